What follows belongs to an exercise in optimizing a design on an open flow for small area, a short achievable clock period and few clock cycles; a production flow would make more cautious choices. Where RTL was checked, it was by simulation tests only, not by an equivalence proof against the original. Order is by start time. A run may have started before the one above it ended, and the first run may already hold edits. The series may have gaps, and a smaller design here may also do less where the tests do not look. The RTL of runs 3 to 8, 10 to 13, 15 and 21 was laid out without a check of its function.

==> design/flow/config.mk <==
export PLATFORM = sky130hd
export DESIGN_NAME = xvcd_clkdiv
export DESIGN_NICKNAME = xvcd_clkdiv
export VERILOG_FILES = /design/flow/design.v
export SDC_FILE = /design/flow/constraint.sdc
export NUM_CORES = 4
export LEC_CHECK = 0
export CAP_MARGIN = 20
export CORE_MARGIN = 2
export CORE_UTILIZATION = 40
export PLACE_DENSITY = 0.6
export SLEW_MARGIN = 20
==> design/flow/constraint.sdc <==
create_clock -name core_clock -period 8.0 [get_ports {clk}]
set_input_delay 1.6000 -clock core_clock [delete_from_list [all_inputs] [get_ports {clk}]]
set_output_delay 1.6000 -clock core_clock [all_outputs]
set_load 0.01 [all_outputs]
==> design/flow/design.v <==
module xvcd_clkdiv (
    input  wire        clk,
    input  wire        rst,           
    input  wire        in_valid,
    output wire        in_ready,
    input  wire [31:0] in_hz,         
    input  wire        in_hs,         
    output reg         out_valid,
    input  wire        out_ready,
    output reg  [15:0] out_divisor,
    output reg  [31:0] out_achieved,  
    output reg         out_base_high,
    output reg         out_clamped,
    output reg         out_err        
);
    localparam [31:0] BASE_STD_HZ  = 32'd6_000_000;
    localparam [31:0] BASE_HIGH_HZ = 32'd30_000_000;
    localparam [2:0] S_IDLE = 3'd0,
                     S_DIV1 = 3'd1,    
                     S_CHK  = 3'd2,    
                     S_DIV2 = 3'd3,    
                     S_DONE = 3'd4;
    reg  [2:0]  state;
    reg  [25:0] base;        
    reg  [25:0] den;         
    reg  [25:0] num;         
    reg  [26:0] rem;         
    reg  [25:0] quo;         
    reg  [4:0]  cnt;         
    assign in_ready = (state == S_IDLE);
    wire [31:0] max_hz    = in_hs ? BASE_HIGH_HZ : BASE_STD_HZ;
    wire        clamp     = (in_hz > max_hz);
    wire [31:0] r         = clamp ? max_hz : in_hz;
    wire        high      = in_hs && (r > BASE_STD_HZ);
    wire [31:0] b_sel     = high ? BASE_HIGH_HZ : BASE_STD_HZ;
    wire [31:0] num1      = b_sel + r - 32'd1;      
    wire [26:0] rem_sh    = {rem[25:0], num[25]};
    wire [26:0] rem_sub   = rem_sh - {1'b0, den};
    wire        q_bit     = !rem_sub[26];
    wire [25:0] q_next    = {quo[24:0], q_bit};
    always @(posedge clk) begin
        if (rst) begin
            state     <= S_IDLE;
            out_valid <= 1'b0;
        end else begin
            case (state)
            S_IDLE: begin
                if (in_valid) begin
                    out_clamped   <= clamp;
                    out_base_high <= high;
                    base          <= b_sel[25:0];
                    if (in_hz == 32'd0) begin
                        out_err   <= 1'b1;
                        out_valid <= 1'b1;
                        state     <= S_DONE;
                    end else begin
                        out_err <= 1'b0;
                        num     <= num1[25:0];
                        den     <= r[25:0];
                        rem     <= 27'd0;
                        quo     <= 26'd0;
                        cnt     <= 5'd25;
                        state   <= S_DIV1;
                    end
                end
            end
            S_DIV1, S_DIV2: begin
                rem <= q_bit ? rem_sub : rem_sh;
                num <= {num[24:0], 1'b0};
                quo <= q_next;
                if (cnt == 5'd0) begin
                    if (state == S_DIV1) begin
                        state <= S_CHK;
                    end else begin
                        out_achieved <= {6'd0, q_next};
                        out_valid    <= 1'b1;
                        state        <= S_DONE;
                    end
                end else begin
                    cnt <= cnt - 5'd1;
                end
            end
            S_CHK: begin
                if (quo > 26'd65536) begin
                    out_err   <= 1'b1;
                    out_valid <= 1'b1;
                    state     <= S_DONE;
                end else begin
                    out_divisor <= quo[15:0] - 16'd1;
                    num         <= base + quo - 26'd1;
                    den         <= quo;
                    rem         <= 27'd0;
                    quo         <= 26'd0;
                    cnt         <= 5'd25;
                    state       <= S_DIV2;
                end
            end
            S_DONE: begin
                if (out_ready) begin
                    out_valid <= 1'b0;
                    state     <= S_IDLE;
                end
            end
            default: state <= S_IDLE;
            endcase
        end
    end
endmodule
==> design/flow/run.sh <==
#!/bin/bash
# synth_recipe.tcl (not shown) runs the flow's synth.tcl, then flattens the netlist and writes it again
# the make line also repeats each setting of config.mk as NAME=value (left out here)
make -C /OpenROAD-flow-scripts/flow DESIGN_CONFIG=/design/flow/config.mk WORK_HOME=/design/flow/orfs CLKGATE_MAP_FILE= SYNTH_SCRIPT=/design/flow/synth_recipe.tcl finish
==> results of run 1 <==
## Yosys cell counts, types with 23 or more instances
| library cell | instances | area [um^2] |
|---|---|---|
| o21ai_0 | 23 | 115 |
| inv_1 | 50 | 188 |
| mux2i_1 | 25 | 250 |
| nor2_1 | 99 | 372 |
| a21oi_1 | 52 | 260 |
| xor2_1 | 27 | 236 |
| o21ai_1 | 27 | 135 |
| nor3_1 | 38 | 190 |
| and2_1 | 28 | 175 |
| nand2_1 | 90 | 338 |
| xnor2_1 | 37 | 324 |
| edfxtp_1 | 155 | 4650 |
| clkbuf_1 | 35 | 131 |
| ha_1 | 54 | 676 |
## layout make-up
cell class                      instances  area [um^2]
Fill cell                            2293        12700
Multi-Input combinational cell        733         4860
Sequential cell                       159         4730
Timing Repair Buffer                   98          943
Clock buffer                           17          425
Tap cell                              324          405
Inverter                               51          191
Clock inverter                         15          164
## worst max-delay path by stage
stage / end / slack [ns] / cells past startpoint
finish: num[21]$_DFFE_PP_ / 0.82 / 22
global route: num[21]$_DFFE_PP_ / 0.43 / 22
global placement: num[21]$_DFFE_PP_ / 0.59 / 22
floorplan: num[21]$_DFFE_PP_ / 1.29 / 22
CTS: num[21]$_DFFE_PP_ / 0.89 / 22
detailed placement: num[21]$_DFFE_PP_ / 0.45 / 22
## worst min-delay path: cells and delay by family, from the launching register on
kind	cells	cell delay, ns
DFF	1	0.33
muxes	1	0.07
and+or+nand+nor	1	0.07
## sequential cells by signal, summed over array words and instances (netlist names)
name / cells
den: 26
num: 26
out_achieved: 26
quo: 26
rem: 26
out_divisor: 16
cnt: 5
state: 3
base: 2
out_clamped: 1
out_err: 1
out_valid: 1
## cells by family after synthesis
logic type	count (synthesis)	share of synthesized area (%)
and+or+nand+nor	355	17.4
AOI/OAI and AO/OA	223	15.1
DFF	159	47.6
buffers and inverters	101	4.15
xor gates and xnor gates	64	5.64
adders and majority gates	55	6.99
muxes	30	3.08
other	1	0.0377
## through the flow
stage / utilization [%] / cell area [um^2] / hold WS (ns)
floorplan: - / 9970 / 0.424
global placement: 45.7 / 11100 / 0.500
detailed placement: 45.7 / 11100 / 0.493
CTS: 48.1 / 11700 / 0.510
global route: 48.1 / 11700 / 0.542
finish: 48.1 / 11700 / 0.500
## metal layers
layer  share of wire (%)  track usage (%)
met1                  47             30.1
met2                  46             31.6
met3                 5.4             3.04
met4                 1.5             5.67
met5                   0                0
==> run summary, run 1 <==
CP most frequent cell ha_1; share of cells above drive strength 1 6.90%; nets between 1000 and 1500; ys async rst share 0%; die boundary width ~160 um; Max Slew Vio Count 0; Clock Skew approximately 0.012 ns; I/O pins 90; Worst R2R End quo[19]$_SDFFCE_PP0P_; Clock Latency Late Sink between 0.4 and 0.5 ns; Main synth FF type edfxtp_1; post-route setup TNS 0 ns; Die Span Y approximately 160 um; largest net degree at the start of global routing 51; first-pass GRT wire length approximately 41 mm; Seq/Total Area, Yosys approximately 48%; Initial Utilization about two fifths; post-layout worst setup margin ~0.82 ns; Worst Setup Start Kind input port; Max Clk Rate ~0.14 GHz; cell area after synthesis 9950 um^2; fin cells around 1400; Worst-path clk slew about 0.080 ns; worst reg2reg startpoint quo[2]$_SDFFCE_PP0P_; placer's final routability congestion estimate between 0.9 and 1; CP bufs+invs 2; Final min period about 7.2 ns; initial antenna violation count 0; Syn-to-layout area delta 17.9%; most frequent cells in the layout edfxtp_1 (155), nor2_1 (96), nand2_1 (90), clkdlybuf4s50_1 (83), ha_1 (54); EDFF count, synth 155; dpl ws between 0.4 and 0.5 ns; Mean Syn Cell Area ~10 um^2; Inserted Diodes 0; final hold vios 0; Final HPWL DP approximately 19 mm; critical path's slowest cell clkdlybuf4s50_1; Synth Warn # 1; IO buf count 83; PostCTS Resize Cnt 0; DRT Wirelength ~26 mm; setup bufs post-CTS 0; TritonCTS Buffers 17; DRC 0; critical path, cell by cell clkdlybuf4s50_1, inv_1, ha_1, nand4_1, or4_4, o211ai_2, o31ai_2, or2_1, nand2_1, ha_1, nand3_1, nor4_1, a31oi_1, o21ai_1, ha_1, o21a_1, o21ai_0, a221oi_4, a31oi_4, nor3b_1, or4b_1, o311ai_1; htree depth 4; Synth cell types 76; Finish-stage setup viols 0; CP Max Fanout 15; critical path data required time ~8.3 ns; Core ar. between 20000 and 25000 um^2; status timing/DRC/antenna clean; DP Cell Count roughly 1400; relative slew slack between 40% and 50%; Root Buffer clkbuf_16; Crit Path Class input port to register; FF+latch count, synth 159; hold path startpoint out_valid$_SDFFE_PP0P_; Hold Path Cell Cnt 2; Hold-fix buffers, CTS 0; Critical Path Max Stage Delay around 0.7 ns; Worst Hold Endpoint out_valid$_SDFFE_PP0P_; Max Root-Sink Buffers 2; crit-path leading delay family simple AND/OR/NAND/NOR gates; worst hold-check path type register to register; reg2reg path depth 8; Post-Syn Instances about 990; element type at the critical path end register; DR iter-0 viols a little over 600; crit path from in_hs; Routed Antenna Nets 0; unrepaired setup endpoints after global routing no; routed vias/inst 5.58; die area approximately 26000 um^2; grt total ovfl 0; Via Count approximately 7800; Routed WL per cell 18.8 um; num rows 57; GR Util All Layers between 20% and 30%; Worst Tran Pin Value just over 0.8 ns; Sinks on Clock Net ~160; via count of the first global-routing pass ~7300; max-cap check violation count 0; TritonRoute pass-1 iters 4; WP data arrival between 7 and 8 ns; TritonCTS clock tree built; commonest non-fill, non-tap cell in the layout edfxtp_1; R2R setup slack about 3.3 ns; Final Cycle Share approximately 90%
Testbench counts, summed over its fixed seeds: cycles 66,000.
Power of run 1 is not shown: the default activity estimate is doubtful for this run.
==> run 2, diff against run 1 <==
==> design/flow/design.v (replaced) <==
module xvcd_clkdiv (
    input  wire        clk,
    input  wire        rst,           
    input  wire        in_valid,
    output wire        in_ready,
    input  wire [31:0] in_hz,         
    input  wire        in_hs,         
    output reg         out_valid,
    input  wire        out_ready,
    output wire [15:0] out_divisor,
    output wire [31:0] out_achieved,  
    output reg         out_base_high,
    output reg         out_clamped,
    output reg         out_err        
);
    localparam [22:0] M_STD = 23'd5_999_999;    
    localparam [2:0] S_IDLE  = 3'd0,
                     S_SETUP = 3'd1,    
                     S_DIV1  = 3'd2,    
                     S_DIV2  = 3'd3,    
                     S_TAB   = 3'd4,    
                     S_DONE  = 3'd5;
    reg  [2:0]  state;
    reg  [22:0] rem;         
    reg  [22:0] den;         
    reg  [24:0] quo;         
    reg  [4:0]  cnt;         
    assign in_ready     = (state == S_IDLE);
    assign out_divisor  = den[15:0];
    assign out_achieved = {7'd0, quo + 25'd1};
    wire ge_92    = (in_hz >= 32'd92);
    wire ge_6m    = (in_hz >= 32'd6_000_000);
    wire gt_6m    = (in_hz >  32'd6_000_000);
    wire gt_30m   = (in_hz >  32'd30_000_000);
    wire ge_30m   = (in_hz >= 32'd30_000_000);
    wire ge_15m   = (in_hz >= 32'd15_000_000);
    wire ge_10m   = (in_hz >= 32'd10_000_000);
    wire ge_7m5   = (in_hz >= 32'd7_500_000);
    wire high     = in_hs & gt_6m;
    wire [2:0] hdiv = ge_30m ? 3'd0 : ge_15m ? 3'd1 : ge_10m ? 3'd2 :
                      ge_7m5 ? 3'd3 : 3'd4;
    wire [22:0] lz_in = {quo[21:0], 1'b1};
    reg  [4:0]  len;
    integer i;
    always @(*) begin
        len = 5'd1;
        for (i = 1; i < 23; i = i + 1)
            if (lz_in[i]) len = i[4:0] + 5'd1;
    end
    wire [4:0]  k_start  = 5'd23 - len;               
    wire [22:0] rem_init = M_STD >> (5'd24 - len);     
    wire        m_bit   = M_STD[cnt];
    wire [23:0] rem_sh  = {rem, m_bit};
    wire [24:0] rem_sub = {1'b0, rem_sh} - {2'b0, den} - {24'd0, state == S_DIV2};
    wire        q_bit   = !rem_sub[24];
    wire [22:0] rem_nxt = q_bit ? rem_sub[22:0] : rem_sh[22:0];
    wire [24:0] q_next  = {quo[23:0], q_bit};
    reg [24:0] tab;
    always @(*) begin
        case ({out_base_high, den[2:0]})
        4'b0_000: tab = 25'd5_999_999;
        4'b0_001: tab = 25'd2_999_999;
        4'b0_010: tab = 25'd1_999_999;
        4'b0_011: tab = 25'd1_499_999;
        4'b0_100: tab = 25'd1_199_999;
        4'b0_101: tab = 25'd999_999;
        4'b0_110: tab = 25'd857_142;
        4'b0_111: tab = 25'd749_999;
        4'b1_000: tab = 25'd29_999_999;
        4'b1_001: tab = 25'd14_999_999;
        4'b1_010: tab = 25'd9_999_999;
        4'b1_011: tab = 25'd7_499_999;
        default:  tab = 25'd5_999_999;
        endcase
    end
    always @(posedge clk) begin
        if (rst) begin
            state     <= S_IDLE;
            out_valid <= 1'b0;
        end else begin
            case (state)
            S_IDLE: begin
                if (in_valid) begin
                    out_err       <= !ge_92;
                    out_base_high <= high;
                    out_clamped   <= in_hs ? gt_30m : gt_6m;
                    if (!ge_92) begin
                        out_valid <= 1'b1;
                        state     <= S_DONE;
                    end else if (ge_6m) begin
                        den   <= high ? {20'd0, hdiv} : 23'd0;
                        state <= S_TAB;
                    end else begin
                        den   <= in_hz[22:0];
                        quo   <= {3'd0, in_hz[22:1]};
                        state <= S_SETUP;
                    end
                end
            end
            S_SETUP: begin
                rem   <= rem_init;
                cnt   <= k_start;
                quo   <= 25'd0;
                state <= S_DIV1;
            end
            S_DIV1: begin
                cnt <= cnt - 5'd1;
                if (cnt == 5'd0) begin
                    den <= q_next[22:0];
                    if (quo[23:2] == 22'd0) begin
                        state <= S_TAB;
                    end else begin
                        rem   <= rem_init;
                        cnt   <= k_start;
                        quo   <= 25'd0;
                        state <= S_DIV2;
                    end
                end else begin
                    rem <= rem_nxt;
                    quo <= q_next;
                end
            end
            S_DIV2: begin
                rem <= rem_nxt;
                quo <= q_next;
                cnt <= cnt - 5'd1;
                if (cnt == 5'd0) begin
                    out_valid <= 1'b1;
                    state     <= S_DONE;
                end
            end
            S_TAB: begin
                quo       <= tab;
                out_valid <= 1'b1;
                state     <= S_DONE;
            end
            S_DONE: begin
                if (out_ready) begin
                    out_valid <= 1'b0;
                    state     <= S_IDLE;
                end
            end
            default: state <= S_IDLE;
            endcase
        end
    end
endmodule
==> run 2 against run 1 <==
  * Synthesized cell count up 5.8%
  * Clock skew is essentially flat
  * Utilization is 1.6 points lower
  * Critical path depth shrank 3
  * Worst setup slack better by 1.7 ns
  * Via count is 2.4% higher
  * Final cell count decreased by 4.5%
  * Still clean
==> run summary, run 2 <==
max-cap check violation count 0; I/O pins 90; Routed Antenna Nets 0; Max Root-Sink Buffers 2; cell area after synthesis 8380 um^2; num rows 52; Sinks on Clock Net 83; Main synth FF type edfxtp_1; Die Span Y between 100 and 150 um; dominant cell type by area after synthesis edfxtp_1; Syn-to-layout area delta 13.1%; Root Buffer clkbuf_16; FF+latch count, synth just over 80; Seq/Total Area, Yosys between 20% and 30%; TritonCTS clock tree built; die boundary width 149 um; highest routing layer actually used met4; Initial Utilization between 40 and 50%; nets approximately 1200; GR Util All Layers 23.7%; critical path data required time about 8.1 ns; Mean Syn Cell Area roughly 8 um^2; max reg flops 25; ys async rst share 0%; EDFF count, synth just under 80; Final Cycle Share roughly two thirds; TritonCTS Buffers 9; Clock Skew around 0.012 ns; status timing/DRC/antenna clean; placed cell area about 9000 um^2; Worst Tran Pin Value 1.08 ns; Clock Latency Late Sink around 0.35 ns; Core ar. between 20000 and 25000 um^2; IO buf count 82; Synth Warn # 1; largest net degree at the start of global routing 40; routed vias/inst approximately 6.0; metal1 wirelength roughly 11 mm; commonest non-fill, non-tap cell in the layout nand2_1; most frequent cells in the layout nand2_1 (105), inv_1 (96), clkdlybuf4s50_1 (82), edfxtp_1 (79), nor2_1 (76); Final min period roughly 5.4 ns; routed length on met3 around 1.9 mm; DRC 0; DP Cell Count between 1000 and 1500; grt total ovfl 0; die area ~22000 um^2; Worst-path clk slew around 0.070 ns; fin cells about 1300; Finish-stage setup viols 0; element type at the critical path end register; Hold WS 0.540 ns; Post-Syn Instances approximately 1000; Final HPWL DP between 15 and 20 mm; initial antenna violation count 0; DR iter-0 viols between 800 and 900; Synth cell types 80; via count of the first global-routing pass between 7000 and 8000; Crit Path Class register to register; WL met2 approximately 12 mm; Via Count approximately 8000; CP Max Fanout 19; top cell type's share of synthesized area 28.3%; Max Clk Rate 0.184 GHz; TritonRoute pass-1 iters 5; fin area around 9500 um^2; largest registers quo (25), den (23), rem (23); first-pass GRT wire length between 40 and 50 mm; most common cell in the synthesized netlist nand2_1; unrepaired setup endpoints after global routing no; final hold vios 0; Max Slew Vio Count 0; DRT Wirelength between 20 and 30 mm; post-route setup TNS 0 ns; relative slew slack 27.2%; htree depth 3; share of cells above drive strength 1 around 4.8%; Worst Setup Start Kind register; setup bufs post-CTS 0; WP data arrival between 5 and 6 ns; Post-synth top cells nand2_1 (105), inv_1 (96), edfxtp_1 (79); placer's final routability congestion estimate 0.933; Routed WL per cell just under 20 um; PostCTS Resize Cnt 0; Area contributors post-synth edfxtp_1 (28%), ha_1 (9.1%), nand2_1 (4.7%); Inserted Diodes 0; Hold-fix buffers, CTS 0; worst hold-check path type register to register; largest register by flop count quo
==> run 2: cell types whose count changed in the layout (fill, tap and decap cells not counted), sizes merged, moves of 11 or more <==
cell    delta
a221oi    +11
nor3      -11
nand2     +15
o21ai     +18
or3       -11
a21oi     +17
a21o      -12
inv       +37
nand3     +22
and2      -22
nor2      -21
edfxtp    -76
xor2      -18
==> run 2: final cells by class <==
type	count	area [um^2]
fill	2063	10900
timing repair buffer	96	926
tap	270	338
multi-input combinational	772	5110
clock buffer	10	229
clock inverter	6	50.0
inverter	97	364
sequential	83	2450
==> run 2: per-layer routing <==
metal | track usage, % | up-vias
met1 | 32.3 | 3778
met4 | 8.62 | 0
met5 | 0 | -
met3 | 3.16 | 58
met2 | 38.5 | 350
li1 | - | 3794
==> run 2: final timing paths <==
check	start	to	slack [ns]	cells after the start
worst max-delay path	cnt[0]$_DFFE_PP_	rem[13]$_DFFE_PP_	2.56	19
worst min register to register	out_valid$_SDFFE_PP0P_	out_valid$_SDFFE_PP0P_	0.54	2
worst max register to register	cnt[0]$_DFFE_PP_	rem[13]$_DFFE_PP_	2.56	19
worst min-delay path	out_valid$_SDFFE_PP0P_	out_valid$_SDFFE_PP0P_	0.54	2
==> run 2: logic make-up after synthesis <==
family,share of synthesized area (%)
XOR/XNOR,5.44
multiplexers,3.26
other,0.0448
AND/OR/NAND/NOR,19.7
flip-flops,29.3
AO/OA/AOI/OAI,22.4
buffers and inverters,10.4
adder cells (fa/ha/maj),9.59
==> run 2: per-stage QoR <==
stage	utilization [%]	setup slack, ns
after floorplan	-	1.13
after global placement	45.1	2.75
after detailed placement	45.1	2.59
after CTS	46.5	2.53
after global routing	46.5	2.18
final	46.5	2.56
==> run 2: worst max-delay path: stages (launching register included) <==
cell and delay, ns:
edfxtp_1 0.44, inv_1 0.12, ha_1 0.24, nor2_1 0.09
a22oi_1 0.09, o221ai_1 0.26, fa_1 0.48, inv_1 0.07
ha_1 0.15, nor2_1 0.05, fa_1 0.41, nand2_1 0.12
a31oi_1 0.16, o221a_2 0.33, a211oi_1 0.44, a31oi_1 0.34
o31ai_4 0.63, buf_4 0.37, mux2i_1 0.26, o22ai_2 0.10
Testbench counts for the RTL of run 2, summed over its fixed seeds: cycles 20,860.
Power of run 2 is not shown: the default activity estimate is doubtful for this run.
==> run 3, diff against run 2 <==
==> design/flow/design.v (replaced) <==
module xvcd_clkdiv (
    input  wire        clk,
    input  wire        rst,           
    input  wire        in_valid,
    output wire        in_ready,
    input  wire [31:0] in_hz,         
    input  wire        in_hs,         
    output reg         out_valid,
    input  wire        out_ready,
    output wire [15:0] out_divisor,
    output wire [31:0] out_achieved,  
    output reg         out_base_high,
    output reg         out_clamped,
    output reg         out_err        
);
    localparam [22:0] M_STD = 23'd5_999_999;    
    localparam [2:0] S_IDLE  = 3'd0,
                     S_SETUP = 3'd1,    
                     S_DIV1  = 3'd2,    
                     S_DIV2  = 3'd3,    
                     S_TAB   = 3'd4,    
                     S_DONE  = 3'd5;
    reg  [2:0]  state;
    reg  [22:0] rem;         
    reg  [22:0] den;         
    reg  [24:0] quo;         
    reg  [4:0]  cnt;         
    reg         m_bit;       
    assign in_ready     = (state == S_IDLE);
    assign out_divisor  = den[15:0];
    wire [25:0] inc_c;
    assign inc_c[0] = 1'b1;
    genvar g;
    generate
        for (g = 0; g < 25; g = g + 1) begin : g_inc
            assign inc_c[g + 1] = inc_c[g] & quo[g];
        end
    endgenerate
    assign out_achieved = {7'd0, quo ^ inc_c[24:0]};
    function automatic ge_c(input [31:0] x, input [31:0] c);
        integer j;
        reg     r;
        begin
            r = 1'b1;
            for (j = 0; j < 32; j = j + 1)
                r = c[j] ? (x[j] & r) : (x[j] | r);
            ge_c = r;
        end
    endfunction
    wire ge_92    = ge_c(in_hz, 32'd92);
    wire ge_6m    = ge_c(in_hz, 32'd6_000_000);
    wire gt_6m    = ge_c(in_hz, 32'd6_000_001);
    wire gt_30m   = ge_c(in_hz, 32'd30_000_001);
    wire ge_30m   = ge_c(in_hz, 32'd30_000_000);
    wire ge_15m   = ge_c(in_hz, 32'd15_000_000);
    wire ge_10m   = ge_c(in_hz, 32'd10_000_000);
    wire ge_7m5   = ge_c(in_hz, 32'd7_500_000);
    wire high     = in_hs & gt_6m;
    wire [2:0] hdiv = ge_30m ? 3'd0 : ge_15m ? 3'd1 : ge_10m ? 3'd2 :
                      ge_7m5 ? 3'd3 : 3'd4;
    wire [22:0] lz_in = {quo[21:0], 1'b1};
    wire [23:0] above;                        
    assign above[23] = 1'b0;
    generate
        for (g = 22; g >= 0; g = g - 1) begin : g_above
            assign above[g] = above[g + 1] | lz_in[g];
        end
    endgenerate
    wire [22:0] lead = lz_in & ~above[23:1];   
    reg [4:0]  k_start;
    reg [22:0] rem_init;
    reg        m_init;
    integer    i;
    always @(*) begin
        k_start  = 5'd0;
        rem_init = 23'd0;
        m_init   = 1'b0;
        for (i = 0; i < 23; i = i + 1) begin
            k_start  = k_start  | ({5{lead[i]}} & (5'd22 - i[4:0]));
            rem_init = rem_init | ({23{lead[i]}} & (M_STD >> (23 - i)));
            m_init   = m_init   | (lead[i] & M_STD[22 - i]);
        end
    end
    wire [4:0]  cnt_dec = cnt - 5'd1;
    wire [23:0] rem_sh  = {rem, m_bit};
    wire [23:0] sb_b = {1'b1, ~den};
    wire [24:0] sb_c;
    assign sb_c[0] = (state != S_DIV2);
    generate
        for (g = 0; g < 24; g = g + 1) begin : g_sub
            assign sb_c[g + 1] = (rem_sh[g] & sb_b[g]) | ((rem_sh[g] | sb_b[g]) & sb_c[g]);
        end
    endgenerate
    wire [24:0] rem_sub = {~sb_c[24], rem_sh ^ sb_b ^ sb_c[23:0]};
    wire        q_bit   = sb_c[24];
    wire [22:0] rem_nxt = q_bit ? rem_sub[22:0] : rem_sh[22:0];
    wire [24:0] q_next  = {quo[23:0], q_bit};
    wire        last    = (cnt == 5'd0);
    wire        start2  = (state == S_DIV1) && last && (quo[23:2] != 22'd0);
    wire [2:0]  ti = den[2:0];
    wire [24:0] tab_std =
        ti[2] ? (ti[1] ? (ti[0] ? 25'd749_999   : 25'd857_142)
                       : (ti[0] ? 25'd999_999   : 25'd1_199_999))
              : (ti[1] ? (ti[0] ? 25'd1_499_999 : 25'd1_999_999)
                       : (ti[0] ? 25'd2_999_999 : 25'd5_999_999));
    wire [24:0] tab_high =
        ti[2] ? 25'd5_999_999
              : (ti[1] ? (ti[0] ? 25'd7_499_999 : 25'd9_999_999)
                       : (ti[0] ? 25'd14_999_999 : 25'd29_999_999));
    wire [24:0] tab = out_base_high ? tab_high : tab_std;
    always @(posedge clk) begin
        if (state == S_SETUP || start2) begin
            rem   <= rem_init;
            cnt   <= k_start;
            m_bit <= m_init;
        end else begin
            rem   <= rem_nxt;
            cnt   <= cnt_dec;
            m_bit <= M_STD[cnt_dec];
        end
    end
    always @(posedge clk) begin
        if (rst) begin
            state     <= S_IDLE;
            out_valid <= 1'b0;
        end else begin
            case (state)
            S_IDLE: begin
                if (in_valid) begin
                    out_err       <= !ge_92;
                    out_base_high <= high;
                    out_clamped   <= in_hs ? gt_30m : gt_6m;
                    if (!ge_92) begin
                        out_valid <= 1'b1;
                        state     <= S_DONE;
                    end else if (ge_6m) begin
                        den   <= high ? {20'd0, hdiv} : 23'd0;
                        state <= S_TAB;
                    end else begin
                        den   <= in_hz[22:0];
                        quo   <= {3'd0, in_hz[22:1]};
                        state <= S_SETUP;
                    end
                end
            end
            S_SETUP: begin
                quo   <= 25'd0;
                state <= S_DIV1;
            end
            S_DIV1: begin
                if (last) begin
                    den <= q_next[22:0];
                    quo <= 25'd0;
                    state <= start2 ? S_DIV2 : S_TAB;
                end else begin
                    quo <= q_next;
                end
            end
            S_DIV2: begin
                quo <= q_next;
                if (last) begin
                    out_valid <= 1'b1;
                    state     <= S_DONE;
                end
            end
            S_TAB: begin
                quo       <= tab;
                out_valid <= 1'b1;
                state     <= S_DONE;
            end
            S_DONE: begin
                if (out_ready) begin
                    out_valid <= 1'b0;
                    state     <= S_IDLE;
                end
            end
            default: state <= S_IDLE;
            endcase
        end
    end
endmodule
==> run 3 against run 2 <==
  * The layout now fails its checks (setup timing)
  * Synthesized area fell by 19%
  * Worst setup slack got worse by 3.8 ns
  * Die area fell by 19%
  * Cell area fell by 13%
  * Clock skew rose by 0.0024 ns
  * First-iteration DRC count fell by 43%
  * Clock-buffer cell count fell by 1
  * Maximum frequency fell by 41%
  * Critical endpoint is now rem[6]$_DFF_P_
==> run summary, run 3 <==
reg2reg path depth 33; area occupied by registers 2190 um^2; Crit Path Class register to register; initial antenna violation count 0; unrepaired setup endpoints after global routing yes; largest register by flop count quo; Max Root-Sink Buffers 2; cell area after synthesis roughly 6800 um^2; num rows 47; Hold Path Cell Cnt 2; DR iter-0 viols 500; die boundary width 134 um; Worst-path clk slew 0.08 ns; GR Util All Layers approximately a quarter; WP data arrival between 9 and 10 ns; placer's final routability congestion estimate around 0.9; Final HPWL DP ~16 mm; first-pass GRT wire length 33.1 mm; CP most frequent cell fa_2; final hold vios 0; CP Max Fanout 8; Initial Utilization around 40%; layout check faults setup timing; TritonCTS Buffers 9; IO buf count around 80; placed cell area 7790 um^2; Max Clk Rate between 0.1 and 0.15 GHz; commonest non-fill, non-tap cell in the layout clkdlybuf4s50_1; fin cells 1030; grt total ovfl 0; htree depth 3; nets roughly 900; TritonCTS clock tree built; TritonRoute pass-1 iters 5; largest registers quo (25), den (23), rem (23); Util after Layout ~50%; Post-synth top cells clkbuf_1 (54), nand2_1 (54), nor2_1 (54); critical path data required time 8.21 ns; die area 18000 um^2; dominant cell type by area after synthesis edfxtp_1; Main synth FF type edfxtp_1; Worst Setup Start Kind register; Worst Tran Pin Value 1.14 ns; largest net degree at the start of global routing 50; Max Slew Vio Count 0; FF+latch count, synth 84; Via Count around 6200; Finish-stage setup viols 25; critical path's slowest cell fa_2; fin area between 8000 and 9000 um^2; Hold WS approximately 0.50 ns; top cell type's share of synthesized area a little under a quarter; Post-Syn Instances 763; DP Cell Count around 1000; Final Cycle Share 115%; Clock Latency Late Sink 0.36 ns; Synth Warn # 1; Routed WL per cell roughly 21 um; Clock Skew about 0.015 ns; DRC 0; EDFF count, synth 51; Routed Antenna Nets 0; Final min period just over 9 ns; max-cap check violation count 0; most frequent cells in the layout clkdlybuf4s50_1 (82), nor2_1 (51), edfxtp_1 (51), nand2_1 (48), a21oi_1 (47); max reg flops 25; multi-input logic area roughly 4300 um^2; share of cells above drive strength 1 between 10% and 20%; Mean Syn Cell Area a little under 9 um^2; Seq/Total Area, Yosys 32.3%; Synth cell types 76; status finished with violations; Root Buffer clkbuf_16; via count of the first global-routing pass ~5900; Critical Path Max Stage Delay between 0.3 and 0.4 ns; I/O pins 90; worst hold-check path type register to register; Area contributors post-synth edfxtp_1 (23%), dfxtp_1 (9.7%), fa_1 (6.8%); Sinks on Clock Net 84; Die Span Y between 100 and 150 um; routed vias/inst 5.97; Inserted Diodes 0; DRT Wirelength 21.3 mm; element type at the critical path end register; relative slew slack 23.7%; Hold-fix buffers, CTS 0; ys async rst share 0%; Core ar. roughly 17000 um^2; Syn-to-layout area delta 21.3%; fill count 1579; post-layout worst setup margin -1.22 ns
[run 3: cell types whose count changed after synthesis, moves of 10 or more]
cell	before	now
nand3_1	40	23
a22oi_1	12	2
xnor2_1	43	3
nand2_1	105	54
o21ai_0	67	46
ha_1	61	33
dfxtp_1	4	33
a21oi_1	69	49
edfxtp_1	79	51
inv_1	96	42
o31ai_1	12	1
fa_1	2	23
a22o_1	2	21
nor2_1	77	54
[run 3: path summary, 6_finish.rpt]
| kind | from | to | slack, ns |
|---|---|---|---|
| max | state[2]$_SDFFE_PP0P_ | rem[6]$_DFF_P_ | -1.22 |
| min | rem[21]$_DFF_P_ | rem[22]$_SDFF_PN0_ | 0.50 |
| max reg2reg | state[2]$_SDFFE_PP0P_ | rem[6]$_DFF_P_ | -1.22 |
| min reg2reg | rem[21]$_DFF_P_ | rem[22]$_SDFF_PN0_ | 0.50 |
[run 3: final cells by class]
cell class	count	area share (%)
Sequential cell	84	26.6
Tap cell	220	3.34
Clock inverter	7	0.699
Multi-Input combinational cell	559	51.8
Timing Repair Buffer	109	12.9
Clock buffer	9	2.74
Inverter	42	1.91
[run 3: layer usage]
layer	vias up	part of all wire (%)	global-route usage [%]
li1	2891	-	-
met1	2986	45	32.4
met2	236	47	38.5
met3	39	4.7	3.02
met4	0	2.8	9.36
met5	-	0	0
[run 3: cells by family (layout without fill, tap and decap cells)]
| family | Yosys count | count (layout) | share of synthesized area [%] |
|---|---|---|---|
| fa+ha+maj | 56 | 56 | 12.9 |
| flops | 84 | 84 | 32.3 |
| buf+inv | 126 | 167 | 8.35 |
| simple gates | 234 | 234 | 18.1 |
| xor+xnor | 5 | 5 | 0.645 |
| mux | 33 | 33 | 5.00 |
| compound gates | 224 | 224 | 22.7 |
| other cells | 1 | 7 | 0.0553 |
[run 3: per-stage QoR]
step	TNS, ns	setup slack [ns]
after floorplan	-24.47	-1.05
after global placement	-27.11	-1.17
after detailed placement	-28.62	-1.25
after CTS	-27.91	-1.16
after global routing	-33.65	-1.42
final	-28.70	-1.22
[run 3: repair_timing]
item / in CTS / in global routing
pin swaps: 6 / 1
setup buffers: 5 / 1
resized for setup: 26 / 24
gates cloned: 2 / 0
endpoints found under the setup margin: 25 / 25
endpoints found under the hold margin: 0 / 0
[run 3: critical path, delay by kind of cell, from the launching register on]
| kind | cells | cell delay [ns] |
|---|---|---|
| simple gates | 4 | 0.46 |
| buf+inv | 4 | 0.38 |
| flops | 1 | 0.34 |
| fa+ha+maj | 23 | 7.74 |
| compound gates | 1 | 0.05 |
| mux | 1 | 0.07 |
Power of run 3 is not shown: the default activity estimate is doubtful for this run.
==> run 4, diff against run 3 <==
--- a/design/flow/design.v
+++ b/design/flow/design.v
@@ -84,14 +84,7 @@
     wire [4:0]  cnt_dec = cnt - 5'd1;
     wire [23:0] rem_sh  = {rem, m_bit};
-    wire [23:0] sb_b = {1'b1, ~den};
-    wire [24:0] sb_c;
-    assign sb_c[0] = (state != S_DIV2);
-    generate
-        for (g = 0; g < 24; g = g + 1) begin : g_sub
-            assign sb_c[g + 1] = (rem_sh[g] & sb_b[g]) | ((rem_sh[g] | sb_b[g]) & sb_c[g]);
-        end
-    endgenerate
-    wire [24:0] rem_sub = {~sb_c[24], rem_sh ^ sb_b ^ sb_c[23:0]};
-    wire        q_bit   = sb_c[24];
+    wire [25:0] rem_add = {1'b0, rem_sh, 1'b1} + {2'b11, ~den, state != S_DIV2};
+    wire [24:0] rem_sub = rem_add[25:1];
+    wire        q_bit   = !rem_sub[24];
     wire [22:0] rem_nxt = q_bit ? rem_sub[22:0] : rem_sh[22:0];
     wire [24:0] q_next  = {quo[23:0], q_bit};
==> run 4 against run 3 <==
  * The run now finishes clean
  * Worst setup slack better by 1.8 ns
  * Clock-buffer cell count unchanged
  * Register-to-register slack gained 5.1 ns
  * Highest routed layer unchanged
==> run summary, run 4 <==
Core ar. approximately 17000 um^2; commonest non-fill, non-tap cell in the layout nand2_1; num rows 48; R2R setup slack roughly 3.9 ns; most common cell in the synthesized netlist nand2_1; htree depth 3; Worst Setup Start Kind register; Seq/Total Area, Yosys 31.1%; element type at the critical path end output pin; critical path's slowest cell clkdlybuf4s50_1; Initial Utilization approximately two fifths; Synth Warn # 1; relative slew slack 32.8%; Post-Syn Instances about 870; die boundary width between 100 and 150 um; FF+latch count, synth 84; GR Util All Layers approximately a quarter; share of cells above drive strength 1 roughly 4.7%; Max Root-Sink Buffers 2; DR iter-0 viols 547; crit path from quo[1]$_DFFE_PP_; dominant cell type by area after synthesis edfxtp_1; TritonCTS Buffers 9; ys async rst share 0%; Main synth FF type edfxtp_1; Root Buffer clkbuf_16; DRC 0; unrepaired setup endpoints after global routing no; Area contributors post-synth edfxtp_1 (22%), ha_1 (9.9%), dfxtp_1 (9.4%); Syn-to-layout area delta 15.5%; Hold-fix buffers, CTS 0; reg2reg path depth 12; fill count between 1500 and 2000; WP data arrival between 5 and 6 ns; IO buf count 82; Most Crowded Layer GR met2; DRT Wirelength 22.6 mm; Routed Antenna Nets 0; Worst setup endpoint out_achieved[24]; Sinks on Clock Net 84; TritonRoute pass-1 iters 5; Clock Latency Late Sink roughly 0.35 ns; max reg flops 25; PostCTS Resize Cnt 0; Critical Path Max Stage Delay between 0.5 and 0.6 ns; post-route setup TNS 0 ns; max-cap check violation count 0; initial antenna violation count 0; largest net degree at the start of global routing 50; largest registers quo (25), den (23), rem (23); cell area after synthesis 7050 um^2; Max Clk Rate ~0.13 GHz; Worst Tran Pin Value ~1 ns; Inserted Diodes 0; Clock Skew about 0.0095 ns; top cell type's share of synthesized area between 20% and 30%; CP most frequent cell ha_1; Die Span Y 137 um; Max Slew Vio Count 0; Global Route met3 Usage under 10%; Finish-stage setup viols 0; most frequent cells in the layout nand2_1 (98), a21oi_1 (92), clkdlybuf4s50_1 (82), nor2_1 (71), ha_1 (56); Mean Syn Cell Area about 8.1 um^2; Worst R2R End rem[12]$_DFF_P_; critical path data required time between 6 and 7 ns; Final min period between 7 and 8 ns; Routed WL per cell between 20 and 25 um; worst hold-check path type register to register; nets between 900 and 1000; largest register by flop count quo; Final HPWL DP between 15 and 20 mm; worst reg2reg startpoint den[2]$_DFFE_PP_; Synth cell types 73; status timing/DRC/antenna clean; Via Count approximately 6700; final hold vios 0; placer's final routability congestion estimate approximately 0.94; Post-synth top cells nand2_1 (98), a21oi_1 (92), nor2_1 (72); first-pass GRT wire length between 30 and 40 mm; setup bufs post-CTS 0; die area approximately 19000 um^2; CP Max Fanout 3; Worst-path clk slew roughly 0.07 ns; met1 Use GR about a third; I/O pins 90; Crit Path Class register to output pin; met2 Usage GRT approximately 39%; Final Cycle Share 92.9%; EDFF count, synth 51; via count of the first global-routing pass slightly above 6000; TritonCTS clock tree built; routed vias/inst between 5 and 6; grt total ovfl 0
-- run 4: final cells by class --
class	instances	area, um^2	share of cell area, %
Clock inverter	7	98.8	1.21
Multi-Input combinational cell	668	4310	52.9
Inverter	43	161	1.98
Clock buffer	9	225	2.76
Sequential cell	84	2190	26.9
Timing Repair Buffer	90	881	10.8
Tap cell	225	282	3.46
-- run 4: through the flow --
step	instance area, um^2	worst slack, ns	cells	hold WS [ns]	utilization [%]
2_1_floorplan	7070	1.79	878	0.451	-
3_3_place_gp	7820	0.956	1110	0.476	45.4
3_5_place_dp	7820	0.950	1110	0.477	45.4
4_1_cts	8150	0.527	1126	0.494	47.3
5_1_grt	8150	0.336	1126	0.519	47.3
6_report	8150	0.568	1126	0.499	47.3
-- run 4: cells by family (layout without fill, tap and decap cells) --
logic type	after synthesis	after routing	synth area share (%)
flip-flops	84	84	31.1
AND/OR/NAND/NOR	288	288	19.6
buffers and inverters	126	149	8.57
adder cells (fa/ha/maj)	57	57	10.2
AO/OA/AOI/OAI	286	286	26.5
other	1	7	0.0532
XOR/XNOR	20	20	2.48
multiplexers	10	10	1.42
-- run 4: how the worst min path moves through the flow --
stage / from / endpoint / cells after the start / slack, ns
after floorplan: rem[10]$_DFF_P_ / rem[11]$_DFF_P_ / 2 / 0.45
after global placement: rem[18]$_DFF_P_ / rem[19]$_DFF_P_ / 2 / 0.48
after detailed placement: rem[18]$_DFF_P_ / rem[19]$_DFF_P_ / 2 / 0.48
after CTS: rem[18]$_DFF_P_ / rem[19]$_DFF_P_ / 2 / 0.49
after global routing: rem[18]$_DFF_P_ / rem[19]$_DFF_P_ / 2 / 0.52
final: rem[18]$_DFF_P_ / rem[19]$_DFF_P_ / 2 / 0.50
-- run 4: critical path, delay by kind of cell, from the launching register on --
kind	cells	cell delay, ns
flops	1	0.43
buf+inv	1	0.55
fa+ha+maj	23	4.33
xor+xnor	1	0.14
-- run 4: per-layer routing --
layer  wire [um]  vias up
li1            -     3253
met1       10000     3158
met2       10500      272
met3        1400       28
met4         612        0
met5           0        -
Power of run 4 is not shown: the default activity estimate is doubtful for this run.
==> run 5, diff against run 4 <==
--- a/design/flow/design.v
+++ b/design/flow/design.v
@@ -29,13 +29,14 @@
     assign in_ready     = (state == S_IDLE);
     assign out_divisor  = den[15:0];
-    wire [25:0] inc_c;
+    assign out_achieved = {7'd0, quo};
+    wire [20:0] inc_c;
     assign inc_c[0] = 1'b1;
     genvar g;
     generate
-        for (g = 0; g < 25; g = g + 1) begin : g_inc
+        for (g = 0; g < 20; g = g + 1) begin : g_inc
             assign inc_c[g + 1] = inc_c[g] & quo[g];
         end
     endgenerate
-    assign out_achieved = {7'd0, quo ^ inc_c[24:0]};
+    wire [19:0] quo_inc = quo[19:0] ^ inc_c[19:0];
     function automatic ge_c(input [31:0] x, input [31:0] c);
         integer j;
@@ -89,16 +90,17 @@
     wire [22:0] rem_nxt = q_bit ? rem_sub[22:0] : rem_sh[22:0];
     wire [24:0] q_next  = {quo[23:0], q_bit};
+    wire [24:0] q_fin   = q_bit ? {4'd0, quo_inc, 1'b0} : {4'd0, quo[19:0], 1'b1};
     wire        last    = (cnt == 5'd0);
     wire        start2  = (state == S_DIV1) && last && (quo[23:2] != 22'd0);
     wire [2:0]  ti = den[2:0];
     wire [24:0] tab_std =
-        ti[2] ? (ti[1] ? (ti[0] ? 25'd749_999   : 25'd857_142)
-                       : (ti[0] ? 25'd999_999   : 25'd1_199_999))
-              : (ti[1] ? (ti[0] ? 25'd1_499_999 : 25'd1_999_999)
-                       : (ti[0] ? 25'd2_999_999 : 25'd5_999_999));
+        ti[2] ? (ti[1] ? (ti[0] ? 25'd750_000   : 25'd857_143)
+                       : (ti[0] ? 25'd1_000_000   : 25'd1_200_000))
+              : (ti[1] ? (ti[0] ? 25'd1_500_000 : 25'd2_000_000)
+                       : (ti[0] ? 25'd3_000_000 : 25'd6_000_000));
     wire [24:0] tab_high =
-        ti[2] ? 25'd5_999_999
-              : (ti[1] ? (ti[0] ? 25'd7_499_999 : 25'd9_999_999)
-                       : (ti[0] ? 25'd14_999_999 : 25'd29_999_999));
+        ti[2] ? 25'd6_000_000
+              : (ti[1] ? (ti[0] ? 25'd7_500_000 : 25'd10_000_000)
+                       : (ti[0] ? 25'd15_000_000 : 25'd30_000_000));
     wire [24:0] tab = out_base_high ? tab_high : tab_std;
     always @(posedge clk) begin
@@ -121,4 +123,5 @@
             S_IDLE: begin
                 if (in_valid) begin
+                    quo           <= {3'd0, in_hz[22:1]};
                     out_err       <= !ge_92;
                     out_base_high <= high;
@@ -132,5 +135,4 @@
                     end else begin
                         den   <= in_hz[22:0];
-                        quo   <= {3'd0, in_hz[22:1]};
                         state <= S_SETUP;
                     end
@@ -153,4 +155,5 @@
                 quo <= q_next;
                 if (last) begin
+                    quo       <= q_fin;
                     out_valid <= 1'b1;
                     state     <= S_DONE;
--- a/design/flow/config.mk
+++ b/design/flow/config.mk
@@ -6,7 +6,9 @@
 export NUM_CORES = 4
 export LEC_CHECK = 0
+export ABC_CLOCK_PERIOD_IN_PS = 4000
 export CAP_MARGIN = 20
 export CORE_MARGIN = 2
 export CORE_UTILIZATION = 40
 export PLACE_DENSITY = 0.6
+export SETUP_SLACK_MARGIN = 4.0
 export SLEW_MARGIN = 20
==> run 5 against run 4 <==
  * Final cell count is 5.1% higher
  * Maximum frequency grew 89%
  * Via count is 7.7% higher
  * Sequential cell count stayed put
  * Register-to-register slack gained 0.20 ns
  * First-iteration DRC count is 33% higher
  * Routed wire length grew 11%
  * Sequential share of layout area is 1.6 points lower
  * Highest routed layer unchanged
==> run summary, run 5 <==
GR Util All Layers around 25%; grt total ovfl 0; Die Span Y approximately 140 um; worst reg2reg startpoint quo[0]$_DFFE_PP_; Final Cycle Share 49.1%; DR iter-0 viols ~730; nets 1039; critical path, cell by cell ha_2, ha_2, ha_2, ha_2, ha_2, ha_2, ha_2, ha_4, ha_4, ha_4, ha_4, ha_4, ha_4, ha_4, ha_4, ha_4, ha_4, ha_4, nand3_1, xnor2_1, o21ai_1; reg2reg path depth 21; relative slew slack between 20% and 30%; largest family of logic cells by synthesized area compound AO/OA/AOI/OAI gates; die area approximately 19000 um^2; critical path's slowest cell edfxtp_1; max reg flops 25; Routed WL per cell 21.2 um; largest net degree at the start of global routing 51; die boundary width 139 um; Max Slew Vio Count 0; final hold vios 0; EDFF count, synth ~50; via count of the first global-routing pass 6647; Synth Warn # 1; Worst Tran Pin Value ~1.1 ns; Post-Syn Instances about 920; Max Root-Sink Buffers 2; post-synthesis simple-gate area fraction roughly a fifth; num rows slightly below 50; WP data arrival 4.03 ns; worst hold-check path type register to register; largest register by flop count quo; Final HPWL DP 17.9 mm; Critical Path Max Stage Delay 0.47 ns; Routed Antenna Nets 0; Worst path depth 21; first-pass GRT wire length roughly 39 mm; most common cell in the synthesized netlist nand2_1; Worst Setup Start Kind register; Synth cell types 83; Root Buffer clkbuf_16; initial antenna violation count 0; TritonCTS clock tree built; DRC 0; Via Count a little over 7000; Post-synth top cells nand2_1 (98), a21oi_1 (83), nor2_1 (78); Finish-stage setup viols 0; Max Clk Rate 0.255 GHz; Clock Skew approximately 0.011 ns; cell area after synthesis roughly 7300 um^2; Syn-to-layout area delta 18.1%; post-synthesis adder-cell area fraction about 9.3%; commonest non-fill, non-tap cell in the layout nand2_1; Crit Path Class register to register; R2R setup slack between 4 and 5 ns; IO buf count 82; CP most frequent cell ha_4; complex-gate fraction of the synthesized area 26.1%; crit path from quo[0]$_DFFE_PP_; largest registers quo (25), den (23), rem (23); Initial Utilization 40.8%; post-route setup TNS 0 ns; TritonRoute pass-1 iters 5; htree depth 3; Core ar. around 18000 um^2; Seq/Total Area, Yosys 29.9%; Final min period between 3 and 4 ns; routed vias/inst between 6 and 7; ys async rst share 0%; share of cells above drive strength 1 under 10%; CP Max Fanout 2; top cell type's share of synthesized area a little over a fifth; CP bufs+invs 0; TritonCTS Buffers 9; critical path data required time 8.10 ns; Worst-path clk slew around 0.070 ns; DRT Wirelength between 20 and 30 mm; Worst R2R End quo[20]$_DFFE_PP_; mux cell area share after synthesis roughly 2.5%; FF+latch count, synth between 80 and 90; dominant cell type by area after synthesis edfxtp_1; Inserted Diodes 0; Sinks on Clock Net 84; placer's final routability congestion estimate around 0.97; crit-path leading delay family adder cells; status timing/DRC/antenna clean; Hold-fix buffers, CTS 0; I/O pins 90; Clock Latency Late Sink 0.36 ns; Area contributors post-synth edfxtp_1 (21%), dfxtp_1 (9.0%), ha_1 (8.9%); Mean Syn Cell Area about 8 um^2; Worst setup endpoint quo[20]$_DFFE_PP_; element type at the critical path end register; XOR/XNOR share of the synthesized area 2.63%; Main synth FF type edfxtp_1; max-cap check violation count 0; most frequent cells in the layout nand2_1 (98), a21oi_1 (82), nor2_1 (78), clkdlybuf4s50_1 (75), o21ai_0 (64); unrepaired setup endpoints after global routing no
-- run 5: kinds of logic (layout without fill, tap and decap cells) --
| group | after synthesis | after routing |
|---|---|---|
| flip-flops | 84 | 84 |
| other | 1 | 7 |
| XOR/XNOR | 22 | 22 |
| AND/OR/NAND/NOR | 315 | 315 |
| buffers and inverters | 131 | 162 |
| AO/OA/AOI/OAI | 292 | 292 |
| adder cells (fa/ha/maj) | 54 | 54 |
| multiplexers | 18 | 18 |
-- run 5: worst min-delay path by stage --
stage / from / end / depth (start not counted)
finish: out_valid$_SDFFE_PP0P_ / out_valid$_SDFFE_PP0P_ / 2
global route: rem[10]$_DFF_P_ / rem[11]$_DFF_P_ / 2
CTS: out_valid$_SDFFE_PP0P_ / out_valid$_SDFFE_PP0P_ / 2
detailed placement: out_valid$_SDFFE_PP0P_ / out_valid$_SDFFE_PP0P_ / 2
global placement: out_valid$_SDFFE_PP0P_ / out_valid$_SDFFE_PP0P_ / 2
floorplan: rem[10]$_DFF_P_ / rem[11]$_DFF_P_ / 2
-- run 5: worst register-to-register path, delay by kind of cell (launching register included) --
family	cells	cell delay, ns
AND/OR/NAND/NOR	1	0.07
flip-flops	1	0.47
XOR/XNOR	1	0.12
AO/OA/AOI/OAI	1	0.07
adder cells (fa/ha/maj)	18	2.91
-- run 5: cell type report --
class / count / area (um^2)
Fill cell: 1729 / 9310
Multi-Input combinational cell: 708 / 4760
Sequential cell: 84 / 2190
Timing Repair Buffer: 98 / 966
Tap cell: 229 / 287
Clock buffer: 11 / 233
Inverter: 48 / 186
Clock inverter: 5 / 30.0
-- run 5: per-layer routing --
metal  up-vias  part of all wire (%)  GRT usage, %
met5         -                     0             0
met4         0                   5.3          12.7
met3        78                   7.0          2.82
met2       365                    44          38.1
met1      3354                    44          35.5
li1       3432                     -             -
-- run 5: metrics by stage --
step | instances | util (%) | worst slack [ns] | hold WS, ns | cell area (um^2)
finish | 1183 | 48.2 | 4.08 | 0.511 | 8650
global route | 1183 | 48.2 | 3.96 | 0.569 | 8650
CTS | 1180 | 47.1 | 3.84 | 0.514 | 8470
detailed placement | 1161 | 45.4 | 3.47 | 0.498 | 8160
global placement | 1161 | 45.4 | 3.46 | 0.509 | 8160
floorplan | 923 | - | 3.97 | 0.474 | 7380
-- run 5: repair_timing --
action,4_1_cts,5_1_grt
gates resized for setup,7,25
endpoints found under the hold margin,0,0
setup buffers,3,3
pin swaps,2,4
endpoints found under the setup margin,29,49
Power of run 5 is not shown: the default activity estimate is doubtful for this run.
==> run 6, diff against run 5 <==
--- a/design/flow/config.mk
+++ b/design/flow/config.mk
@@ -6,9 +6,9 @@
 export NUM_CORES = 4
 export LEC_CHECK = 0
-export ABC_CLOCK_PERIOD_IN_PS = 4000
+export ABC_CLOCK_PERIOD_IN_PS = 3000
 export CAP_MARGIN = 20
 export CORE_MARGIN = 2
 export CORE_UTILIZATION = 40
 export PLACE_DENSITY = 0.6
-export SETUP_SLACK_MARGIN = 4.0
+export SETUP_SLACK_MARGIN = 5.0
 export SLEW_MARGIN = 20
==> run 6 against run 5 <==
  * Global-route usage rose by 1.9 points
  * Critical path depth did not move
  * Clock skew fell by 0.0040 ns
  * Largest cell class unchanged
  * Register-to-register slack improved by 0.06 ns
  * Via count rose by 6.8%
  * Worst setup slack improved by 0.063 ns
  * Synthesized area did not move
  * Final cell count rose by 6.0%
  * Still clean
  * Critical path type unchanged
  * Synthesized cell count did not move
==> run summary, run 6 <==
Area contributors post-synth edfxtp_1 (21%), dfxtp_1 (9.0%), ha_1 (8.9%); ys async rst share 0%; Core ar. 18000 um^2; Worst-path clk slew roughly 0.06 ns; DRC 0; grt total ovfl 0; worst reg2reg startpoint quo[1]$_DFFE_PP_; Synth Warn # 1; Clock Latency Late Sink about 0.36 ns; Critical Path Max Stage Delay 0.46 ns; Post-synth top cells nand2_1 (98), a21oi_1 (83), nor2_1 (78); Worst Tran Pin Value between 0.6 and 0.7 ns; commonest non-fill, non-tap cell in the layout nand2_1; cell area after synthesis 7320 um^2; Hold Path Cell Cnt 2; Worst Setup Start Kind register; critical path's slowest cell edfxtp_1; Die Span Y roughly 140 um; Final min period between 3 and 4 ns; crit-path leading delay family adder cells; Max Clk Rate around 0.26 GHz; max reg flops 25; status timing/DRC/antenna clean; Max Slew Vio Count 0; Main synth FF type edfxtp_1; largest net degree at the start of global routing between 50 and 60; Routed WL per cell around 22 um; first-pass GRT wire length 41.1 mm; Post-Syn Instances a little over 900; DRT Wirelength 27.4 mm; final hold vios 0; Clock Skew between 0.006 and 0.007 ns; WP data arrival 3.98 ns; Worst path depth 21; CP bufs+invs 0; initial antenna violation count 0; critical path, cell by cell ha_2, ha_4, ha_4, ha_4, ha_4, ha_4, ha_4, ha_4, ha_4, ha_4, ha_4, ha_4, ha_4, ha_4, ha_4, ha_4, ha_4, ha_4, nand3_4, xnor2_2, o21ai_1; nets roughly 1100; post-route setup TNS 0 ns; DP Cell Count about 1200; TritonCTS clock tree built; EDFF count, synth 51; CP Max Fanout 2; GR Util All Layers 27.0%; post-synthesis simple-gate area fraction 20.9%; Worst R2R End quo[20]$_DFFE_PP_; critical path data required time 8.12 ns; top cell type's share of synthesized area between 20% and 30%; I/O pins 90; unrepaired setup endpoints after global routing yes; routed vias/inst about 6.2; num rows about 50; most frequent cells in the layout nand2_1 (94), a21oi_1 (77), nor2_1 (76), buf_4 (66), edfxtp_1 (51); Via Count just under 8000; Final Cycle Share a little under 50%; Final HPWL DP roughly 18 mm; placer's final routability congestion estimate 0.937; reg2reg path depth 21; Initial Utilization 40.8%; complex-gate fraction of the synthesized area approximately a quarter; FF+latch count, synth 84; Synth cell types between 80 and 90; crit path from quo[1]$_DFFE_PP_; largest register by flop count quo; mux cell area share after synthesis under 10%; most common cell in the synthesized netlist nand2_1; post-synthesis adder-cell area fraction ~9.3%; Seq/Total Area, Yosys approximately 30%; Root Buffer clkbuf_16; DR iter-0 viols roughly 940; Routed Antenna Nets 0; Sinks on Clock Net 84; Finish-stage setup viols 0; CP most frequent cell ha_4; fin area roughly 9800 um^2; share of cells above drive strength 1 a little over a fifth; IO buf count 82; Worst setup endpoint quo[20]$_DFFE_PP_; via count of the first global-routing pass slightly above 7000; R2R setup slack roughly 4.1 ns; Max Root-Sink Buffers 2; Crit Path Class register to register; max-cap check violation count 0; relative slew slack 58.6%; TritonCTS Buffers 9; Syn-to-layout area delta 33.2%; die boundary width between 100 and 150 um; XOR/XNOR share of the synthesized area under 10%; worst hold-check path type register to register; TritonRoute pass-1 iters 5; fin cells 1254; htree depth 3; element type at the critical path end register; Mean Syn Cell Area between 7 and 8 um^2; die area between 15000 and 20000 um^2; Inserted Diodes 0; fill count 1676; dominant cell type by area after synthesis edfxtp_1; placed cell area roughly 8400 um^2; largest family of logic cells by synthesized area compound AO/OA/AOI/OAI gates; largest registers quo (25), den (23), rem (23)
## run 6: cell types whose count changed in the layout (fill, tap and decap cells not counted), sizes merged, moves of 2 or more
cell           delta
dlygate4sd2      +14
buf              +74
clkdlybuf4s50    -30
bufbuf            +2
clkdlybuf4s15     +4
clkbuf            +3
or4               +2
## run 6: what timing repair did
action,4_1_cts,5_1_grt
pin swaps,29,25
setup buffers,58,12
setup endpoints to repair,127,96
hold buffers,0,0
resized for setup,124,68
gates cloned,5,1
## run 6: cell families (layout without fill, tap and decap cells)
kind of cell	after synthesis	in the layout
other	1	7
DFF	84	84
and+or+nand+nor	315	319
buffers and inverters	131	229
adders and majority gates	54	54
muxes	18	18
AOI/OAI and AO/OA	292	292
xor gates and xnor gates	22	22
## run 6: cell type report
cell class	count	area, um^2	share of cell area, %
clock buffer	11	233	2.39
clock inverter	5	52.6	0.539
inverter	48	198	2.03
multi-input combinational	712	5230	53.6
sequential	84	2200	22.5
tap	229	287	2.94
timing repair buffer	165	1560	16.0
## run 6: worst reg2reg max path, cell delays in order (launching register included)
cell      delay [ns]
edfxtp_1        0.46
ha_2            0.25
ha_4            0.16
ha_4            0.16
ha_4            0.16
ha_4            0.16
ha_4            0.16
ha_4            0.16
ha_4            0.16
ha_4            0.15
ha_4            0.15
ha_4            0.17
ha_4            0.16
ha_4            0.16
ha_4            0.16
ha_4            0.15
ha_4            0.15
ha_4            0.15
ha_4            0.16
nand3_4         0.06
xnor2_2         0.10
o21ai_1         0.06
## run 6: worst min-delay path by stage
stage	from	end	slack [ns]
after floorplan	rem[10]$_DFF_P_	rem[11]$_DFF_P_	0.47
after global placement	out_valid$_SDFFE_PP0P_	out_valid$_SDFFE_PP0P_	0.50
after detailed placement	rem[10]$_DFF_P_	rem[11]$_DFF_P_	0.51
after CTS	out_valid$_SDFFE_PP0P_	out_valid$_SDFFE_PP0P_	0.52
after global routing	out_valid$_SDFFE_PP0P_	out_valid$_SDFFE_PP0P_	0.54
final	out_valid$_SDFFE_PP0P_	out_valid$_SDFFE_PP0P_	0.51
## run 6: layer usage
layer	vias to the layer above	part of all wire [%]	global-route usage, %
met5	-	0	0
li1	3581	-	-
met3	74	7.3	4.06
met2	359	46	42.6
met4	0	4.1	11.3
met1	3707	43	37.1
## run 6: through the flow
stage          hold WS (ns)  setup slack [ns]  util, %
6_report              0.514              4.14     54.3
5_1_grt               0.541              4.11     54.3
3_3_place_gp          0.498              3.56     46.8
2_1_floorplan         0.474              4.22        -
3_5_place_dp          0.506              3.52     46.8
4_1_cts               0.516              4.16     52.5
Power of run 6 is not shown: the default activity estimate is doubtful for this run.
==> run 7, diff against run 6 <==
--- a/design/flow/design.v
+++ b/design/flow/design.v
@@ -15,11 +15,9 @@
 );
     localparam [22:0] M_STD = 23'd5_999_999;    
-    localparam [2:0] S_IDLE  = 3'd0,
-                     S_SETUP = 3'd1,    
-                     S_DIV1  = 3'd2,    
-                     S_DIV2  = 3'd3,    
-                     S_TAB   = 3'd4,    
-                     S_DONE  = 3'd5;
-    reg  [2:0]  state;
+    localparam [1:0] S_WAIT = 2'd0,     
+                     S_DIV1 = 2'd1,     
+                     S_DIV2 = 2'd2,     
+                     S_TAB  = 2'd3;     
+    reg  [1:0]  state;
     reg  [22:0] rem;         
     reg  [22:0] den;         
@@ -27,5 +25,7 @@
     reg  [4:0]  cnt;         
     reg         m_bit;       
-    assign in_ready     = (state == S_IDLE);
+    wire waiting = (state == S_WAIT);
+    assign in_ready     = waiting && (!out_valid || out_ready);
+    wire accept         = in_valid && in_ready;
     assign out_divisor  = den[15:0];
     assign out_achieved = {7'd0, quo};
@@ -35,5 +35,5 @@
     generate
         for (g = 0; g < 20; g = g + 1) begin : g_inc
-            assign inc_c[g + 1] = inc_c[g] & quo[g];
+            assign inc_c[g + 1] = &quo[g:0];
         end
     endgenerate
@@ -60,5 +60,5 @@
     wire [2:0] hdiv = ge_30m ? 3'd0 : ge_15m ? 3'd1 : ge_10m ? 3'd2 :
                       ge_7m5 ? 3'd3 : 3'd4;
-    wire [22:0] lz_in = {quo[21:0], 1'b1};
+    wire [22:0] lz_in = waiting ? in_hz[22:0] : {quo[21:0], 1'b1};
     wire [23:0] above;                        
     assign above[23] = 1'b0;
@@ -96,14 +96,14 @@
     wire [24:0] tab_std =
         ti[2] ? (ti[1] ? (ti[0] ? 25'd750_000   : 25'd857_143)
-                       : (ti[0] ? 25'd1_000_000   : 25'd1_200_000))
+                       : (ti[0] ? 25'd1_000_000 : 25'd1_200_000))
               : (ti[1] ? (ti[0] ? 25'd1_500_000 : 25'd2_000_000)
                        : (ti[0] ? 25'd3_000_000 : 25'd6_000_000));
     wire [24:0] tab_high =
         ti[2] ? 25'd6_000_000
-              : (ti[1] ? (ti[0] ? 25'd7_500_000 : 25'd10_000_000)
+              : (ti[1] ? (ti[0] ? 25'd7_500_000  : 25'd10_000_000)
                        : (ti[0] ? 25'd15_000_000 : 25'd30_000_000));
     wire [24:0] tab = out_base_high ? tab_high : tab_std;
     always @(posedge clk) begin
-        if (state == S_SETUP || start2) begin
+        if (waiting || start2) begin
             rem   <= rem_init;
             cnt   <= k_start;
@@ -117,11 +117,14 @@
     always @(posedge clk) begin
         if (rst) begin
-            state     <= S_IDLE;
+            state     <= S_WAIT;
             out_valid <= 1'b0;
         end else begin
             case (state)
-            S_IDLE: begin
-                if (in_valid) begin
-                    quo           <= {3'd0, in_hz[22:1]};
+            S_WAIT: begin
+                if (out_ready)
+                    out_valid <= 1'b0;
+                if (accept) begin
+                    quo           <= 25'd0;
+                    den           <= in_hz[22:0];
                     out_err       <= !ge_92;
                     out_base_high <= high;
@@ -129,22 +132,16 @@
                     if (!ge_92) begin
                         out_valid <= 1'b1;
-                        state     <= S_DONE;
                     end else if (ge_6m) begin
                         den   <= high ? {20'd0, hdiv} : 23'd0;
                         state <= S_TAB;
                     end else begin
-                        den   <= in_hz[22:0];
-                        state <= S_SETUP;
+                        state <= S_DIV1;
                     end
                 end
             end
-            S_SETUP: begin
-                quo   <= 25'd0;
-                state <= S_DIV1;
-            end
             S_DIV1: begin
                 if (last) begin
-                    den <= q_next[22:0];
-                    quo <= 25'd0;
+                    den   <= q_next[22:0];
+                    quo   <= 25'd0;
                     state <= start2 ? S_DIV2 : S_TAB;
                 end else begin
@@ -157,19 +154,12 @@
                     quo       <= q_fin;
                     out_valid <= 1'b1;
-                    state     <= S_DONE;
+                    state     <= S_WAIT;
                 end
             end
-            S_TAB: begin
+            default: begin   
                 quo       <= tab;
                 out_valid <= 1'b1;
-                state     <= S_DONE;
+                state     <= S_WAIT;
             end
-            S_DONE: begin
-                if (out_ready) begin
-                    out_valid <= 1'b0;
-                    state     <= S_IDLE;
-                end
-            end
-            default: state <= S_IDLE;
             endcase
         end
--- a/design/flow/config.mk
+++ b/design/flow/config.mk
@@ -6,9 +6,9 @@
 export NUM_CORES = 4
 export LEC_CHECK = 0
-export ABC_CLOCK_PERIOD_IN_PS = 3000
+export ABC_CLOCK_PERIOD_IN_PS = 3500
 export CAP_MARGIN = 20
 export CORE_MARGIN = 2
 export CORE_UTILIZATION = 40
 export PLACE_DENSITY = 0.6
-export SETUP_SLACK_MARGIN = 5.0
+export SETUP_SLACK_MARGIN = 4.5
 export SLEW_MARGIN = 20
==> run 7 against run 6 <==
  * Hold slack lost 0.026 ns
  * Non-clock buffer count shrank 49
  * Cell area shrank 8.9%
  * Clock skew grew 0.0024 ns
  * Die area shrank 0.30%
  * Worst setup slack gained 0.21 ns
  * Critical endpoint is now in_ready
==> run summary, run 7 <==
DP Cell Count between 1000 and 1500; TritonCTS clock tree built; IO buf count around 80; Max Clk Rate 0.274 GHz; Routed Antenna Nets 0; TritonRoute pass-1 iters 6; most frequent cells in the layout nand2_1 (104), nor2_1 (81), a21oi_1 (74), clkdlybuf4s50_1 (56), o21ai_0 (54); Syn-to-layout area delta 21.8%; GR Util All Layers between 20 and 30%; grt total ovfl 0; R2R setup slack 4.62 ns; Post-Syn Instances between 900 and 1000; cell area after synthesis ~7300 um^2; FF+latch count, synth 83; element type at the critical path end output pin; status timing/DRC/antenna clean; Hold-fix buffers, CTS 0; Worst-path clk slew ~0.06 ns; Sinks on Clock Net between 80 and 90; final hold vios 0; worst reg2reg startpoint den[1]$_DFFE_PP_; via count of the first global-routing pass 6916; hold path startpoint rem[15]$_DFF_P_; Max Root-Sink Buffers 2; Via Count between 7000 and 8000; largest register by flop count quo; critical path's slowest cell nand2b_4; Post-synth top cells nand2_1 (105), nor2_1 (85), a21oi_1 (75); EDFF count, synth 51; Critical Path Max Stage Delay between 0.1 and 0.15 ns; Area contributors post-synth edfxtp_1 (21%), dfxtp_1 (8.8%), ha_1 (7.2%); most common cell in the synthesized netlist nand2_1; largest net degree at the start of global routing 53; Synth cell types 84; die boundary width roughly 140 um; Worst Hold Endpoint rem[16]$_DFF_P_; Root Buffer clkbuf_16; post-route setup TNS 0 ns; TritonCTS Buffers 9; initial antenna violation count 1; Crit Path Class input port to output pin; Max Slew Vio Count 0; critical path data required time ~6.4 ns; Core ar. 18000 um^2; unrepaired setup endpoints after global routing yes; placer's final routability congestion estimate 0.898; fin cells 1219; Die Span Y 139 um; commonest non-fill, non-tap cell in the layout nand2_1; CP Max Fanout 2; top cell type's share of synthesized area between 20% and 30%; reg2reg path depth 11; Mean Syn Cell Area a little under 8 um^2; Main synth FF type edfxtp_1; Worst Tran Pin Value ~0.96 ns; relative slew slack between 30 and 40%; num rows between 40 and 50; Final Cycle Share a little under half; share of cells above drive strength 1 around an eighth; Final min period about 3.7 ns; ys async rst share 0%; dominant cell type by area after synthesis edfxtp_1; WP data arrival between 2 and 2.5 ns; DRC 0; largest registers quo (25), den (23), rem (23); Clock Skew 0.00921 ns; Routed WL per cell around 22 um; Hold Path Cell Cnt 2; Synth Warn # 1; Worst R2R End quo[9]$_DFFE_PP_; max-cap check violation count 0; Seq/Total Area, Yosys just under 30%; die area between 15000 and 20000 um^2; max reg flops 25; Worst Setup Start Kind input port; I/O pins 90; DR iter-0 viols 877; Finish-stage setup viols 0; nets ~1100; Clock Latency Late Sink approximately 0.36 ns; routed vias/inst 6.14; CP most frequent cell buf_6; DRT Wirelength 26.4 mm; Final HPWL DP roughly 19 mm; first-pass GRT wire length about 39 mm; worst hold-check path type register to register; htree depth 3; Initial Utilization 40.6%; critical path, cell by cell buf_6, nand2b_4, nand2_4, inv_2, buf_6
-- run 7: timing repair --
item | CTS | global route
endpoints found under the hold margin | 0 | 0
resized for setup | 69 | 34
setup buffers | 8 | 15
endpoints found under the setup margin | 91 | 50
gates cloned | 2 | 3
pin swaps | 2 | 10
-- run 7: area by class of cell --
type / count / area (um^2)
Fill cell: 1773 / 9070
Antenna cell: 1 / 2.50
Inverter: 52 / 206
Timing Repair Buffer: 116 / 1080
Clock buffer: 12 / 289
Clock inverter: 4 / 51.3
Sequential cell: 83 / 2170
Tap cell: 229 / 287
Multi-Input combinational cell: 722 / 4800
-- run 7: kinds of logic (layout without fill, tap and decap cells) --
group                      Yosys count  in the layout  share of synthesized area [%]
AOI/OAI and AO/OA                  274            275                           25.2
xor gates and xnor gates            21             21                           2.52
adders and majority gates           43             43                           7.47
buffers and inverters              124            184                           8.06
DFF                                 83             83                           29.8
muxes                               21             21                           2.91
other                                1              8                         0.0514
and+or+nand+nor                    354            355                           24.0
-- run 7: critical path: cells and delay by family --
family                 cells  cell delay [ns]
AND/OR/NAND/NOR            2             0.21
buffers and inverters      3             0.24
-- run 7: stage by stage --
step / setup WS, ns / instance area [um^2] / utilization, % / hold slack, ns
5_1_grt: 4.33 / 8890 / 49.5 / 0.510
6_report: 4.35 / 8890 / 49.5 / 0.488
4_1_cts: 4.26 / 8670 / 48.3 / 0.491
3_3_place_gp: 3.52 / 8140 / 45.3 / 0.471
3_5_place_dp: 3.52 / 8140 / 45.3 / 0.485
2_1_floorplan: 4.50 / 7360 / - / 0.460
-- run 7: worst max path at each step --
stage	start	to	slack, ns	cells after the start
final	out_ready	in_ready	4.35	5
after global placement	out_ready	in_ready	3.52	5
after detailed placement	out_ready	in_ready	3.52	5
after CTS	out_ready	in_ready	4.26	5
after global routing	out_ready	in_ready	4.33	5
after floorplan	out_ready	den[0]$_DFFE_PP_	4.50	4
-- run 7: metal layers --
metal | routed length (um) | GRT usage (%)
met1 | 11500 | 36.0
met2 | 12200 | 41.4
met3 | 1920 | 3.69
met4 | 851 | 9.14
met5 | 0 | 0
Power of run 7 is not shown: the default activity estimate is doubtful for this run.
==> run 8, diff against run 7 <==
--- a/design/flow/config.mk
+++ b/design/flow/config.mk
@@ -6,9 +6,9 @@
 export NUM_CORES = 4
 export LEC_CHECK = 0
-export ABC_CLOCK_PERIOD_IN_PS = 3500
+export ABC_CLOCK_PERIOD_IN_PS = 4000
 export CAP_MARGIN = 20
 export CORE_MARGIN = 2
 export CORE_UTILIZATION = 40
 export PLACE_DENSITY = 0.6
-export SETUP_SLACK_MARGIN = 4.5
+export SETUP_SLACK_MARGIN = 4.0
 export SLEW_MARGIN = 20
==> run 8 against run 7 <==
  * Routed wire length fell by 5.5%
  * Worst setup slack worse by 0.21 ns
  * Clock-buffer cell count down 1
  * Maximum frequency fell by 5.5%
  * First-iteration DRC count decreased by 13%
  * Register-to-register slack got worse by 0.34 ns
  * Critical endpoint is now den[1]$_DFFE_PP_
  * Highest routed layer unchanged
==> run summary, run 8 <==
TritonCTS clock tree built; TritonCTS Buffers 9; Crit Path Class input port to register; Main synth FF type edfxtp_1; post-route setup TNS 0 ns; worst hold-check path type register to register; Final min period just under 4 ns; DRT Wirelength roughly 25 mm; GR Util All Layers 25.4%; Root Buffer clkbuf_16; grt total ovfl 0; CP Max Fanout 4; Synth cell types 84; Synth Warn # 1; Worst-path clk slew approximately 0.070 ns; final hold vios 0; Mean Syn Cell Area just under 8 um^2; via count of the first global-routing pass between 6000 and 7000; CP most frequent cell or3_1; post-synthesis adder-cell area fraction under 10%; max-cap check violation count 0; R2R setup slack around 4.3 ns; share of cells above drive strength 1 under 10%; critical path, cell by cell clkdlybuf4s50_1, or3_1, or3_1, nor4b_2, o311ai_0, and2_1, nand3_1, o221ai_1, o21a_1; worst reg2reg startpoint den[1]$_DFFE_PP_; Final HPWL DP approximately 19 mm; element type at the critical path end register; TritonRoute pass-1 iters 5; FF+latch count, synth 83; Worst Tran Pin Value 0.988 ns; relative slew slack 34.0%; Worst Setup Start Kind input port; IO buf count 82; crit-path leading delay family simple AND/OR/NAND/NOR gates; Die Span Y about 140 um; Clock Latency Late Sink between 0.3 and 0.4 ns; first-pass GRT wire length a little under 40 mm; XOR/XNOR share of the synthesized area 2.52%; most frequent cells in the layout nand2_1 (104), nor2_1 (83), clkdlybuf4s50_1 (75), a21oi_1 (74), o21ai_0 (53); Clock Skew 0.00894 ns; largest family of logic cells by synthesized area compound AO/OA/AOI/OAI gates; status timing/DRC/antenna clean; Inserted Diodes 0; max reg flops 25; DR iter-0 viols approximately 770; initial antenna violation count 1; ys async rst share 0%; Hold Path Cell Cnt 2; post-synthesis simple-gate area fraction 24.0%; reg2reg path depth 11; Max Root-Sink Buffers 2; Routed Antenna Nets 0; Area contributors post-synth edfxtp_1 (21%), dfxtp_1 (8.8%), ha_1 (7.2%); Seq/Total Area, Yosys between 20 and 30%; Finish-stage setup viols 0; num rows a little under 50; EDFF count, synth 51; Final Cycle Share 48.3%; WP data arrival 3.98 ns; commonest non-fill, non-tap cell in the layout nand2_1; Max Slew Vio Count 0; Post-synth top cells nand2_1 (105), nor2_1 (85), a21oi_1 (75); routed vias/inst around 6; Syn-to-layout area delta 17.0%; CP bufs+invs 1; die boundary width around 140 um; Max Clk Rate around 0.26 GHz; nets between 1000 and 1500; htree depth 3; dominant cell type by area after synthesis edfxtp_1; most common cell in the synthesized netlist nand2_1; cell area after synthesis ~7300 um^2; I/O pins 90; largest register by flop count quo; Critical Path Max Stage Delay ~0.52 ns; placer's final routability congestion estimate about 0.9; Post-Syn Instances a little over 900; unrepaired setup endpoints after global routing yes; Core ar. 18000 um^2; die area 19300 um^2; DRC 0; Routed WL per cell around 21 um; Via Count about 7200; Initial Utilization between 40% and 50%; mux cell area share after synthesis slightly below 3%; Sinks on Clock Net just over 80; top cell type's share of synthesized area between 20% and 30%; critical path data required time slightly above 8 ns; Worst R2R End quo[13]$_DFFE_PP_; largest registers quo (25), den (23), rem (23); hold path startpoint rem[15]$_DFF_P_; complex-gate fraction of the synthesized area around a quarter; Worst Hold Endpoint rem[16]$_DFF_P_; critical path's slowest cell clkdlybuf4s50_1; largest net degree at the start of global routing 53
==> run 8: cell counts after synthesis <==
Identical to the previous run, type by type.
==> run 8: stage by stage <==
step,hold WS [ns],setup slack [ns],utilization [%],instances,cell area [um^2]
2_1_floorplan,0.460,4.24,-,927,7340
3_3_place_gp,0.472,3.45,45.3,1176,8130
3_5_place_dp,0.483,3.38,45.3,1176,8130
4_1_cts,0.489,3.94,47.0,1193,8440
5_1_grt,0.527,3.98,47.5,1200,8540
6_report,0.492,4.14,47.5,1200,8540
==> run 8: kinds of logic (layout without fill, tap and decap cells) <==
| logic type | count (synthesis) | count (layout) |
|---|---|---|
| AOI/OAI and AO/OA | 274 | 274 |
| xor gates and xnor gates | 21 | 21 |
| adders and majority gates | 43 | 43 |
| buffers and inverters | 124 | 168 |
| DFF | 83 | 83 |
| muxes | 21 | 21 |
| other | 1 | 7 |
| and+or+nand+nor | 354 | 354 |
==> run 8: how the worst max path moves through the flow <==
| stage | endpoint | start | slack [ns] | depth (start not counted) |
|---|---|---|---|---|
| 4_1_cts | in_ready | out_ready | 3.94 | 5 |
| 2_1_floorplan | den[0]$_DFFE_PP_ | out_ready | 4.24 | 4 |
| 3_5_place_dp | cnt[1]$_DFF_P_ | in_hz[22] | 3.38 | 9 |
| 6_report | den[1]$_DFFE_PP_ | in_hz[4] | 4.14 | 9 |
| 3_3_place_gp | cnt[1]$_DFF_P_ | in_hz[22] | 3.45 | 9 |
| 5_1_grt | cnt[0]$_DFF_P_ | in_hz[18] | 3.98 | 8 |
==> run 8: final cells by class <==
type                            instances  area (um^2)
Clock buffer                           11          233
Clock inverter                          5         53.8
Fill cell                            1835         9420
Inverter                               52          199
Multi-Input combinational cell        720         4630
Sequential cell                        83         2170
Tap cell                              229          287
Timing Repair Buffer                  100          965
==> run 8: what timing repair did <==
item                                    4_1_cts  5_1_grt
setup buffers                                 1        7
resized for setup                            11       16
hold buffers                                  0        0
pin swaps                                     0        1
endpoints found under the setup margin       32       32
==> run 8: routing by layer <==
layer	global-route usage [%]	vias to the layer above	wire (um)
met5	0	-	0
met4	7.76	0	588
met3	5.35	43	1800
met2	39.7	306	11400
met1	35.4	3390	11200
li1	-	3479	-
==> run 8: worst min-delay path: stages (launching register included) <==
cell and delay, ns:
dfxtp_1 0.32, nand2_1 0.06, a31oi_1 0.07
Power of run 8 is not shown: the default activity estimate is doubtful for this run.
==> run 9, diff against run 8 <==
--- a/design/flow/design.v
+++ b/design/flow/design.v
@@ -17,26 +17,44 @@
     localparam [1:0] S_WAIT = 2'd0,     
                      S_DIV1 = 2'd1,     
-                     S_DIV2 = 2'd2,     
-                     S_TAB  = 2'd3;     
+                     S_DIV2 = 2'd2;     
     reg  [1:0]  state;
     reg  [22:0] rem;         
     reg  [22:0] den;         
-    reg  [24:0] quo;         
+    reg  [18:0] quo;         
     reg  [4:0]  cnt;         
     reg         m_bit;       
+    reg         r_small;       
+    reg         use_tab;     
     wire waiting = (state == S_WAIT);
     assign in_ready     = waiting && (!out_valid || out_ready);
     wire accept         = in_valid && in_ready;
     assign out_divisor  = den[15:0];
-    assign out_achieved = {7'd0, quo};
-    wire [20:0] inc_c;
+    reg [24:0] tab;
+    always @(*) begin
+        if (out_base_high)
+            tab = den[2] ? 25'd6_000_000 :
+                  den[1] ? (den[0] ? 25'd7_500_000  : 25'd10_000_000)
+                         : (den[0] ? 25'd15_000_000 : 25'd30_000_000);
+        else if (den[3])
+            tab = den[2] ? (den[1] ? (den[0] ? 25'd375_000 : 25'd400_000)
+                                   : (den[0] ? 25'd428_572 : 25'd461_539))
+                         : (den[1] ? (den[0] ? 25'd500_000 : 25'd545_455)
+                                   : (den[0] ? 25'd600_000 : 25'd666_667));
+        else
+            tab = den[2] ? (den[1] ? (den[0] ? 25'd750_000   : 25'd857_143)
+                                   : (den[0] ? 25'd1_000_000 : 25'd1_200_000))
+                         : (den[1] ? (den[0] ? 25'd1_500_000 : 25'd2_000_000)
+                                   : (den[0] ? 25'd3_000_000 : 25'd6_000_000));
+    end
+    assign out_achieved = {7'd0, use_tab ? tab : {6'd0, quo}};
+    wire [18:0] inc_c;
     assign inc_c[0] = 1'b1;
     genvar g;
     generate
-        for (g = 0; g < 20; g = g + 1) begin : g_inc
+        for (g = 0; g < 18; g = g + 1) begin : g_inc
             assign inc_c[g + 1] = &quo[g:0];
         end
     endgenerate
-    wire [19:0] quo_inc = quo[19:0] ^ inc_c[19:0];
+    wire [17:0] quo_inc = quo[17:0] ^ inc_c[17:0];
     function automatic ge_c(input [31:0] x, input [31:0] c);
         integer j;
@@ -50,4 +68,5 @@
     endfunction
     wire ge_92    = ge_c(in_hz, 32'd92);
+    wire ge_2457  = ge_c(in_hz, 32'd2457);
     wire ge_6m    = ge_c(in_hz, 32'd6_000_000);
     wire gt_6m    = ge_c(in_hz, 32'd6_000_001);
@@ -60,5 +79,5 @@
     wire [2:0] hdiv = ge_30m ? 3'd0 : ge_15m ? 3'd1 : ge_10m ? 3'd2 :
                       ge_7m5 ? 3'd3 : 3'd4;
-    wire [22:0] lz_in = waiting ? in_hz[22:0] : {quo[21:0], 1'b1};
+    wire [22:0] lz_in = waiting ? in_hz[22:0] : {3'd0, quo, 1'b1};
     wire [23:0] above;                        
     assign above[23] = 1'b0;
@@ -89,19 +108,9 @@
     wire        q_bit   = !rem_sub[24];
     wire [22:0] rem_nxt = q_bit ? rem_sub[22:0] : rem_sh[22:0];
-    wire [24:0] q_next  = {quo[23:0], q_bit};
-    wire [24:0] q_fin   = q_bit ? {4'd0, quo_inc, 1'b0} : {4'd0, quo[19:0], 1'b1};
+    wire [18:0] q_next  = {quo[17:0], q_bit};
+    wire [18:0] q_fin   = q_bit ? {quo_inc, 1'b0} : {quo[17:0], 1'b1};
     wire        last    = (cnt == 5'd0);
-    wire        start2  = (state == S_DIV1) && last && (quo[23:2] != 22'd0);
-    wire [2:0]  ti = den[2:0];
-    wire [24:0] tab_std =
-        ti[2] ? (ti[1] ? (ti[0] ? 25'd750_000   : 25'd857_143)
-                       : (ti[0] ? 25'd1_000_000 : 25'd1_200_000))
-              : (ti[1] ? (ti[0] ? 25'd1_500_000 : 25'd2_000_000)
-                       : (ti[0] ? 25'd3_000_000 : 25'd6_000_000));
-    wire [24:0] tab_high =
-        ti[2] ? 25'd6_000_000
-              : (ti[1] ? (ti[0] ? 25'd7_500_000  : 25'd10_000_000)
-                       : (ti[0] ? 25'd15_000_000 : 25'd30_000_000));
-    wire [24:0] tab = out_base_high ? tab_high : tab_std;
+    wire        big_q   = (quo[18:3] != 16'd0);    
+    wire        start2  = (state == S_DIV1) && last && big_q && !r_small;
     always @(posedge clk) begin
         if (waiting || start2) begin
@@ -125,6 +134,8 @@
                     out_valid <= 1'b0;
                 if (accept) begin
-                    quo           <= 25'd0;
+                    quo           <= 19'd0;
                     den           <= in_hz[22:0];
+                    r_small         <= !ge_2457;
+                    use_tab       <= 1'b1;
                     out_err       <= !ge_92;
                     out_base_high <= high;
@@ -133,8 +144,8 @@
                         out_valid <= 1'b1;
                     end else if (ge_6m) begin
-                        den   <= high ? {20'd0, hdiv} : 23'd0;
-                        state <= S_TAB;
+                        den       <= high ? {20'd0, hdiv} : 23'd0;
+                        out_valid <= 1'b1;
                     end else begin
-                        state <= S_DIV1;
+                        state     <= S_DIV1;
                     end
                 end
@@ -142,23 +153,26 @@
             S_DIV1: begin
                 if (last) begin
-                    den   <= q_next[22:0];
-                    quo   <= 25'd0;
-                    state <= start2 ? S_DIV2 : S_TAB;
+                    den <= q_next[15:0];
+                    if (start2) begin
+                        quo   <= 19'd0;
+                        state <= S_DIV2;
+                    end else begin
+                        quo       <= den[18:0];
+                        use_tab   <= !r_small;
+                        out_valid <= 1'b1;
+                        state     <= S_WAIT;
+                    end
                 end else begin
                     quo <= q_next;
                 end
             end
-            S_DIV2: begin
+            default: begin   
                 quo <= q_next;
                 if (last) begin
                     quo       <= q_fin;
+                    use_tab   <= 1'b0;
                     out_valid <= 1'b1;
                     state     <= S_WAIT;
                 end
-            end
-            default: begin   
-                quo       <= tab;
-                out_valid <= 1'b1;
-                state     <= S_WAIT;
             end
             endcase
--- a/design/flow/config.mk
+++ b/design/flow/config.mk
@@ -6,9 +6,9 @@
 export NUM_CORES = 4
 export LEC_CHECK = 0
-export ABC_CLOCK_PERIOD_IN_PS = 4000
+export ABC_CLOCK_PERIOD_IN_PS = 3500
 export CAP_MARGIN = 20
 export CORE_MARGIN = 2
 export CORE_UTILIZATION = 40
 export PLACE_DENSITY = 0.6
-export SETUP_SLACK_MARGIN = 4.0
+export SETUP_SLACK_MARGIN = 5.0
 export SLEW_MARGIN = 20
==> run 9 against run 8 <==
  * Final cell count rose by 16%
  * Still clean on timing, DRC and antenna
  * First-iteration DRC count up 52%
  * Via count increased by 23%
  * Non-clock buffer count rose by 133
  * Synthesized area up 5.1%
  * Die area grew 5.0%
  * Global-route usage rose by 5.4 points
  * Largest cell class unchanged
  * Clock skew is 0.0033 ns higher
  * Sequential cell count is 4 lower
  * Highest routed layer unchanged
  * Worst setup slack lost 0.046 ns
  * Cell area grew 33%
==> run summary, run 9 <==
Die Span Y roughly 140 um; Worst Setup Start Kind register; post-layout worst setup margin approximately 4.1 ns; final hold vios 0; Seq/Total Area, Yosys about a quarter; share of cells above drive strength 1 38.5%; max-cap check violation count 0; Post-Syn Instances 1000; R2R setup slack around 4.7 ns; dominant cell type by area after synthesis edfxtp_1; largest registers den (23), rem (23), quo (19); CP most frequent cell buf_4; critical path's slowest cell edfxtp_1; critical path, cell by cell buf_4, buf_6, ha_4, buf_4, buf_6, nor2_4, buf_4, a211oi_2, a21oi_2, a21oi_2, buf_2; Max Slew Vio Count 0; element type at the critical path end output pin; Final HPWL DP 20.9 mm; Worst-path clk slew around 0.070 ns; crit-path leading delay family buffers and inverters; Clock Latency Late Sink roughly 0.37 ns; die boundary width about 140 um; Hold WS between 0.4 and 0.5 ns; placer's final routability congestion estimate roughly 0.95; WL met2 14.5 mm; commonest non-fill, non-tap cell in the layout buf_4; TritonCTS clock tree built; num rows 50; Crit Path Class register to output pin; status timing/DRC/antenna clean; unrepaired setup endpoints after global routing yes; FF+latch count, synth about 80; metal1 wirelength ~14 mm; Max Clk Rate roughly 0.26 GHz; Final Cycle Share about half; initial antenna violation count 0; Initial Utilization about two fifths; dpl ws 3.13 ns; die area 20300 um^2; Worst R2R End quo[2]$_DFFE_PP_; Sinks on Clock Net between 70 and 80; DRC 0; hold path startpoint rem[1]$_DFF_P_; Via Count around 8900; Worst Tran Pin Value between 0.7 and 0.8 ns; TritonCTS Buffers 9; Synth cell types 89; post-route setup TNS 0 ns; IO buf count between 80 and 90; CP bufs+invs 6; Final min period about 3.9 ns; Finish-stage setup viols 0; grt total ovfl 0; Syn-to-layout area delta 48.1%; TritonRoute pass-1 iters 5; fill count approximately 1600; most frequent cells in the layout buf_4 (96), nand2_1 (81), nor2_1 (57), buf_6 (49), edfxtp_1 (47); Main synth FF type edfxtp_1; Mean Syn Cell Area roughly 7.7 um^2; DR iter-0 viols ~1200; Area contributors post-synth edfxtp_1 (18%), dfxtp_1 (8.3%), ha_1 (6.5%); Worst Hold Endpoint rem[2]$_DFF_P_; Inserted Diodes 0; I/O pins 90; Synth Warn # 1; GR Util All Layers a little under a third; relative slew slack a little under half; reg2reg path depth 16; cell area after synthesis ~7700 um^2; Routed WL per cell ~23 um; Hold-fix buffers, CTS 0; CP Max Fanout 4; Util after Layout about three fifths; Core ar. 18800 um^2; Clock Skew ~0.012 ns; worst hold-check path type register to register; via count of the first global-routing pass 8259; htree depth 3; highest routing layer actually used met4; Critical Path Max Stage Delay between 0.4 and 0.5 ns; first-pass GRT wire length just under 50 mm; Post-synth top cells nand2_1 (94), nor2_1 (75), o21ai_0 (73); largest net degree at the start of global routing 40; EDFF count, synth 47; top cell type's share of synthesized area a little under a fifth; Routed Antenna Nets 0; nets roughly 1200; routed length on met3 approximately 3.2 mm; worst reg2reg startpoint den[0]$_DFFE_PP_; ys async rst share 0%; WP data arrival roughly 2.3 ns; critical path data required time 6.40 ns; DRT Wirelength roughly 33 mm; Hold Path Cell Cnt 2; routed vias/inst between 6 and 7; Max Root-Sink Buffers 2; Root Buffer clkbuf_16; most common cell in the synthesized netlist nand2_1
==> run 9: cells by family after synthesis <==
group	share of synthesized area, %
fa+ha+maj	6.78
xor+xnor	2.97
buf+inv	8.51
simple gates	26.1
compound gates	25.4
other cells	0.0489
mux	3.49
flops	26.7
==> run 9: worst max path at each step <==
| stage | end | slack [ns] | from | cells after the start |
|---|---|---|---|---|
| after floorplan | den[0]$_DFFE_PP_ | 4.37 | in_hz[6] | 8 |
| after global placement | rem[0]$_DFF_P_ | 3.20 | in_hz[22] | 9 |
| after detailed placement | rem[0]$_DFF_P_ | 3.13 | in_hz[22] | 9 |
| after CTS | out_achieved[17] | 4.14 | den[0]$_DFFE_PP_ | 6 |
| after global routing | out_achieved[18] | 4.05 | den[0]$_DFFE_PP_ | 11 |
| final | out_achieved[18] | 4.09 | den[0]$_DFFE_PP_ | 11 |
==> run 9: metal layers <==
metal  vias up  GRT usage (%)
met4         0           11.5
met1      4275           43.3
met2       509           46.8
met5         -              0
li1       3995              -
met3        92           5.99
==> run 9: through the flow <==
stage,instances,area (um^2)
6_report,1395,11400
5_1_grt,1395,11400
4_1_cts,1355,10500
3_5_place_dp,1241,8750
3_3_place_gp,1241,8750
2_1_floorplan,1006,8070
==> run 9: layout make-up <==
type	count	area [um^2]	share of cell area [%]
Clock inverter	7	80.1	0.705
Timing Repair Buffer	233	2130	18.8
Multi-Input combinational cell	783	6370	56.1
Sequential cell	79	2050	18.1
Clock buffer	9	225	1.98
Tap cell	234	293	2.58
Inverter	50	209	1.84
==> run 9: repair_timing <==
item                                    4_1_cts  5_1_grt
gates cloned                                  5        0
gates resized for setup                     396      171
endpoints found under the setup margin      150      138
setup buffers                                93       40
pin swaps                                    65       91
==> run 9: worst min-delay path, cell delays in order (launching register included) <==
cell,delay [ns]
dfxtp_1,0.32
nand2_1,0.06
a31oi_1,0.07
Testbench counts for the RTL of run 9, summed over its fixed seeds: cycles 14,514.
Power of run 9 is not shown: the default activity estimate is doubtful for this run.
==> run 10, diff against run 9 <==
--- a/design/flow/design.v
+++ b/design/flow/design.v
@@ -15,7 +15,8 @@
 );
     localparam [22:0] M_STD = 23'd5_999_999;    
-    localparam [1:0] S_WAIT = 2'd0,     
-                     S_DIV1 = 2'd1,     
-                     S_DIV2 = 2'd2;     
+    localparam [1:0] S_WAIT  = 2'd0,    
+                     S_SETUP = 2'd3,    
+                     S_DIV1  = 2'd1,    
+                     S_DIV2  = 2'd2;    
     reg  [1:0]  state;
     reg  [22:0] rem;         
@@ -79,5 +80,6 @@
     wire [2:0] hdiv = ge_30m ? 3'd0 : ge_15m ? 3'd1 : ge_10m ? 3'd2 :
                       ge_7m5 ? 3'd3 : 3'd4;
-    wire [22:0] lz_in = waiting ? in_hz[22:0] : {3'd0, quo, 1'b1};
+    wire        setup = (state == S_SETUP);
+    wire [22:0] lz_in = setup ? den : {3'd0, quo, 1'b1};
     wire [23:0] above;                        
     assign above[23] = 1'b0;
@@ -114,5 +116,5 @@
     wire        start2  = (state == S_DIV1) && last && big_q && !r_small;
     always @(posedge clk) begin
-        if (waiting || start2) begin
+        if (setup || start2) begin
             rem   <= rem_init;
             cnt   <= k_start;
@@ -147,7 +149,10 @@
                         out_valid <= 1'b1;
                     end else begin
-                        state     <= S_DIV1;
+                        state     <= S_SETUP;
                     end
                 end
+            end
+            S_SETUP: begin
+                state <= S_DIV1;
             end
             S_DIV1: begin
--- a/design/flow/config.mk
+++ b/design/flow/config.mk
@@ -11,4 +11,4 @@
 export CORE_UTILIZATION = 40
 export PLACE_DENSITY = 0.6
-export SETUP_SLACK_MARGIN = 5.0
+export SETUP_SLACK_MARGIN = 4.5
 export SLEW_MARGIN = 20
==> run 10 against run 9 <==
  * Sequential share of layout area increased by 3.2 points
  * Cell area is 15% lower
  * Utilization is 9.2 points lower
  * Via count fell by 6.5%
  * Final cell count is 2.6% lower
  * Routed wire length fell by 17%
  * Worst setup slack better by 0.14 ns
  * Sequential cell count unchanged
  * Synthesized area increased by 0.96%
  * Die area rose by 0.94%
  * First-iteration DRC count fell by 22%
==> run summary, run 10 <==
crit path from den[0]$_DFFE_PP_; die area 20500 um^2; critical path's slowest cell mux4_2; Critical Path Max Stage Delay roughly 0.46 ns; routed vias/inst slightly above 6; Finish-stage setup viols 0; largest registers den (23), rem (23), quo (19); Main synth FF type edfxtp_1; most common cell in the synthesized netlist nand2_1; TritonCTS Buffers 9; Routed Antenna Nets 0; WP data arrival 2.17 ns; unrepaired setup endpoints after global routing yes; Root Buffer clkbuf_16; GR Util All Layers 26.1%; Die Span Y 143 um; CP Max Fanout 8; commonest non-fill, non-tap cell in the layout nand2_1; IO buf count 82; Post-Syn Instances 1022; critical path data required time ~6.4 ns; ys async rst share 0%; FF+latch count, synth 79; Area contributors post-synth edfxtp_1 (18%), dfxtp_1 (8.3%), ha_1 (7.1%); fin area 9670 um^2; max-cap check violation count 0; worst reg2reg startpoint den[0]$_DFFE_PP_; Clock Skew between 0.01 and 0.015 ns; critical path, cell by cell buf_12, clkinv_8, ha_1, mux4_2, mux2_4, a21oi_2, buf_2; via count of the first global-routing pass around 7600; Global Route met3 Usage ~4.0%; htree depth 3; Syn-to-layout area delta 24.8%; Via Count slightly above 8000; Routed WL per cell around 20 um; Sinks on Clock Net 79; final hold vios 0; mux cell area share after synthesis around 4.5%; XOR/XNOR share of the synthesized area between 2 and 2.5%; Max Clk Rate ~0.26 GHz; Worst Tran Pin Value between 0.9 and 1 ns; complex-gate fraction of the synthesized area 25.5%; share of cells above drive strength 1 between 10% and 20%; placer's final routability congestion estimate 0.901; Hold-fix buffers, CTS 0; I/O pins 90; first-pass GRT wire length around 42 mm; Max Root-Sink Buffers 2; Final Cycle Share between 40% and 50%; largest net degree at the start of global routing 58; die boundary width around 140 um; element type at the critical path end output pin; nets approximately 1200; post-synthesis simple-gate area fraction a little over a quarter; Post-synth top cells nand2_1 (125), nor2_1 (89), o21ai_0 (67); Core ar. ~19000 um^2; Worst Setup Start Kind register; Max Slew Vio Count 0; most frequent cells in the layout nand2_1 (122), nor2_1 (81), o21ai_0 (62), a21oi_1 (58), nand3_1 (49); met1 Use GR around a third; hold path startpoint out_valid$_SDFFE_PP0P_; dominant cell type by area after synthesis edfxtp_1; post-synthesis adder-cell area fraction 7.36%; Most Crowded Layer GR met2; status timing/DRC/antenna clean; post-route setup TNS 0 ns; top cell type's share of synthesized area about 18%; DRT Wirelength around 27 mm; Final min period around 3.8 ns; DRC 0; Inserted Diodes 0; EDFF count, synth 47; relative slew slack around a third; worst hold-check path type register to register; Final HPWL DP just under 20 mm; initial antenna violation count 0; Hold WS ~0.49 ns; num rows 50; largest family of logic cells by synthesized area simple AND/OR/NAND/NOR gates; TritonCTS clock tree built; Util after Layout between 50% and 60%; Worst-path clk slew around 0.070 ns; Crit Path Class register to output pin; cell area after synthesis 7750 um^2; Mean Syn Cell Area 7.58 um^2; TritonRoute pass-1 iters 6; DR iter-0 viols ~900; Clock Latency Late Sink around 0.36 ns; grt total ovfl 0; placed cell area 8610 um^2; met2 Usage GRT about two fifths; Seq/Total Area, Yosys 26.5%; Synth Warn # 1; Synth cell types 79; Initial Utilization between 40% and 50%
-- run 10: cell count changes in the layout (fill, tap and decap cells not counted), moves of 13 or more --
cell | previous run | this run
nand2_1 | 81 | 122
buf_2 | 30 | 17
o21ai_0 | 34 | 62
clkdlybuf4s50_1 | 19 | 32
a21oi_1 | 44 | 58
buf_4 | 96 | 44
o21ai_1 | 30 | 4
a22oi_1 | 20 | 3
nor2_1 | 57 | 81
nand3_1 | 35 | 49
buf_6 | 49 | 14
-- run 10: metrics by stage --
stage | cells | setup slack (ns)
finish | 1359 | 4.23
detailed placement | 1293 | 3.15
CTS | 1342 | 4.21
global route | 1359 | 4.17
global placement | 1293 | 3.19
floorplan | 1028 | 4.16
-- run 10: worst paths after layout --
check | cells past startpoint | slack, ns | endpoint
max reg2reg | 12 | 4.67 | quo[2]$_DFFE_PP_
min | 2 | 0.49 | out_valid$_SDFFE_PP0P_
min reg2reg | 2 | 0.49 | out_valid$_SDFFE_PP0P_
max | 7 | 4.23 | out_achieved[17]
-- run 10: area by class of cell --
type	instances	area (um^2)
Fill cell	1806	9160
Tap cell	260	325
Clock inverter	7	71.3
Timing Repair Buffer	139	1230
Multi-Input combinational cell	817	5560
Clock buffer	9	225
Sequential cell	79	2050
Inverter	48	209
-- run 10: metal layers --
| metal | vias up | part of all wire (%) |
|---|---|---|
| li1 | 3921 | - |
| met1 | 3929 | 44 |
| met2 | 391 | 46 |
| met3 | 54 | 7.3 |
| met4 | 0 | 2.9 |
| met5 | - | 0 |
-- run 10: cell families after synthesis --
family | count (synthesis)
adder cells (fa/ha/maj) | 45
AND/OR/NAND/NOR | 418
flip-flops | 79
buffers and inverters | 134
XOR/XNOR | 18
AO/OA/AOI/OAI | 295
multiplexers | 32
other | 1
-- run 10: worst max-delay path: cells and delay by family (launching register included) --
family,cells,cell delay (ns)
compound gates,1,0.10
mux,2,0.73
fa+ha+maj,1,0.25
buf+inv,3,0.35
flops,1,0.37
-- run 10: timing repair --
item	CTS	global route
setup endpoints to repair	116	75
resized for setup	165	73
cloned	2	0
setup buffers	31	17
pin swaps	28	25
Power of run 10 is not shown: the default activity estimate is doubtful for this run.
==> run 11, diff against run 10 <==
--- a/design/flow/config.mk
+++ b/design/flow/config.mk
@@ -11,4 +11,4 @@
 export CORE_UTILIZATION = 40
 export PLACE_DENSITY = 0.6
-export SETUP_SLACK_MARGIN = 4.5
+export SETUP_SLACK_MARGIN = 4.8
 export SLEW_MARGIN = 20
==> run 11 against run 10 <==
  * Critical endpoint unchanged
  * Die area is the same
  * Cell area rose by 15%
  * Non-clock buffer count rose by 67
  * Clock skew down 0.0026 ns
  * Utilization rose by 7.9 points
  * Largest cell class unchanged
  * Critical path depth decreased by 1
  * Sequential cell count is the same
  * Hold slack improved by 0.037 ns
==> run summary, run 11 <==
routed vias/inst 6.19; Hold Path Cell Cnt 2; Root Buffer clkbuf_16; DRC 0; Die Span Y approximately 140 um; critical path's slowest cell edfxtp_1; met1 Use GR ~40%; element type at the critical path end output pin; max-cap check violation count 0; Mean Syn Cell Area 7.58 um^2; final hold vios 0; via count of the first global-routing pass around 8000; most common cell in the synthesized netlist nand2_1; Final HPWL DP ~20 mm; IO buf count 82; dominant cell type by area after synthesis edfxtp_1; Final Cycle Share about half; Worst-path clk slew around 0.060 ns; Inserted Diodes 0; Clock Skew a little under 0.01 ns; first-pass GRT wire length 46.8 mm; Initial Utilization between 40% and 50%; Worst path depth 6; die boundary width around 140 um; top cell type's share of synthesized area around 18%; worst hold-check path type register to register; die area between 20000 and 25000 um^2; Worst Setup Start Kind register; Worst Tran Pin Value approximately 1.1 ns; num rows 50; DR iter-0 viols 989; Global Route met3 Usage under 10%; Crit Path Class register to output pin; Critical Path Max Stage Delay ~0.52 ns; I/O pins 90; ys async rst share 0%; htree depth 3; Post-synth top cells nand2_1 (125), nor2_1 (89), o21ai_0 (67); GR Util All Layers 29.5%; TritonCTS Buffers 9; critical path data required time about 6.4 ns; Clock Latency Late Sink roughly 0.36 ns; met2 Usage GRT 46.3%; CP bufs+invs 2; nets between 1000 and 1500; crit-path leading delay family multiplexers; most frequent cells in the layout nand2_1 (112), nor2_1 (74), buf_4 (73), a21oi_1 (51), edfxtp_1 (47); TritonCTS clock tree built; largest registers den (23), rem (23), quo (19); placer's final routability congestion estimate between 0.9 and 1; Most Crowded Layer GR met2; Synth Warn # 1; Seq/Total Area, Yosys approximately a quarter; Sinks on Clock Net 79; Max Slew Vio Count 0; post-route setup TNS 0 ns; Core ar. approximately 19000 um^2; Finish-stage setup viols 0; Post-Syn Instances 1022; unrepaired setup endpoints after global routing yes; initial antenna violation count 0; Routed Antenna Nets 0; status timing/DRC/antenna clean; commonest non-fill, non-tap cell in the layout nand2_1; cell area after synthesis 7750 um^2; reg2reg path depth 17; relative slew slack between 20 and 30%; DRT Wirelength around 31 mm; EDFF count, synth 47; WP data arrival roughly 2.3 ns; FF+latch count, synth ~80; Final min period about 3.9 ns; CP Max Fanout 4; share of cells above drive strength 1 31.3%; Max Clk Rate roughly 0.26 GHz; Syn-to-layout area delta 44.1%; largest net degree at the start of global routing 58; Area contributors post-synth edfxtp_1 (18%), dfxtp_1 (8.3%), ha_1 (7.1%); Synth cell types just under 80; Via Count between 8000 and 9000; critical path, cell by cell inv_2, ha_4, mux4_2, mux2_4, a21oi_4, buf_6; Main synth FF type edfxtp_1; Routed WL per cell between 20 and 25 um; TritonRoute pass-1 iters 8; grt total ovfl 0; Max Root-Sink Buffers 2
==> run 11: area by class of cell <==
cell class | count | area, um^2
Clock inverter | 7 | 71.3
Sequential cell | 79 | 2050
Clock buffer | 9 | 225
Multi-Input combinational cell | 818 | 6200
Tap cell | 260 | 325
Timing Repair Buffer | 206 | 2080
Fill cell | 1628 | 7660
Inverter | 48 | 210
==> run 11: path summary, 6_finish.rpt <==
check	slack [ns]	to	startpoint
worst max register to register	4.54	quo[7]$_DFFE_PP_	den[0]$_DFFE_PP_
worst max-delay path	4.10	out_achieved[17]	den[1]$_DFFE_PP_
worst min-delay path	0.52	rem[21]$_DFF_P_	rem[20]$_DFF_P_
worst min register to register	0.52	rem[21]$_DFF_P_	rem[20]$_DFF_P_
==> run 11: cell families after synthesis <==
kind of cell | share of synthesized area, %
mux | 4.52
fa+ha+maj | 7.36
other cells | 0.0484
xor+xnor | 2.03
compound gates | 25.5
simple gates | 26.4
buf+inv | 7.67
flops | 26.5
==> run 11: per-stage QoR <==
step / cell area, um^2 / utilization, % / setup slack [ns] / cells / hold slack [ns]
6_report: 11200 / 59.3 / 4.10 / 1427 / 0.523
5_1_grt: 11200 / 59.3 / 4.03 / 1427 / 0.569
4_1_cts: 10400 / 55.0 / 4.15 / 1392 / 0.527
3_5_place_dp: 8660 / 46.0 / 3.09 / 1292 / 0.519
3_3_place_gp: 8660 / 46.0 / 3.18 / 1292 / 0.511
2_1_floorplan: 7880 / - / 4.16 / 1028 / 0.488
==> run 11: worst register-to-register path: cells and delay by family, from the launching register on <==
| family | cells | cell delay (ns) |
|---|---|---|
| flops | 1 | 0.44 |
| mux | 1 | 0.20 |
| fa+ha+maj | 1 | 0.20 |
| compound gates | 5 | 1.13 |
| buf+inv | 8 | 1.10 |
| simple gates | 2 | 0.16 |
==> run 11: layer usage <==
| layer | vias up | wire (um) |
|---|---|---|
| met4 | 0 | 1290 |
| met3 | 91 | 2470 |
| met2 | 455 | 14200 |
| met5 | - | 0 |
| met1 | 4209 | 13200 |
| li1 | 4083 | - |
==> run 11: timing repair <==
action,CTS,global route
setup buffers,72,34
cloned,12,1
hold buffers,0,0
endpoints found under the setup margin,151,103
resized for setup,311,146
pin swaps,72,68
Power of run 11 is not shown: the default activity estimate is doubtful for this run.
==> run 12, diff against run 11 <==
--- a/design/flow/design.v
+++ b/design/flow/design.v
@@ -3,5 +3,5 @@
     input  wire        rst,           
     input  wire        in_valid,
-    output wire        in_ready,
+    output reg         in_ready,
     input  wire [31:0] in_hz,         
     input  wire        in_hs,         
@@ -20,15 +20,16 @@
                      S_DIV2  = 2'd2;    
     reg  [1:0]  state;
+    reg         held;        
     reg  [22:0] rem;         
+    reg  [4:0]  cnt;         
     reg  [22:0] den;         
     reg  [18:0] quo;         
-    reg  [4:0]  cnt;         
     reg         m_bit;       
-    reg         r_small;       
+    reg         r_small;     
     reg         use_tab;     
     wire waiting = (state == S_WAIT);
-    assign in_ready     = waiting && (!out_valid || out_ready);
-    wire accept         = in_valid && in_ready;
-    assign out_divisor  = den[15:0];
+    wire setup   = (state == S_SETUP);
+    wire accept  = in_valid && in_ready;
+    assign out_divisor = den[15:0];
     reg [24:0] tab;
     always @(*) begin
@@ -58,28 +59,31 @@
     endgenerate
     wire [17:0] quo_inc = quo[17:0] ^ inc_c[17:0];
-    function automatic ge_c(input [31:0] x, input [31:0] c);
+    function automatic ge_c(input [24:0] x, input [24:0] c);
         integer j;
         reg     r;
         begin
             r = 1'b1;
-            for (j = 0; j < 32; j = j + 1)
+            for (j = 0; j < 25; j = j + 1)
                 r = c[j] ? (x[j] & r) : (x[j] | r);
             ge_c = r;
         end
     endfunction
-    wire ge_92    = ge_c(in_hz, 32'd92);
-    wire ge_2457  = ge_c(in_hz, 32'd2457);
-    wire ge_6m    = ge_c(in_hz, 32'd6_000_000);
-    wire gt_6m    = ge_c(in_hz, 32'd6_000_001);
-    wire gt_30m   = ge_c(in_hz, 32'd30_000_001);
-    wire ge_30m   = ge_c(in_hz, 32'd30_000_000);
-    wire ge_15m   = ge_c(in_hz, 32'd15_000_000);
-    wire ge_10m   = ge_c(in_hz, 32'd10_000_000);
-    wire ge_7m5   = ge_c(in_hz, 32'd7_500_000);
-    wire high     = in_hs & gt_6m;
+    wire [24:0] p_hz  = {cnt[1:0], rem};    
+    wire        p_big = cnt[2];             
+    wire        p_hs  = cnt[3];
+    wire ge_92    = p_big | ge_c(p_hz, 25'd92);
+    wire ge_2457  = p_big | ge_c(p_hz, 25'd2457);
+    wire ge_6m    = p_big | ge_c(p_hz, 25'd6_000_000);
+    wire gt_6m    = p_big | ge_c(p_hz, 25'd6_000_001);
+    wire gt_30m   = p_big | ge_c(p_hz, 25'd30_000_001);
+    wire ge_30m   = p_big | ge_c(p_hz, 25'd30_000_000);
+    wire ge_15m   = p_big | ge_c(p_hz, 25'd15_000_000);
+    wire ge_10m   = p_big | ge_c(p_hz, 25'd10_000_000);
+    wire ge_7m5   = p_big | ge_c(p_hz, 25'd7_500_000);
+    wire high     = p_hs & gt_6m;
     wire [2:0] hdiv = ge_30m ? 3'd0 : ge_15m ? 3'd1 : ge_10m ? 3'd2 :
                       ge_7m5 ? 3'd3 : 3'd4;
-    wire        setup = (state == S_SETUP);
-    wire [22:0] lz_in = setup ? den : {3'd0, quo, 1'b1};
+    wire is_div   = ge_92 & !ge_6m;
+    wire [22:0] lz_in = setup ? rem : {3'd0, quo, 1'b1};
     wire [23:0] above;                        
     assign above[23] = 1'b0;
@@ -116,5 +120,10 @@
     wire        start2  = (state == S_DIV1) && last && big_q && !r_small;
     always @(posedge clk) begin
-        if (setup || start2) begin
+        if (waiting) begin
+            if (accept) begin
+                rem   <= in_hz[22:0];
+                cnt   <= {1'b0, in_hs, in_hz[31:25] != 7'd0, in_hz[24:23]};
+            end
+        end else if (setup || start2) begin
             rem   <= rem_init;
             cnt   <= k_start;
@@ -129,4 +138,6 @@
         if (rst) begin
             state     <= S_WAIT;
+            held      <= 1'b0;
+            in_ready  <= 1'b1;
             out_valid <= 1'b0;
         end else begin
@@ -135,24 +146,30 @@
                 if (out_ready)
                     out_valid <= 1'b0;
-                if (accept) begin
-                    quo           <= 19'd0;
-                    den           <= in_hz[22:0];
-                    r_small         <= !ge_2457;
-                    use_tab       <= 1'b1;
-                    out_err       <= !ge_92;
-                    out_base_high <= high;
-                    out_clamped   <= in_hs ? gt_30m : gt_6m;
-                    if (!ge_92) begin
-                        out_valid <= 1'b1;
-                    end else if (ge_6m) begin
-                        den       <= high ? {20'd0, hdiv} : 23'd0;
-                        out_valid <= 1'b1;
-                    end else begin
-                        state     <= S_SETUP;
-                    end
+                if ((accept || held) && (!out_valid || out_ready)) begin
+                    held     <= 1'b0;
+                    in_ready <= 1'b0;
+                    state    <= S_SETUP;
+                end else if (accept) begin
+                    held     <= 1'b1;
+                    in_ready <= 1'b0;
                 end
             end
             S_SETUP: begin
-                state <= S_DIV1;
+                quo           <= 19'd0;
+                den           <= rem;
+                r_small       <= !ge_2457;
+                use_tab       <= 1'b1;
+                out_err       <= !ge_92;
+                out_base_high <= high;
+                out_clamped   <= p_hs ? gt_30m : gt_6m;
+                if (is_div) begin
+                    state     <= S_DIV1;
+                end else begin
+                    if (ge_6m)
+                        den <= high ? {20'd0, hdiv} : 23'd0;
+                    out_valid <= 1'b1;
+                    in_ready  <= 1'b1;
+                    state     <= S_WAIT;
+                end
             end
             S_DIV1: begin
@@ -166,4 +183,5 @@
                         use_tab   <= !r_small;
                         out_valid <= 1'b1;
+                        in_ready  <= 1'b1;
                         state     <= S_WAIT;
                     end
@@ -178,4 +196,5 @@
                     use_tab   <= 1'b0;
                     out_valid <= 1'b1;
+                    in_ready  <= 1'b1;
                     state     <= S_WAIT;
                 end
--- a/design/flow/config.mk
+++ b/design/flow/config.mk
@@ -6,9 +6,9 @@
 export NUM_CORES = 4
 export LEC_CHECK = 0
-export ABC_CLOCK_PERIOD_IN_PS = 3500
+export ABC_CLOCK_PERIOD_IN_PS = 3300
 export CAP_MARGIN = 20
 export CORE_MARGIN = 2
 export CORE_UTILIZATION = 40
 export PLACE_DENSITY = 0.6
-export SETUP_SLACK_MARGIN = 4.8
+export SETUP_SLACK_MARGIN = 4.7
 export SLEW_MARGIN = 20
==> run 12 against run 11 <==
  * Still clean on timing, DRC and antenna
  * Critical path type unchanged
  * Sequential cell count increased by 2
  * Worst setup slack improved by 0.10 ns
  * Global-route usage decreased by 0.55 points
==> run summary, run 12 <==
status timing/DRC/antenna clean; worst reg2reg startpoint den[0]$_DFFE_PP_; CP bufs+invs 3; most common cell in the synthesized netlist nand2_1; IO buf count slightly above 80; fill count about 2000; cell area after synthesis around 8400 um^2; relative slew slack between 40% and 50%; Via Count approximately 9000; FF+latch count, synth a little over 80; first-pass GRT wire length 49.4 mm; reg2reg path depth 16; worst hold-check path type register to register; DP Cell Count ~1400; crit-path leading delay family multiplexers; die area about 22000 um^2; Finish-stage setup viols 0; Die Span Y approximately 150 um; hold path startpoint out_valid$_SDFFE_PP0P_; largest registers den (23), rem (23), quo (19); Worst-path clk slew 0.07 ns; Worst Tran Pin Value slightly below 0.8 ns; I/O pins 90; Final min period 3.80 ns; Crit Path Class register to output pin; ys async rst share 0%; Clock Skew between 0.01 and 0.015 ns; Worst Setup Start Kind register; Worst Hold Endpoint out_valid$_SDFFE_PP0P_; DRT Wirelength approximately 33 mm; Final HPWL DP between 20 and 25 mm; dominant cell type by area after synthesis edfxtp_1; Seq/Total Area, Yosys roughly 28%; Sinks on Clock Net between 80 and 90; num rows 53; Initial Utilization about two fifths; Core ar. roughly 21000 um^2; routed vias/inst approximately 6.2; Syn-to-layout area delta 26.9%; Routed Antenna Nets 0; TritonCTS Buffers 9; Critical Path Max Stage Delay between 0.4 and 0.5 ns; unrepaired setup endpoints after global routing yes; Area contributors post-synth edfxtp_1 (27%), ha_1 (6.8%), nand2_1 (6.7%); EDFF count, synth 76; largest net degree at the start of global routing 46; Max Slew Vio Count 0; CP most frequent cell buf_6; die boundary width ~150 um; Synth cell types 87; via count of the first global-routing pass 8464; TritonRoute pass-1 iters 6; Synth Warn # 1; WP data arrival about 2.2 ns; Worst R2R End quo[14]$_DFFE_PP_; TritonCTS clock tree built; Final Cycle Share a little under half; Mean Syn Cell Area just under 8 um^2; DR iter-0 viols 853; Root Buffer clkbuf_16; Post-synth top cells nand2_1 (150), nor2_1 (86), o21ai_0 (78); most frequent cells in the layout nand2_1 (143), nor2_1 (77), edfxtp_1 (76), buf_4 (72), o21ai_0 (64); CP Max Fanout 5; Post-Syn Instances 1077; Hold Path Cell Cnt 1; critical path, cell by cell buf_6, inv_4, ha_4, mux4_2, mux2_4, a21oi_4, buf_6; Max Root-Sink Buffers 2; share of cells above drive strength 1 20.7%; Main synth FF type edfxtp_1; GR Util All Layers 29.0%; commonest non-fill, non-tap cell in the layout nand2_1; placer's final routability congestion estimate between 1 and 1.5; initial antenna violation count 0; element type at the critical path end output pin; post-route setup TNS 0 ns; Routed WL per cell ~23 um; max-cap check violation count 0; final hold vios 0; fin cells 1458; nets approximately 1300; R2R setup slack around 4.7 ns; grt total ovfl 0; htree depth 3; critical path data required time 6.40 ns; Clock Latency Late Sink between 0.3 and 0.4 ns; DRC 0; Inserted Diodes 0; Max Clk Rate roughly 0.26 GHz; critical path's slowest cell mux4_2; top cell type's share of synthesized area 27.0%
==> run 12: cell count changes in the layout (fill, tap and decap cells not counted), sizes merged, moves of 15 or more <==
cell | before | now
dfxtp | 32 | 5
nand2 | 125 | 151
o21ai | 67 | 82
clkdlybuf4s50 | 26 | 56
nand3 | 49 | 28
edfxtp | 47 | 76
buf | 152 | 123
==> run 12: through the flow <==
| stage | hold slack, ns | setup WS (ns) | area (um^2) | util [%] |
|---|---|---|---|---|
| floorplan | 0.510 | 4.60 | 8500 | - |
| CTS | 0.547 | 4.21 | 10200 | 49.1 |
| global route | 0.590 | 4.13 | 10700 | 51.3 |
| global placement | 0.531 | 3.92 | 9280 | 44.4 |
| finish | 0.548 | 4.20 | 10700 | 51.3 |
| detailed placement | 0.534 | 3.84 | 9280 | 44.4 |
==> run 12: metal layers <==
metal  part of all wire, %  GRT usage (%)  vias up
li1                      -              -     4178
met2                    46           46.8      486
met4                   3.3           10.4        0
met3                   8.4           4.65       80
met5                     0              0        -
met1                    42           39.3     4270
==> run 12: worst max-delay path by stage <==
stage,from,end,slack [ns],cells after the start
detailed placement,den[0]$_DFFE_PP_,out_achieved[17],3.84,6
global route,den[1]$_DFFE_PP_,out_achieved[17],4.13,7
finish,den[1]$_DFFE_PP_,out_achieved[17],4.20,7
floorplan,den[0]$_DFFE_PP_,out_achieved[17],4.60,5
global placement,den[0]$_DFFE_PP_,out_achieved[17],3.92,6
CTS,den[0]$_DFFE_PP_,out_achieved[17],4.21,7
==> run 12: logic make-up (layout without fill, tap and decap cells) <==
logic type,after synthesis,in the layout,synth area share (%)
mux,16,16,2.16
xor+xnor,14,14,1.45
fa+ha+maj,47,47,7.05
other cells,1,7,0.0444
compound gates,347,347,28.5
simple gates,418,418,23.8
buf+inv,153,253,8.69
flops,81,81,28.2
==> run 12: repair_timing <==
action                                  in CTS  in global routing
resized for setup                          184                 62
setup buffers                               50                 30
cloned                                       2                  1
hold buffers                                 0                  0
pin swaps                                   29                 26
endpoints found under the setup margin      78                 63
==> run 12: layout make-up <==
type / instances / area (um^2) / area share [%]
Clock inverter: 7 / 82.6 / 0.771
Timing Repair Buffer: 183 / 1680 / 15.7
Sequential cell: 81 / 2380 / 22.2
Tap cell: 275 / 344 / 3.21
Clock buffer: 9 / 225 / 2.10
Inverter: 54 / 220 / 2.06
Multi-Input combinational cell: 849 / 5780 / 54.0
Power of run 12 is not shown: the default activity estimate is doubtful for this run.
==> run 13, diff against run 12 <==
--- a/design/flow/config.mk
+++ b/design/flow/config.mk
@@ -6,9 +6,9 @@
 export NUM_CORES = 4
 export LEC_CHECK = 0
-export ABC_CLOCK_PERIOD_IN_PS = 3300
+export ABC_CLOCK_PERIOD_IN_PS = 3500
 export CAP_MARGIN = 20
 export CORE_MARGIN = 2
 export CORE_UTILIZATION = 40
 export PLACE_DENSITY = 0.6
-export SETUP_SLACK_MARGIN = 4.7
+export SETUP_SLACK_MARGIN = 4.5
 export SLEW_MARGIN = 20
==> run 13 against run 12 <==
  * Still clean on timing, DRC and antenna
  * Via count is 2.5% lower
  * Sequential share of layout area grew 1.5 points
  * Die area is the same
  * Clock skew increased by 0.0033 ns
  * Global-route usage decreased by 0.23 points
  * Cell area decreased by 6.4%
  * Final cell count fell by 2.9%
  * Synthesized area is the same
  * Routed wire length fell by 3.0%
  * Non-clock buffer count down 43
  * Critical path depth fell by 1
  * Synthesized cell count unchanged
  * Highest routed layer unchanged
==> run summary, run 13 <==
Worst Setup Start Kind register; die boundary width 149 um; initial antenna violation count 1; largest registers den (23), rem (23), quo (19); Clock Latency Late Sink between 0.3 and 0.4 ns; routed vias/inst around 6.2; ys async rst share 0%; DR iter-0 viols 1054; cell area after synthesis approximately 8400 um^2; DRC 0; unrepaired setup endpoints after global routing yes; die area 22300 um^2; Syn-to-layout area delta 18.7%; num rows 53; post-route setup TNS 0 ns; TritonCTS Buffers 9; TritonRoute pass-1 iters 6; Post-Syn Instances 1077; Initial Utilization 40.4%; fin cells roughly 1400; Max Clk Rate ~0.26 GHz; Finish-stage setup viols 0; share of cells above drive strength 1 15.6%; Worst-path clk slew 0.07 ns; htree depth 3; final hold vios 0; TritonCTS clock tree built; Root Buffer clkbuf_16; via count of the first global-routing pass between 8000 and 9000; commonest non-fill, non-tap cell in the layout nand2_1; dominant cell type by area after synthesis edfxtp_1; top cell type's share of synthesized area 27.0%; max-cap check violation count 0; Routed Antenna Nets 0; nets between 1000 and 1500; DRT Wirelength roughly 32 mm; Core ar. about 21000 um^2; Die Span Y approximately 150 um; Synth cell types 87; Final HPWL DP 23.1 mm; Synth Warn # 1; Final Cycle Share a little under half; Sinks on Clock Net 81; Via Count 8791; Clock Skew ~0.014 ns; placer's final routability congestion estimate around 0.96; DP Cell Count 1360; Routed WL per cell between 20 and 25 um; Worst Tran Pin Value 0.818 ns; CP Max Fanout 4; largest net degree at the start of global routing 66; FF+latch count, synth 81; IO buf count between 80 and 90; most common cell in the synthesized netlist nand2_1; EDFF count, synth 76; status timing/DRC/antenna clean; Mean Syn Cell Area 7.84 um^2; Main synth FF type edfxtp_1; first-pass GRT wire length approximately 49 mm; worst hold-check path type register to register; WP data arrival between 2 and 2.5 ns; Crit Path Class register to output pin; Area contributors post-synth edfxtp_1 (27%), ha_1 (6.8%), nand2_1 (6.7%); I/O pins 90; GR Util All Layers approximately 29%; grt total ovfl 0; Post-synth top cells nand2_1 (150), nor2_1 (86), o21ai_0 (78); most frequent cells in the layout nand2_1 (144), nor2_1 (79), edfxtp_1 (76), o21ai_0 (71), a21oi_1 (67); Hold WS 0.540 ns; Inserted Diodes 0; relative slew slack between 40 and 50%; Max Root-Sink Buffers 2; Final min period 3.78 ns; element type at the critical path end output pin; Seq/Total Area, Yosys roughly 28%; critical path data required time about 6.4 ns; Max Slew Vio Count 0
==> run 13: cell counts after synthesis <==
Identical to the previous run, type by type.
==> run 13: layer usage <==
metal	up-vias	global-route usage (%)	routed length, um
met3	70	4.28	2680
met1	4188	39.6	13900
met5	-	0	0
met4	0	10.0	1070
li1	4095	-	-
met2	438	46.1	14800
==> run 13: metrics by stage <==
| step | cell area (um^2) | util, % | setup WS, ns |
|---|---|---|---|
| finish | 10000 | 48.0 | 4.22 |
| global route | 10000 | 48.0 | 4.16 |
| CTS | 9860 | 47.2 | 4.22 |
| detailed placement | 9270 | 44.4 | 3.69 |
| global placement | 9270 | 44.4 | 3.79 |
| floorplan | 8490 | - | 4.55 |
==> run 13: logic make-up (layout without fill, tap and decap cells) <==
kind of cell	Yosys count	in the layout	synth area share [%]
other	1	7	0.0444
and+or+nand+nor	418	418	23.8
DFF	81	81	28.2
adders and majority gates	47	47	7.05
AOI/OAI and AO/OA	347	347	28.5
buffers and inverters	153	210	8.69
muxes	16	16	2.16
xor gates and xnor gates	14	14	1.45
==> run 13: critical path, stage by stage (launching register included) <==
cell,delay (ns)
edfxtp_1,0.47
inv_2,0.15
ha_4,0.22
mux4_2,0.45
mux2_4,0.28
a21oi_2,0.10
buf_2,0.14
==> run 13: worst paths after layout <==
check	startpoint	depth (start not counted)	slack (ns)	end
setup / recovery	den[1]$_DFFE_PP_	6	4.22	out_achieved[17]
hold / removal	out_valid$_SDFFE_PP0P_	1	0.54	out_valid$_SDFFE_PP0P_
setup reg to reg	rem[12]$_DFFE_PN_	9	4.60	quo[7]$_DFFE_PP_
hold reg to reg	out_valid$_SDFFE_PP0P_	1	0.54	out_valid$_SDFFE_PP0P_
==> run 13: layout make-up <==
type                            instances  area (um^2)
Clock buffer                            9          225
Fill cell                            2114        10900
Sequential cell                        81         2380
Inverter                               54          215
Tap cell                              275          344
Clock inverter                          7         66.3
Multi-Input combinational cell        849         5570
Timing Repair Buffer                  140         1220
==> run 13: repair_timing <==
action / CTS / global route
resized for setup: 113 / 50
setup buffers: 28 / 11
setup endpoints to repair: 70 / 44
pin swaps: 10 / 20
hold buffers: 0 / 0
Power of run 13 is not shown: the default activity estimate is doubtful for this run.
==> run 14, diff against run 13 <==
==> design/flow/design.v: back to that of run 9 <==
==> run 14 against run 13 <==
  * Still clean
  * Sequential cell count down 2
  * Die area decreased by 8.9%
  * Via count decreased by 6.3%
  * Clock skew down 0.0086 ns
  * Critical path type unchanged
==> run summary, run 14 <==
post-route setup TNS 0 ns; DR iter-0 viols 797; Initial Utilization between 40 and 50%; Final min period around 3.9 ns; Max Clk Rate 0.257 GHz; TritonRoute pass-1 iters 6; Inserted Diodes 0; Seq/Total Area, Yosys 26.7%; first-pass GRT wire length roughly 43 mm; Synth Warn # 1; critical path data required time roughly 6.4 ns; cell area after synthesis 7670 um^2; share of cells above drive strength 1 a little over a fifth; die boundary width 143 um; commonest non-fill, non-tap cell in the layout nand2_1; dominant cell type by area after synthesis edfxtp_1; worst hold-check path type register to register; Core ar. roughly 19000 um^2; htree depth 3; reg2reg path depth 15; critical path, cell by cell buf_12, clkinvlp_4, ha_4, mux4_2, mux2_4, a21oi_4, buf_6; Clock Latency Late Sink ~0.35 ns; Synth cell types roughly 90; via count of the first global-routing pass ~7500; num rows 50; Final Cycle Share between 40% and 50%; Area contributors post-synth edfxtp_1 (18%), dfxtp_1 (8.3%), ha_1 (6.5%); Routed WL per cell roughly 22 um; Util after Layout between 50% and 60%; Critical Path Max Stage Delay around 0.45 ns; relative slew slack a little over two fifths; unrepaired setup endpoints after global routing yes; Max Slew Vio Count 0; largest registers den (23), rem (23), quo (19); Hold Path Cell Cnt 2; DRT Wirelength 29.2 mm; crit-path leading delay family multiplexers; R2R setup slack between 4 and 5 ns; nets between 1000 and 1500; ys async rst share 0%; routed vias/inst 6.25; Crit Path Class register to output pin; worst reg2reg startpoint den[0]$_DFFE_PP_; Via Count between 8000 and 9000; most frequent cells in the layout nand2_1 (92), nor2_1 (67), o21ai_0 (67), a21oi_1 (58), buf_4 (57); crit path from den[0]$_DFFE_PP_; IO buf count between 80 and 90; Post-synth top cells nand2_1 (94), nor2_1 (75), o21ai_0 (73); hold path startpoint rem[4]$_DFF_P_; CP Max Fanout 4; Post-Syn Instances 1000; final hold vios 0; Hold WS 0.491 ns; Worst Tran Pin Value between 0.8 and 0.9 ns; die area 20300 um^2; Main synth FF type edfxtp_1; status timing/DRC/antenna clean; GR Util All Layers ~28%; fill count 1803; top cell type's share of synthesized area about 18%; Syn-to-layout area delta 27.5%; Sinks on Clock Net between 70 and 80; EDFF count, synth 47; Worst R2R End quo[11]$_DFFE_PP_; Finish-stage setup viols 0; grt total ovfl 0; initial antenna violation count 0; DP Cell Count 1241; Die Span Y ~140 um; TritonCTS Buffers 9; WP data arrival 2.29 ns; fin cells between 1000 and 1500; critical path's slowest cell mux4_2; placer's final routability congestion estimate 0.950; Root Buffer clkbuf_16; max-cap check violation count 0; Hold-fix buffers, CTS 0; Mean Syn Cell Area about 7.7 um^2; CP bufs+invs 3; TritonCTS clock tree built; Final HPWL DP between 20 and 25 mm; I/O pins 90; Clock Skew 0.00541 ns; Worst-path clk slew around 0.06 ns; element type at the critical path end output pin; largest net degree at the start of global routing 40; Routed Antenna Nets 0; Max Root-Sink Buffers 2; DRC 0; most common cell in the synthesized netlist nand2_1; Worst Hold Endpoint rem[5]$_DFF_P_; Worst Setup Start Kind register; FF+latch count, synth between 70 and 80
## run 14: changes by cell type after synthesis, sizes merged, moves of 10 or more
cell    delta
nand2     -57
edfxtp    -29
dfxtp     +27
buf       -20
nand3     +20
clkbuf    +17
mux2i     +13
a21oi     -12
a22oi     +12
nor3      +11
nor2      -10
or3       -10
## run 14: cell families (layout without fill, tap and decap cells)
| family | Yosys count | count (layout) | share of synthesized area (%) |
|---|---|---|---|
| xor+xnor | 26 | 26 | 2.97 |
| other cells | 1 | 7 | 0.0489 |
| simple gates | 385 | 386 | 26.1 |
| buf+inv | 146 | 221 | 8.51 |
| mux | 25 | 25 | 3.49 |
| compound gates | 297 | 298 | 25.4 |
| fa+ha+maj | 41 | 41 | 6.78 |
| flops | 79 | 79 | 26.7 |
## run 14: what timing repair did
action                                  CTS  global route
pin swaps                                15            34
endpoints found under the setup margin  102            63
resized for setup                       181           117
gates cloned                              4             1
setup buffers                            33            22
## run 14: area by class of cell
cell class,count,area [um^2],share of cell area (%)
clock buffers,10,229,2.34
well taps,234,293,2.99
repair buffers,155,1420,14.5
multi-input cells,783,5510,56.3
inverters,50,196,2.01
flip-flops and latches,79,2050,21.0
clock inverters,6,85.1,0.869
## run 14: per-layer routing
metal  GRT usage [%]  up-vias  routed length (um)
li1                -     3837                   -
met5               0        -                   0
met1            40.2     3910               13200
met4            8.91        0                 789
met3            5.96       58                2450
met2            41.2      430               12700
## run 14: per-stage QoR
step	instance area [um^2]	worst slack (ns)
3_5_place_dp	8550	3.12
5_1_grt	9790	4.07
4_1_cts	9350	4.13
2_1_floorplan	7810	4.37
3_3_place_gp	8550	3.16
6_report	9790	4.11
## run 14: worst max path at each step
stage | depth (start not counted) | to | slack (ns)
3_5_place_dp | 9 | rem[2]$_DFF_P_ | 3.12
6_report | 7 | out_achieved[17] | 4.11
3_3_place_gp | 9 | rem[0]$_DFF_P_ | 3.16
5_1_grt | 7 | out_achieved[17] | 4.07
2_1_floorplan | 8 | den[0]$_DFFE_PP_ | 4.37
4_1_cts | 7 | out_achieved[17] | 4.13
## run 14: worst min-delay path: stages, from the launching register on
cell and delay (ns):
dfxtp_1 0.33, nor3_1 0.06, nor2_1 0.07
Testbench counts for the RTL of run 14, summed over its fixed seeds: cycles 14,514.
Power of run 14 is not shown: the default activity estimate is doubtful for this run.
==> run 15, diff against run 14 <==
==> design/flow/design.v (replaced) <==
module xvcd_clkdiv (
    input  wire        clk,
    input  wire        rst,           
    input  wire        in_valid,
    output reg         in_ready,
    input  wire [31:0] in_hz,         
    input  wire        in_hs,         
    output reg         out_valid,
    input  wire        out_ready,
    output wire [15:0] out_divisor,
    output wire [31:0] out_achieved,  
    output reg         out_base_high,
    output reg         out_clamped,
    output reg         out_err        
);
    localparam [22:0] M_STD = 23'd5_999_999;    
    localparam [2:0] S_WAIT  = 3'd0,    
                     S_SETUP = 3'd3,    
                     S_DIV1  = 3'd1,    
                     S_DIV2  = 3'd2,    
                     S_TAB   = 3'd4;    
    reg  [2:0]  state;
    reg         held;        
    reg  [22:0] rem;         
    reg  [4:0]  cnt;         
    reg  [22:0] den;         
    reg  [24:0] quo;         
    reg         m_bit;       
    reg         r_small;     
    wire waiting = (state == S_WAIT);
    wire setup   = (state == S_SETUP);
    wire accept  = in_valid && in_ready;
    assign out_divisor = den[15:0];
    reg [24:0] tab;
    always @(*) begin
        if (out_base_high)
            tab = den[2] ? 25'd6_000_000 :
                  den[1] ? (den[0] ? 25'd7_500_000  : 25'd10_000_000)
                         : (den[0] ? 25'd15_000_000 : 25'd30_000_000);
        else if (den[3])
            tab = den[2] ? (den[1] ? (den[0] ? 25'd375_000 : 25'd400_000)
                                   : (den[0] ? 25'd428_572 : 25'd461_539))
                         : (den[1] ? (den[0] ? 25'd500_000 : 25'd545_455)
                                   : (den[0] ? 25'd600_000 : 25'd666_667));
        else
            tab = den[2] ? (den[1] ? (den[0] ? 25'd750_000   : 25'd857_143)
                                   : (den[0] ? 25'd1_000_000 : 25'd1_200_000))
                         : (den[1] ? (den[0] ? 25'd1_500_000 : 25'd2_000_000)
                                   : (den[0] ? 25'd3_000_000 : 25'd6_000_000));
    end
    assign out_achieved = {7'd0, quo};
    wire [18:0] inc_c;
    assign inc_c[0] = 1'b1;
    genvar g;
    generate
        for (g = 0; g < 18; g = g + 1) begin : g_inc
            assign inc_c[g + 1] = &quo[g:0];
        end
    endgenerate
    wire [17:0] quo_inc = quo[17:0] ^ inc_c[17:0];
    function automatic ge_c(input [24:0] x, input [24:0] c);
        integer j;
        reg     r;
        begin
            r = 1'b1;
            for (j = 0; j < 25; j = j + 1)
                r = c[j] ? (x[j] & r) : (x[j] | r);
            ge_c = r;
        end
    endfunction
    wire [24:0] p_hz  = {cnt[1:0], rem};    
    wire        p_big = cnt[2];             
    wire        p_hs  = cnt[3];
    wire ge_92    = p_big | ge_c(p_hz, 25'd92);
    wire ge_2457  = p_big | ge_c(p_hz, 25'd2457);
    wire ge_6m    = p_big | ge_c(p_hz, 25'd6_000_000);
    wire gt_6m    = p_big | ge_c(p_hz, 25'd6_000_001);
    wire gt_30m   = p_big | ge_c(p_hz, 25'd30_000_001);
    wire ge_30m   = p_big | ge_c(p_hz, 25'd30_000_000);
    wire ge_15m   = p_big | ge_c(p_hz, 25'd15_000_000);
    wire ge_10m   = p_big | ge_c(p_hz, 25'd10_000_000);
    wire ge_7m5   = p_big | ge_c(p_hz, 25'd7_500_000);
    wire high     = p_hs & gt_6m;
    wire [2:0] hdiv = ge_30m ? 3'd0 : ge_15m ? 3'd1 : ge_10m ? 3'd2 :
                      ge_7m5 ? 3'd3 : 3'd4;
    wire is_div   = ge_92 & !ge_6m;
    wire [22:0] lz_in = setup ? rem : {3'd0, quo[18:0], 1'b1};
    wire [23:0] above;                        
    assign above[23] = 1'b0;
    generate
        for (g = 22; g >= 0; g = g - 1) begin : g_above
            assign above[g] = above[g + 1] | lz_in[g];
        end
    endgenerate
    wire [22:0] lead = lz_in & ~above[23:1];   
    reg [4:0]  k_start;
    reg [22:0] rem_init;
    reg        m_init;
    integer    i;
    always @(*) begin
        k_start  = 5'd0;
        rem_init = 23'd0;
        m_init   = 1'b0;
        for (i = 0; i < 23; i = i + 1) begin
            k_start  = k_start  | ({5{lead[i]}} & (5'd22 - i[4:0]));
            rem_init = rem_init | ({23{lead[i]}} & (M_STD >> (23 - i)));
            m_init   = m_init   | (lead[i] & M_STD[22 - i]);
        end
    end
    wire [4:0]  cnt_dec = cnt - 5'd1;
    wire [23:0] rem_sh  = {rem, m_bit};
    wire [25:0] rem_add = {1'b0, rem_sh, 1'b1} + {2'b11, ~den, state != S_DIV2};
    wire [24:0] rem_sub = rem_add[25:1];
    wire        q_bit   = !rem_sub[24];
    wire [22:0] rem_nxt = q_bit ? rem_sub[22:0] : rem_sh[22:0];
    wire [24:0] q_next  = {6'd0, quo[17:0], q_bit};
    wire [24:0] q_fin   = q_bit ? {6'd0, quo_inc, 1'b0} : {6'd0, quo[17:0], 1'b1};
    wire        last    = (cnt == 5'd0);
    wire        big_q   = (quo[18:3] != 16'd0);    
    wire        start2  = (state == S_DIV1) && last && big_q && !r_small;
    always @(posedge clk) begin
        if (waiting) begin
            if (accept) begin
                rem   <= in_hz[22:0];
                cnt   <= {1'b0, in_hs, in_hz[31:25] != 7'd0, in_hz[24:23]};
            end
        end else if (setup || start2) begin
            rem   <= rem_init;
            cnt   <= k_start;
            m_bit <= m_init;
        end else begin
            rem   <= rem_nxt;
            cnt   <= cnt_dec;
            m_bit <= M_STD[cnt_dec];
        end
    end
    always @(posedge clk) begin
        if (rst) begin
            state     <= S_WAIT;
            held      <= 1'b0;
            in_ready  <= 1'b1;
            out_valid <= 1'b0;
        end else begin
            case (state)
            S_WAIT: begin
                if (out_ready)
                    out_valid <= 1'b0;
                if ((accept || held) && (!out_valid || out_ready)) begin
                    held     <= 1'b0;
                    in_ready <= 1'b0;
                    state    <= S_SETUP;
                end else if (accept) begin
                    held     <= 1'b1;
                    in_ready <= 1'b0;
                end
            end
            S_SETUP: begin
                quo           <= 25'd0;
                den           <= rem;
                r_small       <= !ge_2457;
                out_err       <= !ge_92;
                out_base_high <= high;
                out_clamped   <= p_hs ? gt_30m : gt_6m;
                if (is_div) begin
                    state     <= S_DIV1;
                end else if (ge_6m) begin
                    den       <= high ? {20'd0, hdiv} : 23'd0;
                    state     <= S_TAB;
                end else begin
                    out_valid <= 1'b1;
                    in_ready  <= 1'b1;
                    state     <= S_WAIT;
                end
            end
            S_DIV1: begin
                if (last) begin
                    den <= q_next[15:0];
                    quo <= 25'd0;
                    if (start2) begin
                        state <= S_DIV2;
                    end else if (!r_small) begin
                        state <= S_TAB;
                    end else begin
                        quo       <= {2'd0, den};
                        out_valid <= 1'b1;
                        in_ready  <= 1'b1;
                        state     <= S_WAIT;
                    end
                end else begin
                    quo <= q_next;
                end
            end
            S_DIV2: begin
                quo <= q_next;
                if (last) begin
                    quo       <= q_fin;
                    out_valid <= 1'b1;
                    in_ready  <= 1'b1;
                    state     <= S_WAIT;
                end
            end
            default: begin   
                quo       <= tab;
                out_valid <= 1'b1;
                in_ready  <= 1'b1;
                state     <= S_WAIT;
            end
            endcase
        end
    end
endmodule
--- a/design/flow/config.mk
+++ b/design/flow/config.mk
@@ -6,9 +6,9 @@
 export NUM_CORES = 4
 export LEC_CHECK = 0
-export ABC_CLOCK_PERIOD_IN_PS = 3500
+export ABC_CLOCK_PERIOD_IN_PS = 3300
 export CAP_MARGIN = 20
 export CORE_MARGIN = 2
 export CORE_UTILIZATION = 40
 export PLACE_DENSITY = 0.6
-export SETUP_SLACK_MARGIN = 4.5
+export SETUP_SLACK_MARGIN = 4.7
 export SLEW_MARGIN = 20
==> run 15 against run 14 <==
  * Still clean
  * Hold slack better by 0.0094 ns
  * Synthesized area is 7.7% higher
  * Global-route usage is 0.85 points higher
==> run summary, run 15 <==
Worst path depth 1; Worst Setup Start Kind register; worst reg2reg startpoint rem[3]$_DFFE_PN_; max reg flops 25; TritonCTS Buffers 9; placed cell area 9110 um^2; TritonCTS clock tree built; Critical Path Max Stage Delay around 0.67 ns; Routed Antenna Nets 0; relative slew slack between 30% and 40%; Area contributors post-synth edfxtp_1 (29%), ha_1 (6.8%), nand2_1 (5.4%); nets ~1200; Crit Path Class register to output pin; cell area after synthesis 8270 um^2; DRT Wirelength between 30 and 40 mm; Worst setup endpoint out_achieved[11]; Worst R2R End rem[5]$_DFFE_PN_; die boundary width ~150 um; Global Route met3 Usage 4.72%; Final HPWL DP 22.5 mm; Initial Utilization 40.8%; crit path from quo[11]$_DFFE_PP_; Max Clk Rate approximately 0.31 GHz; Worst Tran Pin Value slightly above 0.9 ns; max-cap check violation count 0; Inserted Diodes 0; R2R setup slack approximately 4.8 ns; Syn-to-layout area delta 22.6%; ys async rst share 0%; Synth Warn # 1; largest net degree at the start of global routing 39; element type at the critical path end output pin; Routed WL per cell 23.5 um; most frequent cells in the layout nand2_1 (119), a21oi_1 (85), o21ai_0 (84), clkdlybuf4s50_1 (82), edfxtp_1 (81); via count of the first global-routing pass around 7900; Most Crowded Layer GR met2; Main synth FF type edfxtp_1; TritonRoute pass-1 iters 6; Seq/Total Area, Yosys between 30% and 40%; Max Slew Vio Count 0; critical path data required time 6.40 ns; Synth cell types 80; met1 Use GR about two fifths; Final Cycle Share 40.8%; Sinks on Clock Net a little under 90; die area roughly 22000 um^2; routed vias/inst 6.33; Via Count between 8000 and 9000; initial antenna violation count 0; Post-synth top cells nand2_1 (120), a21oi_1 (86), o21ai_0 (86); unrepaired setup endpoints after global routing yes; final hold vios 0; critical path's slowest cell edfxtp_1; CP bufs+invs 1; Clock Skew slightly below 0.01 ns; EDFF count, synth 81; first-pass GRT wire length roughly 48 mm; dominant cell type by area after synthesis edfxtp_1; grt total ovfl 0; top cell type's share of synthesized area 29.4%; IO buf count between 80 and 90; placer's final routability congestion estimate 0.955; Final min period approximately 3.3 ns; Post-Syn Instances 1038; Core ar. 20200 um^2; worst hold-check path type register to register; share of cells above drive strength 1 about an eighth; most common cell in the synthesized netlist nand2_1; hold path startpoint out_valid$_SDFFE_PP0P_; CP Max Fanout 10; largest registers quo (25), den (23), rem (23); critical path, cell by cell clkdlybuf4s50_1; Clock Latency Late Sink 0.36 ns; status timing/DRC/antenna clean; Worst-path clk slew 0.07 ns; Max Root-Sink Buffers 2; commonest non-fill, non-tap cell in the layout nand2_1; largest register by flop count quo; post-route setup TNS 0 ns; GR Util All Layers 28.7%; DR iter-0 viols roughly 1200; FF+latch count, synth 87; Die Span Y about 150 um; Finish-stage setup viols 0; met2 Usage GRT 43.3%; Mean Syn Cell Area between 7 and 8 um^2; crit-path leading delay family flip-flops; fill count 1981; WP data arrival 1.66 ns; Root Buffer clkbuf_16; reg2reg path depth 10; DRC 0; htree depth 3; fin area a little over 10000 um^2; I/O pins 90; num rows 52
==> run 15: cell count changes after synthesis, moves of 7 or more <==
cell / delta
o21ai_0: +13
a21oi_1: +23
nand2_1: +26
a221oi_1: +8
edfxtp_1: +34
a21o_1: +8
nor3_1: -7
xnor2_1: +8
a22oi_1: -19
dfxtp_1: -26
==> run 15: repair_timing <==
item	in CTS	in global routing
resized for setup	30	30
setup buffers	10	42
hold buffers	0	0
gates cloned	2	3
endpoints found under the setup margin	51	48
endpoints found under the hold margin	0	0
pin swaps	4	8
==> run 15: tightest hold or removal path, cell delays in order (launching register included) <==
cell and delay, ns:
dfxtp_1 0.32, o21ai_0 0.07, a21oi_1 0.06
==> run 15: worst min path at each step <==
stage,endpoint,slack (ns),cells past startpoint
after floorplan,out_valid$_SDFFE_PP0P_,0.51,2
after global placement,out_valid$_SDFFE_PP0P_,0.49,2
after detailed placement,out_valid$_SDFFE_PP0P_,0.50,2
after CTS,out_valid$_SDFFE_PP0P_,0.51,2
after global routing,out_valid$_SDFFE_PP0P_,0.54,2
final,out_valid$_SDFFE_PP0P_,0.50,2
==> run 15: area by class of cell <==
class	instances	area [um^2]	share of cell area (%)
multi-input combinational	809	5280	52.1
sequential	87	2560	25.3
timing repair buffer	154	1460	14.4
clock inverter	5	81.3	0.803
clock buffer	10	229	2.26
inverter	48	188	1.85
tap	270	338	3.33
==> run 15: through the flow <==
stage	utilization, %	hold slack (ns)	worst slack [ns]	cells
after floorplan	-	0.511	4.69	1044
after global placement	45.0	0.491	3.44	1311
after detailed placement	45.0	0.498	3.32	1311
after CTS	47.5	0.510	4.70	1338
after global routing	50.1	0.544	4.65	1383
final	50.1	0.501	4.74	1383
==> run 15: routing by layer <==
metal / vias up / wire [um]
met5: - / 0
met4: 0 / 1440
met3: 81 / 3100
met2: 550 / 14300
met1: 4146 / 13600
li1: 3977 / -
==> run 15: logic make-up (layout without fill, tap and decap cells) <==
kind of cell	after synthesis	count (layout)	synth area share [%]
AOI/OAI and AO/OA	325	325	25.0
buffers and inverters	149	217	8.07
muxes	21	21	3.09
DFF	87	87	30.9
xor gates and xnor gates	31	31	3.28
and+or+nand+nor	378	379	22.6
adders and majority gates	46	46	7.05
other	1	7	0.0454
Power of run 15 is not shown: the default activity estimate is doubtful for this run.
==> run 16, diff against run 15 <==
--- a/design/flow/design.v
+++ b/design/flow/design.v
@@ -27,4 +27,5 @@
     reg  [24:0] quo;         
     reg         m_bit;       
+    reg  [4:0]  qlen;        
     reg         r_small;     
     wire waiting = (state == S_WAIT);
@@ -85,26 +86,25 @@
                       ge_7m5 ? 3'd3 : 3'd4;
     wire is_div   = ge_92 & !ge_6m;
-    wire [22:0] lz_in = setup ? rem : {3'd0, quo[18:0], 1'b1};
-    wire [23:0] above;                        
-    assign above[23] = 1'b0;
-    generate
-        for (g = 22; g >= 0; g = g - 1) begin : g_above
-            assign above[g] = above[g + 1] | lz_in[g];
-        end
-    endgenerate
-    wire [22:0] lead = lz_in & ~above[23:1];   
+    reg [4:0] r_len;
+    integer   i;
+    always @(*) begin
+        r_len = 5'd1;
+        for (i = 1; i < 23; i = i + 1)
+            if (rem[i]) r_len = i[4:0] + 5'd1;
+    end
+    wire [4:0]  len      = setup ? r_len : qlen + 5'd1;
     reg [4:0]  k_start;
     reg [22:0] rem_init;
     reg        m_init;
-    integer    i;
     always @(*) begin
         k_start  = 5'd0;
         rem_init = 23'd0;
         m_init   = 1'b0;
-        for (i = 0; i < 23; i = i + 1) begin
-            k_start  = k_start  | ({5{lead[i]}} & (5'd22 - i[4:0]));
-            rem_init = rem_init | ({23{lead[i]}} & (M_STD >> (23 - i)));
-            m_init   = m_init   | (lead[i] & M_STD[22 - i]);
-        end
+        for (i = 0; i < 23; i = i + 1)
+            if (len == i[4:0] + 5'd1) begin
+                k_start  = 5'd22 - i[4:0];
+                rem_init = M_STD >> (23 - i);
+                m_init   = M_STD[22 - i];
+            end
     end
     wire [4:0]  cnt_dec = cnt - 5'd1;
@@ -117,4 +117,5 @@
     wire [24:0] q_fin   = q_bit ? {6'd0, quo_inc, 1'b0} : {6'd0, quo[17:0], 1'b1};
     wire        last    = (cnt == 5'd0);
+    wire        quo_nz  = (quo[18:0] != 19'd0);
     wire        big_q   = (quo[18:3] != 16'd0);    
     wire        start2  = (state == S_DIV1) && last && big_q && !r_small;
@@ -157,4 +158,5 @@
             S_SETUP: begin
                 quo           <= 25'd0;
+                qlen          <= 5'd0;
                 den           <= rem;
                 r_small       <= !ge_2457;
@@ -188,5 +190,6 @@
                     end
                 end else begin
-                    quo <= q_next;
+                    quo  <= q_next;
+                    qlen <= quo_nz ? qlen + 5'd1 : {4'd0, q_bit};
                 end
             end
--- a/design/flow/config.mk
+++ b/design/flow/config.mk
@@ -6,9 +6,9 @@
 export NUM_CORES = 4
 export LEC_CHECK = 0
-export ABC_CLOCK_PERIOD_IN_PS = 3300
+export ABC_CLOCK_PERIOD_IN_PS = 3200
 export CAP_MARGIN = 20
 export CORE_MARGIN = 2
 export CORE_UTILIZATION = 40
 export PLACE_DENSITY = 0.6
-export SETUP_SLACK_MARGIN = 4.7
+export SETUP_SLACK_MARGIN = 4.85
 export SLEW_MARGIN = 20
==> run 16 against run 15 <==
  * Routed wire length is 6.1% lower
  * Non-clock buffer count stayed put
  * First-iteration DRC count is 18% lower
  * Die area is 3.3% higher
  * Sequential cell count is 5 higher
  * Utilization is 0.55 points lower
  * Worst setup slack better by 0.11 ns
  * Synthesized cell count is 0.29% lower
  * Via count is 0.39% higher
==> run summary, run 16 <==
Initial Utilization around two fifths; dominant cell type by area after synthesis edfxtp_1; Post-synth top cells nand2_1 (93), nor2_1 (88), a21oi_1 (86), edfxtp_1 (86), o21ai_0 (86); Util after Layout around 50%; largest net degree at the start of global routing 40; TritonCTS clock tree built; via count of the first global-routing pass ~8000; status timing/DRC/antenna clean; Inserted Diodes 0; Hold-fix buffers, CTS 0; max reg flops 25; Worst Setup Start Kind register; CP most frequent cell nor2_1; cell area after synthesis 8540 um^2; htree depth 3; largest registers quo (25), den (23), rem (23); Finish-stage setup viols 0; CP Max Fanout 14; nets between 1000 and 1500; Final Cycle Share slightly below 40%; unrepaired setup endpoints after global routing yes; Routed Antenna Nets 0; commonest non-fill, non-tap cell in the layout nand2_1; Worst-path clk slew 0.07 ns; area occupied by registers 2710 um^2; num rows between 50 and 60; Synth cell types 94; Seq/Total Area, Yosys roughly a third; Worst Tran Pin Value just under 1 ns; largest register by flop count quo; Main synth FF type edfxtp_1; DRC 0; I/O pins 90; worst hold-check path type register to register; Synth Warn # 1; post-layout worst setup margin around 4.8 ns; placer's final routability congestion estimate ~0.92; element type at the critical path end register; Syn-to-layout area delta 21.9%; critical path data required time between 8 and 9 ns; DP Cell Count between 1000 and 1500; share of cells above drive strength 1 14.7%; ys async rst share 0%; Max Slew Vio Count 0; Crit Path Class register to register; critical path's slowest cell edfxtp_1; Core ar. 21000 um^2; fin cells ~1400; Area contributors post-synth edfxtp_1 (30%), ha_1 (6.6%), a21oi_1 (5.0%); Post-Syn Instances a little over 1000; DR iter-0 viols roughly 1000; initial antenna violation count 0; Via Count 8788; Root Buffer clkbuf_16; relative slew slack between 30% and 40%; Clock Skew a little under 0.008 ns; critical path, cell by cell nor2_1, o311ai_0, a21oi_1, nor2_4, nor2_1, o2bb2ai_1, o32ai_2, nor2_1; Sinks on Clock Net 92; DRT Wirelength a little over 30 mm; grt total ovfl 0; fill count 2008; top cell type's share of synthesized area a little under a third; TritonCTS Buffers 9; multi-input logic area 5520 um^2; IO buf count between 80 and 90; Mean Syn Cell Area ~8.3 um^2; most common cell in the synthesized netlist nand2_1; Critical Path Max Stage Delay roughly 0.61 ns; die area ~23000 um^2; first-pass GRT wire length approximately 46 mm; FF+latch count, synth ~90; Max Root-Sink Buffers 2; WP data arrival 3.25 ns; die boundary width around 150 um; EDFF count, synth between 80 and 90; Final min period roughly 3.2 ns; routed vias/inst 6.31; Final HPWL DP 20.9 mm; most frequent cells in the layout nand2_1 (91), edfxtp_1 (86), a21oi_1 (83), nor2_1 (82), o21ai_0 (82); post-route setup TNS 0 ns; Die Span Y approximately 150 um; TritonRoute pass-1 iters 6; max-cap check violation count 0; final hold vios 0; dpl ws 3.69 ns; GR Util All Layers 26.7%; Routed WL per cell between 20 and 25 um; Clock Latency Late Sink between 0.3 and 0.4 ns; Max Clk Rate ~0.32 GHz
run 16: cell families (layout without fill, tap and decap cells):
logic type	after synthesis	in the layout	synth area share [%]
multiplexers	13	13	1.67
adder cells (fa/ha/maj)	47	47	6.94
flip-flops	92	92	31.6
other	1	7	0.0439
AND/OR/NAND/NOR	353	354	20.3
buffers and inverters	138	214	7.70
XOR/XNOR	30	30	3.16
AO/OA/AOI/OAI	361	361	28.5
run 16: area by class of cell:
| type | instances | share of cell area, % |
|---|---|---|
| timing repair buffer | 154 | 13.5 |
| tap | 275 | 3.30 |
| sequential | 92 | 26.0 |
| inverter | 45 | 1.74 |
| clock inverter | 3 | 0.144 |
| clock buffer | 12 | 2.27 |
| multi-input combinational | 812 | 53.0 |
run 16: repair_timing:
item	in CTS	in global routing
setup buffers	29	30
pin swaps	7	8
cloned	1	0
endpoints found under the hold margin	0	0
gates resized for setup	31	46
endpoints found under the setup margin	54	51
run 16: critical path: cells and delay by family, from the launching register on:
kind,cells,cell delay [ns]
AOI/OAI and AO/OA,4,1.22
DFF,1,0.61
and+or+nand+nor,4,1.05
run 16: path summary, 6_finish.rpt:
| path | start | end | slack [ns] | cells after the start |
|---|---|---|---|---|
| setup / recovery | rem[9]$_DFFE_PN_ | rem[0]$_DFFE_PN_ | 4.85 | 8 |
| hold / removal | out_valid$_SDFFE_PP0P_ | out_valid$_SDFFE_PP0P_ | 0.52 | 2 |
| setup reg to reg | rem[9]$_DFFE_PN_ | rem[0]$_DFFE_PN_ | 4.85 | 8 |
| hold reg to reg | out_valid$_SDFFE_PP0P_ | out_valid$_SDFFE_PP0P_ | 0.52 | 2 |
run 16: through the flow:
stage | area, um^2 | hold slack [ns]
2_1_floorplan | 8570 | 0.519
4_1_cts | 9990 | 0.516
3_3_place_gp | 9350 | 0.504
3_5_place_dp | 9350 | 0.506
6_report | 10400 | 0.517
5_1_grt | 10400 | 0.565
run 16: routing by layer:
metal	vias to the layer above	routed length (um)	global-route usage, %
met1	4145	13100	37.3
met5	-	0	0
met3	68	2540	4.09
met4	0	900	8.49
li1	4068	-	-
met2	507	13900	42.5
Testbench counts for the RTL of run 16, summed over its fixed seeds: cycles 16,329.
Power of run 16 is not shown: the default activity estimate is doubtful for this run.
==> run 17, diff against run 16 <==
--- a/design/flow/config.mk
+++ b/design/flow/config.mk
@@ -6,9 +6,9 @@
 export NUM_CORES = 4
 export LEC_CHECK = 0
-export ABC_CLOCK_PERIOD_IN_PS = 3200
+export ABC_CLOCK_PERIOD_IN_PS = 3300
 export CAP_MARGIN = 20
 export CORE_MARGIN = 2
 export CORE_UTILIZATION = 40
 export PLACE_DENSITY = 0.6
-export SETUP_SLACK_MARGIN = 4.85
+export SETUP_SLACK_MARGIN = 4.7
 export SLEW_MARGIN = 20
==> run 17 against run 16 <==
  * Non-clock buffer count shrank 19
  * Utilization is 1.3 points lower
  * Critical endpoint is now quo[15]$_DFFE_PP_
  * Highest routed layer unchanged
  * Final cell count fell by 1.5%
  * Worst setup slack lost 0.038 ns
==> run summary, run 17 <==
top cell type's share of synthesized area roughly 30%; Post-synth top cells nand2_1 (93), nor2_1 (88), a21oi_1 (86), edfxtp_1 (86), o21ai_0 (86); nets around 1200; CP Max Fanout 12; fill count ~2100; critical path data required time a little over 8 ns; Routed WL per cell between 20 and 25 um; routed vias/inst 6.30; largest net degree at the start of global routing 40; TritonRoute pass-1 iters 6; FF+latch count, synth about 90; Worst-path clk slew ~0.070 ns; Root Buffer clkbuf_16; most common cell in the synthesized netlist nand2_1; DP Cell Count between 1000 and 1500; Final min period around 3.2 ns; Final Cycle Share 39.9%; Worst Setup Start Kind register; DRT Wirelength roughly 30 mm; largest register by flop count quo; TritonCTS Buffers 9; first-pass GRT wire length 45.1 mm; max-cap check violation count 0; IO buf count 82; post-route setup TNS 0 ns; ys async rst share 0%; htree depth 3; final hold vios 0; grt total ovfl 0; share of cells above drive strength 1 between 10% and 20%; num rows 53; Syn-to-layout area delta 18.8%; Seq/Total Area, Yosys between 30% and 40%; Clock Skew between 0.006 and 0.007 ns; Via Count around 8600; DRC 0; cell area after synthesis between 8000 and 9000 um^2; EDFF count, synth 86; Main synth FF type edfxtp_1; Crit Path Class register to register; via count of the first global-routing pass ~7700; Critical Path Max Stage Delay 0.63 ns; critical path's slowest cell edfxtp_1; placer's final routability congestion estimate about 0.96; unrepaired setup endpoints after global routing no; status timing/DRC/antenna clean; Post-Syn Instances approximately 1000; largest registers quo (25), den (23), rem (23); Mean Syn Cell Area about 8.3 um^2; CP bufs+invs 2; GR Util All Layers about a quarter; Final HPWL DP around 21 mm; Finish-stage setup viols 0; critical path, cell by cell ha_1, nand4_1, nor2_1, nand3_1, a211oi_4, buf_4, o21ai_4, buf_12, o31a_1, o21ai_0, a22oi_1; Max Slew Vio Count 0; max reg flops 25; DR iter-0 viols ~1100; relative slew slack approximately two fifths; Initial Utilization around two fifths; Sinks on Clock Net between 90 and 100; initial antenna violation count 0; Hold-fix buffers, CTS 0; fin cells about 1400; Inserted Diodes 0; crit-path leading delay family compound AO/OA/AOI/OAI gates; Max Clk Rate approximately 0.31 GHz; Synth cell types 94; Max Root-Sink Buffers 2; TritonCTS clock tree built; Clock Latency Late Sink 0.36 ns; dominant cell type by area after synthesis edfxtp_1; die boundary width 150 um; most frequent cells in the layout nand2_1 (91), edfxtp_1 (86), o21ai_0 (85), nor2_1 (84), a21oi_1 (83); Worst Tran Pin Value slightly above 0.9 ns; Die Span Y between 150 and 200 um; WP data arrival between 3 and 4 ns; Core ar. approximately 21000 um^2; Area contributors post-synth edfxtp_1 (30%), ha_1 (6.6%), a21oi_1 (5.0%); I/O pins 90; die area 22500 um^2; worst hold-check path type register to register; Synth Warn # 1; Routed Antenna Nets 0; element type at the critical path end register; commonest non-fill, non-tap cell in the layout nand2_1
==> run 17: cell counts after synthesis <==
Identical to the previous run, type by type.
==> run 17: cell type report <==
type | instances | area (um^2) | share of cell area [%]
Clock inverter | 5 | 103 | 1.01
Inverter | 45 | 178 | 1.75
Timing Repair Buffer | 135 | 1240 | 12.2
Multi-Input combinational cell | 811 | 5350 | 52.7
Sequential cell | 92 | 2710 | 26.7
Clock buffer | 9 | 225 | 2.22
Tap cell | 275 | 344 | 3.39
==> run 17: metal layers <==
| layer | up-vias | part of all wire [%] | global-route usage [%] |
|---|---|---|---|
| met1 | 4081 | 43 | 36.7 |
| li1 | 4019 | - | - |
| met2 | 490 | 46 | 40.1 |
| met3 | 49 | 9.1 | 4.61 |
| met5 | - | 0 | 0 |
| met4 | 0 | 2.1 | 9.06 |
==> run 17: what timing repair did <==
item | CTS | global route
resized for setup | 21 | 16
setup endpoints to repair | 51 | 42
setup buffers | 11 | 28
pin swaps | 2 | 5
==> run 17: logic make-up (layout without fill, tap and decap cells) <==
kind of cell	after synthesis	count (layout)	share of synthesized area (%)
AO/OA/AOI/OAI	361	361	28.5
AND/OR/NAND/NOR	353	353	20.3
buffers and inverters	138	194	7.70
flip-flops	92	92	31.6
adder cells (fa/ha/maj)	47	47	6.94
XOR/XNOR	30	30	3.16
multiplexers	13	13	1.67
other	1	7	0.0439
==> run 17: final timing paths <==
check	start	endpoint	slack, ns	depth (start not counted)
setup / recovery	rem[11]$_DFFE_PN_	quo[15]$_DFFE_PP_	4.81	11
hold / removal	out_valid$_SDFFE_PP0P_	out_valid$_SDFFE_PP0P_	0.52	2
setup reg to reg	rem[11]$_DFFE_PN_	quo[15]$_DFFE_PP_	4.81	11
hold reg to reg	out_valid$_SDFFE_PP0P_	out_valid$_SDFFE_PP0P_	0.52	2
==> run 17: through the flow <==
stage | cell area, um^2 | setup WS (ns) | utilization [%] | hold slack [ns]
2_1_floorplan | 8570 | 4.71 | - | 0.519
3_3_place_gp | 9360 | 3.71 | 44.5 | 0.508
3_5_place_dp | 9360 | 3.50 | 44.5 | 0.518
4_1_cts | 9860 | 4.71 | 46.9 | 0.526
5_1_grt | 10100 | 4.68 | 48.3 | 0.545
6_report | 10100 | 4.81 | 48.3 | 0.519
==> run 17: worst min-delay path, delay by kind of cell, from the launching register on <==
| kind | cells | cell delay, ns |
|---|---|---|
| flops | 1 | 0.33 |
| compound gates | 2 | 0.14 |
Power of run 17 is not shown: the default activity estimate is doubtful for this run.
==> run 18, diff against run 17 <==
==> design/flow/flow/run.sh (new file) <==
#!/bin/bash
# The standard layout (standard.sh), with the port buffers that
# buffer_ports inserts at placement made the smallest plain buffer; the
# resizer still upsizes them where timing needs it.
set -euo pipefail
export BUFFER_PORTS_ARGS="-buffer_cell sky130_fd_sc_hd__buf_1"
bash standard.sh > standard.log 2>&1
==> design/flow/standard.sh (new file) <==
#!/bin/bash
# synth_recipe.tcl (not shown) runs the flow's synth.tcl, then flattens the netlist and writes it again
# the make line also repeats each setting of config.mk as NAME=value (left out here)
make -C /OpenROAD-flow-scripts/flow DESIGN_CONFIG=/design/flow/config.mk WORK_HOME=/design/flow/orfs CLKGATE_MAP_FILE= SYNTH_SCRIPT=/design/flow/synth_recipe.tcl "${@:-finish}"
removed: design/flow/run.sh
==> run 18 against run 17 <==
  * Cell area shrank 5.6%
  * Critical endpoint is now rem[0]$_DFFE_PN_
  * Clock-buffer cell count is 2 higher
  * Non-clock buffer count shrank 1
  * Hold slack worse by 0.0048 ns
  * Via count increased by 3.1%
==> run summary, run 18 <==
routed vias/inst 6.48; Final min period 3.19 ns; most frequent cells in the layout nand2_1 (91), nor2_1 (86), o21ai_0 (86), edfxtp_1 (86), a21oi_1 (85); Initial Utilization between 40% and 50%; Main synth FF type edfxtp_1; placer's final routability congestion estimate about 0.96; Area contributors post-synth edfxtp_1 (30%), ha_1 (6.6%), a21oi_1 (5.0%); Sinks on Clock Net 92; Max Slew Vio Count 0; IO buf count 82; largest register by flop count quo; Finish-stage setup viols 0; grt total ovfl 0; Final HPWL DP 21.0 mm; htree depth 3; unrepaired setup endpoints after global routing yes; Worst-path clk slew ~0.080 ns; WP data arrival around 3.3 ns; TritonRoute pass-1 iters 8; TritonCTS Buffers 9; element type at the critical path end register; Inserted Diodes 0; commonest non-fill, non-tap cell in the layout nand2_1; reg2reg path depth 9; dpl ws ~3.8 ns; final hold vios 0; status timing/DRC/antenna clean; max reg flops 25; most common cell in the synthesized netlist nand2_1; placed cell area between 8000 and 9000 um^2; cell area after synthesis 8540 um^2; critical path data required time between 8 and 9 ns; num rows 53; Worst Setup Start Kind register; post-layout worst setup margin roughly 4.8 ns; Max Root-Sink Buffers 2; Synth Warn # 1; die boundary width 150 um; Root Buffer clkbuf_16; Hold Path Cell Cnt 2; I/O pins 90; via count of the first global-routing pass roughly 7900; Worst Tran Pin Value just over 0.9 ns; initial antenna violation count 0; TritonCTS clock tree built; top cell type's share of synthesized area 30.2%; EDFF count, synth 86; Mean Syn Cell Area around 8.3 um^2; CP Max Fanout 14; Synth cell types between 90 and 100; DRT Wirelength approximately 30 mm; Die Span Y between 150 and 200 um; ys async rst share 0%; DR iter-0 viols around 1200; FF+latch count, synth 92; Crit Path Class register to register; Routed Antenna Nets 0; DRC 0; Core ar. 21000 um^2; Max Clk Rate ~0.31 GHz; Final Cycle Share 39.9%; Post-synth top cells nand2_1 (93), nor2_1 (88), a21oi_1 (86), edfxtp_1 (86), o21ai_0 (86); Seq/Total Area, Yosys 31.6%; post-route setup TNS 0 ns; Via Count 8903; Routed WL per cell between 20 and 25 um; Hold WS between 0.5 and 0.6 ns; Syn-to-layout area delta 12.1%; dominant cell type by area after synthesis edfxtp_1; die area 22500 um^2; relative slew slack 38.7%; first-pass GRT wire length 46.2 mm; share of cells above drive strength 1 between 10% and 20%; Clock Latency Late Sink between 0.3 and 0.4 ns; worst hold-check path type register to register; Clock Skew 0.0135 ns; nets around 1200; max-cap check violation count 0; largest registers quo (25), den (23), rem (23); fin area roughly 9600 um^2; Post-Syn Instances approximately 1000; largest net degree at the start of global routing 40; GR Util All Layers 26.8%
## run 18: changes by cell type in the layout (fill, tap and decap cells not counted), moves of 3 or more
cell             before  now
clkdlybuf4s50_1      82    0
nor2_2                5    2
bufinv_16             3    0
clkinvlp_4            2    5
buf_1                 0   82
## run 18: final timing paths
check             slack (ns)                      to                    from
setup / recovery        4.81        rem[0]$_DFFE_PN_        rem[8]$_DFFE_PN_
setup reg to reg        4.81        rem[0]$_DFFE_PN_        rem[8]$_DFFE_PN_
hold / removal          0.51  out_valid$_SDFFE_PP0P_  out_valid$_SDFFE_PP0P_
hold reg to reg         0.51  out_valid$_SDFFE_PP0P_  out_valid$_SDFFE_PP0P_
## run 18: through the flow
stage	std cells	utilization, %
6_report	1374	45.6
5_1_grt	1374	45.6
4_1_cts	1357	44.5
3_5_place_dp	1319	42.1
3_3_place_gp	1319	42.1
2_1_floorplan	1041	-
## run 18: cell type report
class                      count  area [um^2]
fill                        2090        11400
multi-input combinational    812         5340
sequential                    92         2710
timing repair buffer         134          727
tap                          275          344
clock buffer                  11          243
inverter                      45          181
clock inverter                 5         36.3
## run 18: what timing repair did
item / CTS / global route
gates cloned: 1 / 0
pin swaps: 3 / 5
hold buffers: 0 / 0
setup endpoints to repair: 48 / 37
resized for setup: 17 / 17
setup buffers: 21 / 17
## run 18: cells by family after synthesis
family,synth area share [%]
other,0.0439
adder cells (fa/ha/maj),6.94
AO/OA/AOI/OAI,28.5
AND/OR/NAND/NOR,20.3
multiplexers,1.67
flip-flops,31.6
buffers and inverters,7.70
XOR/XNOR,3.16
## run 18: layer usage
metal	global-route usage (%)	wire length, um
met3	4.06	3230
met4	10.7	971
met5	0	0
met2	39.9	13600
met1	38.8	12900
## run 18: critical path, cell delays in order (launching register included)
cell       delay, ns
edfxtp_1        0.48
buf_4           0.20
or2_2           0.28
a2111oi_0       0.44
a21oi_1         0.24
nor2_4          0.37
nand2_1         0.22
o2bb2ai_1       0.18
o32ai_1         0.44
nor2_1          0.07
Power of run 18 is not shown: the default activity estimate is doubtful for this run.
==> run 19, diff against run 18 <==
--- a/design/flow/config.mk
+++ b/design/flow/config.mk
@@ -7,8 +7,8 @@
 export LEC_CHECK = 0
 export ABC_CLOCK_PERIOD_IN_PS = 3300
-export CAP_MARGIN = 20
+export CAP_MARGIN = 0
 export CORE_MARGIN = 2
 export CORE_UTILIZATION = 40
 export PLACE_DENSITY = 0.6
 export SETUP_SLACK_MARGIN = 4.7
-export SLEW_MARGIN = 20
+export SLEW_MARGIN = 0
==> run 19 against run 18 <==
  * Still clean on timing, DRC and antenna
  * Final cell count stayed put
  * Cell area stayed put
  * Maximum frequency stayed put
  * Routed wire length stayed put
  * Sequential share of layout area stayed put
  * Global-route usage stayed put
  * Non-clock buffer count stayed put
  * Critical path depth stayed put
  * Hold slack stayed put
  * Synthesized area stayed put
  * Register-to-register slack hardly changed
  * Critical endpoint unchanged
  * Highest routed layer unchanged
==> run summary, run 19 <==
Synth cell types 94; Final min period around 3.2 ns; worst hold-check path type register to register; TritonCTS Buffers 9; Synth Warn # 1; element type at the critical path end register; die boundary width roughly 150 um; first-pass GRT wire length ~46 mm; most common cell in the synthesized netlist nand2_1; DRC 0; Clock Latency Late Sink about 0.37 ns; Finish-stage setup viols 0; area occupied by registers about 2700 um^2; share of cells above drive strength 1 between 10% and 20%; largest registers quo (25), den (23), rem (23); critical path's slowest cell edfxtp_1; Crit Path Class register to register; Syn-to-layout area delta 12.1%; Routed Antenna Nets 0; DRT Wirelength approximately 31 mm; Die Span Y 150 um; max-cap check violation count 0; fin area around 9600 um^2; die area between 20000 and 25000 um^2; Post-synth top cells nand2_1 (93), nor2_1 (88), a21oi_1 (86), edfxtp_1 (86), o21ai_0 (86); DR iter-0 viols 1171; most frequent cells in the layout nand2_1 (91), nor2_1 (86), o21ai_0 (86), edfxtp_1 (86), a21oi_1 (85); Root Buffer clkbuf_16; critical path, cell by cell buf_4, or2_2, a2111oi_0, a21oi_1, nor2_4, nand2_1, o2bb2ai_1, o32ai_1, nor2_1; Main synth FF type edfxtp_1; Final HPWL DP between 20 and 25 mm; largest register by flop count quo; Inserted Diodes 0; IO buf count a little over 80; WP data arrival 3.30 ns; Area contributors post-synth edfxtp_1 (30%), ha_1 (6.6%), a21oi_1 (5.0%); TritonCTS clock tree built; Final Cycle Share between 30% and 40%; nets between 1000 and 1500; Routed WL per cell between 20 and 25 um; relative slew slack between 30% and 40%; Max Slew Vio Count 0; Worst-path clk slew roughly 0.080 ns; largest net degree at the start of global routing 40; Critical Path Max Stage Delay around 0.48 ns; fill count 2090; Initial Utilization between 40% and 50%; status timing/DRC/antenna clean; Max Root-Sink Buffers 2; crit path from rem[8]$_DFFE_PN_; Seq/Total Area, Yosys 31.6%; initial antenna violation count 0; unrepaired setup endpoints after global routing yes; Via Count 8903; TritonRoute pass-1 iters 8; multi-input logic area around 5300 um^2; critical path data required time just over 8 ns; Max Clk Rate around 0.31 GHz; post-route setup TNS 0 ns; dominant cell type by area after synthesis edfxtp_1; EDFF count, synth 86; grt total ovfl 0; htree depth 3; Post-Syn Instances around 1000; cell area after synthesis around 8500 um^2; top cell type's share of synthesized area between 30% and 40%; CP Max Fanout 14; Core ar. between 20000 and 25000 um^2; routed vias/inst about 6.5; Worst Tran Pin Value slightly above 0.9 ns; num rows between 50 and 60; Clock Skew between 0.01 and 0.015 ns; commonest non-fill, non-tap cell in the layout nand2_1; via count of the first global-routing pass about 7900; ys async rst share 0%; FF+latch count, synth between 90 and 100; hold path startpoint out_valid$_SDFFE_PP0P_; GR Util All Layers between 20% and 30%; placer's final routability congestion estimate ~0.96; worst reg2reg startpoint rem[8]$_DFFE_PN_; Mean Syn Cell Area 8.25 um^2; I/O pins 90; Worst Setup Start Kind register; max reg flops 25; placed cell area around 9000 um^2; Sinks on Clock Net between 90 and 100; final hold vios 0
==> run 19: cell counts after synthesis <==
No cell type changed its count.
==> run 19: area by class of cell <==
class	instances	share of cell area [%]
Clock buffer	11	2.53
Clock inverter	5	0.379
Inverter	45	1.89
Multi-Input combinational cell	812	55.8
Sequential cell	92	28.2
Tap cell	275	3.59
Timing Repair Buffer	134	7.59
==> run 19: critical path, delay by kind of cell (launching register included) <==
kind	cells	cell delay [ns]
flip-flops	1	0.48
AO/OA/AOI/OAI	4	1.30
buffers and inverters	1	0.20
AND/OR/NAND/NOR	4	0.94
==> run 19: logic make-up after synthesis <==
group	synth area share, %
compound gates	28.5
buf+inv	7.70
xor+xnor	3.16
simple gates	20.3
mux	1.67
other cells	0.0439
fa+ha+maj	6.94
flops	31.6
==> run 19: final timing paths <==
check	to	slack, ns	cells after the start
worst min-delay path	out_valid$_SDFFE_PP0P_	0.51	2
worst min register to register	out_valid$_SDFFE_PP0P_	0.51	2
worst max-delay path	rem[0]$_DFFE_PN_	4.81	9
worst max register to register	rem[0]$_DFFE_PN_	4.81	9
==> run 19: timing repair <==
action,CTS,global route
cloned,1,0
pin swaps,3,5
hold buffers,0,0
endpoints found under the hold margin,0,0
setup buffers,21,17
gates resized for setup,17,17
endpoints found under the setup margin,48,37
==> run 19: layer usage <==
metal	share of wire (%)	GRT usage, %	vias up
met5	0	0	-
met1	42	38.8	4238
met4	3.2	10.7	0
met2	44	39.9	565
li1	-	-	4019
met3	10	4.06	81
==> run 19: stage by stage <==
stage / utilization, % / setup WS, ns / std cells / hold WS (ns)
4_1_cts: 44.5 / 4.71 / 1357 / 0.520
3_5_place_dp: 42.1 / 3.77 / 1319 / 0.509
6_report: 45.6 / 4.81 / 1374 / 0.515
2_1_floorplan: - / 4.71 / 1041 / 0.519
5_1_grt: 45.6 / 4.66 / 1374 / 0.560
3_3_place_gp: 42.1 / 3.94 / 1319 / 0.501
Power of run 19 is not shown: the default activity estimate is doubtful for this run.
==> run 20, diff against run 19 <==
--- a/design/flow/config.mk
+++ b/design/flow/config.mk
@@ -7,8 +7,8 @@
 export LEC_CHECK = 0
 export ABC_CLOCK_PERIOD_IN_PS = 3300
-export CAP_MARGIN = 0
+export CAP_MARGIN = 20
 export CORE_MARGIN = 2
-export CORE_UTILIZATION = 40
-export PLACE_DENSITY = 0.6
+export CORE_UTILIZATION = 50
+export PLACE_DENSITY = 0.65
 export SETUP_SLACK_MARGIN = 4.7
-export SLEW_MARGIN = 0
+export SLEW_MARGIN = 20
==> run 20 against run 19 <==
  * Still clean
  * Final cell count shrank 4.1%
  * Hold slack is essentially flat
  * Non-clock buffer count shrank 4
  * Die area shrank 19%
  * Clock skew shrank 0.0017 ns
  * Cell area shrank 1.4%
  * Sequential share of layout area grew 0.40 points
  * Utilization grew 11 points
  * Critical endpoint is now rem[1]$_DFFE_PN_
  * Highest routed layer unchanged
==> run summary, run 20 <==
grt total ovfl 0; Finish-stage setup viols 0; status timing/DRC/antenna clean; ys async rst share 0%; largest register by flop count quo; Worst R2R End rem[1]$_DFFE_PN_; Max Slew Vio Count 0; Clock Latency Late Sink around 0.37 ns; dpl ws about 3.5 ns; relative slew slack between 40% and 50%; cell area after synthesis roughly 8500 um^2; I/O pins 90; worst reg2reg startpoint cnt[1]$_DFFE_PN_; Max Root-Sink Buffers 2; R2R setup slack a little under 5 ns; post-route setup TNS 0 ns; nets 1175; first-pass GRT wire length about 45 mm; most common cell in the synthesized netlist nand2_1; Die Span Y around 130 um; share of cells above drive strength 1 around a tenth; htree depth 3; DR iter-0 viols approximately 1000; IO buf count between 80 and 90; Area contributors post-synth edfxtp_1 (30%), ha_1 (6.6%), a21oi_1 (5.0%); Post-synth top cells nand2_1 (93), nor2_1 (88), a21oi_1 (86), edfxtp_1 (86), o21ai_0 (86); Initial Utilization about half; Crit Path Class register to register; Synth Warn # 1; Final min period around 3.2 ns; GR Util All Layers 31.9%; Core ar. roughly 17000 um^2; Seq/Total Area, Yosys 31.6%; hold path startpoint out_valid$_SDFFE_PP0P_; die boundary width between 100 and 150 um; num rows 47; unrepaired setup endpoints after global routing yes; largest registers quo (25), den (23), rem (23); FF+latch count, synth 92; Clock Skew between 0.01 and 0.015 ns; EDFF count, synth 86; Inserted Diodes 0; crit path from cnt[1]$_DFFE_PN_; element type at the critical path end register; TritonCTS Buffers 9; placer's final routability congestion estimate ~0.9; DRC 0; Final HPWL DP 20.9 mm; top cell type's share of synthesized area between 30% and 40%; Final Cycle Share 39.7%; Via Count around 8700; dominant cell type by area after synthesis edfxtp_1; Max Clk Rate 0.315 GHz; Main synth FF type edfxtp_1; DRT Wirelength 29.2 mm; Post-Syn Instances approximately 1000; fill count between 1500 and 2000; Worst setup endpoint rem[1]$_DFFE_PN_; Root Buffer clkbuf_16; max reg flops 25; critical path data required time 8.21 ns; Synth cell types 94; reg2reg path depth 12; Routed WL per cell about 22 um; WP data arrival 3.38 ns; CP Max Fanout 19; TritonRoute pass-1 iters 6; initial antenna violation count 0; Sinks on Clock Net between 90 and 100; max-cap check violation count 0; routed vias/inst approximately 6.6; die area 18100 um^2; TritonCTS clock tree built; Routed Antenna Nets 0; Worst Setup Start Kind register; Syn-to-layout area delta 10.6%; largest net degree at the start of global routing 40; final hold vios 0; Worst Tran Pin Value approximately 0.83 ns; commonest non-fill, non-tap cell in the layout nand2_1; post-layout worst setup margin 4.82 ns; worst hold-check path type register to register; Mean Syn Cell Area 8.25 um^2; most frequent cells in the layout nand2_1 (92), o21ai_0 (86), edfxtp_1 (86), nor2_1 (85), a21oi_1 (85); via count of the first global-routing pass between 7000 and 8000; Worst-path clk slew ~0.070 ns
==> run 20: area by class of cell <==
cell class / instances / area, um^2 / area share, %
Sequential cell: 92 / 2710 / 28.6
Inverter: 45 / 179 / 1.89
Clock buffer: 9 / 225 / 2.38
Multi-Input combinational cell: 814 / 5330 / 56.4
Timing Repair Buffer: 130 / 676 / 7.15
Clock inverter: 7 / 61.3 / 0.649
Tap cell: 220 / 275 / 2.91
==> run 20: how the worst min path moves through the flow <==
stage | to | slack [ns] | cells past startpoint
finish | out_valid$_SDFFE_PP0P_ | 0.51 | 2
global route | out_valid$_SDFFE_PP0P_ | 0.55 | 2
CTS | out_valid$_SDFFE_PP0P_ | 0.51 | 2
detailed placement | out_valid$_SDFFE_PP0P_ | 0.50 | 2
global placement | out_valid$_SDFFE_PP0P_ | 0.50 | 2
floorplan | out_valid$_SDFFE_PP0P_ | 0.52 | 2
==> run 20: what timing repair did <==
action                                  CTS  global route
hold buffers                              0             0
endpoints found under the setup margin   45            37
resized for setup                        16            12
setup buffers                             9            24
pin swaps                                 3             4
gates cloned                              1             2
==> run 20: through the flow <==
step	hold WS, ns	area (um^2)	utilization, %	cells
detailed placement	0.498	8780	52.8	1265
floorplan	0.519	8570	-	1041
global route	0.545	9450	56.8	1317
global placement	0.502	8780	52.8	1265
CTS	0.512	9200	55.3	1291
finish	0.515	9450	56.8	1317
==> run 20: cells by family (layout without fill, tap and decap cells) <==
family / after synthesis / after routing / share of synthesized area (%)
xor gates and xnor gates: 30 / 30 / 3.16
other: 1 / 7 / 0.0439
muxes: 13 / 13 / 1.67
adders and majority gates: 47 / 47 / 6.94
AOI/OAI and AO/OA: 361 / 361 / 28.5
and+or+nand+nor: 353 / 356 / 20.3
buffers and inverters: 138 / 191 / 7.70
DFF: 92 / 92 / 31.6
==> run 20: routing by layer <==
metal	global-route usage, %	part of all wire, %	up-vias
li1	-	-	4044
met1	44.2	42	4044
met2	50.8	46	518
met3	4.84	8.3	72
met4	11.5	3.3	0
met5	0	0	-
==> run 20: critical path, stage by stage, from the launching register on <==
cell and delay, ns:
edfxtp_1 0.55, inv_1 0.19, ha_1 0.28, nand2b_1 0.14, nor3_2 0.13, buf_4 0.29, nand3_1 0.22, o21ai_1 0.20
buf_4 0.25, o21ai_0 0.26, a21oi_1 0.21, o21ai_0 0.12, o21bai_1 0.16
Power of run 20 is not shown: the default activity estimate is doubtful for this run.
==> run 21, diff against run 20 <==
--- a/design/flow/design.v
+++ b/design/flow/design.v
@@ -19,8 +19,9 @@
                      S_DIV1  = 3'd1,    
                      S_DIV2  = 3'd2,    
-                     S_TAB   = 3'd4;    
+                     S_TAB   = 3'd4,    
+                     S_INC   = 3'd5;    
     reg  [2:0]  state;
     reg         held;        
-    reg  [22:0] rem;         
+    reg  [23:0] rem;         
     reg  [4:0]  cnt;         
     reg  [22:0] den;         
@@ -59,5 +60,5 @@
         end
     endgenerate
-    wire [17:0] quo_inc = quo[17:0] ^ inc_c[17:0];
+    wire [18:0] quo_inc = quo[18:0] ^ inc_c;
     function automatic ge_c(input [24:0] x, input [24:0] c);
         integer j;
@@ -70,5 +71,5 @@
         end
     endfunction
-    wire [24:0] p_hz  = {cnt[1:0], rem};    
+    wire [24:0] p_hz  = {cnt[1:0], rem[22:0]};    
     wire        p_big = cnt[2];             
     wire        p_hs  = cnt[3];
@@ -109,11 +110,12 @@
     end
     wire [4:0]  cnt_dec = cnt - 5'd1;
-    wire [23:0] rem_sh  = {rem, m_bit};
-    wire [25:0] rem_add = {1'b0, rem_sh, 1'b1} + {2'b11, ~den, state != S_DIV2};
-    wire [24:0] rem_sub = rem_add[25:1];
-    wire        q_bit   = !rem_sub[24];
-    wire [22:0] rem_nxt = q_bit ? rem_sub[22:0] : rem_sh[22:0];
+    wire        neg     = rem[23];
+    wire [24:0] rem_sh  = {rem, m_bit};
+    wire [24:0] opnd    = {2'b00, den} ^ {25{!neg}};
+    wire        cin     = neg ^ (state == S_DIV1);
+    wire [25:0] rem_add = {rem_sh, 1'b1} + {opnd, cin};
+    wire [23:0] rem_nxt = rem_add[24:1];
+    wire        q_bit   = !rem_add[24];
     wire [24:0] q_next  = {6'd0, quo[17:0], q_bit};
-    wire [24:0] q_fin   = q_bit ? {6'd0, quo_inc, 1'b0} : {6'd0, quo[17:0], 1'b1};
     wire        last    = (cnt == 5'd0);
     wire        quo_nz  = (quo[18:0] != 19'd0);
@@ -123,9 +125,9 @@
         if (waiting) begin
             if (accept) begin
-                rem   <= in_hz[22:0];
+                rem   <= {1'b0, in_hz[22:0]};
                 cnt   <= {1'b0, in_hs, in_hz[31:25] != 7'd0, in_hz[24:23]};
             end
         end else if (setup || start2) begin
-            rem   <= rem_init;
+            rem   <= {1'b0, rem_init};
             cnt   <= k_start;
             m_bit <= m_init;
@@ -159,5 +161,5 @@
                 quo           <= 25'd0;
                 qlen          <= 5'd0;
-                den           <= rem;
+                den           <= rem[22:0];
                 r_small       <= !ge_2457;
                 out_err       <= !ge_92;
@@ -196,10 +198,12 @@
             S_DIV2: begin
                 quo <= q_next;
-                if (last) begin
-                    quo       <= q_fin;
-                    out_valid <= 1'b1;
-                    in_ready  <= 1'b1;
-                    state     <= S_WAIT;
-                end
+                if (last)
+                    state <= S_INC;
+            end
+            S_INC: begin
+                quo       <= {6'd0, quo_inc};
+                out_valid <= 1'b1;
+                in_ready  <= 1'b1;
+                state     <= S_WAIT;
             end
             default: begin   
==> design/flow/config.mk (replaced) <==
export PLATFORM = sky130hd
export DESIGN_NAME = xvcd_clkdiv
export DESIGN_NICKNAME = xvcd_clkdiv
export VERILOG_FILES = /design/flow/design.v
export SDC_FILE = /design/flow/constraint.sdc
export NUM_CORES = 4
export LEC_CHECK = 0
export ABC_CLOCK_PERIOD_IN_PS = 3000
export CAP_MARGIN = 20
export CORE_MARGIN = 2
export CORE_UTILIZATION = 40
export PLACE_DENSITY = 0.6
export SETUP_SLACK_MARGIN = 5.0
export SLEW_MARGIN = 20
==> run 21 against run 20 <==
  * Still clean on timing, DRC and antenna
  * Final cell count increased by 5.2%
  * Sequential share of layout area decreased by 1.5 points
  * Hold slack improved by 0.0068 ns
  * Routed wire length decreased by 0.87%
  * Worst setup slack got worse by 0.014 ns
  * Critical endpoint is now rem[18]$_DFFE_PN_
  * Largest cell class unchanged
==> run summary, run 21 <==
most frequent cells in the layout nand2_1 (121), edfxtp_1 (87), buf_4 (84), buf_1 (82), a21oi_1 (81); Main synth FF type edfxtp_1; Seq/Total Area, Yosys roughly a third; Core ar. 20300 um^2; Mean Syn Cell Area 8.25 um^2; Post-synth top cells nand2_1 (123), a21oi_1 (91), edfxtp_1 (87); via count of the first global-routing pass around 7500; Inserted Diodes 0; Crit Path Class register to register; Root Buffer clkbuf_16; Max Slew Vio Count 0; Worst Tran Pin Value 0.668 ns; most common cell in the synthesized netlist nand2_1; Die Span Y between 100 and 150 um; largest net degree at the start of global routing 32; num rows 52; WP data arrival roughly 3.3 ns; Routed WL per cell 20.9 um; cell area after synthesis 8290 um^2; Final min period 3.19 ns; Initial Utilization 40.8%; Syn-to-layout area delta 22.2%; fin cells between 1000 and 1500; Final Cycle Share about two fifths; Max Clk Rate 0.314 GHz; post-route setup TNS 0 ns; placer's final routability congestion estimate approximately 0.90; worst hold-check path type register to register; Worst Setup Start Kind register; Post-Syn Instances 1005; TritonRoute pass-1 iters 6; relative slew slack between 50% and 60%; element type at the critical path end register; DP Cell Count between 1000 and 1500; multi-input logic area between 5000 and 6000 um^2; Hold Path Cell Cnt 2; reg2reg path depth 12; Area contributors post-synth edfxtp_1 (32%), ha_1 (6.8%), nand2_1 (5.6%); Routed Antenna Nets 0; Max Root-Sink Buffers 2; Clock Skew around 0.0084 ns; Worst-path clk slew 0.07 ns; first-pass GRT wire length 42.9 mm; die area ~22000 um^2; max-cap check violation count 0; FF+latch count, synth a little over 90; commonest non-fill, non-tap cell in the layout nand2_1; ys async rst share 0%; dominant cell type by area after synthesis edfxtp_1; largest register by flop count quo; htree depth 3; GR Util All Layers between 20% and 30%; Finish-stage setup viols 0; TritonCTS Buffers 9; DR iter-0 viols roughly 940; Final HPWL DP approximately 20 mm; DRC 0; max reg flops 25; TritonCTS clock tree built; grt total ovfl 0; final hold vios 0; Clock Latency Late Sink ~0.36 ns; EDFF count, synth between 80 and 90; Hold-fix buffers, CTS 0; share of cells above drive strength 1 between 10% and 20%; Via Count 8468; unrepaired setup endpoints after global routing yes; critical path data required time 8.12 ns; area occupied by registers between 2000 and 3000 um^2; DRT Wirelength between 20 and 30 mm; Synth cell types 75; I/O pins 90; status timing/DRC/antenna clean; fill count ~2000; routed vias/inst a little over 6; top cell type's share of synthesized area a little under a third; die boundary width about 150 um; nets between 1000 and 1500; CP Max Fanout 8; Sinks on Clock Net slightly above 90; Synth Warn # 1; initial antenna violation count 0; largest registers quo (25), rem (24), den (23); Util after Layout between 40% and 50%; IO buf count around 80
[run 21: changes by cell type in the layout (fill, tap and decap cells not counted), sizes merged, moves of 7 or more]
cell | previous run | this run
buf | 130 | 175
nand2 | 94 | 123
xnor2 | 17 | 46
inv | 49 | 22
nor2 | 92 | 74
o21ai | 91 | 78
o22ai | 7 | 20
a211oi | 25 | 14
a21o | 7 | 15
or2 | 10 | 2
o211ai | 13 | 6
[run 21: logic make-up after synthesis]
logic type | Yosys count | share of synthesized area [%]
other | 1 | 0.0453
flip-flops | 93 | 33.0
buffers and inverters | 112 | 6.22
adder cells (fa/ha/maj) | 46 | 7.04
XOR/XNOR | 60 | 6.34
multiplexers | 8 | 1.18
AND/OR/NAND/NOR | 358 | 20.5
AO/OA/AOI/OAI | 327 | 25.7
[run 21: per-layer routing]
layer	part of all wire (%)	global-route usage, %
met1	42	34.4
met3	7.3	4.10
met5	0	0
met2	48	41.6
met4	2.3	7.29
[run 21: worst paths after layout]
| kind | startpoint | to | slack, ns |
|---|---|---|---|
| worst max register to register | rem[23]$_SDFFCE_PP0N_ | rem[18]$_DFFE_PN_ | 4.81 |
| worst max-delay path | rem[23]$_SDFFCE_PP0N_ | rem[18]$_DFFE_PN_ | 4.81 |
| worst min register to register | out_valid$_SDFFE_PP0P_ | held$_SDFFE_PP0P_ | 0.52 |
| worst min-delay path | out_valid$_SDFFE_PP0P_ | held$_SDFFE_PP0P_ | 0.52 |
[run 21: repair_timing]
| item | CTS | global route |
|---|---|---|
| pin swaps | 22 | 26 |
| setup buffers | 23 | 55 |
| gates cloned | 2 | 0 |
| resized for setup | 49 | 58 |
| endpoints found under the setup margin | 80 | 45 |
[run 21: cell type report]
cell class / instances / share of cell area [%]
clock buffer: 9 / 2.22
tap: 270 / 3.34
timing repair buffer: 178 / 11.2
inverter: 22 / 0.815
clock inverter: 7 / 0.655
sequential: 93 / 27.1
multi-input combinational: 806 / 54.7
[run 21: metrics by stage]
stage | hold slack (ns) | setup WS [ns] | cell area (um^2)
2_1_floorplan | 0.524 | 4.96 | 8400
3_3_place_gp | 0.511 | 4.50 | 8680
3_5_place_dp | 0.523 | 4.45 | 8680
4_1_cts | 0.527 | 4.85 | 9440
5_1_grt | 0.558 | 4.75 | 10100
6_report | 0.522 | 4.81 | 10100
[run 21: worst max-delay path: stages, from the launching register on]
cell	delay, ns
edfxtp_1	0.43
buf_12	0.18
buf_4	0.14
xnor2_1	0.15
ha_2	0.21
a21o_1	0.18
a21o_1	0.17
a21o_1	0.17
o41a_1	0.49
a31oi_2	0.25
xor2_1	0.28
o221ai_1	0.16
o21a_1	0.13
Power of run 21 is not shown: the default activity estimate is doubtful for this run.
==> run 22, diff against run 21 <==
==> design/flow/design.v: back to that of run 16 <==
==> design/flow/config.mk (replaced) <==
export PLATFORM = sky130hd
export DESIGN_NAME = xvcd_clkdiv
export DESIGN_NICKNAME = xvcd_clkdiv
export VERILOG_FILES = /design/flow/design.v
export SDC_FILE = /design/flow/constraint.sdc
export NUM_CORES = 4
export LEC_CHECK = 0
export ABC_CLOCK_PERIOD_IN_PS = 3400
export CAP_MARGIN = 20
export CORE_MARGIN = 2
export CORE_UTILIZATION = 50
export PLACE_DENSITY = 0.65
export SETUP_SLACK_MARGIN = 4.6
export SLEW_MARGIN = 20
==> run 22 against run 21 <==
  * Still clean on timing, DRC and antenna
  * Global-route usage grew 6.6 points
  * Routed wire length grew 0.57%
  * Synthesized area grew 3.1%
  * Worst setup slack lost 0.12 ns
  * Clock-buffer cell count is the same
  * Via count grew 1.3%
  * Highest routed layer unchanged
==> run summary, run 22 <==
status timing/DRC/antenna clean; Clock Skew between 0.01 and 0.015 ns; Critical Path Max Stage Delay 0.60 ns; commonest non-fill, non-tap cell in the layout nand2_1; worst reg2reg startpoint state[1]$_SDFFE_PP0P_; fin area 9340 um^2; Routed Antenna Nets 0; Finish-stage setup viols 0; DR iter-0 viols 1109; relative slew slack 44.8%; Mean Syn Cell Area between 8 and 9 um^2; Crit Path Class register to register; nets about 1200; ys async rst share 0%; Final HPWL DP between 20 and 25 mm; Area contributors post-synth edfxtp_1 (30%), ha_1 (6.6%), a21oi_1 (5.0%); most common cell in the synthesized netlist nand2_1; die boundary width 135 um; initial antenna violation count 0; post-route setup TNS 0 ns; critical path data required time 8.10 ns; unrepaired setup endpoints after global routing yes; CP most frequent cell nor2_1; routed vias/inst 6.57; placer's final routability congestion estimate about 0.91; EDFF count, synth 86; element type at the critical path end register; Synth cell types 94; Sinks on Clock Net 92; Via Count roughly 8600; I/O pins 90; DRT Wirelength just under 30 mm; IO buf count 82; cell area after synthesis between 8000 and 9000 um^2; largest net degree at the start of global routing 40; TritonCTS clock tree built; Post-Syn Instances slightly above 1000; share of cells above drive strength 1 under 10%; TritonCTS Buffers 9; final hold vios 0; Syn-to-layout area delta 9.36%; top cell type's share of synthesized area slightly above 30%; max reg flops 25; Max Clk Rate 0.302 GHz; GR Util All Layers between 30% and 40%; via count of the first global-routing pass 7708; htree depth 3; fill count ~1600; grt total ovfl 0; Routed WL per cell between 20 and 25 um; Post-synth top cells nand2_1 (93), nor2_1 (88), a21oi_1 (86), edfxtp_1 (86), o21ai_0 (86); WP data arrival ~3.4 ns; Inserted Diodes 0; Final min period approximately 3.3 ns; Core ar. 16600 um^2; die area between 15000 and 20000 um^2; Worst Setup Start Kind register; num rows 47; first-pass GRT wire length roughly 45 mm; Worst-path clk slew about 0.07 ns; Max Root-Sink Buffers 2; Hold WS 0.515 ns; Root Buffer clkbuf_16; Seq/Total Area, Yosys 31.6%; dominant cell type by area after synthesis edfxtp_1; TritonRoute pass-1 iters 7; Die Span Y approximately 130 um; Synth Warn # 1; largest registers quo (25), den (23), rem (23); Initial Utilization between 50% and 60%; Worst Tran Pin Value between 0.8 and 0.9 ns; Max Slew Vio Count 0; Clock Latency Late Sink ~0.37 ns; worst hold-check path type register to register; placed cell area roughly 8800 um^2; Main synth FF type edfxtp_1; most frequent cells in the layout nand2_1 (92), nor2_1 (86), o21ai_0 (86), edfxtp_1 (86), a21oi_1 (85); CP Max Fanout 20; crit path from state[1]$_SDFFE_PP0P_; largest register by flop count quo; DRC 0; critical path's slowest cell nand3b_1; critical path, cell by cell nand3b_1, nor4_1, a21oi_1, buf_4, nor2_1, o2bb2ai_1, o32ai_1, nor2_1; hold path startpoint out_valid$_SDFFE_PP0P_; max-cap check violation count 0; FF+latch count, synth 92; Final Cycle Share 41.4%
## run 22: changes by cell type after synthesis, sizes merged, moves of 15 or more
| cell | previous run | this run |
|---|---|---|
| nor2 | 74 | 90 |
| buf | 33 | 51 |
| clkbuf | 57 | 42 |
| inv | 22 | 43 |
| nand2 | 123 | 94 |
| xnor2 | 46 | 17 |
## run 22: final cells by class
cell class | count | area, um^2 | area share, %
repair buffers | 119 | 602 | 6.44
multi-input cells | 813 | 5300 | 56.7
clock inverters | 7 | 61.3 | 0.656
flip-flops and latches | 92 | 2710 | 29.0
inverters | 45 | 175 | 1.87
well taps | 220 | 275 | 2.95
clock buffers | 9 | 225 | 2.41
## run 22: worst paths after layout
| path | end | depth (start not counted) | slack (ns) |
|---|---|---|---|
| worst max-delay path | rem[0]$_DFFE_PN_ | 8 | 4.69 |
| worst min-delay path | out_valid$_SDFFE_PP0P_ | 2 | 0.51 |
| worst max register to register | rem[0]$_DFFE_PN_ | 8 | 4.69 |
| worst min register to register | out_valid$_SDFFE_PP0P_ | 2 | 0.51 |
## run 22: routing by layer
layer	vias to the layer above	wire, um	GRT usage, %
met5	-	0	0
li1	4001	-	-
met3	72	2460	4.80
met4	0	934	11.5
met1	4006	12300	44.3
met2	496	13400	50.7
## run 22: logic make-up (layout without fill, tap and decap cells)
| logic type | count (synthesis) | in the layout | share of synthesized area (%) |
|---|---|---|---|
| and+or+nand+nor | 353 | 355 | 20.3 |
| buffers and inverters | 138 | 180 | 7.70 |
| adders and majority gates | 47 | 47 | 6.94 |
| other | 1 | 7 | 0.0439 |
| DFF | 92 | 92 | 31.6 |
| AOI/OAI and AO/OA | 361 | 361 | 28.5 |
| xor gates and xnor gates | 30 | 30 | 3.16 |
| muxes | 13 | 13 | 1.67 |
## run 22: what timing repair did
| item | CTS | global route |
|---|---|---|
| gates resized for setup | 14 | 7 |
| endpoints found under the setup margin | 45 | 30 |
| cloned | 1 | 1 |
| pin swaps | 3 | 1 |
| hold buffers | 0 | 0 |
| setup buffers | 9 | 13 |
## run 22: critical path, delay by kind of cell, from the launching register on
| kind | cells | cell delay (ns) |
|---|---|---|
| AND/OR/NAND/NOR | 4 | 1.58 |
| AO/OA/AOI/OAI | 3 | 0.69 |
| flip-flops | 1 | 0.55 |
| buffers and inverters | 1 | 0.23 |
## run 22: per-stage QoR
stage / util (%) / worst slack [ns] / cells
2_1_floorplan: - / 4.71 / 1041
3_3_place_gp: 52.8 / 3.71 / 1265
3_5_place_dp: 52.8 / 3.52 / 1265
4_1_cts: 55.2 / 4.63 / 1291
5_1_grt: 56.1 / 4.55 / 1305
6_report: 56.1 / 4.69 / 1305
Testbench counts for the RTL of run 22, summed over its fixed seeds: cycles 16,329.
Power of run 22 is not shown: the default activity estimate is doubtful for this run.
==> run 23, diff against run 22 <==
--- a/design/flow/config.mk
+++ b/design/flow/config.mk
@@ -6,9 +6,9 @@
 export NUM_CORES = 4
 export LEC_CHECK = 0
-export ABC_CLOCK_PERIOD_IN_PS = 3400
+export ABC_CLOCK_PERIOD_IN_PS = 3050
 export CAP_MARGIN = 20
 export CORE_MARGIN = 2
 export CORE_UTILIZATION = 50
 export PLACE_DENSITY = 0.65
-export SETUP_SLACK_MARGIN = 4.6
+export SETUP_SLACK_MARGIN = 4.95
 export SLEW_MARGIN = 20
==> run 23 against run 22 <==
  * Register-to-register slack improved by 0.27 ns
  * Clock-buffer cell count increased by 1
  * Routed wire length increased by 7.2%
  * Sequential share of layout area decreased by 2.1 points
  * Critical path type unchanged
  * Non-clock buffer count increased by 49
  * Synthesized area unchanged
  * Synthesized cell count unchanged
  * First-iteration DRC count increased by 27%
  * Clock skew decreased by 0.0033 ns
  * Still clean on timing, DRC and antenna
  * Cell area increased by 7.8%
==> run summary, run 23 <==
critical path, cell by cell buf_4, or3_1, nor4b_4, o32a_1, o221ai_1, o32ai_2, nor2_1; most common cell in the synthesized netlist nand2_1; Sinks on Clock Net 92; unrepaired setup endpoints after global routing yes; Synth cell types 94; via count of the first global-routing pass just under 8000; max-cap check violation count 0; largest registers quo (25), den (23), rem (23); crit-path leading delay family compound AO/OA/AOI/OAI gates; status timing/DRC/antenna clean; Seq/Total Area, Yosys a little under a third; first-pass GRT wire length about 46 mm; mux cell area share after synthesis approximately 1.7%; Area contributors post-synth edfxtp_1 (30%), ha_1 (6.6%), a21oi_1 (5.0%); dominant cell type by area after synthesis edfxtp_1; Final Cycle Share 38.1%; IO buf count 82; Worst Tran Pin Value between 0.8 and 0.9 ns; commonest non-fill, non-tap cell in the layout nand2_1; I/O pins 90; relative slew slack 44.4%; post-route setup TNS 0 ns; max reg flops 25; post-synthesis simple-gate area fraction approximately 20%; Critical Path Max Stage Delay 0.54 ns; htree depth 3; DRC 0; largest net degree at the start of global routing 40; Die Span Y approximately 130 um; Clock Latency Late Sink 0.36 ns; DR iter-0 viols 1406; R2R setup slack 4.95 ns; Finish-stage setup viols 0; Hold WS 0.516 ns; grt total ovfl 0; Post-Syn Instances roughly 1000; Root Buffer clkbuf_16; cell area after synthesis between 8000 and 9000 um^2; EDFF count, synth 86; Mean Syn Cell Area 8.25 um^2; most frequent cells in the layout nand2_1 (91), edfxtp_1 (86), a21oi_1 (83), o21ai_0 (82), buf_1 (82); DRT Wirelength a little over 30 mm; Initial Utilization between 50 and 60%; TritonRoute pass-1 iters 6; FF+latch count, synth 92; ys async rst share 0%; WP data arrival 3.15 ns; placer's final routability congestion estimate slightly below 1; Routed Antenna Nets 0; worst hold-check path type register to register; CP Max Fanout 11; largest register by flop count quo; top cell type's share of synthesized area a little under a third; final hold vios 0; element type at the critical path end register; Synth Warn # 1; post-synthesis adder-cell area fraction under 10%; Via Count ~9100; nets between 1000 and 1500; routed vias/inst between 6 and 7; critical path's slowest cell o32a_1; largest family of logic cells by synthesized area compound AO/OA/AOI/OAI gates; die boundary width about 130 um; Core ar. ~17000 um^2; Max Slew Vio Count 0; die area ~18000 um^2; critical path data required time 8.10 ns; Crit Path Class register to register; Max Clk Rate between 0.3 and 0.4 GHz; Final HPWL DP 20.8 mm; Hold-fix buffers, CTS 0; share of cells above drive strength 1 roughly 17%; Inserted Diodes 0; Main synth FF type edfxtp_1; Clock Skew between 0.01 and 0.015 ns; GR Util All Layers between 30% and 40%; complex-gate fraction of the synthesized area 28.5%; Max Root-Sink Buffers 2; Worst-path clk slew roughly 0.070 ns; CP bufs+invs 1; Routed WL per cell 23.0 um; Syn-to-layout area delta 17.9%; XOR/XNOR share of the synthesized area about 3.2%; Post-synth top cells nand2_1 (93), nor2_1 (88), a21oi_1 (86), edfxtp_1 (86), o21ai_0 (86); TritonCTS Buffers 9; TritonCTS clock tree built; num rows between 40 and 50; initial antenna violation count 0; Final min period just over 3 ns; Worst Setup Start Kind register
-- run 23: area by class of cell --
| type | count | area, um^2 |
|---|---|---|
| multi-input combinational | 815 | 5560 |
| sequential | 92 | 2710 |
| fill | 1489 | 6570 |
| inverter | 45 | 181 |
| clock inverter | 6 | 119 |
| tap | 220 | 275 |
| timing repair buffer | 168 | 996 |
| clock buffer | 10 | 229 |
-- run 23: layer usage --
layer	vias up	track usage, %	share of wire (%)
li1	4102	-	-
met1	4264	46.3	40
met2	676	52.3	46
met3	103	4.32	9.9
met4	0	12.8	4.2
met5	-	0	0
-- run 23: path summary, 6_finish.rpt --
check	cells after the start	to	from
max	7	rem[0]$_DFFE_PN_	rem[12]$_DFFE_PN_
min	2	out_valid$_SDFFE_PP0P_	out_valid$_SDFFE_PP0P_
max reg2reg	7	rem[0]$_DFFE_PN_	rem[12]$_DFFE_PN_
min reg2reg	2	out_valid$_SDFFE_PP0P_	out_valid$_SDFFE_PP0P_
-- run 23: through the flow --
| step | setup slack, ns | util (%) | cells | cell area [um^2] |
|---|---|---|---|---|
| final | 4.95 | 60.5 | 1356 | 10100 |
| after global routing | 4.89 | 60.5 | 1356 | 10100 |
| after CTS | 4.96 | 57.2 | 1313 | 9520 |
| after detailed placement | 3.57 | 52.8 | 1263 | 8780 |
| after global placement | 3.75 | 52.7 | 1263 | 8780 |
| after floorplan | 4.97 | - | 1041 | 8580 |
-- run 23: cell families after synthesis --
family	after synthesis
mux	13
flops	92
buf+inv	138
simple gates	353
fa+ha+maj	47
compound gates	361
other cells	1
xor+xnor	30
-- run 23: worst register-to-register path: cells and delay by family, from the launching register on --
family	cells	cell delay, ns
buffers and inverters	1	0.20
DFF	1	0.49
AOI/OAI and AO/OA	3	1.09
and+or+nand+nor	3	1.01
-- run 23: repair_timing --
action,4_1_cts,5_1_grt
setup buffers,31,41
pin swaps,7,15
cloned,3,2
resized for setup,32,45
setup endpoints to repair,50,49
hold endpoints to repair,0,0
Power of run 23 is not shown: the default activity estimate is doubtful for this run.
==> run 24, diff against run 23 <==
--- a/design/flow/config.mk
+++ b/design/flow/config.mk
@@ -6,9 +6,9 @@
 export NUM_CORES = 4
 export LEC_CHECK = 0
-export ABC_CLOCK_PERIOD_IN_PS = 3050
+export ABC_CLOCK_PERIOD_IN_PS = 2900
 export CAP_MARGIN = 20
 export CORE_MARGIN = 2
 export CORE_UTILIZATION = 50
 export PLACE_DENSITY = 0.65
-export SETUP_SLACK_MARGIN = 4.95
+export SETUP_SLACK_MARGIN = 5.0
 export SLEW_MARGIN = 20
==> run 24 against run 23 <==
  * Synthesized area stayed put
  * Routed wire length increased by 0.23%
  * Non-clock buffer count rose by 13
  * Global-route usage down 0.13 points
  * Worst setup slack improved by 0.037 ns
  * Utilization rose by 0.88 points
  * Hold slack worse by 0.0024 ns
  * Cell area is 1.5% higher
  * Sequential share of layout area fell by 0.39 points
  * Register-to-register slack better by 0.04 ns
  * Via count rose by 0.35%
  * Critical path type unchanged
  * Critical endpoint is now rem[1]$_DFFE_PN_
==> run summary, run 24 <==
Syn-to-layout area delta 19.6%; Final Cycle Share 37.6%; Root Buffer clkbuf_16; most frequent cells in the layout buf_4 (92), nand2_1 (91), edfxtp_1 (86), a21oi_1 (82), buf_1 (82); Initial Utilization roughly half; ys async rst share 0%; die boundary width 135 um; IO buf count 82; Post-Syn Instances 1035; Post-synth top cells nand2_1 (93), nor2_1 (88), a21oi_1 (86), edfxtp_1 (86), o21ai_0 (86); Final min period approximately 3 ns; post-synthesis adder-cell area fraction under 10%; DRC 0; I/O pins 90; CP Max Fanout 18; Hold Path Cell Cnt 2; WP data arrival approximately 3.1 ns; top cell type's share of synthesized area 30.2%; post-synthesis simple-gate area fraction between 20% and 30%; Hold-fix buffers, CTS 0; routed vias/inst 6.71; Routed WL per cell between 20 and 25 um; FF+latch count, synth 92; complex-gate fraction of the synthesized area approximately 29%; final hold vios 0; fin cells 1368; status timing/DRC/antenna clean; Seq/Total Area, Yosys between 30% and 40%; XOR/XNOR share of the synthesized area 3.16%; cell area after synthesis between 8000 and 9000 um^2; post-route setup TNS 0 ns; largest register by flop count quo; Mean Syn Cell Area around 8.3 um^2; reg2reg path depth 12; dominant cell type by area after synthesis edfxtp_1; TritonCTS clock tree built; htree depth 3; Hold WS approximately 0.5 ns; unrepaired setup endpoints after global routing yes; mux cell area share after synthesis under 10%; grt total ovfl 0; Clock Latency Late Sink 0.36 ns; largest net degree at the start of global routing 29; relative slew slack between 20% and 30%; Clock Skew about 0.011 ns; largest family of logic cells by synthesized area compound AO/OA/AOI/OAI gates; Worst-path clk slew approximately 0.07 ns; critical path, cell by cell inv_1, ha_1, a211oi_4, o211ai_1, a221oi_2, o211ai_1, buf_6, or2_4, buf_12, mux2i_4, o21ai_0, o21bai_1; first-pass GRT wire length around 46 mm; num rows 47; Worst Setup Start Kind register; Synth cell types between 90 and 100; Max Clk Rate around 0.33 GHz; worst hold-check path type register to register; max-cap check violation count 0; via count of the first global-routing pass ~8000; Finish-stage setup viols 0; Worst Tran Pin Value around 1.1 ns; TritonRoute pass-1 iters 9; die area approximately 18000 um^2; element type at the critical path end register; Die Span Y about 130 um; Routed Antenna Nets 0; Via Count slightly above 9000; Area contributors post-synth edfxtp_1 (30%), ha_1 (6.6%), a21oi_1 (5.0%); DRT Wirelength between 30 and 40 mm; Synth Warn # 1; max reg flops 25; commonest non-fill, non-tap cell in the layout buf_4; most common cell in the synthesized netlist nand2_1; Inserted Diodes 0; share of cells above drive strength 1 about a fifth; initial antenna violation count 0; DR iter-0 viols approximately 1100; critical path data required time about 8.1 ns; critical path's slowest cell edfxtp_1; Critical Path Max Stage Delay around 0.4 ns; CP most frequent cell o211ai_1; nets ~1200; Final HPWL DP 21.2 mm; Core ar. approximately 17000 um^2; Max Root-Sink Buffers 2; Max Slew Vio Count 0; GR Util All Layers 33.0%; Sinks on Clock Net 92; EDFF count, synth 86; Crit Path Class register to register; TritonCTS Buffers 9; largest registers quo (25), den (23), rem (23); DP Cell Count between 1000 and 1500; Main synth FF type edfxtp_1; placer's final routability congestion estimate approximately 0.96
[run 24: cell counts after synthesis]
Identical to the previous run, type by type.
[run 24: layout make-up]
type | count | area (um^2)
clock inverters | 5 | 60.1
well taps | 220 | 275
flip-flops and latches | 92 | 2710
clock buffers | 11 | 243
repair buffers | 181 | 1120
fillers | 1506 | 6420
inverters | 45 | 179
multi-input cells | 814 | 5630
[run 24: worst paths after layout]
check / start / endpoint / slack (ns)
max reg2reg: den[12]$_DFFE_PP_ / rem[1]$_DFFE_PN_ / 4.99
max: den[12]$_DFFE_PP_ / rem[1]$_DFFE_PN_ / 4.99
min reg2reg: out_valid$_SDFFE_PP0P_ / out_valid$_SDFFE_PP0P_ / 0.51
min: out_valid$_SDFFE_PP0P_ / out_valid$_SDFFE_PP0P_ / 0.51
[run 24: cell families (layout without fill, tap and decap cells)]
logic type | after synthesis | after routing
other | 1 | 7
DFF | 92 | 92
and+or+nand+nor | 353 | 355
muxes | 13 | 13
xor gates and xnor gates | 30 | 30
AOI/OAI and AO/OA | 361 | 362
buffers and inverters | 138 | 242
adders and majority gates | 47 | 47
[run 24: what timing repair did]
item                       in CTS  in global routing
setup buffers                  46                 36
pin swaps                       7                 18
cloned                          2                  2
setup endpoints to repair      50                 46
resized for setup              39                 62
[run 24: worst max-delay path, delay by kind of cell (launching register included)]
kind,cells,cell delay [ns]
AO/OA/AOI/OAI,6,1.16
flip-flops,1,0.40
buffers and inverters,3,0.40
adder cells (fa/ha/maj),1,0.30
AND/OR/NAND/NOR,1,0.27
multiplexers,1,0.19
[run 24: routing by layer]
| layer | up-vias | GRT usage (%) | share of wire, % |
|---|---|---|---|
| li1 | 4120 | - | - |
| met1 | 4292 | 45.7 | 40 |
| met2 | 652 | 50.4 | 44 |
| met3 | 113 | 5.14 | 10 |
| met4 | 0 | 15.9 | 5.4 |
| met5 | - | 0 | 0 |
[run 24: metrics by stage]
| stage | cell area [um^2] | util [%] | setup WS (ns) |
|---|---|---|---|
| floorplan | 8590 | - | 5.01 |
| global placement | 8800 | 52.9 | 3.98 |
| detailed placement | 8800 | 52.9 | 3.74 |
| CTS | 9670 | 58.1 | 4.89 |
| global route | 10200 | 61.4 | 4.91 |
| finish | 10200 | 61.4 | 4.99 |
Power of run 24 is not shown: the default activity estimate is doubtful for this run.
==> run 25, diff against run 24 <==
--- a/design/flow/config.mk
+++ b/design/flow/config.mk
@@ -6,9 +6,9 @@
 export NUM_CORES = 4
 export LEC_CHECK = 0
-export ABC_CLOCK_PERIOD_IN_PS = 2900
+export ABC_CLOCK_PERIOD_IN_PS = 3200
 export CAP_MARGIN = 20
 export CORE_MARGIN = 2
 export CORE_UTILIZATION = 50
 export PLACE_DENSITY = 0.65
-export SETUP_SLACK_MARGIN = 5.0
+export SETUP_SLACK_MARGIN = 4.8
 export SLEW_MARGIN = 20
==> run 25 against run 24 <==
  * Clock-buffer cell count unchanged
  * Synthesized area unchanged
  * Critical path depth unchanged
  * Synthesized cell count is the same
  * Critical endpoint is now quo[18]$_DFFE_PP_
  * Largest cell class unchanged
==> run summary, run 25 <==
status timing/DRC/antenna clean; largest net degree at the start of global routing 40; DRT Wirelength 29.9 mm; critical path's slowest cell nor4_2; Worst Setup Start Kind register; most frequent cells in the layout nand2_1 (91), edfxtp_1 (86), a21oi_1 (85), o21ai_0 (85); Final Cycle Share roughly 40%; Mean Syn Cell Area around 8.3 um^2; Core ar. 16600 um^2; via count of the first global-routing pass about 7700; Routed Antenna Nets 0; TritonRoute pass-1 iters 6; TritonCTS clock tree built; Clock Skew 0.0130 ns; initial antenna violation count 0; Root Buffer clkbuf_16; critical path, cell by cell ha_1, nand3_1, nor4_2, and3_1, nand2_1, nor2_1, and3_1, ha_1, o211ai_1, xnor2_1, a21oi_1, a31oi_1; ys async rst share 0%; fill count between 1500 and 2000; DP Cell Count around 1300; Post-synth top cells nand2_1 (93), nor2_1 (88), a21oi_1 (86), edfxtp_1 (86), o21ai_0 (86); Syn-to-layout area delta 12.3%; htree depth 3; Sinks on Clock Net 92; Post-Syn Instances between 1000 and 1500; Initial Utilization between 50% and 60%; worst hold-check path type register to register; I/O pins 90; Routed WL per cell between 20 and 25 um; Crit Path Class register to register; critical path data required time approximately 8.1 ns; Finish-stage setup viols 0; DRC 0; Seq/Total Area, Yosys about a third; Critical Path Max Stage Delay 0.60 ns; DR iter-0 viols around 1300; WP data arrival around 3.3 ns; Worst Tran Pin Value just under 0.9 ns; max reg flops 25; max-cap check violation count 0; Main synth FF type edfxtp_1; Max Root-Sink Buffers 2; CP Max Fanout 5; GR Util All Layers approximately a third; FF+latch count, synth 92; Clock Latency Late Sink 0.37 ns; element type at the critical path end register; Inserted Diodes 0; Worst-path clk slew 0.07 ns; post-route setup TNS 0 ns; unrepaired setup endpoints after global routing yes; IO buf count slightly above 80; most common cell in the synthesized netlist nand2_1; largest registers quo (25), den (23), rem (23); die area 18100 um^2; Util after Layout 57.7%; area occupied by registers 2710 um^2; TritonCTS Buffers 9; die boundary width 135 um; cell area after synthesis between 8000 and 9000 um^2; final hold vios 0; first-pass GRT wire length roughly 45 mm; fin cells between 1000 and 1500; Die Span Y between 100 and 150 um; Max Slew Vio Count 0; nets roughly 1200; EDFF count, synth 86; top cell type's share of synthesized area between 30 and 40%; largest register by flop count quo; dominant cell type by area after synthesis edfxtp_1; share of cells above drive strength 1 roughly an eighth; grt total ovfl 0; Max Clk Rate around 0.31 GHz; routed vias/inst around 6.6; Synth Warn # 1; Final min period 3.20 ns; placer's final routability congestion estimate 0.939; relative slew slack 41.4%; commonest non-fill, non-tap cell in the layout nand2_1; num rows 47; Final HPWL DP 20.9 mm; multi-input logic area approximately 5400 um^2; Area contributors post-synth edfxtp_1 (30%), ha_1 (6.6%), a21oi_1 (5.0%); Synth cell types 94; Via Count 8751
-- run 25: cell counts after synthesis --
No cell type changed its count.
-- run 25: cells by family after synthesis --
group                      Yosys count  synth area share (%)
muxes                               13                  1.67
other                                1                0.0439
xor gates and xnor gates            30                  3.16
buffers and inverters              138                  7.70
adders and majority gates           47                  6.94
DFF                                 92                  31.6
and+or+nand+nor                    353                  20.3
AOI/OAI and AO/OA                  361                  28.5
-- run 25: metrics by stage --
step                      worst slack (ns)  hold WS [ns]  instance area (um^2)
after floorplan                       4.79         0.519                  8570
after global placement                3.73         0.497                  8770
after detailed placement              3.54         0.501                  8770
after CTS                             4.82         0.511                  9310
after global routing                  4.74         0.549                  9600
final                                 4.80         0.503                  9600
-- run 25: what timing repair did --
action	in CTS	in global routing
pin swaps	4	9
setup endpoints to repair	45	48
hold buffers	0	0
gates cloned	2	1
setup buffers	16	22
gates resized for setup	23	25
-- run 25: worst paths after layout --
check	cells past startpoint	endpoint	slack, ns	startpoint
worst max-delay path	12	quo[18]$_DFFE_PP_	4.80	quo[1]$_DFFE_PP_
worst min-delay path	2	out_valid$_SDFFE_PP0P_	0.50	out_valid$_SDFFE_PP0P_
worst max register to register	12	quo[18]$_DFFE_PP_	4.80	quo[1]$_DFFE_PP_
worst min register to register	2	out_valid$_SDFFE_PP0P_	0.50	out_valid$_SDFFE_PP0P_
-- run 25: worst max-delay path: cells and delay by family (launching register included) --
| kind | cells | cell delay (ns) |
|---|---|---|
| and+or+nand+nor | 6 | 1.52 |
| AOI/OAI and AO/OA | 3 | 0.39 |
| xor gates and xnor gates | 1 | 0.16 |
| DFF | 1 | 0.48 |
| adders and majority gates | 2 | 0.41 |
-- run 25: layout make-up --
cell class,count,area share (%)
Inverter,45,1.85
Tap cell,220,2.87
Sequential cell,92,28.2
Clock buffer,11,2.75
Timing Repair Buffer,133,7.37
Multi-Input combinational cell,814,56.4
Clock inverter,5,0.561
-- run 25: metal layers --
| layer | GRT usage [%] | wire (um) | share of wire, % |
|---|---|---|---|
| met5 | 0 | 0 | 0 |
| met4 | 13.7 | 1280 | 4.3 |
| met3 | 5.11 | 2630 | 8.8 |
| met2 | 49.7 | 13500 | 45 |
| met1 | 45.0 | 12500 | 42 |
Power of run 25 is not shown: the default activity estimate is doubtful for this run.
==> run 26, diff against run 25 <==
--- a/design/flow/config.mk
+++ b/design/flow/config.mk
@@ -13,2 +13,3 @@
 export SETUP_SLACK_MARGIN = 4.8
 export SLEW_MARGIN = 20
+export TNS_END_PERCENT = 10
==> run 26 against run 25 <==
  * Still clean
  * Clock skew is 0.0020 ns lower
  * Die area unchanged
  * Critical path depth down 2
  * Maximum frequency increased by 0.65%
  * Utilization is 0.50 points lower
  * Critical endpoint is now quo[15]$_DFFE_PP_
==> run summary, run 26 <==
Final min period about 3.2 ns; htree depth 3; Max Clk Rate between 0.3 and 0.4 GHz; TritonCTS clock tree built; GR Util All Layers between 30% and 40%; share of cells above drive strength 1 approximately 11%; DRC 0; top cell type's share of synthesized area between 30% and 40%; crit-path leading delay family compound AO/OA/AOI/OAI gates; Final Cycle Share slightly below 40%; Synth Warn # 1; R2R setup slack 4.82 ns; first-pass GRT wire length ~45 mm; ys async rst share 0%; CP Max Fanout 12; Syn-to-layout area delta 11.3%; Post-synth top cells nand2_1 (93), nor2_1 (88), a21oi_1 (86), edfxtp_1 (86), o21ai_0 (86); grt total ovfl 0; critical path data required time between 8 and 9 ns; final hold vios 0; Area contributors post-synth edfxtp_1 (30%), ha_1 (6.6%), a21oi_1 (5.0%); Routed WL per cell about 23 um; critical path's slowest cell edfxtp_1; largest register by flop count quo; IO buf count 82; critical path, cell by cell ha_1, nand4_1, nor2_2, nand3_1, a211oi_4, buf_4, o21ai_4, o31a_1, o21ai_0, a22oi_1; commonest non-fill, non-tap cell in the layout nand2_1; die boundary width approximately 130 um; Worst Tran Pin Value roughly 0.95 ns; cell area after synthesis around 8500 um^2; largest net degree at the start of global routing 40; Mean Syn Cell Area 8.25 um^2; Worst-path clk slew roughly 0.08 ns; Max Root-Sink Buffers 2; worst hold-check path type register to register; Crit Path Class register to register; Initial Utilization approximately 51%; DRT Wirelength approximately 30 mm; Die Span Y around 130 um; Main synth FF type edfxtp_1; Sinks on Clock Net 92; Util after Layout roughly 57%; nets ~1200; Core ar. about 17000 um^2; fill count around 1500; dominant cell type by area after synthesis edfxtp_1; element type at the critical path end register; I/O pins 90; EDFF count, synth 86; most frequent cells in the layout nand2_1 (91), edfxtp_1 (86), a21oi_1 (85), o21ai_0 (85), nor2_1 (84); largest registers quo (25), den (23), rem (23); relative slew slack 36.3%; max reg flops 25; post-route setup TNS 0 ns; status timing/DRC/antenna clean; unrepaired setup endpoints after global routing yes; max-cap check violation count 0; Root Buffer clkbuf_16; FF+latch count, synth around 90; Max Slew Vio Count 0; Clock Latency Late Sink 0.37 ns; Via Count roughly 8700; Post-Syn Instances 1035; Seq/Total Area, Yosys between 30% and 40%; die area approximately 18000 um^2; Finish-stage setup viols 0; num rows 47; TritonCTS Buffers 9; TritonRoute pass-1 iters 9; Clock Skew 0.0110 ns; Worst Setup Start Kind register; Synth cell types 94; placer's final routability congestion estimate 0.939; via count of the first global-routing pass between 7000 and 8000; WP data arrival around 3.3 ns; Inserted Diodes 0; Final HPWL DP around 21 mm; DR iter-0 viols about 1300; Routed Antenna Nets 0; initial antenna violation count 0; most common cell in the synthesized netlist nand2_1; routed vias/inst around 6.6; CP bufs+invs 1; Critical Path Max Stage Delay about 0.52 ns
-- run 26: cell type report --
class	count	area, um^2	share of cell area (%)
Timing Repair Buffer	129	668	7.02
Clock inverter	5	53.8	0.566
Tap cell	220	275	2.89
Sequential cell	92	2710	28.5
Clock buffer	11	264	2.78
Inverter	45	175	1.84
Multi-Input combinational cell	814	5370	56.4
-- run 26: per-stage QoR --
step | hold slack, ns | area [um^2] | setup slack [ns] | instances
2_1_floorplan | 0.519 | 8570 | 4.79 | 1041
3_3_place_gp | 0.497 | 8770 | 3.73 | 1263
3_5_place_dp | 0.501 | 8770 | 3.54 | 1263
4_1_cts | 0.511 | 9270 | 4.70 | 1295
5_1_grt | 0.549 | 9510 | 4.71 | 1316
6_report | 0.503 | 9510 | 4.82 | 1316
-- run 26: worst paths after layout --
check / to / from / cells past startpoint
hold / removal: out_valid$_SDFFE_PP0P_ / out_valid$_SDFFE_PP0P_ / 2
setup / recovery: quo[15]$_DFFE_PP_ / rem[13]$_DFFE_PN_ / 10
hold reg to reg: out_valid$_SDFFE_PP0P_ / out_valid$_SDFFE_PP0P_ / 2
setup reg to reg: quo[15]$_DFFE_PP_ / rem[13]$_DFFE_PN_ / 10
-- run 26: worst min-delay path, cell delays in order, from the launching register on --
cell and delay, ns:
dfxtp_1 0.33, o21ai_0 0.07, a21oi_1 0.06
-- run 26: cell families after synthesis --
logic type / Yosys count / synth area share (%)
other: 1 / 0.0439
xor gates and xnor gates: 30 / 3.16
DFF: 92 / 31.6
muxes: 13 / 1.67
AOI/OAI and AO/OA: 361 / 28.5
and+or+nand+nor: 353 / 20.3
adders and majority gates: 47 / 6.94
buffers and inverters: 138 / 7.70
-- run 26: timing repair --
action,in CTS,in global routing
endpoints found under the setup margin,45,49
hold buffers,0,0
pin swaps,4,2
setup buffers,14,20
gates resized for setup,18,19
cloned,2,1
-- run 26: layer usage --
layer	track usage, %	vias up	share of wire [%]	wire length (um)
met5	0	-	0	0
met2	49.4	607	45	13500
li1	-	4017	-	-
met3	5.26	91	9.8	2930
met1	45.1	4017	41	12300
met4	13.0	0	4.0	1190
Power of run 26 is not shown: the default activity estimate is doubtful for this run.
==> run 27, diff against run 26 <==
--- a/design/flow/config.mk
+++ b/design/flow/config.mk
@@ -13,3 +13,3 @@
 export SETUP_SLACK_MARGIN = 4.8
 export SLEW_MARGIN = 20
-export TNS_END_PERCENT = 10
+export TNS_END_PERCENT = 40
==> run 27 against run 26 <==
  * Still clean
  * Worst setup slack improved by 0.029 ns
  * Maximum frequency increased by 0.93%
  * Critical path depth up 2
  * Sequential cell count did not move
  * Cell area increased by 0.38%
  * Synthesized area did not move
  * Register-to-register slack gained 0.03 ns
  * Sequential share of layout area fell by 0.11 points
  * Highest routed layer unchanged
==> run summary, run 27 <==
Root Buffer clkbuf_16; Final min period around 3.2 ns; Sinks on Clock Net 92; Global Route met3 Usage between 5 and 6%; via count of the first global-routing pass 7719; largest register by flop count quo; Critical Path Max Stage Delay roughly 0.58 ns; grt total ovfl 0; placer's final routability congestion estimate roughly 0.94; element type at the critical path end register; fin cells between 1000 and 1500; unrepaired setup endpoints after global routing yes; top cell type's share of synthesized area a little under a third; max-cap check violation count 0; WP data arrival about 3.3 ns; Mean Syn Cell Area between 8 and 9 um^2; Hold-fix buffers, CTS 0; Initial Utilization 51.3%; first-pass GRT wire length 44.7 mm; Worst Setup Start Kind register; die boundary width roughly 130 um; Core ar. ~17000 um^2; die area between 15000 and 20000 um^2; Routed WL per cell 22.5 um; share of cells above drive strength 1 roughly 12%; CP bufs+invs 0; Syn-to-layout area delta 11.8%; Crit Path Class register to register; CP Max Fanout 5; TritonCTS clock tree built; max reg flops 25; num rows 47; Max Root-Sink Buffers 2; Clock Latency Late Sink between 0.3 and 0.4 ns; largest registers quo (25), den (23), rem (23); FF+latch count, synth slightly above 90; Clock Skew ~0.013 ns; DR iter-0 viols about 1200; multi-input logic area approximately 5400 um^2; Post-synth top cells nand2_1 (93), nor2_1 (88), a21oi_1 (86), edfxtp_1 (86), o21ai_0 (86); Main synth FF type edfxtp_1; TritonRoute pass-1 iters 5; TritonCTS Buffers 9; Area contributors post-synth edfxtp_1 (30%), ha_1 (6.6%), a21oi_1 (5.0%); commonest non-fill, non-tap cell in the layout nand2_1; Worst-path clk slew 0.07 ns; routed vias/inst 6.64; Synth Warn # 1; GR Util All Layers roughly a third; DP Cell Count around 1300; Final HPWL DP 20.9 mm; Final Cycle Share 39.4%; I/O pins 90; IO buf count 82; status timing/DRC/antenna clean; crit-path leading delay family simple AND/OR/NAND/NOR gates; Die Span Y 135 um; DRC 0; relative slew slack approximately two fifths; cell area after synthesis 8540 um^2; most frequent cells in the layout nand2_1 (91), edfxtp_1 (86), nor2_1 (84), a21oi_1 (84), o21ai_0 (84); met2 Usage GRT between 40 and 50%; htree depth 3; Worst Tran Pin Value approximately 0.87 ns; critical path data required time 8.10 ns; worst hold-check path type register to register; critical path, cell by cell ha_1, nand3_1, nor4_2, and3_1, nand2_1, nor2_1, and3_1, ha_1, o211ai_1, xnor2_1, a21oi_1, a31oi_1; Post-Syn Instances 1035; Max Slew Vio Count 0; met1 Use GR around 45%; largest net degree at the start of global routing 40; ys async rst share 0%; Synth cell types 94; Inserted Diodes 0; Max Clk Rate between 0.3 and 0.4 GHz; most common cell in the synthesized netlist nand2_1; Most Crowded Layer GR met2; EDFF count, synth 86; critical path's slowest cell nor4_2; final hold vios 0; dominant cell type by area after synthesis edfxtp_1; Routed Antenna Nets 0; Hold WS ~0.51 ns; area occupied by registers about 2700 um^2; fill count between 1500 and 2000; initial antenna violation count 0; nets 1174; DRT Wirelength ~30 mm; Seq/Total Area, Yosys 31.6%; Finish-stage setup viols 0; post-route setup TNS 0 ns; Via Count slightly below 9000
[run 27: repair_timing]
action                                  4_1_cts  5_1_grt
gates resized for setup                      19       27
setup buffers                                15       19
pin swaps                                     4        3
endpoints found under the setup margin       45       49
cloned                                        2        1
[run 27: layout make-up]
cell class                 instances  area share, %
multi-input combinational        814           56.5
clock buffer                      11           2.77
clock inverter                     5          0.563
sequential                        92           28.3
inverter                          45           1.83
tap                              220           2.88
timing repair buffer             129           7.09
[run 27: layer usage]
layer | wire [um] | up-vias | share of wire, %
li1 | - | 4017 | -
met1 | 12100 | 4021 | 41
met2 | 13300 | 601 | 45
met3 | 2880 | 104 | 9.7
met4 | 1370 | 0 | 4.6
met5 | 0 | - | 0
[run 27: tightest hold or removal path: cells and delay by family, from the launching register on]
kind,cells,cell delay [ns]
flops,1,0.33
compound gates,2,0.13
[run 27: path summary, 6_finish.rpt]
| check | from | end | slack [ns] | cells past startpoint |
|---|---|---|---|---|
| worst min register to register | out_valid$_SDFFE_PP0P_ | out_valid$_SDFFE_PP0P_ | 0.51 | 2 |
| worst min-delay path | out_valid$_SDFFE_PP0P_ | out_valid$_SDFFE_PP0P_ | 0.51 | 2 |
| worst max register to register | quo[1]$_DFFE_PP_ | quo[18]$_DFFE_PP_ | 4.85 | 12 |
| worst max-delay path | quo[1]$_DFFE_PP_ | quo[18]$_DFFE_PP_ | 4.85 | 12 |
[run 27: cell families after synthesis]
kind of cell / share of synthesized area [%]
AOI/OAI and AO/OA: 28.5
and+or+nand+nor: 20.3
buffers and inverters: 7.70
DFF: 31.6
adders and majority gates: 6.94
xor gates and xnor gates: 3.16
muxes: 1.67
other: 0.0439
[run 27: per-stage QoR]
stage	setup slack, ns	cell area (um^2)	util, %
after floorplan	4.79	8570	-
after global placement	3.73	8770	52.7
after detailed placement	3.54	8770	52.7
after CTS	4.70	9280	55.8
after global routing	4.73	9550	57.4
final	4.85	9550	57.4
Power of run 27 is not shown: the default activity estimate is doubtful for this run.

## separate check: timing with driven ports
The results above use ideal ports. As a check the final layouts listed here were re-extracted and re-timed, cells and wires unchanged.
Step 1 assumes that a clkbuf_16 drives the clock port and a buf_2 every other input.
Step 2 moves the port delays by t, midway between the first and last clock arrival at a register: inputs arrive t later, outputs are due t later. That takes back most of the time a late clock gives input paths.
a / b / c = ideal / step 1 / step 2; a / b = the first two.
run	t, ns	slack for setup (ns)	worst setup path after step 2	latest minus earliest clock arrival (ns)
run 1	0.475	0.822 / 0.839 / 0.364	input to register	0.013 / 0.012
run 2	0.392	2.564 / 2.564 / 2.564	register to register	0.012 / 0.012
run 3	0.396	-1.217 / -1.217 / -1.217	register to register	0.015 / 0.014
run 4	0.396	0.568 / 0.521 / 0.916	register to output	0.010 / 0.009
run 5	0.394	4.076 / 4.076 / 3.739	input to register	0.010 / 0.011
run 6	0.403	4.139 / 4.139 / 4.139	register to register	0.007 / 0.007
run 7	0.404	4.348 / 4.317 / 4.131	input to register	0.010 / 0.010
run 8	0.397	4.137 / 4.158 / 3.762	input to register	0.009 / 0.009
run 9	0.409	4.091 / 4.042 / 4.033	input to register	0.012 / 0.012
run 10	0.393	4.226 / 4.184 / 4.004	input to register	0.012 / 0.012
run 11	0.396	4.098 / 4.055 / 3.982	input to register	0.010 / 0.010
run 12	0.401	4.198 / 4.152 / 4.553	register to output	0.011 / 0.011
run 13	0.408	4.225 / 4.177 / 4.320	input to register	0.014 / 0.014
run 14	0.399	4.113 / 4.065 / 4.131	input to register	0.005 / 0.005
run 15	0.404	4.737 / 4.691 / 4.742	input to register	0.010 / 0.010
run 16	0.395	4.845 / 4.832 / 4.626	input to register	0.008 / 0.008
run 17	0.404	4.807 / 4.791 / 4.619	input to register	0.006 / 0.006
run 18	0.410	4.810 / 4.810 / 4.810	register to register	0.014 / 0.014
run 19	0.410	4.810 / 4.810 / 4.810	register to register	0.014 / 0.014
run 20	0.406	4.825 / 4.825 / 4.825	register to register	0.012 / 0.012
run 21	0.404	4.811 / 4.811 / 4.811	register to register	0.009 / 0.009
run 22	0.407	4.687 / 4.687 / 4.687	register to register	0.014 / 0.014
run 23	0.401	4.953 / 4.953 / 4.953	register to register	0.010 / 0.011
run 24	0.396	4.991 / 4.991 / 4.743	input to register	0.012 / 0.011
run 25	0.407	4.797 / 4.797 / 4.797	register to register	0.014 / 0.013
run 26	0.406	4.817 / 4.817 / 4.817	register to register	0.011 / 0.011
run 27	0.409	4.847 / 4.844 / 4.847	register to register	0.014 / 0.013
For run 1, which loses most, drivers alone change the setup slack by +0.017 ns; drivers and shift together by -0.458 ns.
